Source: an optimization exercise on an open RTL-to-GDS flow (aim: small area, a short achievable clock period and few clock cycles per item). Production flows keep margins and buffers that such runs may drop.
Where RTL was checked, it was by simulation tests only, not by an equivalence proof against the original.
Runs are listed by start time; runs that overlapped did not see each other's results, and the first one shown may already differ from the original design.
Some runs may be left out. An edit can pass the tests and still lose a function that they never use.
No functional check of the RTL was part of runs 2 to 4, 20, 30 and 31.
No activity file was given, so power comes from the tool's default toggle rates.

==> design/flow/design.v <==
module tc_uplink_codec (
    input  wire        clk,
    input  wire        rst_n,
    input  wire        in_valid,
    output wire        in_ready,
    input  wire [7:0]  in_data,
    input  wire        in_last,
    input  wire [1:0]  in_op,
    output reg         out_valid,
    input  wire        out_ready,
    output reg  [7:0]  out_data,
    output reg         out_last,
    output reg  [15:0] out_res
);
    localparam [1:0] OP_CRC  = 2'd0;
    localparam [1:0] OP_SCR  = 2'd1;
    localparam [1:0] OP_CLTU = 2'd2;
    localparam [1:0] OP_TC   = 2'd3;
    localparam [2:0] S_IDLE  = 3'd0;
    localparam [2:0] S_SYNC0 = 3'd1;
    localparam [2:0] S_SYNC1 = 3'd2;
    localparam [2:0] S_BODY  = 3'd3;
    localparam [2:0] S_PAR   = 3'd4;
    localparam [2:0] S_FILL  = 3'd5;
    localparam [2:0] S_TAIL  = 3'd6;
    localparam [1:0] SRC_DATA  = 2'd0;
    localparam [1:0] SRC_CRCHI = 2'd1;
    localparam [1:0] SRC_CRCLO = 2'd2;
    localparam [1:0] SRC_DONE  = 2'd3;
    function [15:0] crc16_byte;
        input [15:0] c;
        input [7:0]  b;
        integer k;
        reg [15:0] r;
        begin
            r = c ^ {b, 8'h00};
            for (k = 0; k < 8; k = k + 1)
                r = r[15] ? ((r << 1) ^ 16'h1021) : (r << 1);
            crc16_byte = r;
        end
    endfunction
    function [7:0] scr_byte;
        input [7:0] s;
        integer k;
        reg [7:0] st, g;
        begin
            st = s;
            g  = 8'h00;
            for (k = 0; k < 8; k = k + 1) begin
                g  = {g[6:0], st[0]};
                st = {st[2] ^ st[4] ^ st[6] ^ st[7], st[7:1]};
            end
            scr_byte = g;
        end
    endfunction
    function [7:0] scr_next;
        input [7:0] s;
        integer k;
        reg [7:0] st;
        begin
            st = s;
            for (k = 0; k < 8; k = k + 1)
                st = {st[2] ^ st[4] ^ st[6] ^ st[7], st[7:1]};
            scr_next = st;
        end
    endfunction
    function [7:0] par_step;
        input [7:0] a;
        input [7:0] b;
        reg [7:0] x;
        begin
            x = a ^ b;
            par_step = {x[6:0], x[7]};
        end
    endfunction
    reg [2:0]  state;
    reg [1:0]  op;
    reg [1:0]  src;
    reg [15:0] crc;
    reg [7:0]  par_all;    
    reg [7:0]  lfsr;
    reg [7:0]  blk_par;    
    reg [2:0]  blk_cnt;    
    reg [15:0] nblocks;
    reg [2:0]  tail_cnt;
    wire op_crc  = (op == OP_CRC) || (op == OP_TC);
    wire op_scr  = (op == OP_SCR) || (op == OP_TC);
    wire op_cltu = (op == OP_CLTU) || (op == OP_TC);
    wire load = !out_valid || out_ready;
    reg [7:0] pay_byte;
    reg       pay_avail;
    reg       pay_final;
    reg [1:0] src_next;
    always @(*) begin
        pay_byte  = in_data;
        pay_avail = 1'b0;
        src_next  = src;
        case (src)
            SRC_DATA: begin
                pay_byte  = in_data;
                pay_avail = in_valid;
                src_next  = in_last ? (op_crc ? SRC_CRCHI : SRC_DONE) : SRC_DATA;
            end
            SRC_CRCHI: begin
                pay_byte  = crc[15:8];
                pay_avail = 1'b1;
                src_next  = SRC_CRCLO;
            end
            SRC_CRCLO: begin
                pay_byte  = crc[7:0];
                pay_avail = 1'b1;
                src_next  = SRC_DONE;
            end
            default: begin
                pay_byte  = 8'h00;
                pay_avail = 1'b0;
                src_next  = SRC_DONE;
            end
        endcase
        pay_final = (src_next == SRC_DONE);
    end
    wire [7:0] coded_byte = op_scr ? (pay_byte ^ scr_byte(lfsr)) : pay_byte;
    assign in_ready = (state == S_BODY) && (src == SRC_DATA) && load;
    wire body_fire = (state == S_BODY) && pay_avail && load;
    reg [15:0] result;
    always @(*) begin
        case (op)
            OP_SCR:  result = {8'h00, par_all};
            OP_CLTU: result = nblocks;
            default: result = crc;
        endcase
    end
    always @(posedge clk) begin
        if (!rst_n) begin
            state     <= S_IDLE;
            op        <= OP_CRC;
            src       <= SRC_DATA;
            crc       <= 16'hFFFF;
            par_all   <= 8'h00;
            lfsr      <= 8'hFF;
            blk_par   <= 8'h00;
            blk_cnt   <= 3'd0;
            nblocks   <= 16'd0;
            tail_cnt  <= 3'd0;
            out_valid <= 1'b0;
            out_data  <= 8'h00;
            out_last  <= 1'b0;
            out_res   <= 16'h0000;
        end else begin
            if (out_valid && out_ready)
                out_valid <= 1'b0;
            case (state)
                S_IDLE: begin
                    if (in_valid) begin
                        op       <= in_op;
                        src      <= SRC_DATA;
                        crc      <= 16'hFFFF;
                        par_all  <= 8'h00;
                        lfsr     <= 8'hFF;
                        blk_par  <= 8'h00;
                        blk_cnt  <= 3'd0;
                        nblocks  <= 16'd0;
                        tail_cnt <= 3'd0;
                        state    <= (in_op == OP_CLTU || in_op == OP_TC) ? S_SYNC0 : S_BODY;
                    end
                end
                S_SYNC0: begin
                    if (load) begin
                        out_valid <= 1'b1;
                        out_data  <= 8'hEB;
                        out_last  <= 1'b0;
                        state     <= S_SYNC1;
                    end
                end
                S_SYNC1: begin
                    if (load) begin
                        out_valid <= 1'b1;
                        out_data  <= 8'h90;
                        out_last  <= 1'b0;
                        state     <= S_BODY;
                    end
                end
                S_BODY: begin
                    if (body_fire) begin
                        if (src == SRC_DATA) begin
                            crc     <= crc16_byte(crc, in_data);
                            par_all <= par_step(par_all, in_data);
                        end
                        src  <= src_next;
                        lfsr <= scr_next(lfsr);
                        out_valid <= 1'b1;
                        out_data  <= coded_byte;
                        if (op_cltu) begin
                            out_last <= 1'b0;
                            blk_par  <= par_step(blk_par, coded_byte);
                            if (blk_cnt == 3'd6) begin
                                blk_cnt <= 3'd0;
                                state   <= S_PAR;
                            end else begin
                                blk_cnt <= blk_cnt + 3'd1;
                                if (pay_final)
                                    state <= S_FILL;
                            end
                        end else begin
                            out_last <= pay_final;
                            if (pay_final) begin
                                out_res <= (op == OP_SCR) ? {8'h00, par_step(par_all, in_data)}
                                                          : crc;
                                state   <= S_IDLE;
                            end
                        end
                    end
                end
                S_FILL: begin
                    if (load) begin
                        out_valid <= 1'b1;
                        out_data  <= 8'h55;
                        out_last  <= 1'b0;
                        blk_par   <= par_step(blk_par, 8'h55);
                        if (blk_cnt == 3'd6) begin
                            blk_cnt <= 3'd0;
                            state   <= S_PAR;
                        end else begin
                            blk_cnt <= blk_cnt + 3'd1;
                        end
                    end
                end
                S_PAR: begin
                    if (load) begin
                        out_valid <= 1'b1;
                        out_data  <= blk_par;
                        out_last  <= 1'b0;
                        blk_par   <= 8'h00;
                        nblocks   <= nblocks + 16'd1;
                        state     <= (src == SRC_DONE) ? S_TAIL : S_BODY;
                    end
                end
                S_TAIL: begin
                    if (load) begin
                        out_valid <= 1'b1;
                        out_data  <= 8'hC5;
                        out_last  <= (tail_cnt == 3'd6);
                        tail_cnt  <= tail_cnt + 3'd1;
                        if (tail_cnt == 3'd6) begin
                            out_res <= result;
                            state   <= S_IDLE;
                        end
                    end
                end
                default: state <= S_IDLE;
            endcase
        end
    end
endmodule
==> design/flow/run.sh <==
#!/bin/bash
# synth_recipe.tcl (not shown) runs the flow's synth.tcl, then flattens the netlist and writes it again
# the make line also repeats each setting of config.mk as NAME=value (left out here)
make -C /OpenROAD-flow-scripts/flow DESIGN_CONFIG=/design/flow/config.mk WORK_HOME=/design/flow/orfs CLKGATE_MAP_FILE= SYNTH_SCRIPT=/design/flow/synth_recipe.tcl finish
==> design/flow/config.mk <==
export PLATFORM = sky130hd
export DESIGN_NAME = tc_uplink_codec
export DESIGN_NICKNAME = tc_uplink_codec
export VERILOG_FILES = /design/flow/design.v
export SDC_FILE = /design/flow/constraint.sdc
export NUM_CORES = 4
export LEC_CHECK = 0
export CAP_MARGIN = 20
export CORE_MARGIN = 2
export CORE_UTILIZATION = 40
export PLACE_DENSITY = 0.6
export SLEW_MARGIN = 20
==> design/flow/constraint.sdc <==
create_clock -name core_clock -period 5.0 [get_ports {clk}]
set_input_delay 1.0000 -clock core_clock [delete_from_list [all_inputs] [get_ports {clk}]]
set_output_delay 1.0000 -clock core_clock [all_outputs]
set_load 0.01 [all_outputs]
==> results of run 1 <==
-- routing by layer --
metal / vias up / part of all wire (%)
li1: 2446 / -
met3: 29 / 5.1
met2: 172 / 47
met5: - / 0
met4: 0 / 2.6
met1: 2474 / 45
-- report_power, final --
group / switching, mW / internal (mW)
clock: 0.306 / 0.430
sequential: 0.147 / 0.857
combinational: 0.692 / 0.450
-- worst max path at each step --
| stage | depth (start not counted) | slack [ns] | startpoint | to |
|---|---|---|---|---|
| floorplan | 7 | 2.61 | out_ready | out_res[7]$_SDFFE_PN0P_ |
| global placement | 8 | 1.63 | out_ready | crc[3]$_SDFFE_PN1P_ |
| detailed placement | 7 | 1.54 | in_valid | crc[3]$_SDFFE_PN1P_ |
| CTS | 5 | 1.30 | state[0]$_SDFFE_PN0P_ | in_ready |
| global route | 5 | 1.15 | state[0]$_SDFFE_PN0P_ | in_ready |
| finish | 5 | 1.28 | state[0]$_SDFFE_PN0P_ | in_ready |
-- stage by stage --
step / util, % / hold slack, ns / area, um^2 / setup WS [ns]
after floorplan: - / 0.457 / 5430 / 2.61
after detailed placement: 44.6 / 0.466 / 5900 / 1.54
after CTS: 46.9 / 0.480 / 6210 / 1.30
after global routing: 46.9 / 0.496 / 6210 / 1.15
final: 46.9 / 0.473 / 6210 / 1.28
after global placement: 44.6 / 0.457 / 5900 / 1.63
-- final cells by class --
type,count,share of cell area [%]
clock inverter,2,0.604
multi-input combinational,504,52.8
timing repair buffer,47,7.33
sequential,95,30.6
inverter,12,0.725
clock buffer,14,4.41
tap,176,3.54
-- cell families (layout without fill, tap and decap cells) --
| family | count (synthesis) | after routing | synth area share (%) |
|---|---|---|---|
| compound gates | 216 | 216 | 26.8 |
| xor+xnor | 67 | 67 | 11.1 |
| fa+ha+maj | 11 | 11 | 2.53 |
| buf+inv | 61 | 75 | 4.70 |
| flops | 95 | 95 | 35.0 |
| mux | 3 | 3 | 0.576 |
| simple gates | 207 | 207 | 19.3 |
-- flip-flops by register name, indices dropped and copies added, names as in the netlist, 8 cells and up --
name	count
crc	16
nblocks	16
out_res	16
blk_par	8
lfsr	8
out_data	8
par_all	8
-- cell usage in the layout (no fill, tap or decap), drive strengths merged, types with 3 or more instances in the layout --
cell type       n
o21ai          49
nand4           7
nand2b          4
a32o            3
inv            11
nand3b          7
o211ai         10
a31oi          12
clkdlybuf4s50  41
o221ai          9
ha             11
a211oi          8
and3b           3
a222oi          8
xor2           33
xnor2          33
dfxtp          95
clkbuf         14
and3           10
a21boi          4
nand2          58
a21oi          48
a21o            5
and2            4
nand3          25
nor3           14
o211a           8
nor2           46
o21a            7
buf             6
or3            17
o22ai          11
a22oi          17
-- worst register-to-register path, cell delays in order (launching register included) --
cell and delay, ns:
dfxtp_1 0.82, and3b_1 0.25, buf_4 0.34, nand2_1 0.19
a21oi_2 0.89, buf_4 0.29, nor2_1 0.04, o21ai_0 0.17
==> reports/metrics.cfg, run 1 <==
[status]
status=timing/DRC/antenna clean

[logic_synthesis]
synth_seq_cells=95
yosys.area.top_type_share_pct=35.0
synth.distinct_cells=67
avgSynthCellArea_um2=8.23
ys_warn_count=1
synth_area_leaders=dfxtp_1 (35%), xnor2_1 (5.3%), xor2_1 (5.3%)
async_reset_ff_share_pct=0
syn_nets=686
ys_seq_area_share_pct=35.0
synth_edf_count=0
yosysMostFrequentCell=dfxtp_1
synth_cells=660
synth_ff_type=dfxtp_1
synth_largest_area_cell=dfxtp_1
synthesis.area_um2=5430
synth_common_cells=dfxtp_1 (95), nand2_1 (58), o21ai_0 (48), a21oi_1 (47), nor2_1 (44)

[clock_network]
cts_made_buffers=9
clk_pin_slew_ns=0.07
htree_levels=3
clock_path_buffers=2
clk_latency_ns=0.36
cts.sinks=95
root_buffer=clkbuf_16
ctsResizeCount=0
postCtsHoldBufs=0
cts_tree=done
post-cts-setup-buffers=0

[timing]
slew_headroom_pct=26.8
worst_pin_slew_ns=1.10
fin_crit_sh_pct=74.5
fin_tns_setup_ns=0
skew_ns=0.0106
fmax_mhz=269
finalHoldViolations=0
rsz0062_at_grt=no
finalSetupViolations=0
fin_crit_ns=3.72
slew_viol_final=0

[route]
drt-total-wl_um=15700
routedWlPerCell_um=18.5
vias=5121
detail_route.iter0.violations=506
via_per_inst=6.02
drtAntennaViolNets=0
dr.pass1.iters=6
drc=0

[final_layout]
fin_nets=695
finalNonFillerCells=850
fillers=1323
register_area_um2=1900
layout-drive-gt1-share_pct=5.34
antenna_cells=0
area_growth_syn_to_layout_pct=14.4
multiInputGateArea_um2=3280

[floorplan]
core-area_um2=13200
die_w_um=121
dieArea_um2=14500
initial_utilization_pct=41.0
dieHeight_um=121
ioPinCount=42
num_rows=42

[grt]
antenna_found_initial=0
grt-busiest-layer=met2
overflow=0
grt_pass1_vias=4855
grt_pass1_wl_um=25300
grt_use_met2_pct=35.5
grtUsageMet3_pct=4.58
grt_max_degree=48
grt_usage_pct=22.1
use_met1_pct=28.9

[critical_path]
max_stage_delay_ns=0.82
cp.buffers_inverters=2
cp.arrival_ns=2.72
crit-reg2reg-launch=state[0]$_SDFFE_PN0P_
cp_max_fo=31
critPathKind=flip-flop to primary output
cpLargestDelayFamily=buffers and inverters
crit_slowest_cell=dfxtp_1
rr_worst_depth=7
crit_chain=and3b_1 > buf_4 > nand2_1 > nor2_1 > clkdlybuf4s50_1
end_kind=primary output
worst_r2r_endpoint=crc[3]$_SDFFE_PN1P_
r2r_slack_ns=1.92
cp.required_ns=4.00
critPathLaunchType=flip-flop

[min_path]
min-delay-start=out_data[6]$_SDFFE_PN0P_
hold_path_class=flip-flop to flip-flop
hold_path_end=out_data[6]$_SDFFE_PN0P_
min_path_cells=2

[placed_design]
place_congestion=0.907
place_hpwl_um=10900
placed_cells=834
place.port_buffers=41

[power]
powerDensity_nw_per_um2=464
total_power_mw=2.88
vdd_drop_max_mv=0.149
p_leak_nw=2.20

[job]
maxCapViolCount=0

Testbench counts, summed over its fixed seeds: cycles 19,261, bytes 15,499.
==> run 2: changes to the inputs <==
==> design/flow/design.v (replaced) <==
module tc_uplink_codec (
    input  wire        clk,
    input  wire        rst_n,
    input  wire        in_valid,
    output wire        in_ready,
    input  wire [7:0]  in_data,
    input  wire        in_last,
    input  wire [1:0]  in_op,
    output reg         out_valid,
    input  wire        out_ready,
    output reg  [7:0]  out_data,
    output reg         out_last,
    output wire [15:0] out_res
);
    localparam [1:0] OP_CRC  = 2'd0;
    localparam [1:0] OP_SCR  = 2'd1;
    localparam [1:0] OP_CLTU = 2'd2;
    localparam [1:0] OP_TC   = 2'd3;
    localparam [2:0] S_IDLE  = 3'd0;
    localparam [2:0] S_SYNC1 = 3'd1;
    localparam [2:0] S_HOLD  = 3'd2;
    localparam [2:0] S_BODY  = 3'd3;
    localparam [2:0] S_PAR   = 3'd4;
    localparam [2:0] S_FILL  = 3'd5;
    localparam [2:0] S_TAIL  = 3'd6;
    localparam [1:0] SRC_DATA  = 2'd0;
    localparam [1:0] SRC_CRCHI = 2'd1;
    localparam [1:0] SRC_CRCLO = 2'd2;
    localparam [1:0] SRC_DONE  = 2'd3;
    function [15:0] crc16_byte;
        input [15:0] c;
        input [7:0]  b;
        integer k;
        reg [15:0] r;
        begin
            r = c ^ {b, 8'h00};
            for (k = 0; k < 8; k = k + 1)
                r = r[15] ? ((r << 1) ^ 16'h1021) : (r << 1);
            crc16_byte = r;
        end
    endfunction
    function [7:0] scr_byte;
        input [7:0] s;
        scr_byte = {s[0], s[1], s[2], s[3], s[4], s[5], s[6], s[7]};
    endfunction
    function [7:0] scr_next;
        input [7:0] s;
        integer k;
        reg [7:0] st;
        begin
            st = s;
            for (k = 0; k < 8; k = k + 1)
                st = {st[2] ^ st[4] ^ st[6] ^ st[7], st[7:1]};
            scr_next = st;
        end
    endfunction
    function [7:0] par_step;
        input [7:0] a;
        input [7:0] b;
        reg [7:0] x;
        begin
            x = a ^ b;
            par_step = {x[6:0], x[7]};
        end
    endfunction
    reg [2:0]  state;
    reg [1:0]  op;
    reg [1:0]  src;
    reg [15:0] res;        
    reg [7:0]  lfsr;
    reg [7:0]  blk_par;    
    reg [2:0]  cnt;        
    assign out_res = res;
    wire idle    = (state == S_IDLE);
    wire [1:0] cur_op = idle ? in_op : op;
    wire op_crc  = (cur_op == OP_CRC) || (cur_op == OP_TC);
    wire op_scr  = (cur_op == OP_SCR) || (cur_op == OP_TC);
    wire op_cltu = cur_op[1];
    wire load = !out_valid || out_ready;
    wire take_src = idle || (state == S_BODY && src == SRC_DATA);
    assign in_ready = take_src && load;
    reg [7:0] pay_byte;
    reg       pay_avail;
    reg [1:0] src_next;
    always @(*) begin
        pay_byte  = in_data;
        pay_avail = in_valid;
        src_next  = in_last ? (op_crc ? SRC_CRCHI : SRC_DONE) : SRC_DATA;
        if (!idle) begin
            case (src)
                SRC_CRCHI: begin
                    pay_byte  = res[15:8];
                    pay_avail = 1'b1;
                    src_next  = SRC_CRCLO;
                end
                SRC_CRCLO: begin
                    pay_byte  = res[7:0];
                    pay_avail = 1'b1;
                    src_next  = SRC_DONE;
                end
                SRC_DONE: begin
                    pay_avail = 1'b0;
                    src_next  = SRC_DONE;
                end
                default: ;
            endcase
        end
    end
    wire pay_final = (src_next == SRC_DONE);
    wire is_data   = idle || (src == SRC_DATA);
    wire [7:0] lfsr_cur   = idle ? 8'hFF : lfsr;
    wire [7:0] coded_byte = op_scr ? (pay_byte ^ scr_byte(lfsr_cur)) : pay_byte;
    wire [7:0] par_base   = idle ? 8'h00 : blk_par;
    wire [7:0] par_coded  = par_step(par_base, coded_byte);
    wire [15:0] crc_base = idle ? 16'hFFFF : res;
    wire [7:0]  scr_base = idle ? 8'h00 : res[7:0];
    wire fire = load && pay_avail && (idle || state == S_BODY);
    always @(posedge clk) begin
        if (!rst_n) begin
            state     <= S_IDLE;
            out_valid <= 1'b0;
        end else begin
            if (out_valid && out_ready)
                out_valid <= 1'b0;
            if (fire) begin
                if (idle)
                    op <= in_op;
                if (is_data) begin
                    case (cur_op)
                        OP_SCR:  res <= {8'h00, par_step(scr_base, in_data)};
                        OP_CLTU: if (idle) res <= 16'd0;
                        default: res <= crc16_byte(crc_base, in_data);
                    endcase
                end
                src     <= src_next;
                lfsr    <= scr_next(lfsr_cur);
                blk_par <= par_coded;
                out_valid <= 1'b1;
                if (op_cltu) begin
                    out_last <= 1'b0;
                    if (idle) begin
                        out_data <= 8'hEB;
                        cnt      <= 3'd1;
                        state    <= S_SYNC1;
                    end else begin
                        out_data <= coded_byte;
                        if (cnt == 3'd6) begin
                            cnt   <= 3'd0;
                            state <= S_PAR;
                        end else begin
                            cnt <= cnt + 3'd1;
                            if (pay_final)
                                state <= S_FILL;
                        end
                    end
                end else begin
                    out_data <= coded_byte;
                    out_last <= pay_final;
                    state    <= pay_final ? S_IDLE : S_BODY;
                end
            end else if (load) begin
                case (state)
                    S_SYNC1: begin
                        out_valid <= 1'b1;
                        out_data  <= 8'h90;
                        state     <= S_HOLD;
                    end
                    S_HOLD: begin
                        out_valid <= 1'b1;
                        out_data  <= {blk_par[0], blk_par[7:1]};
                        state     <= (src == SRC_DONE) ? S_FILL : S_BODY;
                    end
                    S_FILL: begin
                        out_valid <= 1'b1;
                        out_data  <= 8'h55;
                        blk_par   <= par_step(blk_par, 8'h55);
                        if (cnt == 3'd6) begin
                            cnt   <= 3'd0;
                            state <= S_PAR;
                        end else begin
                            cnt <= cnt + 3'd1;
                        end
                    end
                    S_PAR: begin
                        out_valid <= 1'b1;
                        out_data  <= blk_par;
                        blk_par   <= 8'h00;
                        if (op == OP_CLTU)
                            res <= res + 16'd1;
                        state     <= (src == SRC_DONE) ? S_TAIL : S_BODY;
                    end
                    S_TAIL: begin
                        out_valid <= 1'b1;
                        out_data  <= 8'hC5;
                        out_last  <= (cnt == 3'd6);
                        cnt       <= cnt + 3'd1;
                        if (cnt == 3'd6)
                            state <= S_IDLE;
                    end
                    default: ;
                endcase
            end
        end
    end
endmodule
--- a/design/flow/config.mk
+++ b/design/flow/config.mk
@@ -10,3 +10,4 @@
 export CORE_UTILIZATION = 40
 export PLACE_DENSITY = 0.6
+export SETUP_SLACK_MARGIN = 2.5
 export SLEW_MARGIN = 20
==> run 2 against run 1 <==
Net effect: still clean; hold slack better by 0.16 ns; global-route usage up 2.3 points; utilization up 5.0 points; die area down 17%; synthesized cell count down 20%; clock power down 63%; worst setup slack better by 1.1 ns; clock skew down 0.0033 ns; count of clock-buffer cells in the layout down 9; largest power group unchanged.
==> reports/metrics.cfg, run 2 <==
[logic_synthesis]
yosys.area.top_type_share_pct=32.0
synth_area_leaders=edfxtp_1 (32%), xor2_1 (8.8%), xnor2_1 (6.6%)
async_reset_ff_share_pct=0
synth_ff_type=edfxtp_1
ys_warn_count=1
yosysMostFrequentCell=nand2_1
synth_seq_cells=52
synth_cells=526
syn_nets=550
synth_edf_count=48
ys_seq_area_share_pct=33.8
synth_largest_area_cell=edfxtp_1
synthesis.area_um2=4500
synth.distinct_cells=65
synth_common_cells=nand2_1 (50), edfxtp_1 (48), nor2_1 (48), xor2_1 (45), a21oi_1 (38)
avgSynthCellArea_um2=8.56

[final_layout]
final_common_cell=edfxtp_1
regMostFlops=res
fin_nets=603
layout-drive-gt1-share_pct=19.5
final_cell_mix=edfxtp_1 (48), nand2_1 (46), xor2_1 (45)
area_growth_syn_to_layout_pct=25.5
largest_reg_flops=16
antenna_cells=0

[status]
status=timing/DRC/antenna clean

[route]
detail_route.iter0.violations=347
wl_met2_um=7080
dr.pass1.iters=5
drc=0
wl_met1_um=6150
drtAntennaViolNets=0
routedWlPerCell_um=20.1
route.met3.wl_um=930
routed.top_layer=met4
drt-total-wl_um=14400
via_per_inst=5.98
vias=4302

[clock_network]
root_buffer=clkbuf_8
cts_tree=done
htree_levels=2
cts.sinks=52
cts_made_buffers=5
clk_pin_slew_ns=0.11
clk_latency_ns=0.32
clock_path_buffers=2

[grt]
antenna_found_initial=0
grt_pass1_vias=4059
grt_pass1_wl_um=22500
grt_max_degree=38
overflow=0
grt_usage_pct=24.4

[floorplan]
dieArea_um2=12100
dieHeight_um=110
die_w_um=110
initial_utilization_pct=41.3
num_rows=38
core-area_um2=10900
ioPinCount=42

[placed_design]
place_hpwl_um=9930
place_congestion=0.907
place.port_buffers=41

[timing]
worst_pin_slew_ns=0.671
rsz0062_at_grt=yes
fin_crit_sh_pct=52.5
finalHoldViolations=0
fin_crit_ns=2.63
slew_viol_final=0
skew_ns=0.00733
slew_headroom_pct=54.9
fin_tns_setup_ns=0
fmax_mhz=381
hold_slack_ns=0.635
finalSetupViolations=0

[power]
p_leak_nw=2.05
powerDensity_nw_per_um2=653
vdd_drop_max_mv=0.302

[critical_path]
critPathKind=primary input to flip-flop
cp.arrival_ns=2.68
critPathLaunchType=primary input
end_kind=flip-flop
cp.required_ns=5.05
cp_max_fo=8

[job]
maxCapViolCount=0

[min_path]
hold_path_class=flip-flop to flip-flop

run 2: cell count changes after synthesis, sizes merged, moves of 9 or more:
| cell | delta |
|---|---|
| clkbuf | -11 |
| dfxtp | -91 |
| or3 | -14 |
| a21oi | -10 |
| o21ai | -11 |
| xor2 | +12 |
| edfxtp | +48 |
| buf | +9 |
run 2: final cells by class:
cell class | instances | area (um^2)
repair buffers | 93 | 886
inverters | 15 | 62.6
multi-input cells | 412 | 2900
well taps | 140 | 175
clock buffers | 5 | 68.8
fillers | 1049 | 5240
clock inverters | 3 | 27.5
flip-flops and latches | 52 | 1530
run 2: path summary, 6_finish.rpt:
path | from | slack [ns] | to | depth (start not counted)
min reg2reg | blk_par[2]$_DFFE_PP_ | 0.64 | blk_par[3]$_DFFE_PP_ | 1
max | in_op[0] | 2.37 | res[8]$_DFFE_PP_ | 11
max reg2reg | state[2]$_SDFFE_PN0P_ | 2.45 | res[8]$_DFFE_PP_ | 11
min | blk_par[2]$_DFFE_PP_ | 0.64 | blk_par[3]$_DFFE_PP_ | 1
run 2: repair_timing:
action	CTS	global route
pin swaps	10	8
gates cloned	0	1
hold buffers	0	0
resized for setup	62	17
endpoints found under the setup margin	94	37
setup buffers	22	22
run 2: through the flow:
step | std cells | setup WS, ns | cell area [um^2] | power, mW | utilization, %
after global placement | 667 | 1.26 | 4980 | 2.94 | 45.7
after global routing | 720 | 2.30 | 5650 | 3.92 | 51.9
final | 720 | 2.37 | 5650 | 3.69 | 51.9
after floorplan | 526 | 2.17 | 4580 | 2.40 | -
after detailed placement | 667 | 1.14 | 4980 | 2.96 | 45.7
after CTS | 697 | 2.44 | 5400 | 3.48 | 49.6
run 2: cell families after synthesis:
logic type / synth area share [%]
and+or+nand+nor: 17.5
DFF: 33.8
adders and majority gates: 2.50
xor gates and xnor gates: 15.4
buffers and inverters: 6.17
muxes: 0.751
AOI/OAI and AO/OA: 23.9
run 2: power breakdown:
group	switching [mW]	internal (mW)
Sequential	0.139	0.700
Combinational	1.48	1.10
Clock	0.170	0.103
Total	1.79	1.90
run 2: metal layers:
layer / track usage (%) / vias to the layer above
li1: - / 2012
met1: 33.6 / 2086
met2: 40.5 / 183
met3: 3.23 / 21
met4: 6.15 / 0
met5: 0 / -
run 2: worst max-delay path, stage by stage:
cell and delay [ns]:
buf_12 0.08, or4b_4 0.48, nand2_4 0.09, buf_4 0.11
buf_6 0.09, inv_1 0.04, ha_2 0.16, nor2b_2 0.12
o21ai_2 0.09, a21oi_4 0.22, clkbuf_16 0.20
==> run 3: changes to the inputs <==
==> design/flow/design.v (replaced) <==
module tc_uplink_codec (
    input  wire        clk,
    input  wire        rst_n,
    input  wire        in_valid,
    output wire        in_ready,
    input  wire [7:0]  in_data,
    input  wire        in_last,
    input  wire [1:0]  in_op,
    output reg         out_valid,
    input  wire        out_ready,
    output reg  [7:0]  out_data,
    output reg         out_last,
    output wire [15:0] out_res
);
    localparam [1:0] OP_CRC  = 2'd0;
    localparam [1:0] OP_SCR  = 2'd1;
    localparam [1:0] OP_CLTU = 2'd2;
    localparam [1:0] OP_TC   = 2'd3;
    localparam [2:0] S_IDLE  = 3'd0;
    localparam [2:0] S_SYNC1 = 3'd1;
    localparam [2:0] S_BODY  = 3'd3;
    localparam [2:0] S_PAR   = 3'd4;
    localparam [2:0] S_FILL  = 3'd5;
    localparam [2:0] S_TAIL  = 3'd6;
    localparam [1:0] SRC_DATA  = 2'd0;
    localparam [1:0] SRC_CRCHI = 2'd1;
    localparam [1:0] SRC_CRCLO = 2'd2;
    localparam [1:0] SRC_DONE  = 2'd3;
    function [15:0] crc16_byte;
        input [15:0] c;
        input [7:0]  b;
        integer k;
        reg [15:0] r;
        begin
            r = c ^ {b, 8'h00};
            for (k = 0; k < 8; k = k + 1)
                r = r[15] ? ((r << 1) ^ 16'h1021) : (r << 1);
            crc16_byte = r;
        end
    endfunction
    function [7:0] scr_byte;
        input [7:0] s;
        scr_byte = {s[0], s[1], s[2], s[3], s[4], s[5], s[6], s[7]};
    endfunction
    function [7:0] scr_next;
        input [7:0] s;
        integer k;
        reg [7:0] st;
        begin
            st = s;
            for (k = 0; k < 8; k = k + 1)
                st = {st[2] ^ st[4] ^ st[6] ^ st[7], st[7:1]};
            scr_next = st;
        end
    endfunction
    function [7:0] par_step;
        input [7:0] a;
        input [7:0] b;
        reg [7:0] x;
        begin
            x = a ^ b;
            par_step = {x[6:0], x[7]};
        end
    endfunction
    reg [2:0]  state;
    reg [1:0]  op;
    reg [1:0]  src;
    reg        first;      
    reg [15:0] res;        
    reg [7:0]  lfsr;
    reg [7:0]  blk_par;    
    reg [2:0]  cnt;        
    reg        skid_full;
    reg [7:0]  skid_data;
    reg        skid_last;
    assign out_res = res;
    wire op_crc  = (op == OP_CRC) || (op == OP_TC);
    wire op_scr  = (op == OP_SCR) || (op == OP_TC);
    wire op_cltu = op[1];
    wire take_ok = (state == S_BODY) && (src == SRC_DATA) && !skid_full &&
                   !(first && out_valid && out_last);
    assign in_ready = take_ok;
    reg [7:0] pay_byte;
    reg       pay_avail;
    reg [1:0] src_next;
    always @(*) begin
        pay_byte  = in_data;
        pay_avail = take_ok && in_valid;
        src_next  = in_last ? (op_crc ? SRC_CRCHI : SRC_DONE) : SRC_DATA;
        case (src)
            SRC_CRCHI: begin
                pay_byte  = res[15:8];
                pay_avail = !skid_full;
                src_next  = SRC_CRCLO;
            end
            SRC_CRCLO: begin
                pay_byte  = res[7:0];
                pay_avail = !skid_full;
                src_next  = SRC_DONE;
            end
            SRC_DONE: begin
                pay_avail = 1'b0;
                src_next  = SRC_DONE;
            end
            default: ;
        endcase
    end
    wire pay_final = (src_next == SRC_DONE);
    wire [7:0] coded_byte = op_scr ? (pay_byte ^ scr_byte(lfsr)) : pay_byte;
    wire [15:0] crc_base = first ? 16'hFFFF : res;
    wire [7:0]  scr_base = first ? 8'h00 : res[7:0];
    reg       prod;
    reg [7:0] prod_data;
    reg       prod_last;
    always @(*) begin
        prod      = 1'b0;
        prod_data = coded_byte;
        prod_last = 1'b0;
        case (state)
            S_IDLE: begin
                prod      = in_valid && in_op[1] && !skid_full;
                prod_data = 8'hEB;
            end
            S_SYNC1: begin
                prod      = !skid_full;
                prod_data = 8'h90;
            end
            S_BODY: begin
                prod      = (state == S_BODY) && pay_avail;
                prod_data = coded_byte;
                prod_last = !op_cltu && pay_final;
            end
            S_FILL: begin
                prod      = !skid_full;
                prod_data = 8'h55;
            end
            S_PAR: begin
                prod      = !skid_full;
                prod_data = blk_par;
            end
            S_TAIL: begin
                prod      = !skid_full;
                prod_data = 8'hC5;
                prod_last = (cnt == 3'd6);
            end
            default: ;
        endcase
    end
    always @(posedge clk) begin
        if (!rst_n) begin
            out_valid <= 1'b0;
            skid_full <= 1'b0;
        end else if (skid_full) begin
            if (out_ready) begin
                out_data  <= skid_data;
                out_last  <= skid_last;
                skid_full <= 1'b0;
            end
        end else if (prod) begin
            if (!out_valid || out_ready) begin
                out_valid <= 1'b1;
                out_data  <= prod_data;
                out_last  <= prod_last;
            end else begin
                skid_full <= 1'b1;
                skid_data <= prod_data;
                skid_last <= prod_last;
            end
        end else if (out_ready) begin
            out_valid <= 1'b0;
        end
    end
    always @(posedge clk) begin
        if (!rst_n) begin
            state <= S_IDLE;
        end else begin
            case (state)
                S_IDLE: begin
                    lfsr    <= 8'hFF;
                    blk_par <= 8'h00;
                    cnt     <= 3'd0;
                    src     <= SRC_DATA;
                    first   <= 1'b1;
                    if (in_valid && !skid_full) begin
                        op <= in_op;
                        if (in_op[1])
                            state <= S_SYNC1;
                        else
                            state <= S_BODY;
                    end
                end
                S_SYNC1: begin
                    if (prod)
                        state <= S_BODY;
                end
                S_BODY: begin
                    if (prod) begin
                        if (src == SRC_DATA) begin
                            first <= 1'b0;
                            case (op)
                                OP_SCR:  res <= {8'h00, par_step(scr_base, in_data)};
                                OP_CLTU: if (first) res <= 16'd0;
                                default: res <= crc16_byte(crc_base, in_data);
                            endcase
                        end
                        src     <= src_next;
                        lfsr    <= scr_next(lfsr);
                        blk_par <= par_step(blk_par, coded_byte);
                        if (op_cltu) begin
                            if (cnt == 3'd6) begin
                                cnt   <= 3'd0;
                                state <= S_PAR;
                            end else begin
                                cnt <= cnt + 3'd1;
                                if (pay_final)
                                    state <= S_FILL;
                            end
                        end else if (pay_final) begin
                            state <= S_IDLE;
                        end
                    end
                end
                S_FILL: begin
                    if (prod) begin
                        blk_par <= par_step(blk_par, 8'h55);
                        if (cnt == 3'd6) begin
                            cnt   <= 3'd0;
                            state <= S_PAR;
                        end else begin
                            cnt <= cnt + 3'd1;
                        end
                    end
                end
                S_PAR: begin
                    if (prod) begin
                        blk_par <= 8'h00;
                        if (op == OP_CLTU)
                            res <= res + 16'd1;
                        state <= (src == SRC_DONE) ? S_TAIL : S_BODY;
                    end
                end
                S_TAIL: begin
                    if (prod) begin
                        cnt <= cnt + 3'd1;
                        if (cnt == 3'd6)
                            state <= S_IDLE;
                    end
                end
                default: state <= S_IDLE;
            endcase
        end
    end
endmodule
--- a/design/flow/config.mk
+++ b/design/flow/config.mk
@@ -10,4 +10,4 @@
 export CORE_UTILIZATION = 40
 export PLACE_DENSITY = 0.6
-export SETUP_SLACK_MARGIN = 2.5
+export SETUP_SLACK_MARGIN = 3.1
 export SLEW_MARGIN = 20
==> run 3 against run 2 <==
Net effect: maximum frequency up 13%; via count shrank 8.2%; sequential share of layout area rose by 2.4 points; worst setup slack gained 0.30 ns; area after synthesis decreased by 2.6%; global-route usage shrank 1.3 points; register-to-register slack better by 0.23 ns; final area grew 11%; clock skew increased by 0.0062 ns; hold slack lost 0.10 ns; die area is 2.5% lower; highest routed layer unchanged.
==> reports/metrics.cfg, run 3 <==
[status]
status=timing/DRC/antenna clean

[final_layout]
largest_reg_flops=16
multiInputGateArea_um2=2950
final_cell_mix=buf_4 (62), edfxtp_1 (58), xnor2_1 (49)
fin_area_um2=6290
fin_nets=591
fillers=884
final_common_cell=buf_4
finish.utilization_pct=58.5
register_area_um2=1860
regMostFlops=res
layout-drive-gt1-share_pct=43.4
area_growth_syn_to_layout_pct=43.5
antenna_cells=0

[min_path]
hold_path_class=flip-flop to flip-flop
min_path_cells=2
hold_path_end=out_data[0]$_DFFE_PP_
min-delay-start=skid_data[0]$_DFFE_PP_

[grt]
grt_max_degree=21
antenna_found_initial=0
grt_usage_pct=23.2
overflow=0
grt_pass1_wl_um=20500
grt_pass1_vias=3841

[logic_synthesis]
synth_ff_type=edfxtp_1
async_reset_ff_share_pct=0
ys_seq_area_share_pct=42.0
synth_largest_area_cell=edfxtp_1
yosys.area.top_type_share_pct=39.7
synthesis.area_um2=4380
avgSynthCellArea_um2=9.46
synth.distinct_cells=56
synth_common_cells=edfxtp_1 (58), xnor2_1 (58), nor2_1 (49), nand2_1 (43), a21oi_1 (32)
synth_edf_count=58
ys_warn_count=1
syn_nets=488
synth_cells=463
synth_area_leaders=edfxtp_1 (40%), xnor2_1 (12%), nor2_1 (4.2%)
synth_seq_cells=63

[floorplan]
core-area_um2=10700
dieHeight_um=109
die_w_um=109
num_rows=38
initial_utilization_pct=40.8
dieArea_um2=11800
ioPinCount=42

[timing]
finalHoldViolations=0
fmax_mhz=429
finalSetupViolations=0
skew_ns=0.0135
fin_tns_setup_ns=0
fin_crit_sh_pct=46.6
worst_pin_slew_ns=0.612
fin_crit_ns=2.33
rsz0062_at_grt=yes
slew_viol_final=0
slew_headroom_pct=59.2

[route]
detail_route.iter0.violations=312
via_per_inst=5.55
vias=3949
drtAntennaViolNets=0
dr.pass1.iters=5
routedWlPerCell_um=18.9
drc=0
drt-total-wl_um=13500

[clock_network]
root_buffer=clkbuf_8
cts_tree=done
cts_made_buffers=9
htree_levels=3
clk_pin_slew_ns=0.08
clk_latency_ns=0.36
cts.sinks=63
clock_path_buffers=2
postCtsHoldBufs=0

[critical_path]
end_kind=primary output
worst_r2r_endpoint=skid_data[4]$_DFFE_PP_
cp.arrival_ns=1.33
critPathKind=flip-flop to primary output
r2r_slack_ns=2.68
critPathLaunchType=flip-flop
rr_worst_depth=9
crit-reg2reg-launch=state[2]$_SDFFE_PN0P_
cp.required_ns=4.00
cp_max_fo=2

[power]
p_leak_nw=2.25
vdd_drop_max_mv=0.299
powerDensity_nw_per_um2=477

[placed_design]
placed_area_um2=4970
place.port_buffers=41
place_hpwl_um=7770
place_congestion=0.841

[job]
maxCapViolCount=0

run 3: changes by cell type in the layout (fill, tap and decap cells not counted), sizes merged, moves of 7 or more:
cell / delta
nor2b: +7
nand3: -8
edfxtp: +10
clkdlybuf4s50: -28
buf: +67
o21ai: -26
xor2: -28
nand2: -7
xnor2: +24
run 3: cell type report:
class	count	share of cell area, %
multi-input combinational	353	46.8
sequential	63	29.6
timing repair buffer	125	16.7
tap	140	2.79
clock buffer	9	1.97
clock inverter	7	1.17
inverter	14	0.935
run 3: timing repair:
action                     in CTS  in global routing
gates cloned                    4                  0
gates resized for setup       237                 41
setup endpoints to repair     144                111
setup buffers                  66                 16
pin swaps                      35                 36
run 3: worst max-delay path by stage:
stage	startpoint	to	cells after the start
3_5_place_dp	state[0]$_SDFFE_PN0P_	in_ready	4
5_1_grt	src[0]$_SDFFCE_PN0P_	in_ready	5
3_3_place_gp	state[0]$_SDFFE_PN0P_	in_ready	4
4_1_cts	state[2]$_SDFFE_PN0P_	in_ready	4
6_report	state[2]$_SDFFE_PN0P_	in_ready	4
2_1_floorplan	in_valid	skid_data[0]$_DFFE_PP_	4
run 3: kinds of logic after synthesis:
group                    after synthesis  share of synthesized area, %
AO/OA/AOI/OAI                        106                          16.4
flip-flops                            63                          42.0
AND/OR/NAND/NOR                      149                          16.2
buffers and inverters                 49                          4.77
adder cells (fa/ha/maj)               10                          2.86
multiplexers                          11                          2.71
XOR/XNOR                              75                          15.0
run 3: metal layers:
| metal | vias up | GRT usage (%) | share of wire, % |
|---|---|---|---|
| li1 | 1847 | - | - |
| met1 | 1879 | 31.6 | 43 |
| met2 | 189 | 35.6 | 46 |
| met3 | 34 | 4.18 | 7.3 |
| met4 | 0 | 11.0 | 3.2 |
| met5 | - | 0 | 0 |
run 3: worst max-delay path, stage by stage (launching register included):
cell and delay, ns:
dfxtp_4 0.36, and3b_4 0.32, nand3_2 0.07, nor2_2 0.09
buf_2 0.14
run 3: where the power goes:
| part | total (mW) | internal [mW] | switching, mW |
|---|---|---|---|
| Combinational | 1.73 | 0.832 | 0.897 |
| Clock | 0.461 | 0.231 | 0.230 |
| Sequential | 0.811 | 0.747 | 0.0640 |
| Total | 3.00 | 1.81 | 1.19 |
run 3: metrics by stage:
step	total power, mW	setup slack, ns	instances	hold WS (ns)
global route	3.15	2.61	711	0.570
detailed placement	1.84	1.61	609	0.519
floorplan	1.60	2.76	463	0.498
CTS	2.79	2.69	695	0.540
global placement	1.83	1.64	609	0.526
finish	3.00	2.67	711	0.535
==> run 4: changes to the inputs <==
--- a/design/flow/config.mk
+++ b/design/flow/config.mk
@@ -10,4 +10,4 @@
 export CORE_UTILIZATION = 40
 export PLACE_DENSITY = 0.6
-export SETUP_SLACK_MARGIN = 3.1
+export SETUP_SLACK_MARGIN = 2.8
 export SLEW_MARGIN = 20
==> run 4 against run 3 <==
Net effect: still clean on timing, DRC and antenna; worst setup slack worse by 0.072 ns; first-iteration DRC count down 22%; register-to-register slack about the same; routed wire length down 7.9%; global-route usage down 1.9 points; hold slack better by 0.0069 ns; utilization down 5.2 points; clock power about the same; sequential power about the same.
==> reports/metrics.cfg, run 4 <==
[timing]
finalSetupViolations=0
fin_tns_setup_ns=0
finalHoldViolations=0
slew_headroom_pct=65.8
fin_crit_ns=2.40
rsz0062_at_grt=yes
fin_crit_sh_pct=48.0
skew_ns=0.0128
hold_slack_ns=0.542
finalWorstSetupSlack_ns=2.60
worst_pin_slew_ns=0.513
slew_viol_final=0
fmax_mhz=417

[clock_network]
htree_levels=3
cts_tree=done
root_buffer=clkbuf_8
clk_latency_ns=0.36
postCtsHoldBufs=0
clk_pin_slew_ns=0.08
clock_path_buffers=2
cts.sinks=63
cts_made_buffers=9

[route]
dr.pass1.iters=4
drt-total-wl_um=12400
routedWlPerCell_um=18.2
drtAntennaViolNets=0
via_per_inst=5.53
detail_route.iter0.violations=242
drc=0
vias=3774

[placed_design]
place_congestion=0.892
place.port_buffers=41
dp_worst_setup_slack_ns=1.76
place_hpwl_um=7690

[critical_path]
cp.required_ns=4.00
crit-reg2reg-launch=state[2]$_SDFFE_PN0P_
rr_worst_depth=10
r2r_slack_ns=2.69
cp_max_fo=2
end_kind=primary output
critPathLaunchType=flip-flop
critPathKind=flip-flop to primary output
cp.arrival_ns=1.40
worst_r2r_endpoint=skid_data[0]$_DFFE_PP_

[power]
p_seq_share_pct=31.5
pwr-share-comb_pct=50.6
p_leak_nw=2.08
powerDensity_nw_per_um2=450
vdd_drop_max_mv=0.207
power.switching_mw=1.01
p_clk_share_pct=17.9
swShare_pct=39.4
internal_power_mw=1.56

[grt]
antenna_found_initial=0
grt_usage_pct=21.3
grt_pass1_vias=3568
grt_pass1_wl_um=19000
overflow=0
grt_max_degree=26

[logic_synthesis]
synth-xor-area-share_pct=15.0
ys_seq_area_share_pct=42.0
synth_edf_count=58
synth_cells=463
synth_seq_cells=63
synth_area_leaders=edfxtp_1 (40%), xnor2_1 (12%), nor2_1 (4.2%)
synth_largest_area_cell=edfxtp_1
synth-adder-area-share_pct=2.86
syn_nets=488
ys_warn_count=1
synth_comb_area_leader=compound AO/OA/AOI/OAI gates
synth-simple-area-share_pct=16.2
synthMuxAreaShare_pct=2.71
synth_ff_type=edfxtp_1
yosys.area.top_type_share_pct=39.7
synth_common_cells=edfxtp_1 (58), xnor2_1 (58), nor2_1 (49), nand2_1 (43), a21oi_1 (32)
synth_compound_area_share_pct=16.4
avgSynthCellArea_um2=9.46
synth.distinct_cells=56
synthesis.area_um2=4380
async_reset_ff_share_pct=0

[floorplan]
dieHeight_um=109
ioPinCount=42
initial_utilization_pct=40.8
dieArea_um2=11800
die_w_um=109
core-area_um2=10700
num_rows=38

[final_layout]
final_cell_mix=edfxtp_1 (58), xnor2_1 (53), buf_4 (48)
regMostFlops=res
finish.utilization_pct=53.3
layout-drive-gt1-share_pct=24.5
area_growth_syn_to_layout_pct=30.7
antenna_cells=0
fin_nets=563
largest_reg_flops=16
final_common_cell=edfxtp_1

[min_path]
hold_path_end=out_data[0]$_DFFE_PP_
min-delay-start=skid_data[0]$_DFFE_PP_
hold_path_class=flip-flop to flip-flop
min_path_cells=2

[job]
maxCapViolCount=0

[status]
status=timing/DRC/antenna clean

run 4: cell types whose count changed in the layout (fill, tap and decap cells not counted), moves of 5 or more:
cell           change
a22oi_1            +8
xnor2_4            -5
dlygate4sd2_1     +29
nand2_1            +5
a21oi_2           -16
buf_6             -20
buf_4             -14
nand2_2            -5
a22oi_2            -8
buf_2             -30
nor2_1             +5
a21oi_1           +19
run 4: power by group through the flow:
| stage | registers, mW | clock network (mW) | logic (mW) |
|---|---|---|---|
| floorplan | 0.816 | 0 | 0.730 |
| global placement | 0.868 | 0 | 0.924 |
| detailed placement | 0.874 | 0 | 0.933 |
| CTS | 0.810 | 0.465 | 1.17 |
| global route | 0.823 | 0.486 | 1.41 |
| finish | 0.811 | 0.460 | 1.30 |
run 4: stage by stage:
step	instance area, um^2	std cells	total power, mW
final	5730	683	2.57
after CTS	5470	665	2.44
after detailed placement	4860	611	1.81
after global placement	4860	611	1.79
after floorplan	4430	463	1.55
after global routing	5730	683	2.72
run 4: layout make-up:
type,instances,area (um^2)
well taps,140,175
repair buffers,97,891
inverters,14,53.8
flip-flops and latches,63,1860
fillers,998,5020
clock inverters,7,72.6
clock buffers,9,124
multi-input cells,353,2560
run 4: cell families after synthesis:
kind of cell | after synthesis
fa+ha+maj | 10
mux | 11
compound gates | 106
xor+xnor | 75
buf+inv | 49
flops | 63
simple gates | 149
run 4: worst max path at each step:
stage | cells past startpoint | end | slack [ns] | start
CTS | 5 | in_ready | 2.60 | state[2]$_SDFFE_PN0P_
floorplan | 4 | skid_data[0]$_DFFE_PP_ | 2.76 | in_valid
global placement | 5 | in_ready | 1.81 | state[0]$_SDFFE_PN0P_
finish | 5 | in_ready | 2.60 | state[2]$_SDFFE_PN0P_
detailed placement | 5 | in_ready | 1.76 | state[0]$_SDFFE_PN0P_
global route | 5 | in_ready | 2.56 | state[2]$_SDFFE_PN0P_
run 4: worst max-delay path, cell delays in order, from the launching register on:
cell	delay [ns]
dfxtp_4	0.36
and3b_2	0.27
buf_12	0.11
nand3_4	0.06
nor2_2	0.10
buf_2	0.14
run 4: metal layers:
layer	wire length, um	up-vias	GRT usage [%]
met1	5540	1812	29.5
met5	0	-	0
met4	231	0	7.78
met2	5720	145	33.0
met3	907	19	4.18
li1	-	1798	-
run 4: repair_timing:
item	in CTS	in global routing
gates resized for setup	70	30
cloned	2	2
hold endpoints to repair	0	0
endpoints found under the setup margin	121	68
pin swaps	9	10
setup buffers	36	16
==> run 5: changes to the inputs <==
==> design/flow/design.v (replaced) <==
module tc_uplink_codec (
    input  wire        clk,
    input  wire        rst_n,
    input  wire        in_valid,
    output reg         in_ready,
    input  wire [7:0]  in_data,
    input  wire        in_last,
    input  wire [1:0]  in_op,
    output reg         out_valid,
    input  wire        out_ready,
    output reg  [7:0]  out_data,
    output reg         out_last,
    output wire [15:0] out_res
);
    localparam [1:0] OP_CRC  = 2'd0;
    localparam [1:0] OP_SCR  = 2'd1;
    localparam [1:0] OP_CLTU = 2'd2;
    localparam [1:0] OP_TC   = 2'd3;
    localparam [2:0] S_IDLE  = 3'd0;
    localparam [2:0] S_SYNC1 = 3'd1;
    localparam [2:0] S_BODY  = 3'd2;
    localparam [2:0] S_FILL  = 3'd3;
    localparam [2:0] S_PAR   = 3'd4;
    localparam [2:0] S_TAIL  = 3'd5;
    localparam [1:0] SRC_DATA  = 2'd0;
    localparam [1:0] SRC_CRCHI = 2'd1;
    localparam [1:0] SRC_CRCLO = 2'd2;
    localparam [1:0] SRC_DONE  = 2'd3;
    function [15:0] crc16_byte;
        input [15:0] c;
        input [7:0]  b;
        integer k;
        reg [15:0] r;
        begin
            r = c ^ {b, 8'h00};
            for (k = 0; k < 8; k = k + 1)
                r = r[15] ? ((r << 1) ^ 16'h1021) : (r << 1);
            crc16_byte = r;
        end
    endfunction
    function [7:0] par_step;
        input [7:0] a;
        input [7:0] b;
        reg [7:0] x;
        begin
            x = a ^ b;
            par_step = {x[6:0], x[7]};
        end
    endfunction
    function [7:0] scr_step;
        input [7:0] y;
        scr_step = {y[0] ^ y[2] ^ y[7], y[4] ^ y[7], y[3] ^ y[6], y[2] ^ y[5],
                    y[1] ^ y[4], y[0] ^ y[3], y[0] ^ y[7], y[1] ^ y[4] ^ y[7]};
    endfunction
    reg [2:0]  state;
    reg [1:0]  op;
    reg [1:0]  src;
    reg        first;      
    reg [15:0] res;        
    reg        carry;      
    reg [7:0]  scr;        
    reg [7:0]  blk_par;    
    reg [2:0]  cnt;        
    reg        int_go;     
    reg        skid_full;
    reg [7:0]  skid_data;
    reg        skid_last;
    assign out_res = res;
    wire st_idle = (state == S_IDLE);
    wire st_body = (state == S_BODY);
    wire st_fill = (state == S_FILL);
    wire st_par  = (state == S_PAR);
    wire st_tail = (state == S_TAIL);
    wire op_crc  = (op == OP_CRC) || (op == OP_TC);
    wire op_scr  = (op == OP_SCR) || (op == OP_TC);
    wire op_cltu = op[1];
    wire load = !out_valid || out_ready;
    wire idle_go = st_idle && in_valid && !skid_full &&
                   !(out_valid && out_last && !out_ready);
    wire take    = in_ready && in_valid;
    wire prod    = take || int_go || (idle_go && in_op[1]);
    reg [7:0] pay_byte;
    always @(*) begin
        case (src)
            SRC_CRCHI: pay_byte = res[15:8];
            SRC_CRCLO: pay_byte = res[7:0];
            default:   pay_byte = in_data;
        endcase
    end
    wire [7:0] coded_byte = op_scr ? (pay_byte ^ scr) : pay_byte;
    reg [1:0] src_next;
    always @(*) begin
        case (src)
            SRC_DATA:  src_next = in_last ? (op_crc ? SRC_CRCHI : SRC_DONE) : SRC_DATA;
            SRC_CRCHI: src_next = SRC_CRCLO;
            default:   src_next = SRC_DONE;
        endcase
    end
    wire pay_final = (src_next == SRC_DONE);
    reg [7:0] prod_data;
    reg       prod_last;
    always @(*) begin
        prod_data = coded_byte;
        prod_last = 1'b0;
        case (state)
            S_IDLE:  prod_data = 8'hEB;
            S_SYNC1: prod_data = 8'h90;
            S_BODY:  prod_last = !op_cltu && pay_final;
            S_FILL:  prod_data = 8'h55;
            S_PAR:   prod_data = blk_par;
            S_TAIL: begin
                prod_data = 8'hC5;
                prod_last = (cnt == 3'd6);
            end
            default: ;
        endcase
    end
    reg [2:0] state_next;
    reg [1:0] src_upd;
    always @(*) begin
        state_next = state;
        src_upd    = src;
        case (state)
            S_IDLE: begin
                src_upd = SRC_DATA;
                if (idle_go)
                    state_next = in_op[1] ? S_SYNC1 : S_BODY;
            end
            S_SYNC1: if (prod) state_next = S_BODY;
            S_BODY: if (prod) begin
                src_upd = src_next;
                if (op_cltu) begin
                    if (cnt == 3'd6)
                        state_next = S_PAR;
                    else if (pay_final)
                        state_next = S_FILL;
                end else if (pay_final) begin
                    state_next = S_IDLE;
                end
            end
            S_FILL: if (prod && cnt == 3'd6) state_next = S_PAR;
            S_PAR:  if (prod) state_next = (src == SRC_DONE) ? S_TAIL : S_BODY;
            S_TAIL: if (prod && cnt == 3'd6) state_next = S_IDLE;
            default: state_next = S_IDLE;
        endcase
    end
    wire skid_next = !load && (skid_full || prod);
    wire body_data_next = (state_next == S_BODY) && (src_upd == SRC_DATA);
    wire int_next  = (state_next == S_SYNC1) || (state_next == S_FILL) ||
                     (state_next == S_PAR) || (state_next == S_TAIL) ||
                     ((state_next == S_BODY) && (src_upd == SRC_CRCHI || src_upd == SRC_CRCLO));
    always @(posedge clk) begin
        if (!rst_n) begin
            out_valid <= 1'b0;
            skid_full <= 1'b0;
        end else begin
            skid_full <= skid_next;
            if (load)
                out_valid <= skid_full || prod;
        end
        if (load) begin
            out_data <= skid_full ? skid_data : prod_data;
            out_last <= skid_full ? skid_last : prod_last;
        end
        if (!skid_full) begin
            skid_data <= prod_data;
            skid_last <= prod_last;
        end
    end
    wire       cin   = st_par || carry;
    wire [2:0] pair  = {1'b0, res[1:0]} + {2'b00, cin};
    always @(posedge clk) begin
        if (!rst_n) begin
            state    <= S_IDLE;
            in_ready <= 1'b0;
            int_go   <= 1'b0;
        end else begin
            state    <= state_next;
            in_ready <= body_data_next && !skid_next;
            int_go   <= int_next && !skid_next;
        end
        src <= src_upd;
        if (st_idle) begin
            scr     <= 8'hFF;
            first   <= 1'b1;
            blk_par <= 8'h00;
            cnt     <= 3'd0;
            carry   <= 1'b0;
        end
        if (idle_go) begin
            op  <= in_op;
            res <= {16{in_op[0] ~^ in_op[1]}};
        end
        if (prod && !st_idle) begin
            if (op == OP_CLTU) begin
                res   <= {pair[1:0], res[15:2]};
                carry <= pair[2];
            end
            if (st_body || st_fill || st_par)
                blk_par <= par_step(blk_par, prod_data);
            if (op_cltu && (st_body || st_fill || st_tail))
                cnt <= (cnt == 3'd6) ? 3'd0 : cnt + 3'd1;
        end
        if (take) begin
            first <= 1'b0;
            case (op)
                OP_SCR:  res[7:0] <= par_step(res[7:0], in_data);
                OP_CLTU: ;
                default: res <= crc16_byte(res, in_data);
            endcase
        end
        if (prod && st_body) begin
            scr <= scr_step(scr);
            if (first) begin
                scr[0] <= 1'b0;
                scr[1] <= 1'b1;
                scr[5] <= 1'b1;
                scr[6] <= 1'b1;
                scr[7] <= 1'b0;
            end
        end
    end
endmodule
--- a/design/flow/config.mk
+++ b/design/flow/config.mk
@@ -6,4 +6,5 @@
 export NUM_CORES = 4
 export LEC_CHECK = 0
+export ABC_AREA = 1
 export CAP_MARGIN = 20
 export CORE_MARGIN = 2
==> run 5 against run 4 <==
Net effect: highest routed layer unchanged; still clean; count of clock-buffer cells in the layout unchanged; flip-flop and latch count rose by 3; non-clock buffer count fell by 32; maximum frequency rose by 10%; critical endpoint is now res[15]$_DFF_P_; largest power group unchanged; largest cell class unchanged; synthesized cell count up 20%; die area fell by 8.8%; cell count increased by 11%.
==> reports/metrics.cfg, run 5 <==
[power]
vdd_drop_max_mv=0.229
p_leak_nw=2.31
powerDensity_nw_per_um2=496
total_power_mw=2.54

[logic_synthesis]
synth.distinct_cells=34
synth_largest_area_cell=dfxtp_1
synthesis.area_um2=3980
synth_ff_type=dfxtp_1
syn_nets=582
ys_seq_area_share_pct=38.0
synth_area_leaders=dfxtp_1 (24%), edfxtp_1 (14%), nand2_1 (14%)
synth_cells=557
synth_seq_cells=66
avgSynthCellArea_um2=7.15
yosysMostFrequentCell=nand2_1
ys_warn_count=1
synth_edf_count=19
synth_common_cells=nand2_1 (145), inv_1 (63), nand3_1 (62), o21ai_0 (57), dfxtp_1 (47)
async_reset_ff_share_pct=0
yosys.area.top_type_share_pct=23.6

[min_path]
hold_path_class=flip-flop to flip-flop
min-delay-start=skid_data[1]$_DFF_P_
hold_path_end=skid_data[1]$_DFF_P_
min_path_cells=2

[final_layout]
final_cell_mix=nand2_1 (137), nand3_1 (62), inv_1 (60)
area_growth_syn_to_layout_pct=28.7
finalNonFillerCells=756
fin_nets=643
finish.utilization_pct=52.7
final_common_cell=nand2_1
largest_reg_flops=16
layout-drive-gt1-share_pct=18.6
antenna_cells=0
regMostFlops=res

[route]
drtAntennaViolNets=0
drt-total-wl_um=11000
dr.pass1.iters=6
drc=0
detail_route.iter0.violations=188
routedWlPerCell_um=14.5
vias=3837
via_per_inst=5.08

[clock_network]
cts_made_buffers=9
root_buffer=clkbuf_8
clock_path_buffers=2
cts_tree=done
clk_latency_ns=0.35
clk_pin_slew_ns=0.09
htree_levels=3
cts.sinks=66

[timing]
fin_tns_setup_ns=0
fin_crit_sh_pct=43.5
skew_ns=0.00981
fmax_mhz=460
hold_slack_ns=0.470
rsz0062_at_grt=no
worst_pin_slew_ns=0.475
fin_crit_ns=2.17
finalSetupViolations=0
finalHoldViolations=0
slew_headroom_pct=68.3
slew_viol_final=0

[grt]
antenna_found_initial=0
grt_usage_pct=20.6
overflow=0
use_met1_pct=28.5
grt_use_met2_pct=32.9
grt_pass1_wl_um=17700
grtUsageMet3_pct=4.97
grt_max_degree=19
grt_pass1_vias=3575
grt-busiest-layer=met2

[critical_path]
critPathKind=primary input to flip-flop
critPathLaunchType=primary input
end_kind=flip-flop
worstSetupStartpoint=in_data[7]
rr_worst_depth=11
cp_max_fo=4
crit-reg2reg-launch=src[1]$_DFF_P_
worst_r2r_endpoint=int_go$_SDFF_PN0_
r2r_slack_ns=2.96
cp.required_ns=5.23
cp.arrival_ns=2.40

[placed_design]
place_congestion=0.918
place_hpwl_um=7950
place.port_buffers=41
placed_cells=715

[floorplan]
dieHeight_um=104
dieArea_um2=10800
ioPinCount=42
num_rows=36
die_w_um=104
initial_utilization_pct=40.9
core-area_um2=9730

[job]
maxCapViolCount=0

[status]
status=timing/DRC/antenna clean

-- run 5: cell types whose count changed in the layout (fill, tap and decap cells not counted), sizes merged, moves of 32 or more --
| cell | change |
|---|---|
| xnor2 | -32 |
| dfxtp | +42 |
| inv | +58 |
| edfxtp | -39 |
| o21ai | +51 |
| nand3 | +54 |
| nand2 | +108 |
-- run 5: logic make-up (layout without fill, tap and decap cells) --
group | after synthesis | count (layout) | share of synthesized area, %
AO/OA/AOI/OAI | 103 | 103 | 14.2
AND/OR/NAND/NOR | 256 | 256 | 28.0
XOR/XNOR | 37 | 37 | 8.14
buffers and inverters | 85 | 151 | 8.46
adder cells (fa/ha/maj) | 10 | 10 | 3.14
flip-flops | 66 | 66 | 38.0
-- run 5: metal layers --
layer,up-vias,wire length (um)
li1,1949,-
met1,1777,5180
met2,97,5030
met3,14,658
met4,0,121
met5,-,0
-- run 5: worst max path at each step --
stage / to / slack, ns / cells after the start
6_report: res[15]$_DFF_P_ / 2.83 / 6
3_5_place_dp: res[2]$_DFF_P_ / 1.86 / 13
4_1_cts: res[2]$_DFF_P_ / 2.71 / 13
2_1_floorplan: int_go$_SDFF_PN0_ / 2.70 / 13
3_3_place_gp: res[2]$_DFF_P_ / 1.94 / 13
5_1_grt: res[7]$_DFF_P_ / 2.80 / 7
-- run 5: final cells by class --
cell class | instances | area, um^2
timing repair inverter | 1 | 6.26
fill | 974 | 4610
tap | 133 | 166
inverter | 69 | 272
clock inverter | 7 | 52.6
sequential | 66 | 1550
timing repair buffer | 65 | 556
clock buffer | 9 | 124
multi-input combinational | 406 | 2390
-- run 5: critical path, cell delays in order --
cell,delay (ns)
clkdlybuf4s50_1,0.52
xnor2_2,0.24
xnor2_2,0.32
o21ai_0,0.13
a21oi_1,0.13
a31oi_1,0.05
-- run 5: power breakdown --
part / switching, mW / internal (mW) / total (mW)
combinational: 0.671 / 0.534 / 1.21
clock: 0.229 / 0.184 / 0.414
sequential: 0.192 / 0.730 / 0.922
-- run 5: per-stage QoR --
step                      instance area [um^2]  worst slack, ns
after CTS                                 4930             2.71
after global routing                      5120             2.80
after detailed placement                  4520             1.86
after floorplan                           4020             2.70
final                                     5120             2.83
after global placement                    4520             1.94
-- run 5: repair_timing --
action,4_1_cts,5_1_grt
gates resized for setup,90,36
setup endpoints to repair,71,36
setup buffers,11,13
pin swaps,11,13
hold buffers,0,0
cloned,1,0
Testbench counts for the RTL of run 5, summed over its fixed seeds: cycles 19,099, bytes 15,499.
==> run 6: changes to the inputs <==
--- a/design/flow/config.mk
+++ b/design/flow/config.mk
@@ -11,4 +11,4 @@
 export CORE_UTILIZATION = 40
 export PLACE_DENSITY = 0.6
-export SETUP_SLACK_MARGIN = 2.8
+export SETUP_SLACK_MARGIN = 3.0
 export SLEW_MARGIN = 20
==> run 6 against run 5 <==
Net effect: critical endpoint is now int_go$_SDFF_PN0_; non-clock buffer count grew 30; clock skew shrank 0.0043 ns; final area grew 9.7%; power is 13% higher.
==> reports/metrics.cfg, run 6 <==
[placed_design]
place.port_buffers=41
dp_worst_setup_slack_ns=1.96
placed_area_um2=4530
place_congestion=0.912
place_hpwl_um=8440

[timing]
fin_tns_setup_ns=0
finalHoldViolations=0
rsz0062_at_grt=yes
slew_headroom_pct=67.7
finalSetupViolations=0
fmax_mhz=475
fin_crit_sh_pct=42.1
finalWorstSetupSlack_ns=2.90
worst_pin_slew_ns=0.483
slew_viol_final=0
skew_ns=0.00553
fin_crit_ns=2.10

[logic_synthesis]
yosys.area.top_type_share_pct=23.6
synth_largest_area_cell=dfxtp_1
synth_area_leaders=dfxtp_1 (24%), edfxtp_1 (14%), nand2_1 (14%)
synth_common_cells=nand2_1 (145), inv_1 (63), nand3_1 (62), o21ai_0 (57), dfxtp_1 (47)
syn_nets=582
ys_seq_area_share_pct=38.0
avgSynthCellArea_um2=7.15
synth_ff_type=dfxtp_1
async_reset_ff_share_pct=0
yosysMostFrequentCell=nand2_1
synth_cells=557
ys_warn_count=1
synthesis.area_um2=3980
synth.distinct_cells=34
synth_edf_count=19
synth_seq_cells=66

[route]
drtAntennaViolNets=0
dr.pass1.iters=5
routedWlPerCell_um=16.2
via_per_inst=5.20
detail_route.iter0.violations=291
vias=4083
drc=0
drt-total-wl_um=12700

[final_layout]
fin_nets=672
largest_reg_flops=16
antenna_cells=0
final_common_cell=nand2_1
area_growth_syn_to_layout_pct=41.2
finish.utilization_pct=57.8
final_cell_mix=nand2_1 (127), nand3_1 (61), inv_1 (55)
fin_area_um2=5620
layout-drive-gt1-share_pct=30.4
regMostFlops=res

[clock_network]
cts_made_buffers=9
cts.sinks=66
root_buffer=clkbuf_8
htree_levels=3
cts_tree=done
clock_path_buffers=2
clk_pin_slew_ns=0.08
clk_latency_ns=0.36

[grt]
grt_max_degree=22
grt_pass1_wl_um=19800
antenna_found_initial=0
grt_pass1_vias=3831
grt_usage_pct=23.5
overflow=0

[power]
p_leak_nw=2.49
powerDensity_nw_per_um2=511
total_power_mw=2.87
vdd_drop_max_mv=0.318

[floorplan]
ioPinCount=42
core-area_um2=9730
dieArea_um2=10800
dieHeight_um=104
die_w_um=104
initial_utilization_pct=40.9
num_rows=36

[critical_path]
cp_max_fo=6
critPathKind=primary input to flip-flop
cp.arrival_ns=2.37
end_kind=flip-flop
critPathLaunchType=primary input
cp.required_ns=5.27

[status]
status=timing/DRC/antenna clean

[job]
maxCapViolCount=0

[min_path]
hold_path_class=flip-flop to flip-flop

-- run 6: cell families after synthesis --
| logic type | synth area share (%) |
|---|---|
| simple gates | 28.0 |
| compound gates | 14.2 |
| buf+inv | 8.46 |
| flops | 38.0 |
| xor+xnor | 8.14 |
| fa+ha+maj | 3.14 |
-- run 6: power breakdown --
part	switching, mW	total [mW]	internal (mW)
Sequential	0.123	0.865	0.742
Clock	0.228	0.459	0.231
Combinational	0.849	1.55	0.698
Total	1.20	2.87	1.67
-- run 6: area by class of cell --
cell class                      instances  area [um^2]
Sequential cell                        66         1580
Multi-Input combinational cell        406         2570
Fill cell                             922         4110
Tap cell                              133          166
Timing Repair Buffer                   95          831
Clock inverter                          6         65.1
Clock buffer                           10          128
Inverter                               69          284
-- run 6: what timing repair did --
item | CTS | global route
setup buffers | 36 | 18
hold buffers | 0 | 0
endpoints found under the setup margin | 95 | 54
resized for setup | 178 | 72
pin swaps | 19 | 23
-- run 6: worst max-delay path, cell delays in order --
cell	delay [ns]
buf_8	0.08
nand2_4	0.05
nor2_4	0.13
nand3_4	0.11
nand2_8	0.14
o21ai_4	0.06
a31oi_2	0.18
a21oi_2	0.07
ha_1	0.30
nand2_1	0.06
nand3_1	0.07
nand2_1	0.07
inv_1	0.04
-- run 6: worst paths after layout --
path | start | to | slack (ns) | depth (start not counted)
max reg2reg | state[2]$_SDFF_PN0_ | int_go$_SDFF_PN0_ | 2.98 | 13
min reg2reg | skid_data[5]$_DFF_P_ | skid_data[5]$_DFF_P_ | 0.47 | 2
min | skid_data[5]$_DFF_P_ | skid_data[5]$_DFF_P_ | 0.47 | 2
max | in_valid | int_go$_SDFF_PN0_ | 2.90 | 13
-- run 6: per-layer routing --
metal | vias to the layer above | track usage [%] | routed length, um
li1 | 2016 | - | -
met1 | 1918 | 32.0 | 5850
met2 | 124 | 38.1 | 5860
met3 | 25 | 3.71 | 729
met4 | 0 | 7.92 | 251
met5 | - | 0 | 0
-- run 6: metrics by stage --
stage	instances	hold slack (ns)
after floorplan	557	0.431
after global placement	715	0.448
after detailed placement	715	0.455
after CTS	767	0.475
after global routing	785	0.499
final	785	0.468
==> run 7: changes to the inputs <==
==> design/flow/flow/run.sh (new file) <==
#!/bin/bash
# Standard layout, with plain buffers (not delay cells) on the ports.
set -euo pipefail
export BUFFER_PORTS_ARGS="-buffer_cell sky130_fd_sc_hd__buf_2"
bash standard.sh > standard.log 2>&1
==> design/flow/standard.sh (new file) <==
#!/bin/bash
# synth_recipe.tcl (not shown) runs the flow's synth.tcl, then flattens the netlist and writes it again
# the make line also repeats each setting of config.mk as NAME=value (left out here)
make -C /OpenROAD-flow-scripts/flow DESIGN_CONFIG=/design/flow/config.mk WORK_HOME=/design/flow/orfs CLKGATE_MAP_FILE= SYNTH_SCRIPT=/design/flow/synth_recipe.tcl "${@:-finish}"
removed: design/flow/run.sh
==> run 7 against run 6 <==
Net effect: maximum frequency fell by 1.1%; routed wire length fell by 11%; combinational power fell by 24%; clock power rose by 2%; sequential share of layout area rose by 1.7 points; worst setup slack got worse by 0.024 ns; utilization fell by 4.8 points; critical path type unchanged; largest cell class unchanged; largest power group unchanged.
==> reports/metrics.cfg, run 7 <==
[status]
status=timing/DRC/antenna clean

[route]
routed.top_layer=met4
wl_met1_um=5430
via_per_inst=5.11
route.met3.wl_um=530
vias=3887
drtAntennaViolNets=0
detail_route.iter0.violations=230
dr.pass1.iters=5
drt-total-wl_um=11300
routedWlPerCell_um=14.8
wl_met2_um=5070
drc=0

[timing]
fin_tns_setup_ns=0
finalHoldViolations=0
skew_ns=0.0122
finalWorstSetupSlack_ns=2.87
rsz0062_at_grt=yes
worst_pin_slew_ns=0.494
slew_headroom_pct=66.9
fin_crit_ns=2.13
fmax_mhz=470
fin_crit_sh_pct=42.6
finalSetupViolations=0
slew_viol_final=0

[final_layout]
fin_area_um2=5160
regMostFlops=res
fillers=980
area_growth_syn_to_layout_pct=29.6
final_common_cell=nand2_1
largest_reg_flops=16
layout-drive-gt1-share_pct=27.9
antenna_cells=0
final_cell_mix=nand2_1 (129), nand3_1 (58), inv_1 (56)
fin_nets=648

[logic_synthesis]
synth_common_cells=nand2_1 (145), inv_1 (63), nand3_1 (62), o21ai_0 (57), dfxtp_1 (47)
synth_area_leaders=dfxtp_1 (24%), edfxtp_1 (14%), nand2_1 (14%)
synth_largest_area_cell=dfxtp_1
syn_nets=582
synth.distinct_cells=34
synth_ff_type=dfxtp_1
synth_cells=557
synth_seq_cells=66
ys_warn_count=1
synthesis.area_um2=3980
synth_edf_count=19
avgSynthCellArea_um2=7.15
async_reset_ff_share_pct=0
ys_seq_area_share_pct=38.0
yosys.area.top_type_share_pct=23.6
yosysMostFrequentCell=nand2_1

[power]
vdd_drop_max_mv=0.302
powerDensity_nw_per_um2=494
p_leak_nw=2.27

[placed_design]
place.port_buffers=41
placed_area_um2=4330
dp_worst_setup_slack_ns=2.31
place_hpwl_um=8180
place_congestion=0.940

[floorplan]
num_rows=36
ioPinCount=42
dieHeight_um=104
dieArea_um2=10800
core-area_um2=9730
die_w_um=104
initial_utilization_pct=40.9

[min_path]
min_path_cells=2
hold_path_end=skid_data[5]$_DFF_P_
hold_path_class=flip-flop to flip-flop
min-delay-start=skid_data[5]$_DFF_P_

[critical_path]
cp.required_ns=5.24
crit-reg2reg-launch=state[2]$_SDFF_PN0_
r2r_slack_ns=2.97
cp.arrival_ns=2.37
critPathLaunchType=primary input
cp_max_fo=5
critPathKind=primary input to flip-flop
end_kind=flip-flop
rr_worst_depth=11
worst_r2r_endpoint=int_go$_SDFF_PN0_

[grt]
grt_pass1_vias=3545
grt_pass1_wl_um=18000
grt_max_degree=22
antenna_found_initial=0
overflow=0
grt_usage_pct=20.7

[clock_network]
clk_pin_slew_ns=0.08
clock_path_buffers=2
cts_tree=done
cts_made_buffers=9
postCtsHoldBufs=0
clk_latency_ns=0.35
root_buffer=clkbuf_8
htree_levels=3
cts.sinks=66

[job]
maxCapViolCount=0

run 7: through the flow:
stage	total power, mW	hold slack [ns]	instances	util (%)
CTS	2.43	0.475	746	49.5
detailed placement	1.85	0.455	715	44.5
floorplan	1.53	0.431	557	-
finish	2.55	0.463	761	53.0
global placement	1.86	0.450	715	44.5
global route	2.71	0.488	761	53.0
run 7: power by group:
| part | switching (mW) | leakage (nW) | internal (mW) |
|---|---|---|---|
| Combinational | 0.690 | 1.61 | 0.491 |
| Sequential | 0.186 | 0.560 | 0.713 |
| Clock | 0.231 | 0.104 | 0.236 |
| Total | 1.11 | 2.27 | 1.44 |
run 7: area by class of cell:
class | instances | area, um^2 | area share, %
Multi-Input combinational cell | 406 | 2490 | 48.3
Sequential cell | 66 | 1540 | 29.8
Timing Repair Buffer | 71 | 479 | 9.29
Inverter | 69 | 283 | 5.48
Tap cell | 133 | 166 | 3.23
Clock buffer | 9 | 124 | 2.40
Clock inverter | 7 | 76.3 | 1.48
run 7: kinds of logic (layout without fill, tap and decap cells):
logic type	after synthesis	count (layout)	share of synthesized area [%]
fa+ha+maj	10	10	3.14
simple gates	256	256	28.0
buf+inv	85	156	8.46
flops	66	66	38.0
xor+xnor	37	37	8.14
compound gates	103	103	14.2
run 7: repair_timing:
item,in CTS,in global routing
gates resized for setup,50,56
endpoints found under the setup margin,51,51
pin swaps,9,24
setup buffers,15,15
run 7: worst max-delay path by stage:
stage / startpoint / endpoint / slack [ns] / cells after the start
CTS: out_ready / int_go$_SDFF_PN0_ / 2.89 / 13
global route: out_ready / int_go$_SDFF_PN0_ / 2.79 / 13
floorplan: out_ready / int_go$_SDFF_PN0_ / 2.70 / 13
detailed placement: out_ready / res[0]$_DFF_P_ / 2.31 / 13
global placement: out_ready / res[0]$_DFF_P_ / 2.35 / 13
finish: out_ready / int_go$_SDFF_PN0_ / 2.87 / 13
run 7: critical path, cell delays in order:
cell,delay (ns)
buf_6,0.10
nor2_4,0.10
nand2_4,0.08
nand3_4,0.11
nand2_8,0.08
o21ai_2,0.17
a31oi_2,0.06
a21oi_2,0.19
ha_4,0.23
nand2_2,0.06
nand3_2,0.08
nand2_1,0.06
inv_1,0.04
run 7: routing by layer:
layer  up-vias  GRT usage, %
met3        19          3.65
met5         -             0
li1       1956             -
met4         0          7.05
met1      1819          29.7
met2        93          31.5
==> run 8: changes to the inputs <==
--- a/design/flow/config.mk
+++ b/design/flow/config.mk
@@ -9,6 +9,6 @@
 export CAP_MARGIN = 20
 export CORE_MARGIN = 2
-export CORE_UTILIZATION = 40
-export PLACE_DENSITY = 0.6
-export SETUP_SLACK_MARGIN = 3.0
+export CORE_UTILIZATION = 60
+export PLACE_DENSITY = 0.8
+export SETUP_SLACK_MARGIN = 2.8
 export SLEW_MARGIN = 20
==> run 8 against run 7 <==
Net effect: clock skew down 0.0044 ns; sequential share of layout area up 2.1 points; critical endpoint unchanged; maximum frequency down 3.8%; still clean on timing, DRC and antenna.
==> reports/metrics.cfg, run 8 <==
[final_layout]
regMostFlops=res
antenna_cells=0
finalNonFillerCells=693
fin_nets=636
final_common_cell=nand2_1
fillers=499
final_cell_mix=nand2_1 (137), inv_1 (61), nand3_1 (61)
layout-drive-gt1-share_pct=20.0
area_growth_syn_to_layout_pct=19.1
largest_reg_flops=16
finish.utilization_pct=74.2

[route]
detail_route.iter0.violations=355
drtAntennaViolNets=0
drc=0
routedWlPerCell_um=15.7
dr.pass1.iters=7
drt-total-wl_um=10900
via_per_inst=5.76
vias=3989

[logic_synthesis]
avgSynthCellArea_um2=7.15
yosys.area.top_type_share_pct=23.6
ys_seq_area_share_pct=38.0
synthesis.area_um2=3980
ys_warn_count=1
yosysMostFrequentCell=nand2_1
synth_edf_count=19
synth.distinct_cells=34
synth_cells=557
synth_area_leaders=dfxtp_1 (24%), edfxtp_1 (14%), nand2_1 (14%)
synth_seq_cells=66
synth_ff_type=dfxtp_1
synth_largest_area_cell=dfxtp_1
synth_common_cells=nand2_1 (145), inv_1 (63), nand3_1 (62), o21ai_0 (57), dfxtp_1 (47)
syn_nets=582
async_reset_ff_share_pct=0

[floorplan]
ioPinCount=42
initial_utilization_pct=62.3
die_w_um=85.4
dieHeight_um=85.4
num_rows=29
core-area_um2=6390
dieArea_um2=7300

[critical_path]
crit_path_frequent_cell=nand2_1
end_kind=flip-flop
cp.arrival_ns=2.48
cp.buffers_inverters=2
max_stage_delay_ns=0.29
crit-reg2reg-launch=op[0]$_DFFE_PN_
critPathKind=primary input to flip-flop
rr_worst_depth=14
worst_r2r_endpoint=int_go$_SDFF_PN0_
cp.required_ns=5.27
r2r_slack_ns=2.85
cp_max_fo=5
critPathLaunchType=primary input
crit_slowest_cell=ha_1
crit_chain=buf_4 > nand2_2 > nor2_4 > nand3_4 > nand2_8 > o21ai_2 > a31oi_1 > a21oi_2 > ha_1 > nand2_1 > nand3_2 > nand2_1 > inv_1
cpLargestDelayFamily=simple AND/OR/NAND/NOR gates

[placed_design]
place.port_buffers=41
place_hpwl_um=7540
place_congestion=0.950
placed_cells=659

[grt]
antenna_found_initial=0
grt_usage_pct=28.9
grt_pass1_vias=3455
grt_max_degree=22
grt_pass1_wl_um=16500
overflow=0

[job]
maxCapViolCount=0

[power]
vdd_drop_max_mv=0.417
powerDensity_nw_per_um2=510
p_leak_nw=2.17

[timing]
finalHoldViolations=0
slew_viol_final=0
skew_ns=0.00789
finalSetupViolations=0
rsz0062_at_grt=yes
worst_pin_slew_ns=0.558
fin_crit_ns=2.21
slew_headroom_pct=62.5
fin_tns_setup_ns=0
fin_crit_sh_pct=44.2
fmax_mhz=452

[clock_network]
postCtsHoldBufs=0
cts_made_buffers=9
clk_pin_slew_ns=0.08
cts_tree=done
root_buffer=clkbuf_8
htree_levels=3
clock_path_buffers=2
cts.sinks=66
clk_latency_ns=0.36

[min_path]
min-delay-start=skid_data[6]$_DFF_P_
hold_path_class=flip-flop to flip-flop
min_path_cells=2
hold_path_end=skid_data[6]$_DFF_P_

[status]
status=timing/DRC/antenna clean

## run 8: what timing repair did
item                                    4_1_cts  5_1_grt
pin swaps                                     5        9
endpoints found under the setup margin       19       13
cloned                                        1        1
gates resized for setup                      12       27
setup buffers                                 4       12
## run 8: worst min-delay path, delay by kind of cell (launching register included)
family	cells	cell delay, ns
compound gates	1	0.08
flops	1	0.31
simple gates	1	0.04
## run 8: power breakdown
part           switching (mW)  internal (mW)  leakage [nW]
Clock                   0.233          0.234         0.100
Sequential              0.171          0.700         0.557
Combinational           0.649          0.430          1.52
## run 8: final cells by class
| type | instances | area (um^2) | share of cell area, % |
|---|---|---|---|
| clock inverters | 7 | 77.6 | 1.64 |
| well taps | 77 | 96.3 | 2.03 |
| flip-flops and latches | 66 | 1510 | 31.9 |
| inverters | 69 | 267 | 5.62 |
| multi-input cells | 407 | 2300 | 48.6 |
| clock buffers | 9 | 124 | 2.61 |
| repair buffers | 58 | 360 | 7.60 |
## run 8: per-stage QoR
stage	cell area, um^2	setup WS, ns	total power [mW]	hold WS, ns
2_1_floorplan	4020	2.70	1.53	0.431
3_3_place_gp	4250	2.32	1.82	0.441
3_5_place_dp	4250	2.20	1.83	0.459
4_1_cts	4530	2.80	2.32	0.475
5_1_grt	4740	2.71	2.55	0.501
6_report	4740	2.79	2.42	0.470
## run 8: worst max-delay path by stage
stage,startpoint,to,slack [ns],cells past startpoint
3_3_place_gp,out_ready,res[2]$_DFF_P_,2.32,13
5_1_grt,in_valid,int_go$_SDFF_PN0_,2.71,14
3_5_place_dp,out_ready,res[2]$_DFF_P_,2.20,13
4_1_cts,in_valid,int_go$_SDFF_PN0_,2.80,14
2_1_floorplan,out_ready,int_go$_SDFF_PN0_,2.70,13
6_report,in_valid,int_go$_SDFF_PN0_,2.79,13
## run 8: logic make-up (layout without fill, tap and decap cells)
kind of cell,Yosys count,in the layout,synth area share [%]
XOR/XNOR,37,37,8.14
adder cells (fa/ha/maj),10,10,3.14
flip-flops,66,66,38.0
buffers and inverters,85,143,8.46
AND/OR/NAND/NOR,256,257,28.0
AO/OA/AOI/OAI,103,103,14.2
## run 8: layer usage
layer	global-route usage [%]	vias up	share of wire, %	wire [um]
met5	0	-	0	0
met4	13.0	0	3.0	322
met3	3.89	34	7.9	866
met2	47.7	183	48	5220
met1	37.8	1837	41	4500
li1	-	1935	-	-
==> run 9: changes to the inputs <==
--- a/design/flow/config.mk
+++ b/design/flow/config.mk
@@ -9,6 +9,6 @@
 export CAP_MARGIN = 20
 export CORE_MARGIN = 2
-export CORE_UTILIZATION = 60
-export PLACE_DENSITY = 0.8
-export SETUP_SLACK_MARGIN = 2.8
+export CORE_UTILIZATION = 40
+export PLACE_DENSITY = 0.6
+export SETUP_SLACK_MARGIN = 2.9
 export SLEW_MARGIN = 20
==> run 9 against run 8 <==
Net effect: utilization is 22 points lower; count of clock-buffer cells in the layout stayed put; global-route usage decreased by 7.2 points; sequential share of layout area decreased by 2.1 points; maximum frequency grew 4.2%; first-iteration DRC count is 21% lower; final area grew 7.5%; die area up 47%; non-clock buffer count increased by 16.
==> reports/metrics.cfg, run 9 <==
[placed_design]
place_congestion=0.928
place.port_buffers=41
dp_worst_setup_slack_ns=2.14
place_hpwl_um=8510
placed_cells=715

[timing]
finalWorstSetupSlack_ns=2.88
slew_headroom_pct=67.4
skew_ns=0.00834
finalSetupViolations=0
worst_pin_slew_ns=0.485
slew_viol_final=0
finalHoldViolations=0
fin_crit_ns=2.12
rsz0062_at_grt=yes
hold_slack_ns=0.466
fin_tns_setup_ns=0
fmax_mhz=471
fin_crit_sh_pct=42.4

[final_layout]
area_growth_syn_to_layout_pct=28.1
fin_nets=653
antenna_cells=0
largest_reg_flops=16
final_common_cell=nand2_1
finalNonFillerCells=766
final_cell_mix=nand2_1 (130), nand3_1 (60), inv_1 (56)
layout-drive-gt1-share_pct=25.4
fillers=952
regMostFlops=res

[logic_synthesis]
yosysMostFrequentCell=nand2_1
synth_largest_area_cell=dfxtp_1
synth_common_cells=nand2_1 (145), inv_1 (63), nand3_1 (62), o21ai_0 (57), dfxtp_1 (47)
synth_seq_cells=66
synth_cells=557
yosys.area.top_type_share_pct=23.6
synth.distinct_cells=34
async_reset_ff_share_pct=0
syn_nets=582
ys_seq_area_share_pct=38.0
synthesis.area_um2=3980
ys_warn_count=1
synth_ff_type=dfxtp_1
avgSynthCellArea_um2=7.15
synth_area_leaders=dfxtp_1 (24%), edfxtp_1 (14%), nand2_1 (14%)
synth_edf_count=19

[critical_path]
crit_chain=buf_8 > nand2_4 > nor2_4 > nand3_4 > nand2_8 > buf_6 > nand2_4 > nor2_4 > buf_8 > buf_6 > nand2_2 > o211ai_1 > nand2_1
rr_worst_depth=7
cp.arrival_ns=2.37
cpLargestDelayFamily=simple AND/OR/NAND/NOR gates
critPathLaunchType=primary input
max_stage_delay_ns=0.25
r2r_slack_ns=2.95
cp.buffers_inverters=4
cp_max_fo=8
critPathKind=primary input to flip-flop
cp.required_ns=5.25
crit_slowest_cell=nor2_4
crit-reg2reg-launch=op[1]$_DFFE_PN_
end_kind=flip-flop
worst_r2r_endpoint=res[12]$_DFF_P_

[route]
routed.top_layer=met4
drt-total-wl_um=11900
wl_met1_um=5670
dr.pass1.iters=5
wl_met2_um=5260
route.met3.wl_um=753
routedWlPerCell_um=15.5
drc=0
via_per_inst=5.14
drtAntennaViolNets=0
vias=3938
detail_route.iter0.violations=279

[min_path]
hold_path_end=skid_data[5]$_DFF_P_
min-delay-start=skid_data[5]$_DFF_P_
hold_path_class=flip-flop to flip-flop
min_path_cells=2

[power]
p_leak_nw=2.28
vdd_drop_max_mv=0.228
powerDensity_nw_per_um2=502

[clock_network]
clk_pin_slew_ns=0.08
htree_levels=3
cts_tree=done
postCtsHoldBufs=0
clk_latency_ns=0.36
cts.sinks=66
clock_path_buffers=2
cts_made_buffers=9
root_buffer=clkbuf_8

[floorplan]
num_rows=36
ioPinCount=42
dieArea_um2=10800
initial_utilization_pct=40.9
die_w_um=104
core-area_um2=9730
dieHeight_um=104

[grt]
grt_usage_pct=21.8
grt_pass1_wl_um=18400
antenna_found_initial=0
grt_max_degree=22
overflow=0
grt_pass1_vias=3535

[job]
maxCapViolCount=0

[status]
status=timing/DRC/antenna clean

[run 9: cell families after synthesis]
family / after synthesis / synth area share (%)
AOI/OAI and AO/OA: 103 / 14.2
and+or+nand+nor: 256 / 28.0
buffers and inverters: 85 / 8.46
DFF: 66 / 38.0
xor gates and xnor gates: 37 / 8.14
adders and majority gates: 10 / 3.14
[run 9: metal layers]
metal  vias up  GRT usage, %
met5         -             0
met1      1820          31.4
met2       138          32.4
met4         0          7.34
li1       1964             -
met3        16          4.47
[run 9: stage by stage]
stage          power [mW]  instance area (um^2)  utilization (%)
2_1_floorplan        1.53                  4030                -
3_3_place_gp         1.85                  4320             44.4
3_5_place_dp         1.85                  4320             44.4
4_1_cts              2.43                  4720             48.5
5_1_grt              2.71                  5100             52.4
6_report             2.56                  5100             52.4
[run 9: area by class of cell]
| type | count | area, um^2 | area share (%) |
|---|---|---|---|
| multi-input cells | 406 | 2410 | 47.2 |
| flip-flops and latches | 66 | 1520 | 29.8 |
| repair buffers | 74 | 498 | 9.77 |
| inverters | 69 | 277 | 5.42 |
| well taps | 133 | 166 | 3.26 |
| clock buffers | 9 | 124 | 2.43 |
| clock inverters | 7 | 93.8 | 1.84 |
| repair inverters | 2 | 11.3 | 0.221 |
[run 9: worst max path at each step]
| stage | from | to | slack (ns) | cells past startpoint |
|---|---|---|---|---|
| 6_report | in_valid | res[5]$_DFF_P_ | 2.88 | 13 |
| 5_1_grt | in_valid | res[5]$_DFF_P_ | 2.81 | 13 |
| 4_1_cts | out_ready | res[12]$_DFF_P_ | 2.87 | 12 |
| 3_5_place_dp | out_ready | res[2]$_DFF_P_ | 2.14 | 13 |
| 3_3_place_gp | out_ready | res[2]$_DFF_P_ | 2.23 | 13 |
| 2_1_floorplan | out_ready | int_go$_SDFF_PN0_ | 2.70 | 13 |
[run 9: timing repair]
action                     4_1_cts  5_1_grt
pin swaps                        9       16
gates resized for setup         25       60
setup buffers                   13       20
setup endpoints to repair       30       30
gates cloned                     0        2
[run 9: tightest hold or removal path, delay by kind of cell, from the launching register on]
family           cells  cell delay, ns
AO/OA/AOI/OAI        1            0.06
flip-flops           1            0.30
AND/OR/NAND/NOR      1            0.05
[run 9: where the power goes]
group          switching [mW]  total (mW)  internal, mW
Clock                   0.230       0.509         0.280
Combinational           0.673        1.16         0.488
Sequential              0.186       0.888         0.702
==> run 10: changes to the inputs <==
--- a/design/flow/config.mk
+++ b/design/flow/config.mk
@@ -11,4 +11,5 @@
 export CORE_UTILIZATION = 40
 export PLACE_DENSITY = 0.6
-export SETUP_SLACK_MARGIN = 2.9
+export SETUP_SLACK_MARGIN = 2.8
 export SLEW_MARGIN = 20
+export TNS_END_PERCENT = 0
==> run 10 against run 9 <==
Net effect: power shrank 6.2%; critical endpoint is now int_go$_SDFF_PN0_; largest power group unchanged; flip-flop and latch count did not move; highest routed layer unchanged; die area stayed put; hold slack improved by 0.0017 ns; register-to-register slack lost 0.07 ns.
==> reports/metrics.cfg, run 10 <==
[clock_network]
clk_latency_ns=0.35
postCtsHoldBufs=0
cts.sinks=66
htree_levels=3
root_buffer=clkbuf_8
cts_made_buffers=9
clock_path_buffers=2
clk_pin_slew_ns=0.08
cts_tree=done

[timing]
rsz0062_at_grt=yes
slew_viol_final=0
worst_pin_slew_ns=0.577
fin_tns_setup_ns=0
fin_crit_sh_pct=44.0
fmax_mhz=455
finalSetupViolations=0
fin_crit_ns=2.20
skew_ns=0.0136
finalHoldViolations=0
slew_headroom_pct=61.2

[floorplan]
core-area_um2=9730
dieHeight_um=104
initial_utilization_pct=40.9
num_rows=36
die_w_um=104
ioPinCount=42
dieArea_um2=10800

[final_layout]
area_growth_syn_to_layout_pct=19.1
final_cell_mix=nand2_1 (138), nand3_1 (62), inv_1 (60)
regMostFlops=res
finish.utilization_pct=48.7
fillers=1014
fin_nets=635
largest_reg_flops=16
antenna_cells=0
final_common_cell=nand2_1
layout-drive-gt1-share_pct=18.7

[power]
pwr-share-comb_pct=44.2
p_leak_nw=2.15
p_seq_share_pct=36.7
p_clk_share_pct=19.1
powerDensity_nw_per_um2=506
internal_power_mw=1.36
swShare_pct=43.1
power.switching_mw=1.04
vdd_drop_max_mv=0.263

[route]
drc=0
routedWlPerCell_um=14.6
drtAntennaViolNets=0
via_per_inst=5.10
drt-total-wl_um=11000
detail_route.iter0.violations=330
vias=3818
dr.pass1.iters=5

[logic_synthesis]
synth_seq_cells=66
yosys.area.top_type_share_pct=23.6
synth_largest_area_cell=dfxtp_1
ys_seq_area_share_pct=38.0
ys_warn_count=1
async_reset_ff_share_pct=0
yosysMostFrequentCell=nand2_1
syn_nets=582
synth_ff_type=dfxtp_1
synthesis.area_um2=3980
synth_area_leaders=dfxtp_1 (24%), edfxtp_1 (14%), nand2_1 (14%)
synth.distinct_cells=34
synth_cells=557
synth_common_cells=nand2_1 (145), inv_1 (63), nand3_1 (62), o21ai_0 (57), dfxtp_1 (47)
synth_edf_count=19
avgSynthCellArea_um2=7.15

[critical_path]
r2r_slack_ns=2.88
worst_r2r_endpoint=out_data[2]$_DFFE_PP_
cp.required_ns=5.24
worstSetupEndpoint=int_go$_SDFF_PN0_
end_kind=flip-flop
worstSetupStartpoint=in_valid
cp_max_fo=6
crit-reg2reg-launch=op[1]$_DFFE_PN_
critPathLaunchType=primary input
cp.arrival_ns=2.44
critPathKind=primary input to flip-flop
rr_worst_depth=8

[min_path]
hold_path_class=flip-flop to flip-flop

[grt]
grt_pass1_vias=3491
grt_usage_pct=20.3
antenna_found_initial=0
grt_pass1_wl_um=17600
grt_max_degree=22
overflow=0

[placed_design]
place_hpwl_um=8030
place.port_buffers=41
place_congestion=0.915

[status]
status=timing/DRC/antenna clean

[job]
maxCapViolCount=0

[run 10: worst max-delay path, cell delays in order]
cell,delay (ns)
buf_2,0.12
nand2_2,0.07
nor2_4,0.15
nand3_4,0.13
nand2_8,0.12
o21ai_1,0.07
a31oi_1,0.17
a21oi_1,0.07
ha_1,0.30
nand2_1,0.06
nand3_1,0.07
nand2_1,0.07
inv_1,0.04
[run 10: kinds of logic (layout without fill, tap and decap cells)]
logic type | Yosys count | after routing | share of synthesized area, %
adders and majority gates | 10 | 10 | 3.14
DFF | 66 | 66 | 38.0
xor gates and xnor gates | 37 | 37 | 8.14
AOI/OAI and AO/OA | 103 | 103 | 14.2
buffers and inverters | 85 | 143 | 8.46
and+or+nand+nor | 256 | 256 | 28.0
[run 10: worst min-delay path by stage]
stage               depth (start not counted)              endpoint                  from  slack [ns]
finish                                      2  skid_data[5]$_DFF_P_  skid_data[5]$_DFF_P_        0.47
global route                                2    blk_par[5]$_DFF_P_    blk_par[5]$_DFF_P_        0.50
CTS                                         2  skid_data[1]$_DFF_P_  skid_data[1]$_DFF_P_        0.48
detailed placement                          2  skid_data[2]$_DFF_P_  skid_data[2]$_DFF_P_        0.46
global placement                            2  skid_data[7]$_DFF_P_  skid_data[7]$_DFF_P_        0.45
floorplan                                   2  skid_data[0]$_DFF_P_  skid_data[0]$_DFF_P_        0.43
[run 10: metrics by stage]
stage / total power [mW] / hold WS, ns / instances / setup slack [ns] / area (um^2)
after floorplan: 1.53 / 0.431 / 557 / 2.70 / 4020
after global placement: 1.84 / 0.450 / 715 / 2.27 / 4320
after detailed placement: 1.84 / 0.455 / 715 / 2.20 / 4320
after CTS: 2.31 / 0.475 / 732 / 2.70 / 4540
after global routing: 2.57 / 0.498 / 748 / 2.72 / 4740
final: 2.40 / 0.468 / 748 / 2.80 / 4740
[run 10: timing repair]
item | 4_1_cts | 5_1_grt
gates resized for setup | 5 | 21
setup buffers | 1 | 16
pin swaps | 1 | 9
setup endpoints to repair | 22 | 42
[run 10: cell type report]
type / instances / area (um^2) / share of cell area (%)
Sequential cell: 66 / 1510 / 31.9
Tap cell: 133 / 166 / 3.51
Multi-Input combinational cell: 406 / 2270 / 47.8
Timing Repair Buffer: 58 / 333 / 7.02
Clock inverter: 7 / 75.1 / 1.58
Clock buffer: 9 / 124 / 2.61
Inverter: 69 / 262 / 5.52
[run 10: layer usage]
layer	global-route usage [%]	wire length, um	vias to the layer above
li1	-	-	1929
met1	29.4	5190	1770
met2	31.1	4960	101
met3	3.71	631	18
met4	5.50	175	0
met5	0	0	-
[run 10: power groups by stage]
stage | Sequential [mW] | Combinational (mW) | Clock, mW
floorplan | 0.862 | 0.667 | 0
global placement | 0.885 | 0.958 | 0
detailed placement | 0.884 | 0.960 | 0
CTS | 0.873 | 0.971 | 0.468
global route | 0.894 | 1.18 | 0.493
finish | 0.880 | 1.06 | 0.458
==> run 11: changes to the inputs <==
==> design/flow/flow/run.sh (replaced) <==
#!/bin/bash
# Standard layout, with plain buffers (not delay cells) on the ports.
set -euo pipefail
export RECOVER_POWER=100
export BUFFER_PORTS_ARGS="-buffer_cell sky130_fd_sc_hd__buf_2"
bash standard.sh > standard.log 2>&1
--- a/design/flow/config.mk
+++ b/design/flow/config.mk
@@ -13,3 +13,2 @@
 export SETUP_SLACK_MARGIN = 2.8
 export SLEW_MARGIN = 20
-export TNS_END_PERCENT = 0
==> run 11 against run 10 <==
Net effect: combinational power is 5% lower; flip-flop and latch count stayed put; sequential share of layout area is 0.66 points higher; non-clock buffer count is 3 higher; via count is 0.55% higher; clock skew is 0.00087 ns higher; global-route usage is 0.053 points higher; maximum frequency is 31% lower; power is 2.2% lower.
==> reports/metrics.cfg, run 11 <==
[logic_synthesis]
synth_seq_cells=66
synth_ff_type=dfxtp_1
synth.distinct_cells=34
avgSynthCellArea_um2=7.15
synth_edf_count=19
synthesis.area_um2=3980
synth_common_cells=nand2_1 (145), inv_1 (63), nand3_1 (62), o21ai_0 (57), dfxtp_1 (47)
synth_cells=557
ys_seq_area_share_pct=38.0
yosysMostFrequentCell=nand2_1
yosys.area.top_type_share_pct=23.6
synth_area_leaders=dfxtp_1 (24%), edfxtp_1 (14%), nand2_1 (14%)
synth_largest_area_cell=dfxtp_1
syn_nets=582
ys_warn_count=1
async_reset_ff_share_pct=0

[critical_path]
cp.required_ns=5.24
crit_path_frequent_cell=nand2_1
cp_max_fo=21
cpLargestDelayFamily=simple AND/OR/NAND/NOR gates
crit_chain=clkbuf_1 > nand2_1 > nand2_1 > inv_1 > nand2_1 > nand2_1 > nor2_1 > clkinvlp_2 > or2_0 > nand3_1 > nand2_1
max_stage_delay_ns=0.62
crit_slowest_cell=clkinvlp_2
critPathKind=primary input to flip-flop
end_kind=flip-flop
cp.arrival_ns=3.42
cp.buffers_inverters=3
rr_worst_depth=11
critPathLaunchType=primary input
cp.depth=11

[timing]
finalHoldViolations=0
finalSetupViolations=0
rsz0062_at_grt=yes
hold_slack_ns=0.467
fin_tns_setup_ns=0
fmax_mhz=315
slew_viol_final=0
skew_ns=0.0145
fin_crit_sh_pct=63.6
fin_crit_ns=3.18
slew_headroom_pct=55.5
worst_pin_slew_ns=0.664

[floorplan]
initial_utilization_pct=40.9
core-area_um2=9730
dieArea_um2=10800
num_rows=36
dieHeight_um=104
ioPinCount=42
die_w_um=104

[min_path]
min_path_cells=2
hold_path_class=flip-flop to flip-flop

[placed_design]
place_hpwl_um=8030
place_congestion=0.915
placed_cells=715
place.port_buffers=41

[route]
vias=3839
drt-total-wl_um=11000
dr.pass1.iters=5
detail_route.iter0.violations=264
via_per_inst=5.11
drtAntennaViolNets=0
routedWlPerCell_um=14.7
drc=0

[grt]
grt_pass1_vias=3497
grt_pass1_wl_um=17600
grt_max_degree=22
grt_usage_pct=20.4
overflow=0
antenna_found_initial=0

[clock_network]
clock_path_buffers=2
clk_latency_ns=0.35
cts_tree=done
cts_made_buffers=9
cts.sinks=66
htree_levels=3
clk_pin_slew_ns=0.08
postCtsHoldBufs=0
root_buffer=clkbuf_8

[job]
maxCapViolCount=0

[final_layout]
layout-drive-gt1-share_pct=11.5
largest_reg_flops=16
regMostFlops=res
final_cell_mix=nand2_1 (144), inv_1 (63), nand3_1 (62)
fin_nets=638
finish.utilization_pct=47.8
final_common_cell=nand2_1
area_growth_syn_to_layout_pct=16.8
finalNonFillerCells=751
antenna_cells=0

[power]
p_leak_nw=2.02
vdd_drop_max_mv=0.273
total_power_mw=2.35
powerDensity_nw_per_um2=505

[status]
status=timing/DRC/antenna clean

-- run 11: cell counts after synthesis --
No cell type changed its count.
-- run 11: cells by family (layout without fill, tap and decap cells) --
logic type | Yosys count | in the layout | synth area share [%]
AOI/OAI and AO/OA | 103 | 103 | 14.2
buffers and inverters | 85 | 146 | 8.46
DFF | 66 | 66 | 38.0
adders and majority gates | 10 | 10 | 3.14
and+or+nand+nor | 256 | 256 | 28.0
xor gates and xnor gates | 37 | 37 | 8.14
-- run 11: path summary, 6_finish.rpt --
kind / start / to / slack (ns)
hold / removal: skid_data[5]$_DFF_P_ / skid_data[5]$_DFF_P_ / 0.47
setup reg to reg: state[0]$_SDFF_PN0_ / res[7]$_DFF_P_ / 2.03
hold reg to reg: skid_data[5]$_DFF_P_ / skid_data[5]$_DFF_P_ / 0.47
setup / recovery: in_valid / res[7]$_DFF_P_ / 1.82
-- run 11: power breakdown --
group | leakage [nW] | switching, mW | total [mW] | internal, mW
Clock | 0.104 | 0.224 | 0.458 | 0.234
Sequential | 0.557 | 0.183 | 0.883 | 0.700
Combinational | 1.36 | 0.614 | 1.01 | 0.393
-- run 11: area by class of cell --
cell class | count | area [um^2]
Timing Repair Buffer | 61 | 302
Clock inverter | 7 | 75.1
Multi-Input combinational cell | 406 | 2210
Clock buffer | 9 | 124
Sequential cell | 66 | 1510
Inverter | 69 | 262
Fill cell | 1028 | 5080
Tap cell | 133 | 166
-- run 11: per-stage QoR --
stage	setup slack, ns	area (um^2)
final	1.82	4650
after global routing	1.56	4650
after CTS	2.78	4560
after detailed placement	2.20	4320
after global placement	2.27	4320
after floorplan	2.70	4020
-- run 11: routing by layer --
layer	track usage (%)	wire [um]	vias to the layer above
met5	0	0	-
met4	5.50	174	0
met3	3.71	606	18
met2	31.2	5000	97
met1	29.6	5240	1787
li1	-	-	1937
-- run 11: worst reg2reg max path, cell delays in order (launching register included) --
cell and delay (ns):
dfxtp_1 0.37, nor2_2 0.20, nand2_4 0.16, nor2_4 0.16
nand3_4 0.09, nand2_1 0.30, nand2_1 0.15, nor2_1 0.25
clkinvlp_2 0.62, or2_0 0.41, nand3_1 0.12, nand2_1 0.06
-- run 11: repair_timing --
item	4_1_cts	5_1_grt
setup endpoints to repair	22	19
resized for setup	11	24
pin swaps	3	8
setup buffers	1	19
==> run 12: changes to the inputs <==
==> design/flow/flow/run.sh (replaced) <==
#!/bin/bash
# Standard layout, with plain buffers (not delay cells) on the ports.
set -euo pipefail
export BUFFER_PORTS_ARGS="-buffer_cell sky130_fd_sc_hd__buf_2"
bash standard.sh > standard.log 2>&1
==> run 12 against run 11 <==
Net effect: register-to-register slack gained 0.87 ns; first-iteration DRC count increased by 17%; clock skew decreased by 0.0014 ns; flip-flop and latch count stayed put; count of clock-buffer cells in the layout unchanged; cell count unchanged; routed wire length decreased by 0.85%; utilization is 1.6 points higher; worst setup slack improved by 1.0 ns; largest power group unchanged.
==> reports/metrics.cfg, run 12 <==
[status]
status=timing/DRC/antenna clean

[timing]
fin_crit_ns=2.16
fin_tns_setup_ns=0
slew_headroom_pct=61.1
skew_ns=0.0131
fin_crit_sh_pct=43.3
slew_viol_final=0
worst_pin_slew_ns=0.579
rsz0062_at_grt=yes
finalHoldViolations=0
finalSetupViolations=0
fmax_mhz=462

[power]
vdd_drop_max_mv=0.264
p_clk_share_pct=18.8
pwr-share-comb_pct=44.7
internal_power_mw=1.38
powerDensity_nw_per_um2=504
total_power_mw=2.42
p_leak_nw=2.17
power.switching_mw=1.04
p_seq_share_pct=36.5
swShare_pct=43.1

[route]
routedWlPerCell_um=14.5
vias=3850
drt-total-wl_um=10900
drtAntennaViolNets=0
drc=0
dr.pass1.iters=5
via_per_inst=5.13
detail_route.iter0.violations=309

[logic_synthesis]
synthMuxAreaShare_pct=0
async_reset_ff_share_pct=0
avgSynthCellArea_um2=7.15
synth_seq_cells=66
ys_seq_area_share_pct=38.0
synth_area_leaders=dfxtp_1 (24%), edfxtp_1 (14%), nand2_1 (14%)
synth-adder-area-share_pct=3.14
yosys.area.top_type_share_pct=23.6
synth-xor-area-share_pct=8.14
synth_cells=557
yosysMostFrequentCell=nand2_1
synth-simple-area-share_pct=28.0
synth_ff_type=dfxtp_1
synth_largest_area_cell=dfxtp_1
synth.distinct_cells=34
synth_common_cells=nand2_1 (145), inv_1 (63), nand3_1 (62), o21ai_0 (57), dfxtp_1 (47)
synth_edf_count=19
syn_nets=582
synthesis.area_um2=3980
ys_warn_count=1
synth_comb_area_leader=simple AND/OR/NAND/NOR gates
synth_compound_area_share_pct=14.2

[critical_path]
worst_r2r_endpoint=out_data[0]$_DFFE_PP_
crit_slowest_cell=ha_4
critPathLaunchType=primary input
r2r_slack_ns=2.90
end_kind=flip-flop
crit-reg2reg-launch=src[0]$_DFF_P_
cp_max_fo=6
rr_worst_depth=9
worstSetupStartpoint=in_valid
cp.arrival_ns=2.41
cp.required_ns=5.24
worstSetupEndpoint=int_go$_SDFF_PN0_
max_stage_delay_ns=0.22
critPathKind=primary input to flip-flop
crit_chain=buf_2 > nand2_2 > nor2_4 > nand3_4 > nand2_8 > o21ai_1 > a31oi_1 > a21oi_2 > ha_4 > nand2_1 > nand3_1 > nand2_1 > inv_1
crit_path_frequent_cell=nand2_1

[clock_network]
clock_path_buffers=2
htree_levels=3
clk_latency_ns=0.35
cts.sinks=66
clk_pin_slew_ns=0.08
cts_tree=done
cts_made_buffers=9
postCtsHoldBufs=0
root_buffer=clkbuf_8

[min_path]
hold_path_class=flip-flop to flip-flop
min_path_cells=2

[final_layout]
largest_reg_flops=16
final_cell_mix=nand2_1 (138), nand3_1 (62), inv_1 (60)
fin_area_um2=4800
area_growth_syn_to_layout_pct=20.7
antenna_cells=0
final_common_cell=nand2_1
fin_nets=638
regMostFlops=res
finish.utilization_pct=49.4
layout-drive-gt1-share_pct=19.9

[floorplan]
core-area_um2=9730
initial_utilization_pct=40.9
dieArea_um2=10800
num_rows=36
die_w_um=104
dieHeight_um=104
ioPinCount=42

[placed_design]
place_hpwl_um=8030
place_congestion=0.915
place.port_buffers=41
placed_area_um2=4320

[grt]
overflow=0
grt_pass1_wl_um=17600
grt_usage_pct=20.4
antenna_found_initial=0
grt_max_degree=22
grt_pass1_vias=3497

[job]
maxCapViolCount=0

## run 12: cell types whose count changed in the layout (fill, tap and decap cells not counted), moves of 3 or more
| cell | previous run | this run |
|---|---|---|
| nand2_1 | 144 | 138 |
| clkbuf_1 | 35 | 0 |
| inv_1 | 63 | 60 |
| clkbuf_4 | 5 | 0 |
| buf_2 | 10 | 41 |
| o21ai_1 | 2 | 8 |
| nor2_1 | 28 | 25 |
| buf_4 | 11 | 20 |
| inv_2 | 1 | 6 |
| o21ai_0 | 60 | 54 |
## run 12: cell families (layout without fill, tap and decap cells)
group                    count (synthesis)  after routing
AO/OA/AOI/OAI                          103            103
AND/OR/NAND/NOR                        256            256
buffers and inverters                   85            146
XOR/XNOR                                37             37
flip-flops                              66             66
adder cells (fa/ha/maj)                 10             10
## run 12: per-layer routing
metal	wire (um)	share of wire (%)	GRT usage [%]
met2	4910	45	31.2
met4	201	1.8	5.50
met3	624	5.7	3.71
met1	5190	48	29.6
met5	0	0	0
## run 12: how the worst min path moves through the flow
stage / startpoint / to / slack, ns
3_5_place_dp: skid_data[2]$_DFF_P_ / skid_data[2]$_DFF_P_ / 0.46
6_report: skid_data[5]$_DFF_P_ / skid_data[5]$_DFF_P_ / 0.47
3_3_place_gp: skid_data[7]$_DFF_P_ / skid_data[7]$_DFF_P_ / 0.45
5_1_grt: blk_par[5]$_DFF_P_ / blk_par[5]$_DFF_P_ / 0.50
4_1_cts: skid_data[1]$_DFF_P_ / skid_data[1]$_DFF_P_ / 0.48
2_1_floorplan: skid_data[0]$_DFF_P_ / skid_data[0]$_DFF_P_ / 0.43
## run 12: area by class of cell
cell class	instances	area, um^2
timing repair buffer	61	355
multi-input combinational	406	2300
fill	993	4930
sequential	66	1510
clock buffer	9	124
tap	133	166
inverter	69	264
clock inverter	7	75.1
## run 12: critical path: cells and delay by family
family,cells,cell delay [ns]
buffers and inverters,2,0.16
AO/OA/AOI/OAI,3,0.35
adder cells (fa/ha/maj),1,0.22
AND/OR/NAND/NOR,7,0.67
## run 12: what timing repair did
action | CTS | global route
setup buffers | 1 | 19
setup endpoints to repair | 22 | 19
pin swaps | 3 | 8
resized for setup | 11 | 24
## run 12: power by group through the flow
stage | logic, mW | clock network [mW] | registers, mW
floorplan | 0.667 | 0 | 0.862
global placement | 0.958 | 0 | 0.885
detailed placement | 0.960 | 0 | 0.884
global route | 1.20 | 0.492 | 0.895
finish | 1.08 | 0.455 | 0.882
CTS | 0.982 | 0.468 | 0.873
## run 12: through the flow
step	hold WS (ns)	setup WS [ns]	std cells
final	0.467	2.84	751
after global routing	0.498	2.76	751
after CTS	0.475	2.78	732
after detailed placement	0.455	2.20	715
after global placement	0.450	2.27	715
after floorplan	0.431	2.70	557
==> run 13: changes to the inputs <==
--- a/design/flow/config.mk
+++ b/design/flow/config.mk
@@ -10,4 +10,6 @@
 export CORE_MARGIN = 2
 export CORE_UTILIZATION = 40
+export CTS_CLUSTER_DIAMETER = 150
+export CTS_CLUSTER_SIZE = 35
 export PLACE_DENSITY = 0.6
 export SETUP_SLACK_MARGIN = 2.8
==> run 13 against run 12 <==
Net effect: worst setup slack unchanged; global-route usage stayed put; sequential share of layout area unchanged; largest power group unchanged; critical path type unchanged.
==> reports/metrics.cfg, run 13 <==
[route]
routedWlPerCell_um=14.5
detail_route.iter0.violations=309
vias=3850
dr.pass1.iters=5
via_per_inst=5.13
drtAntennaViolNets=0
drc=0
drt-total-wl_um=10900

[timing]
skew_ns=0.0131
rsz0062_at_grt=yes
finalSetupViolations=0
finalWorstSetupSlack_ns=2.84
slew_viol_final=0
slew_headroom_pct=61.1
fmax_mhz=462
fin_crit_ns=2.16
finalHoldViolations=0
fin_tns_setup_ns=0
fin_crit_sh_pct=43.3
worst_pin_slew_ns=0.579

[floorplan]
initial_utilization_pct=40.9
dieArea_um2=10800
die_w_um=104
dieHeight_um=104
core-area_um2=9730
num_rows=36
ioPinCount=42

[power]
powerDensity_nw_per_um2=504
p_leak_nw=2.17
total_power_mw=2.42
vdd_drop_max_mv=0.264

[logic_synthesis]
ys_warn_count=1
syn_nets=582
synth_ff_type=dfxtp_1
synth_seq_cells=66
async_reset_ff_share_pct=0
synth_cells=557
yosys.area.top_type_share_pct=23.6
synth.distinct_cells=34
synth_common_cells=nand2_1 (145), inv_1 (63), nand3_1 (62), o21ai_0 (57), dfxtp_1 (47)
synth_area_leaders=dfxtp_1 (24%), edfxtp_1 (14%), nand2_1 (14%)
synth_edf_count=19
synthesis.area_um2=3980
ys_seq_area_share_pct=38.0
avgSynthCellArea_um2=7.15
synth_largest_area_cell=dfxtp_1
yosysMostFrequentCell=nand2_1

[clock_network]
root_buffer=clkbuf_8
cts_made_buffers=9
cts_tree=done
clk_latency_ns=0.35
clk_pin_slew_ns=0.08
cts.sinks=66
htree_levels=3
clock_path_buffers=2
postCtsHoldBufs=0

[critical_path]
critPathKind=primary input to flip-flop
cp.required_ns=5.24
cp_max_fo=6
critPathLaunchType=primary input
cp.arrival_ns=2.41
end_kind=flip-flop

[final_layout]
final_cell_mix=nand2_1 (138), nand3_1 (62), inv_1 (60)
final_common_cell=nand2_1
antenna_cells=0
area_growth_syn_to_layout_pct=20.7
layout-drive-gt1-share_pct=19.9
fin_nets=638
finish.utilization_pct=49.4
largest_reg_flops=16
regMostFlops=res

[placed_design]
place_hpwl_um=8030
dp_worst_setup_slack_ns=2.20
place.port_buffers=41
place_congestion=0.915

[grt]
grt_max_degree=22
antenna_found_initial=0
overflow=0
grt_usage_pct=20.4
grt_pass1_vias=3497
grt_pass1_wl_um=17600

[job]
maxCapViolCount=0

[min_path]
hold_path_class=flip-flop to flip-flop

[status]
status=timing/DRC/antenna clean

[run 13: cell counts after synthesis]
No cell type changed its count.
[run 13: critical path, stage by stage]
cell,delay [ns]
buf_2,0.12
nand2_2,0.07
nor2_4,0.15
nand3_4,0.13
nand2_8,0.13
o21ai_1,0.07
a31oi_1,0.21
a21oi_2,0.07
ha_4,0.22
nand2_1,0.05
nand3_1,0.07
nand2_1,0.07
inv_1,0.04
[run 13: repair_timing]
item                       in CTS  in global routing
pin swaps                       3                  8
gates cloned                    0                  0
setup endpoints to repair      22                 19
setup buffers                   1                 19
gates resized for setup        11                 24
[run 13: kinds of logic after synthesis]
group | Yosys count | share of synthesized area (%)
AOI/OAI and AO/OA | 103 | 14.2
xor gates and xnor gates | 37 | 8.14
adders and majority gates | 10 | 3.14
buffers and inverters | 85 | 8.46
DFF | 66 | 38.0
and+or+nand+nor | 256 | 28.0
[run 13: final cells by class]
cell class | count | area [um^2]
fill | 993 | 4930
inverter | 69 | 264
clock inverter | 7 | 75.1
timing repair buffer | 61 | 355
multi-input combinational | 406 | 2300
tap | 133 | 166
clock buffer | 9 | 124
sequential | 66 | 1510
[run 13: stage by stage]
stage / area [um^2] / hold slack, ns / cells
after floorplan: 4020 / 0.431 / 557
after global placement: 4320 / 0.450 / 715
after detailed placement: 4320 / 0.455 / 715
after CTS: 4560 / 0.475 / 732
after global routing: 4800 / 0.498 / 751
final: 4800 / 0.467 / 751
[run 13: path summary, 6_finish.rpt]
path / slack, ns / start / end / depth (start not counted)
worst max-delay path: 2.84 / in_valid / int_go$_SDFF_PN0_ / 13
worst min-delay path: 0.47 / skid_data[5]$_DFF_P_ / skid_data[5]$_DFF_P_ / 2
worst max register to register: 2.90 / src[0]$_DFF_P_ / out_data[0]$_DFFE_PP_ / 9
worst min register to register: 0.47 / skid_data[5]$_DFF_P_ / skid_data[5]$_DFF_P_ / 2
[run 13: report_power, final]
part	internal (mW)	leakage, nW	total, mW	switching (mW)
logic	0.444	1.51	1.08	0.639
registers	0.700	0.557	0.882	0.182
clock network	0.234	0.104	0.455	0.221
[run 13: per-layer routing]
layer	global-route usage [%]	vias to the layer above	wire length [um]
met1	29.6	1767	5190
met3	3.71	22	624
met5	0	-	0
met4	5.50	0	201
met2	31.2	115	4910
li1	-	1946	-
==> run 14: changes to the inputs <==
==> design/flow/flow/run.sh (replaced) <==
#!/bin/bash
# The standard layout (standard.sh) with two changes:
#  - plain buffers, not delay cells, on the ports;
#  - synthesis maps the logic with the ABC script in flow/map.abc (an
#    area-recovering mapping) in place of ORFS's. Every other synthesis step,
#    and so every register, is the standard synthesis's.
# Logs: standard.log here, and ORFS's own logs under orfs/logs.
set -euo pipefail
here=$(pwd)
export BUFFER_PORTS_ARGS="-buffer_cell sky130_fd_sc_hd__buf_2"
{
  head -n 1 synth_recipe.tcl
  cat <<EOT
proc abc {args} {
  set i [lsearch -exact \$args -script]
  if {\$i >= 0} { set args [lreplace \$args [expr {\$i + 1}] [expr {\$i + 1}] $here/flow/map.abc] }
  yosys abc {*}\$args
}
EOT
  tail -n +2 synth_recipe.tcl
} > my_synth.tcl
sed "s|SYNTH_SCRIPT=[^ ]*|SYNTH_SCRIPT=$here/my_synth.tcl|" standard.sh > my_standard.sh
bash my_standard.sh > standard.log 2>&1
==> design/flow/flow/map.abc (new file) <==
strash; &get -n; &dch -f; &nf -R 1000; &put
--- a/design/flow/config.mk
+++ b/design/flow/config.mk
@@ -10,6 +10,4 @@
 export CORE_MARGIN = 2
 export CORE_UTILIZATION = 40
-export CTS_CLUSTER_DIAMETER = 150
-export CTS_CLUSTER_SIZE = 35
 export PLACE_DENSITY = 0.6
 export SETUP_SLACK_MARGIN = 2.8
==> run 14 against run 13 <==
Net effect: clock skew grew 0.0016 ns; clock power shrank 2%; routed wire length grew 1.2%; maximum frequency shrank 15%; global-route usage grew 2.6 points.
==> reports/metrics.cfg, run 14 <==
[clock_network]
cts.sinks=66
clk_pin_slew_ns=0.09
cts_made_buffers=9
clock_path_buffers=2
root_buffer=clkbuf_8
clk_latency_ns=0.36
postCtsHoldBufs=0
cts_tree=done
htree_levels=3

[logic_synthesis]
ys_warn_count=1
ys_seq_area_share_pct=42.3
synthesis.area_um2=3570
synth_area_leaders=dfxtp_1 (26%), edfxtp_1 (16%), a21oi_1 (10%)
yosysMostFrequentCell=a21oi_1
synth_largest_area_cell=dfxtp_1
synth_common_cells=a21oi_1 (73), nand2_1 (56), dfxtp_1 (47), o21ai_0 (45), nor2_1 (38)
synth.distinct_cells=32
syn_nets=448
yosys.area.top_type_share_pct=26.4
avgSynthCellArea_um2=8.44
synth_edf_count=19
synth_ff_type=dfxtp_1
async_reset_ff_share_pct=0
synth_cells=423
synth_seq_cells=66

[final_layout]
final_common_cell=a21oi_1
area_growth_syn_to_layout_pct=36.6
multiInputGateArea_um2=2390
register_area_um2=1520
regMostFlops=res
finish.utilization_pct=56.2
final_cell_mix=a21oi_1 (62), nand2_1 (53), dfxtp_1 (42)
layout-drive-gt1-share_pct=30.2
fillers=815
antenna_cells=0
fin_nets=543
largest_reg_flops=16

[power]
p_leak_nw=1.89
powerDensity_nw_per_um2=505
vdd_drop_max_mv=0.238

[timing]
slew_viol_final=0
fin_tns_setup_ns=0
fmax_mhz=393
rsz0062_at_grt=yes
finalSetupViolations=0
fin_crit_sh_pct=50.9
slew_headroom_pct=46.4
finalHoldViolations=0
fin_crit_ns=2.55
skew_ns=0.0147
worst_pin_slew_ns=0.798

[status]
status=timing/DRC/antenna clean

[grt]
grt_pass1_wl_um=17700
grt_usage_pct=23.0
antenna_found_initial=0
grt_max_degree=22
grt_pass1_vias=3476
overflow=0

[route]
vias=3572
routedWlPerCell_um=17.5
detail_route.iter0.violations=235
dr.pass1.iters=6
drc=0
via_per_inst=5.66
drt-total-wl_um=11100
drtAntennaViolNets=0

[floorplan]
dieArea_um2=9700
num_rows=34
initial_utilization_pct=41.1
core-area_um2=8680
ioPinCount=42
die_w_um=98.5
dieHeight_um=98.5

[critical_path]
end_kind=flip-flop
critPathLaunchType=primary input
cp_max_fo=6
cp.required_ns=5.26
critPathKind=primary input to flip-flop
cp.arrival_ns=2.81

[placed_design]
place.port_buffers=41
place_congestion=0.907
place_hpwl_um=7010

[min_path]
hold_path_class=flip-flop to flip-flop

[job]
maxCapViolCount=0

[run 14: cell types whose count changed after synthesis, moves of 6 or more]
| cell | change |
|---|---|
| o21ai_0 | -12 |
| a211oi_1 | +9 |
| nand2_1 | -89 |
| nor2_1 | +9 |
| nand3_1 | -58 |
| clkbuf_1 | -9 |
| inv_1 | -63 |
| o21ai_1 | -6 |
| nor3_1 | +6 |
| a21oi_1 | +55 |
| clkinv_1 | +10 |
| xor2_1 | +13 |
| a22oi_1 | +7 |
[run 14: through the flow]
step / hold slack (ns) / area (um^2) / instances / power [mW] / worst slack (ns)
2_1_floorplan: 0.423 / 3620 / 423 / 1.45 / 1.93
3_3_place_gp: 0.445 / 3980 / 574 / 1.74 / 1.91
3_5_place_dp: 0.451 / 3980 / 574 / 1.75 / 1.84
4_1_cts: 0.461 / 4690 / 619 / 2.38 / 2.56
5_1_grt: 0.480 / 4880 / 631 / 2.61 / 2.32
6_report: 0.454 / 4880 / 631 / 2.46 / 2.45
[run 14: timing repair]
action                                  4_1_cts  5_1_grt
gates resized for setup                      65       27
endpoints found under the setup margin       70       54
pin swaps                                    26       18
setup buffers                                25       12
gates cloned                                  4        0
[run 14: worst max-delay path: stages]
cell      delay, ns
buf_6          0.07
nor2b_4        0.03
a21oi_2        0.13
nand3b_1       0.15
buf_12         0.17
o21ai_4        0.24
buf_6          0.14
nand3_4        0.17
nor2_4         0.18
a21oi_4        0.04
a211oi_2       0.23
a211oi_2       0.07
a21o_1         0.18
[run 14: power breakdown]
part           leakage (nW)  internal, mW  switching, mW
Clock                0.0984         0.214          0.233
Sequential            0.560         0.698          0.203
Combinational          1.23         0.500          0.612
[run 14: path summary, 6_finish.rpt]
kind	cells after the start	endpoint	slack, ns	startpoint
hold reg to reg	2	carry$_DFF_P_	0.45	carry$_DFF_P_
hold / removal	2	carry$_DFF_P_	0.45	carry$_DFF_P_
setup / recovery	13	res[0]$_DFF_P_	2.45	out_ready
setup reg to reg	12	res[0]$_DFF_P_	2.46	state[0]$_SDFF_PN0_
[run 14: cell families (layout without fill, tap and decap cells)]
| logic type | after synthesis | in the layout | synth area share, % |
|---|---|---|---|
| buf+inv | 12 | 109 | 1.26 |
| xor+xnor | 48 | 48 | 11.8 |
| mux | 1 | 1 | 0.280 |
| flops | 66 | 66 | 42.3 |
| simple gates | 122 | 125 | 14.5 |
| fa+ha+maj | 10 | 10 | 3.51 |
| compound gates | 164 | 164 | 26.4 |
[run 14: layout make-up]
cell class              count  share of cell area [%]
inverters                  12                    1.03
clock buffers              10                    3.05
clock inverters             6                   0.975
flip-flops and latches     66                    31.2
multi-input cells         348                    49.0
repair buffers             81                    12.0
well taps                 108                    2.77
[run 14: routing by layer]
layer	up-vias	part of all wire, %	GRT usage (%)
li1	1730	-	-
met1	1689	44	31.2
met2	134	48	37.2
met3	19	6.5	5.53
met4	0	1.4	5.58
met5	-	0	0
==> run 15: changes to the inputs <==
==> design/flow/flow/map.abc (replaced) <==
strash; dch; map -a
==> run 15 against run 14 <==
Net effect: still clean; critical path depth grew 2; die area grew 2.6%; area after synthesis grew 2.7%; power grew 1.9%; maximum frequency grew 3.9%; largest power group unchanged; highest routed layer unchanged.
==> reports/metrics.cfg, run 15 <==
[critical_path]
cp.required_ns=5.25
crit_path_frequent_cell=clkinv_4
cpLargestDelayFamily=simple AND/OR/NAND/NOR gates
cp.buffers_inverters=6
max_stage_delay_ns=0.28
end_kind=flip-flop
critPathKind=primary input to flip-flop
crit_chain=buf_8 > clkinv_4 > nor2_4 > nand3_4 > clkinv_4 > nand2_4 > clkinv_4 > nor3_4 > buf_6 > buf_6 > nor2_2 > a21oi_2 > a221oi_2 > nand2_1 > nor4b_2
cp_max_fo=5
cp.arrival_ns=2.70
critPathLaunchType=primary input
crit_slowest_cell=nor4b_2

[clock_network]
cts_tree=done
htree_levels=3
root_buffer=clkbuf_8
clk_latency_ns=0.35
cts_made_buffers=9
cts.sinks=66
clock_path_buffers=2
clk_pin_slew_ns=0.08

[floorplan]
die_w_um=99.7
core-area_um2=8810
ioPinCount=42
initial_utilization_pct=41.6
num_rows=34
dieArea_um2=9940
dieHeight_um=99.7

[route]
wl_met1_um=5330
wl_met2_um=5250
via_per_inst=5.64
route.met3.wl_um=691
routed.top_layer=met4
dr.pass1.iters=5
detail_route.iter0.violations=349
drc=0
routedWlPerCell_um=17.2
drt-total-wl_um=11500
drtAntennaViolNets=0
vias=3765

[timing]
slew_viol_final=0
fin_crit_sh_pct=49.0
rsz0062_at_grt=yes
fmax_mhz=408
skew_ns=0.0136
finalHoldViolations=0
slew_headroom_pct=54.5
hold_slack_ns=0.465
fin_crit_ns=2.45
worst_pin_slew_ns=0.679
finalSetupViolations=0
fin_tns_setup_ns=0

[power]
vdd_drop_max_mv=0.195
total_power_mw=2.51
p_leak_nw=1.88
powerDensity_nw_per_um2=497

[grt]
grt_usage_pct=22.8
antenna_found_initial=0
grt_pass1_wl_um=17700
grt_pass1_vias=3476
grt_max_degree=19
overflow=0

[logic_synthesis]
ys_seq_area_share_pct=41.2
ys_warn_count=1
synth.distinct_cells=28
synthesis.area_um2=3660
synth_cells=475
yosys.area.top_type_share_pct=25.7
synth_area_leaders=dfxtp_1 (26%), edfxtp_1 (16%), nand2_1 (7.1%)
async_reset_ff_share_pct=0
synth_edf_count=19
synth_common_cells=nand2_1 (69), nor2_1 (63), clkinv_1 (59), o21ai_0 (51), dfxtp_1 (47)
synth_seq_cells=66
avgSynthCellArea_um2=7.72
syn_nets=500
yosysMostFrequentCell=nand2_1
synth_ff_type=dfxtp_1
synth_largest_area_cell=dfxtp_1

[final_layout]
fin_nets=580
fillers=797
area_growth_syn_to_layout_pct=37.6
final_common_cell=nand2_1
final_cell_mix=nand2_1 (60), dfxtp_1 (47), nor2_1 (45)
fin_area_um2=5040
layout-drive-gt1-share_pct=32.9
regMostFlops=res
largest_reg_flops=16
antenna_cells=0

[placed_design]
place.port_buffers=41
place_hpwl_um=8080
placed_area_um2=4100
place_congestion=0.917

[min_path]
hold_path_class=flip-flop to flip-flop

[job]
maxCapViolCount=0

[status]
status=timing/DRC/antenna clean

[run 15: report_power, final]
| group | switching, mW | internal (mW) | total [mW] |
|---|---|---|---|
| sequential | 0.194 | 0.695 | 0.888 |
| clock | 0.224 | 0.284 | 0.508 |
| combinational | 0.648 | 0.463 | 1.11 |
| total | 1.06 | 1.44 | 2.51 |
[run 15: kinds of logic after synthesis]
| family | synth area share (%) |
|---|---|
| and+or+nand+nor | 17.6 |
| buffers and inverters | 6.04 |
| xor gates and xnor gates | 6.93 |
| muxes | 0.546 |
| DFF | 41.2 |
| adders and majority gates | 3.41 |
| AOI/OAI and AO/OA | 24.2 |
[run 15: through the flow]
stage               cells  utilization, %  setup slack [ns]
floorplan             475               -              2.10
global route          668            57.3              2.47
global placement      624            46.6              1.62
finish                668            57.3              2.55
detailed placement    624            46.6              1.57
CTS                   658            53.3              2.56
[run 15: final timing paths]
path,start,end,slack [ns],cells past startpoint
setup reg to reg,state[2]$_SDFF_PN0_,out_data[0]$_DFFE_PP_,2.61,5
hold reg to reg,carry$_DFF_P_,carry$_DFF_P_,0.47,2
hold / removal,carry$_DFF_P_,carry$_DFF_P_,0.47,2
setup / recovery,in_valid,in_ready$_SDFF_PN0_,2.55,15
[run 15: layout make-up]
class	instances	area (um^2)	area share (%)
Multi-Input combinational cell	350	2380	47.2
Sequential cell	66	1510	30.0
Timing Repair Buffer	67	502	9.95
Inverter	59	282	5.58
Tap cell	108	135	2.68
Clock buffer	9	124	2.46
Clock inverter	7	98.8	1.96
Timing Repair inverter	2	10.0	0.199
[run 15: per-layer routing]
metal	vias to the layer above	global-route usage (%)
met5	-	0
met4	0	6.64
met3	19	4.57
met2	148	33.9
met1	1783	33.4
li1	1815	-
[run 15: repair_timing]
item                                    in CTS  in global routing
pin swaps                                   27                 25
gates resized for setup                     64                 63
hold buffers                                 0                  0
gates cloned                                 1                  2
setup buffers                               17                  8
endpoints found under the setup margin      68                 56
[run 15: worst register-to-register path, delay by kind of cell, from the launching register on]
kind,cells,cell delay [ns]
AOI/OAI and AO/OA,2,0.53
buffers and inverters,2,0.61
DFF,1,0.42
and+or+nand+nor,1,0.56
==> run 16: changes to the inputs <==
==> design/flow/flow/map.abc (replaced) <==
strash; dch; map -a; topo; stime -c; buffer -c; upsize -c; dnsize -c
==> run 16 against run 15 <==
Net effect: synthesized cell count grew 2.3%; flip-flop and latch count is the same; sequential power grew 2%; global-route usage grew 0.95 points; non-clock buffer count grew 18; power grew 2.1%; utilization shrank 1.4 points; final area grew 2.3%.
==> reports/metrics.cfg, run 16 <==
[floorplan]
num_rows=35
dieHeight_um=102
dieArea_um2=10400
initial_utilization_pct=41.4
ioPinCount=42
core-area_um2=9240
die_w_um=102

[placed_design]
place.port_buffers=41
place_hpwl_um=8050
placed_cells=646
place_congestion=0.922

[final_layout]
layout-drive-gt1-share_pct=33.1
antenna_cells=0
fillers=825
final_cell_mix=nand2_1 (59), nor2_1 (48), dfxtp_1 (45)
largest_reg_flops=16
regMostFlops=res
finalNonFillerCells=706
area_growth_syn_to_layout_pct=35.0
final_common_cell=nand2_1
fin_nets=597

[critical_path]
cp.arrival_ns=2.71
cp_max_fo=5
worstSetupEndpoint=in_ready$_SDFF_PN0_
crit-reg2reg-launch=state[0]$_SDFF_PN0_
r2r_slack_ns=2.64
worst_r2r_endpoint=in_ready$_SDFF_PN0_
cp.required_ns=5.26
end_kind=flip-flop
critPathKind=primary input to flip-flop
worstSetupStartpoint=in_valid
critPathLaunchType=primary input
rr_worst_depth=16

[logic_synthesis]
avgSynthCellArea_um2=7.86
synth.distinct_cells=44
synthesis.area_um2=3820
ys_seq_area_share_pct=39.6
ys_warn_count=1
synth_largest_area_cell=dfxtp_1
syn_nets=511
synth_cells=486
synth_common_cells=nand2_1 (68), nor2_1 (57), inv_1 (49), o21ai_0 (48), dfxtp_1 (47)
synth_seq_cells=66
yosys.area.top_type_share_pct=24.6
synth_ff_type=dfxtp_1
synth_edf_count=19
synth_area_leaders=dfxtp_1 (25%), edfxtp_1 (15%), nand2_1 (6.7%)
async_reset_ff_share_pct=0
yosysMostFrequentCell=nand2_1

[timing]
skew_ns=0.0162
rsz0062_at_grt=yes
finalSetupViolations=0
slew_headroom_pct=55.9
fin_crit_ns=2.45
fin_tns_setup_ns=0
hold_slack_ns=0.475
slew_viol_final=0
finalHoldViolations=0
fin_crit_sh_pct=48.9
worst_pin_slew_ns=0.656
fmax_mhz=409

[clock_network]
cts.sinks=66
htree_levels=3
cts_tree=done
root_buffer=clkbuf_8
postCtsHoldBufs=0
clk_latency_ns=0.36
cts_made_buffers=9
clk_pin_slew_ns=0.08
clock_path_buffers=2

[route]
drtAntennaViolNets=0
drc=0
detail_route.iter0.violations=220
dr.pass1.iters=4
vias=3839
drt-total-wl_um=11900
via_per_inst=5.44
routedWlPerCell_um=16.9

[grt]
grt_pass1_vias=3678
overflow=0
antenna_found_initial=0
grt_max_degree=19
grt_pass1_wl_um=18600
grt_usage_pct=23.7

[min_path]
hold_path_class=flip-flop to flip-flop

[power]
p_leak_nw=2.10
powerDensity_nw_per_um2=496
vdd_drop_max_mv=0.287

[status]
status=timing/DRC/antenna clean

[job]
maxCapViolCount=0

-- run 16: cell types whose count changed after synthesis, moves of 2 or more --
cell      change
o21ai_2       +2
buf_6         +2
inv_1        +49
inv_2         +6
clkbuf_1      +8
nor2_4        +2
nor2_2        +3
clkinv_1     -57
o21ai_0       -3
nor2_1        -6
-- run 16: final cells by class --
class	instances	area (um^2)	area share (%)
inverters	59	244	4.73
clock buffers	9	124	2.40
repair buffers	85	634	12.3
flip-flops and latches	66	1510	29.4
well taps	129	161	3.13
multi-input cells	350	2350	45.7
repair inverters	1	7.51	0.146
clock inverters	7	118	2.28
-- run 16: how the worst min path moves through the flow --
| stage | startpoint | endpoint | slack, ns | depth (start not counted) |
|---|---|---|---|---|
| after global routing | carry$_DFF_P_ | carry$_DFF_P_ | 0.50 | 2 |
| after floorplan | skid_data[0]$_DFF_P_ | skid_data[0]$_DFF_P_ | 0.43 | 2 |
| after detailed placement | skid_data[5]$_DFF_P_ | skid_data[5]$_DFF_P_ | 0.46 | 2 |
| after global placement | skid_data[1]$_DFF_P_ | skid_data[1]$_DFF_P_ | 0.44 | 2 |
| after CTS | skid_data[1]$_DFF_P_ | skid_data[1]$_DFF_P_ | 0.48 | 2 |
| final | skid_data[1]$_DFF_P_ | skid_data[1]$_DFF_P_ | 0.48 | 2 |
-- run 16: power breakdown --
| group | switching [mW] | internal [mW] | total, mW |
|---|---|---|---|
| Clock | 0.220 | 0.331 | 0.551 |
| Sequential | 0.213 | 0.695 | 0.908 |
| Combinational | 0.628 | 0.472 | 1.10 |
-- run 16: kinds of logic after synthesis --
family	after synthesis	share of synthesized area, %
simple gates	160	18.7
compound gates	149	23.8
buf+inv	70	7.50
flops	66	39.6
xor+xnor	29	6.65
fa+ha+maj	10	3.27
mux	2	0.524
-- run 16: critical path, cell delays in order --
cell and delay (ns):
buf_8 0.08, inv_4 0.03, nor2_4 0.09, nand3_4 0.11, inv_4 0.07, nand2_2 0.04
inv_2 0.07, nor3_4 0.04, buf_6 0.12, buf_6 0.11, buf_6 0.12, nor2_4 0.10
inv_2 0.06, a221oi_2 0.25, nand2_1 0.13, nor4b_2 0.27
-- run 16: what timing repair did --
item / CTS / global route
cloned: 1 / 1
pin swaps: 26 / 18
gates resized for setup: 60 / 42
setup endpoints to repair: 56 / 46
setup buffers: 34 / 8
-- run 16: metrics by stage --
step | setup WS [ns] | utilization, % | power (mW) | instance area (um^2)
global route | 2.47 | 55.8 | 2.70 | 5160
detailed placement | 1.63 | 45.6 | 1.79 | 4210
floorplan | 2.23 | - | 1.47 | 3900
CTS | 2.57 | 53.2 | 2.46 | 4920
global placement | 1.72 | 45.6 | 1.78 | 4210
finish | 2.55 | 55.8 | 2.56 | 5160
-- run 16: layer usage --
layer	global-route usage, %	wire, um
met1	29.6	5160
met2	38.1	5580
met3	4.42	571
met4	14.3	586
met5	0	0
==> run 17: changes to the inputs <==
==> design/flow/flow/map.abc (replaced) <==
strash; &get -n; &dch -f; &nf; &put; topo; stime -c; buffer -c; upsize -c; dnsize -c
==> run 17 against run 16 <==
Net effect: via count fell by 5.5%; register-to-register slack better by 0.02 ns; worst setup slack improved by 0.052 ns; area after synthesis fell by 0.69%; critical path depth down 7; global-route usage decreased by 2.6 points; combinational power about the same; highest routed layer unchanged.
==> reports/metrics.cfg, run 17 <==
[grt]
grt_max_degree=20
grt_usage_pct=21.1
grt_pass1_wl_um=16700
grt_pass1_vias=3228
antenna_found_initial=0
overflow=0

[logic_synthesis]
avgSynthCellArea_um2=8.29
synthMuxAreaShare_pct=0.593
synth-simple-area-share_pct=15.7
synth_ff_type=dfxtp_1
ys_warn_count=1
async_reset_ff_share_pct=0
synth_compound_area_share_pct=25.7
synth_comb_area_leader=compound AO/OA/AOI/OAI gates
synth-xor-area-share_pct=10.8
synthesis.area_um2=3790
synth_largest_area_cell=dfxtp_1
synth_seq_cells=66
synth_common_cells=a21oi_1 (86), dfxtp_1 (47), nor2_1 (46), nand2_1 (43), o21ai_0 (40)
synth_edf_count=19
synth_area_leaders=dfxtp_1 (25%), edfxtp_1 (15%), a21oi_1 (11%)
synth_cells=458
yosysMostFrequentCell=a21oi_1
synth-adder-area-share_pct=3.30
yosys.area.top_type_share_pct=24.8
syn_nets=483
synth.distinct_cells=48
ys_seq_area_share_pct=39.8

[clock_network]
clk_latency_ns=0.36
clock_path_buffers=2
htree_levels=3
root_buffer=clkbuf_8
postCtsHoldBufs=0
clk_pin_slew_ns=0.08
cts_made_buffers=9
cts.sinks=66
cts_tree=done

[final_layout]
fin_nets=544
layout-drive-gt1-share_pct=31.3
fillers=849
antenna_cells=0
area_growth_syn_to_layout_pct=30.5
multiInputGateArea_um2=2440
regMostFlops=res
largest_reg_flops=16
register_area_um2=1520
final_common_cell=a21oi_1
final_cell_mix=a21oi_1 (58), nor2_1 (43), dfxtp_1 (43)

[placed_design]
place_congestion=0.913
place.port_buffers=41
place_hpwl_um=7250

[critical_path]
cp.arrival_ns=2.63
critPathKind=primary input to flip-flop
cp.required_ns=5.24
critPathLaunchType=primary input
end_kind=flip-flop
cp_max_fo=7

[power]
p_leak_nw=1.93
pwr-share-comb_pct=43.9
powerDensity_nw_per_um2=515
internal_power_mw=1.51
total_power_mw=2.55
vdd_drop_max_mv=0.197
power.switching_mw=1.04
p_seq_share_pct=35.5
p_clk_share_pct=20.6
swShare_pct=40.8

[timing]
fmax_mhz=417
worst_pin_slew_ns=0.734
rsz0062_at_grt=yes
skew_ns=0.00681
finalSetupViolations=0
finalHoldViolations=0
slew_viol_final=0
fin_crit_sh_pct=47.9
fin_tns_setup_ns=0
fin_crit_ns=2.40
slew_headroom_pct=50.4

[status]
status=timing/DRC/antenna clean

[floorplan]
dieArea_um2=10300
dieHeight_um=101
num_rows=35
die_w_um=101
ioPinCount=42
core-area_um2=9240
initial_utilization_pct=41.1

[route]
drt-total-wl_um=11100
wl_met1_um=5070
drtAntennaViolNets=0
wl_met2_um=5130
vias=3629
routedWlPerCell_um=17.1
routed.top_layer=met4
drc=0
dr.pass1.iters=6
via_per_inst=5.56
route.met3.wl_um=723
detail_route.iter0.violations=176

[min_path]
hold_path_class=flip-flop to flip-flop

[job]
maxCapViolCount=0

[run 17: changes by cell type after synthesis, moves of 10 or more]
cell      before  now
xnor2_1       11   27
nor2_1        57   46
nand3_1       13    3
clkbuf_1       8   21
a21oi_1       39   86
inv_1         49   12
o22ai_1       14    3
nand2_1       68   43
[run 17: logic make-up after synthesis]
kind of cell | Yosys count
buffers and inverters | 37
DFF | 66
AOI/OAI and AO/OA | 167
and+or+nand+nor | 129
xor gates and xnor gates | 47
muxes | 2
adders and majority gates | 10
[run 17: power by group through the flow]
stage	Sequential, mW	Clock (mW)	Combinational (mW)
after detailed placement	0.895	0	0.916
final	0.905	0.526	1.12
after CTS	0.885	0.528	0.990
after global placement	0.895	0	0.907
after global routing	0.924	0.555	1.21
after floorplan	0.879	0	0.646
[run 17: layer usage]
metal / vias to the layer above / track usage (%)
li1: 1751 / -
met1: 1726 / 29.4
met2: 131 / 32.7
met3: 21 / 3.73
met4: 0 / 7.80
met5: - / 0
[run 17: path summary, 6_finish.rpt]
| kind | to | cells after the start | start | slack [ns] |
|---|---|---|---|---|
| worst min register to register | carry$_DFF_P_ | 2 | carry$_DFF_P_ | 0.46 |
| worst max-delay path | int_go$_SDFF_PN0_ | 9 | out_ready | 2.60 |
| worst min-delay path | carry$_DFF_P_ | 2 | carry$_DFF_P_ | 0.46 |
| worst max register to register | int_go$_SDFF_PN0_ | 8 | state[2]$_SDFF_PN0_ | 2.66 |
[run 17: through the flow]
stage	hold slack, ns	std cells	setup WS, ns	area, um^2	utilization [%]
2_1_floorplan	0.430	458	2.40	3860	-
3_3_place_gp	0.443	603	2.06	4110	44.4
3_5_place_dp	0.449	603	2.02	4110	44.4
4_1_cts	0.459	633	2.57	4560	49.4
5_1_grt	0.494	653	2.55	4950	53.6
6_report	0.462	653	2.60	4950	53.6
[run 17: worst max-delay path, cell delays in order]
cell	delay [ns]
buf_6	0.06
and3b_2	0.24
o41a_4	0.50
nor2_4	0.14
nor2_4	0.05
a21boi_2	0.19
ha_1	0.27
o31ai_2	0.07
a31oi_1	0.10
[run 17: layout make-up]
class / count / area share (%)
Clock buffer: 10 / 2.78
Tap cell: 129 / 3.26
Inverter: 12 / 1.06
Clock inverter: 6 / 1.77
Timing Repair Buffer: 74 / 11.1
Sequential cell: 66 / 30.6
Multi-Input combinational cell: 356 / 49.4
[run 17: what timing repair did]
action,in CTS,in global routing
gates cloned,1,2
setup buffers,13,18
resized for setup,24,46
pin swaps,8,31
setup endpoints to repair,57,51
==> run 18: changes to the inputs <==
==> design/flow/flow/run.sh (replaced) <==
#!/bin/bash
# Standard layout, with plain buffers (not delay cells) on the ports.
set -euo pipefail
export BUFFER_PORTS_ARGS="-buffer_cell sky130_fd_sc_hd__buf_2"
bash standard.sh > standard.log 2>&1
--- a/design/flow/config.mk
+++ b/design/flow/config.mk
@@ -6,5 +6,5 @@
 export NUM_CORES = 4
 export LEC_CHECK = 0
-export ABC_AREA = 1
+export ABC_AREA = 0
 export CAP_MARGIN = 20
 export CORE_MARGIN = 2
removed: design/flow/flow/map.abc
==> run 18 against run 17 <==
Net effect: still clean; first-iteration DRC count increased by 53%; critical path depth fell by 1; clock skew up 0.010 ns; power rose by 27%; flip-flop and latch count did not move; maximum frequency up 8.8%; die area is 7.4% higher; final area shrank 3.3%; register-to-register slack better by 0.20 ns; cell count shrank 5.5%.
==> reports/metrics.cfg, run 18 <==
[logic_synthesis]
synth_ff_type=dfxtp_1
ys_warn_count=1
yosys.area.top_type_share_pct=23.0
synth_cells=433
yosysMostFrequentCell=dfxtp_1
synth_seq_cells=66
synth.distinct_cells=71
async_reset_ff_share_pct=0
syn_nets=458
ys_seq_area_share_pct=37.0
synth_common_cells=dfxtp_1 (47), nor2_1 (34), o21ai_0 (30), xnor2_1 (26), nand2_1 (25)
avgSynthCellArea_um2=9.44
synth_largest_area_cell=dfxtp_1
synth_area_leaders=dfxtp_1 (23%), edfxtp_1 (14%), xnor2_1 (5.6%)
synthesis.area_um2=4090
synth_edf_count=19

[final_layout]
multiInputGateArea_um2=2440
fillers=933
finish.utilization_pct=48.5
final_cell_mix=dfxtp_1 (42), buf_2 (40), nor2_1 (34)
final_common_cell=dfxtp_1
register_area_um2=1520
antenna_cells=0
largest_reg_flops=16
fin_area_um2=4790
layout-drive-gt1-share_pct=27.9
fin_nets=504
area_growth_syn_to_layout_pct=17.1
regMostFlops=res
finalNonFillerCells=617

[placed_design]
place.port_buffers=41
place_congestion=0.901
dp_worst_setup_slack_ns=1.95
placed_cells=581
place_hpwl_um=7800
placed_area_um2=4240

[floorplan]
initial_utilization_pct=41.4
num_rows=36
ioPinCount=42
die_w_um=105
core-area_um2=9860
dieArea_um2=11000
dieHeight_um=105

[power]
p_seq_share_pct=32.7
pwr-share-comb_pct=51.7
vdd_drop_max_mv=0.337
total_power_mw=3.25
power.switching_mw=1.41
p_clk_share_pct=15.6
powerDensity_nw_per_um2=678
swShare_pct=43.4
p_leak_nw=1.83
internal_power_mw=1.84

[timing]
finalSetupViolations=0
fin_crit_sh_pct=44.0
finalWorstSetupSlack_ns=2.80
finalHoldViolations=0
fin_tns_setup_ns=0
worst_pin_slew_ns=0.703
skew_ns=0.0168
slew_headroom_pct=53.0
hold_slack_ns=0.465
slew_viol_final=0
rsz0062_at_grt=yes
fmax_mhz=454
fin_crit_ns=2.20

[route]
dr.pass1.iters=5
detail_route.iter0.violations=270
drtAntennaViolNets=0
drt-total-wl_um=11200
via_per_inst=5.82
drc=0
routedWlPerCell_um=18.2
vias=3594

[grt]
grt_pass1_vias=3413
antenna_found_initial=0
grt_usage_pct=20.0
grt_pass1_wl_um=17500
grt_max_degree=27
overflow=0

[clock_network]
clk_latency_ns=0.36
clock_path_buffers=2
postCtsHoldBufs=0
clk_pin_slew_ns=0.08
cts_made_buffers=9
cts_tree=done
cts.sinks=66
htree_levels=3
root_buffer=clkbuf_8

[critical_path]
end_kind=flip-flop
critPathKind=primary input to flip-flop
cp.arrival_ns=2.46
critPathLaunchType=primary input
cp_max_fo=4
cp.required_ns=5.26

[min_path]
hold_path_class=flip-flop to flip-flop

[status]
status=timing/DRC/antenna clean

[job]
maxCapViolCount=0

run 18: cell types whose count changed after synthesis, sizes merged, moves of 8 or more:
cell	previous run	this run
nor3	8	0
a21oi	86	11
a211oi	1	18
nand3	3	14
nor2	46	36
nand2	43	25
o32ai	1	9
run 18: metal layers:
| metal | vias up | track usage, % | share of wire, % |
|---|---|---|---|
| li1 | 1695 | - | - |
| met1 | 1768 | 26.8 | 46 |
| met2 | 110 | 31.9 | 48 |
| met3 | 21 | 3.62 | 4.6 |
| met4 | 0 | 7.62 | 2.0 |
| met5 | - | 0 | 0 |
run 18: worst paths after layout:
kind                   startpoint              endpoint  slack, ns  depth (start not counted)
max reg2reg       op[1]$_DFFE_PN_    blk_par[7]$_DFF_P_       2.86                          7
max                      in_valid     int_go$_SDFF_PN0_       2.80                          8
min reg2reg  skid_data[2]$_DFF_P_  skid_data[2]$_DFF_P_       0.47                          2
min          skid_data[2]$_DFF_P_  skid_data[2]$_DFF_P_       0.47                          2
run 18: worst max-delay path, stage by stage:
cell and delay, ns:
buf_8 0.08, or3b_4 0.38, o41ai_4 0.24, and2_4 0.22, a22oi_2 0.08, ha_4 0.22, o21a_1 0.09, o21ba_1 0.15
run 18: timing repair:
item | 4_1_cts | 5_1_grt
gates cloned | 0 | 2
gates resized for setup | 23 | 28
setup endpoints to repair | 46 | 42
setup buffers | 7 | 11
pin swaps | 4 | 8
hold endpoints to repair | 0 | 0
run 18: area by class of cell:
| class | instances | area share (%) |
|---|---|---|
| Clock inverter | 7 | 1.96 |
| Sequential cell | 66 | 31.8 |
| Tap cell | 133 | 3.48 |
| Inverter | 20 | 1.70 |
| Timing Repair Buffer | 59 | 7.58 |
| Clock buffer | 9 | 2.59 |
| Multi-Input combinational cell | 323 | 50.9 |
run 18: logic make-up (layout without fill, tap and decap cells):
| kind of cell | Yosys count | count (layout) | synth area share (%) |
|---|---|---|---|
| compound gates | 143 | 143 | 25.9 |
| xor+xnor | 46 | 46 | 9.86 |
| fa+ha+maj | 10 | 10 | 3.06 |
| buf+inv | 46 | 95 | 7.59 |
| flops | 66 | 66 | 37.0 |
| mux | 4 | 4 | 1.07 |
| simple gates | 118 | 120 | 15.5 |
run 18: power groups by stage:
| stage | Sequential (mW) | Clock (mW) | Combinational, mW |
|---|---|---|---|
| 2_1_floorplan | 1.00 | 0 | 1.20 |
| 3_3_place_gp | 1.05 | 0 | 1.44 |
| 3_5_place_dp | 1.05 | 0 | 1.46 |
| 4_1_cts | 1.04 | 0.514 | 1.55 |
| 5_1_grt | 1.09 | 0.534 | 1.85 |
| 6_report | 1.06 | 0.507 | 1.68 |
==> run 19: changes to the inputs <==
--- a/design/flow/design.v
+++ b/design/flow/design.v
@@ -111,5 +111,5 @@
             S_TAIL: begin
                 prod_data = 8'hC5;
-                prod_last = (cnt == 3'd6);
+                prod_last = (cnt == 3'b100);
             end
             default: ;
@@ -131,5 +131,5 @@
                 src_upd = src_next;
                 if (op_cltu) begin
-                    if (cnt == 3'd6)
+                    if (cnt == 3'b100)
                         state_next = S_PAR;
                     else if (pay_final)
@@ -139,7 +139,7 @@
                 end
             end
-            S_FILL: if (prod && cnt == 3'd6) state_next = S_PAR;
+            S_FILL: if (prod && cnt == 3'b100) state_next = S_PAR;
             S_PAR:  if (prod) state_next = (src == SRC_DONE) ? S_TAIL : S_BODY;
-            S_TAIL: if (prod && cnt == 3'd6) state_next = S_IDLE;
+            S_TAIL: if (prod && cnt == 3'b100) state_next = S_IDLE;
             default: state_next = S_IDLE;
         endcase
@@ -185,5 +185,5 @@
             first   <= 1'b1;
             blk_par <= 8'h00;
-            cnt     <= 3'd0;
+            cnt     <= 3'b001;
             carry   <= 1'b0;
         end
@@ -200,5 +200,5 @@
                 blk_par <= par_step(blk_par, prod_data);
             if (op_cltu && (st_body || st_fill || st_tail))
-                cnt <= (cnt == 3'd6) ? 3'd0 : cnt + 3'd1;
+                cnt <= {cnt[1:0], cnt[2] ^ cnt[1]};
         end
         if (take) begin
@@ -207,5 +207,5 @@
                 OP_SCR:  res[7:0] <= par_step(res[7:0], in_data);
                 OP_CLTU: ;
-                default: res <= crc16_byte(res, in_data);
+                default: res <= crc16_byte(res, 8'h00) ^ crc16_byte(16'h0000, in_data);
             endcase
         end
--- a/design/flow/config.mk
+++ b/design/flow/config.mk
@@ -6,5 +6,5 @@
 export NUM_CORES = 4
 export LEC_CHECK = 0
-export ABC_AREA = 0
+export ABC_AREA = 1
 export CAP_MARGIN = 20
 export CORE_MARGIN = 2
==> run 19 against run 18 <==
Net effect: still clean; utilization grew 0.40 points; count of clock-buffer cells in the layout did not move; sequential share of layout area is 0.17 points higher; synthesized cell count rose by 22%; first-iteration DRC count is 20% lower; final area down 1.0%; sequential power fell by 23%; register-to-register slack better by 0.08 ns; die area fell by 3.1%; clock skew is 0.00054 ns lower; power is 36% lower; critical path type unchanged; largest power group is now sequential cells.
==> reports/metrics.cfg, run 19 <==
[status]
status=timing/DRC/antenna clean

[grt]
grt_usage_pct=21.3
grt_pass1_wl_um=17500
antenna_found_initial=0
use_met1_pct=29.4
grt_max_degree=35
grtUsageMet3_pct=2.69
grt-busiest-layer=met2
grt_use_met2_pct=34.3
grt_pass1_vias=3437
overflow=0

[logic_synthesis]
async_reset_ff_share_pct=0
synth_edf_count=19
yosysMostFrequentCell=nand2_1
synth_cells=529
synth.distinct_cells=38
synth_ff_type=dfxtp_1
avgSynthCellArea_um2=7.48
yosys.area.top_type_share_pct=23.8
synth_seq_cells=66
ys_warn_count=1
syn_nets=554
ys_seq_area_share_pct=38.2
synthesis.area_um2=3960
synth_common_cells=nand2_1 (113), inv_1 (65), o21ai_0 (61), dfxtp_1 (47), nand3_1 (44)
synth_largest_area_cell=dfxtp_1
synth_area_leaders=dfxtp_1 (24%), edfxtp_1 (14%), nand2_1 (11%)

[final_layout]
regMostFlops=res
layout-drive-gt1-share_pct=19.2
fin_area_um2=4740
finish.utilization_pct=48.9
fin_nets=603
largest_reg_flops=16
area_growth_syn_to_layout_pct=19.7
antenna_cells=0
final_cell_mix=nand2_1 (108), inv_1 (63), o21ai_0 (59)
final_common_cell=nand2_1

[min_path]
hold_path_class=flip-flop to flip-flop
min_path_cells=2

[route]
detail_route.iter0.violations=215
drtAntennaViolNets=0
drc=0
dr.pass1.iters=5
routedWlPerCell_um=15.2
drt-total-wl_um=10900
vias=3748
via_per_inst=5.23

[floorplan]
ioPinCount=42
num_rows=36
initial_utilization_pct=40.9
dieHeight_um=103
dieArea_um2=10700
die_w_um=103
core-area_um2=9680

[placed_design]
place_hpwl_um=7930
place.port_buffers=41
placed_area_um2=4330
place_congestion=0.888
dp_worst_setup_slack_ns=2.29

[critical_path]
crit_chain=buf_4 > nand2_8 > inv_2 > nor2_4 > nand2_8 > nand2_8 > nand2_8 > o22ai_4 > inv_1 > ha_4 > nand3_2 > a21oi_2
crit_slowest_cell=ha_4
cp.buffers_inverters=3
critPathLaunchType=primary input
cp.required_ns=5.30
rr_worst_depth=8
crit_path_frequent_cell=nand2_8
cp.depth=12
end_kind=flip-flop
max_stage_delay_ns=0.28
critPathKind=primary input to flip-flop
cpLargestDelayFamily=simple AND/OR/NAND/NOR gates
cp_max_fo=6
cp.arrival_ns=2.46

[timing]
fin_tns_setup_ns=0
rsz0062_at_grt=yes
finalSetupViolations=0
fin_crit_ns=2.16
skew_ns=0.0163
finalWorstSetupSlack_ns=2.84
fmax_mhz=463
slew_viol_final=0
worst_pin_slew_ns=0.562
finalHoldViolations=0
slew_headroom_pct=62.4
fin_crit_sh_pct=43.2

[clock_network]
clk_pin_slew_ns=0.09
postCtsHoldBufs=0
cts_made_buffers=9
htree_levels=3
cts_tree=done
cts.sinks=66
clk_latency_ns=0.36
clock_path_buffers=2
root_buffer=clkbuf_8

[power]
p_leak_nw=1.99
vdd_drop_max_mv=0.232
total_power_mw=2.08
powerDensity_nw_per_um2=439

[job]
maxCapViolCount=0

run 19: cell count changes in the layout (fill, tap and decap cells not counted), moves of 9 or more:
cell      delta
a211oi_1    -17
a22oi_1     -14
inv_1       +47
nand2_1     +84
nand2b_1     -9
nand3_1     +32
o211ai_1    +16
o21ai_0     +36
run 19: power breakdown:
group          internal [mW]  switching [mW]
registers              0.663           0.157
clock network          0.236           0.240
logic                  0.314           0.468
total                   1.21           0.865
run 19: final cells by class:
| class | instances | area, um^2 |
|---|---|---|
| clock inverter | 7 | 76.3 |
| tap | 133 | 166 |
| timing repair buffer | 51 | 283 |
| multi-input combinational | 381 | 2310 |
| clock buffer | 9 | 124 |
| fill | 975 | 4950 |
| inverter | 69 | 262 |
| sequential | 66 | 1510 |
run 19: routing by layer:
metal	vias to the layer above	share of wire [%]
met3	16	5.0
li1	1871	-
met4	0	1.6
met1	1747	45
met2	114	48
met5	-	0
run 19: final timing paths:
path                                     startpoint  slack, ns                end
worst max-delay path                       in_valid       2.84  int_go$_SDFF_PN0_
worst min-delay path              skid_last$_DFF_P_       0.47  skid_last$_DFF_P_
worst max register to register  state[0]$_SDFF_PN0_       2.94    res[15]$_DFF_P_
worst min register to register    skid_last$_DFF_P_       0.47  skid_last$_DFF_P_
run 19: cells by family (layout without fill, tap and decap cells):
family	Yosys count	count (layout)	share of synthesized area, %
buffers and inverters	82	136	8.35
AND/OR/NAND/NOR	212	212	24.1
flip-flops	66	66	38.2
AO/OA/AOI/OAI	123	123	18.2
adder cells (fa/ha/maj)	10	10	3.16
XOR/XNOR	36	36	7.97
run 19: stage by stage:
| step | hold WS, ns | cells |
|---|---|---|
| floorplan | 0.418 | 529 |
| detailed placement | 0.451 | 690 |
| global route | 0.484 | 716 |
| finish | 0.465 | 716 |
| CTS | 0.471 | 710 |
| global placement | 0.435 | 690 |
run 19: worst reg2reg max path: stages (launching register included):
cell      delay [ns]
dfxtp_1         0.43
inv_1           0.15
nand3_2         0.21
inv_1           0.15
or2_2           0.31
ha_1            0.19
ha_1            0.28
o211ai_1        0.17
nand2_1         0.07
run 19: timing repair:
action / CTS / global route
gates resized for setup: 10 / 17
gates cloned: 0 / 0
pin swaps: 1 / 8
endpoints found under the setup margin: 26 / 33
setup buffers: 4 / 6
Testbench counts for the RTL of run 19, summed over its fixed seeds: cycles 19,099, bytes 15,499.
==> run 20: changes to the inputs <==
--- a/design/flow/design.v
+++ b/design/flow/design.v
@@ -146,8 +146,33 @@
     end
     wire skid_next = !load && (skid_full || prod);
-    wire body_data_next = (state_next == S_BODY) && (src_upd == SRC_DATA);
-    wire int_next  = (state_next == S_SYNC1) || (state_next == S_FILL) ||
-                     (state_next == S_PAR) || (state_next == S_TAIL) ||
-                     ((state_next == S_BODY) && (src_upd == SRC_CRCHI || src_upd == SRC_CRCLO));
+    wire st_bd    = st_body && (src == SRC_DATA);
+    wire idle_eb  = idle_go && in_op[1];
+    wire cnt_end  = (cnt == 3'b100);
+    wire cltu_end = op_cltu && cnt_end;
+    reg  bd_int, bd_data;    
+    always @(*) begin
+        bd_int  = 1'b0;
+        bd_data = 1'b0;
+        case (state)
+            S_SYNC1: begin
+                bd_int  = !int_go;
+                bd_data = int_go;
+            end
+            S_BODY: bd_int = !(int_go && src == SRC_CRCLO && !op_cltu);
+            S_FILL: bd_int = 1'b1;
+            S_PAR: begin
+                bd_int  = !int_go || (src != SRC_DATA);
+                bd_data = int_go && (src == SRC_DATA);
+            end
+            S_TAIL: bd_int = !(int_go && cnt_end);
+            default: ;
+        endcase
+    end
+    wire take_int1 = op_crc || op_cltu;
+    wire data_int  = in_last ? take_int1 : cltu_end;
+    wire body_data_next = st_idle ? (idle_go && !in_op[1]) :
+                          st_bd   ? (!take || (!in_last && !cltu_end)) : bd_data;
+    wire int_next  = st_idle ? idle_eb :
+                     st_bd   ? (take && data_int) : bd_int;
     always @(posedge clk) begin
         if (!rst_n) begin
==> run 20 against run 19 <==
Net effect: sequential power is 27% higher; synthesized cell count up 15%; die area grew 6.4%; routed wire length up 10%.
==> reports/metrics.cfg, run 20 <==
[power]
power.switching_mw=1.61
swShare_pct=47.0
internal_power_mw=1.81
powerDensity_nw_per_um2=691
p_clk_share_pct=17.4
pwr-share-comb_pct=52.3
total_power_mw=3.42
p_leak_nw=2.32
p_seq_share_pct=30.3
vdd_drop_max_mv=0.278

[clock_network]
clk_pin_slew_ns=0.08
clock_path_buffers=2
root_buffer=clkbuf_8
postCtsHoldBufs=0
cts.sinks=66
cts_tree=done
htree_levels=3
cts_made_buffers=9
clk_latency_ns=0.36

[final_layout]
layout-drive-gt1-share_pct=15.8
finish.utilization_pct=48.2
regMostFlops=res
final_common_cell=nand2_1
fin_nets=677
fillers=1048
area_growth_syn_to_layout_pct=17.2
finalNonFillerCells=793
antenna_cells=0
final_cell_mix=nand2_1 (170), inv_1 (72), nand3_1 (72)
largest_reg_flops=16
fin_area_um2=4950

[grt]
grt_usage_pct=22.4
grt_pass1_wl_um=19800
overflow=0
grt_pass1_vias=3819
antenna_found_initial=0
grt_max_degree=27

[critical_path]
critPathLaunchType=flip-flop
max_stage_delay_ns=0.56
cp.required_ns=4.00
cp.arrival_ns=1.13
cpLargestDelayFamily=flip-flops
end_kind=primary output
cp_max_fo=8
crit_slowest_cell=dfxtp_1
crit_chain=buf_2
cp.buffers_inverters=1
critPathKind=flip-flop to primary output

[timing]
hold_slack_ns=0.469
finalSetupViolations=0
finalHoldViolations=0
fin_crit_sh_pct=42.5
fmax_mhz=470
finalWorstSetupSlack_ns=2.87
slew_headroom_pct=55.3
slew_viol_final=0
fin_crit_ns=2.13
skew_ns=0.00780
fin_tns_setup_ns=0
rsz0062_at_grt=yes
worst_pin_slew_ns=0.666

[route]
wl_met1_um=5750
detail_route.iter0.violations=262
routedWlPerCell_um=15.1
via_per_inst=5.21
route.met3.wl_um=667
drtAntennaViolNets=0
routed.top_layer=met4
drt-total-wl_um=12000
wl_met2_um=5320
vias=4133
drc=0
dr.pass1.iters=5

[placed_design]
place_congestion=0.908
placed_area_um2=4500
dp_worst_setup_slack_ns=2.18
placed_cells=769
place.port_buffers=41
place_hpwl_um=8740

[logic_synthesis]
synth.distinct_cells=35
async_reset_ff_share_pct=0
synth_seq_cells=66
avgSynthCellArea_um2=6.93
synth_area_leaders=dfxtp_1 (21%), nand2_1 (15%), edfxtp_1 (15%)
yosysMostFrequentCell=nand2_1
yosys.area.top_type_share_pct=21.3
ys_seq_area_share_pct=36.3
synth_common_cells=nand2_1 (173), inv_1 (75), nand3_1 (72), dfxtp_1 (45), o21ai_0 (44)
synth_cells=609
syn_nets=634
synthesis.area_um2=4220
synth_largest_area_cell=dfxtp_1
synth_ff_type=dfxtp_1
synth_edf_count=21
ys_warn_count=1

[floorplan]
core-area_um2=10300
initial_utilization_pct=41.1
dieHeight_um=107
ioPinCount=42
die_w_um=107
dieArea_um2=11400
num_rows=37

[job]
maxCapViolCount=0

[status]
status=timing/DRC/antenna clean

[min_path]
hold_path_class=flip-flop to flip-flop

run 20: cell count changes after synthesis, sizes merged, moves of 6 or more:
cell / delta
inv: +11
o21ai: -12
nand4: +6
o211ai: -7
nand2: +59
nand3: +27
run 20: layout make-up:
cell class	count	area [um^2]	share of cell area, %
multi-input cells	446	2420	48.9
clock buffers	11	153	3.08
flip-flops and latches	66	1530	30.9
clock inverters	5	108	2.17
repair buffers	48	258	5.21
inverters	81	313	6.32
well taps	136	170	3.44
run 20: kinds of logic (layout without fill, tap and decap cells):
group,after synthesis,count (layout),share of synthesized area [%]
fa+ha+maj,10,10,2.96
flops,66,66,36.3
xor+xnor,32,32,6.64
buf+inv,98,145,9.54
compound gates,91,91,12.3
simple gates,312,313,32.3
run 20: metal layers:
layer,global-route usage (%),up-vias
met2,35.2,128
li1,-,2080
met4,6.68,0
met3,3.95,21
met1,31.3,1904
met5,0,-
run 20: path summary, 6_finish.rpt:
path                         start              end  slack [ns]  depth (start not counted)
max                 res[0]$_DFF_P_       out_res[0]        2.87                          1
min                  carry$_DFF_P_    carry$_DFF_P_        0.47                          2
min reg2reg          carry$_DFF_P_    carry$_DFF_P_        0.47                          2
max reg2reg  state[1]$_SDFFE_PN0P_  res[15]$_DFF_P_        2.90                          8
run 20: power by group through the flow:
stage / clock network (mW) / registers, mW / logic, mW
3_5_place_dp: 0 / 1.04 / 1.66
3_3_place_gp: 0 / 1.03 / 1.64
5_1_grt: 0.627 / 1.06 / 2.02
4_1_cts: 0.603 / 1.03 / 1.71
6_report: 0.597 / 1.04 / 1.79
2_1_floorplan: 0 / 1.00 / 1.23
run 20: timing repair:
action                                  4_1_cts  5_1_grt
pin swaps                                     1        0
endpoints found under the setup margin       50       48
gates cloned                                  1        0
setup buffers                                 1        6
resized for setup                            11       18
==> run 21: changes to the inputs <==
--- a/design/flow/design.v
+++ b/design/flow/design.v
@@ -146,33 +146,8 @@
     end
     wire skid_next = !load && (skid_full || prod);
-    wire st_bd    = st_body && (src == SRC_DATA);
-    wire idle_eb  = idle_go && in_op[1];
-    wire cnt_end  = (cnt == 3'b100);
-    wire cltu_end = op_cltu && cnt_end;
-    reg  bd_int, bd_data;    
-    always @(*) begin
-        bd_int  = 1'b0;
-        bd_data = 1'b0;
-        case (state)
-            S_SYNC1: begin
-                bd_int  = !int_go;
-                bd_data = int_go;
-            end
-            S_BODY: bd_int = !(int_go && src == SRC_CRCLO && !op_cltu);
-            S_FILL: bd_int = 1'b1;
-            S_PAR: begin
-                bd_int  = !int_go || (src != SRC_DATA);
-                bd_data = int_go && (src == SRC_DATA);
-            end
-            S_TAIL: bd_int = !(int_go && cnt_end);
-            default: ;
-        endcase
-    end
-    wire take_int1 = op_crc || op_cltu;
-    wire data_int  = in_last ? take_int1 : cltu_end;
-    wire body_data_next = st_idle ? (idle_go && !in_op[1]) :
-                          st_bd   ? (!take || (!in_last && !cltu_end)) : bd_data;
-    wire int_next  = st_idle ? idle_eb :
-                     st_bd   ? (take && data_int) : bd_int;
+    wire body_data_next = (state_next == S_BODY) && (src_upd == SRC_DATA);
+    wire int_next  = (state_next == S_SYNC1) || (state_next == S_FILL) ||
+                     (state_next == S_PAR) || (state_next == S_TAIL) ||
+                     ((state_next == S_BODY) && (src_upd == SRC_CRCHI || src_upd == SRC_CRCLO));
     always @(posedge clk) begin
         if (!rst_n) begin
--- a/design/flow/config.mk
+++ b/design/flow/config.mk
@@ -11,4 +11,4 @@
 export CORE_UTILIZATION = 40
 export PLACE_DENSITY = 0.6
-export SETUP_SLACK_MARGIN = 2.8
+export SETUP_SLACK_MARGIN = 2.85
 export SLEW_MARGIN = 20
==> run 21 against run 20 <==
Net effect: still clean; flip-flop and latch count unchanged; utilization increased by 2.1 points; routed wire length is 6.1% lower; critical path depth is the same; synthesized cell count decreased by 13%; final area shrank 1.6%; first-iteration DRC count is 8.0% higher; clock power shrank about 20%; combinational power shrank 55%; power decreased by 38%; critical path type unchanged; highest routed layer unchanged.
==> reports/metrics.cfg, run 21 <==
[route]
route.met3.wl_um=684
routed.top_layer=met4
via_per_inst=5.30
detail_route.iter0.violations=283
drt-total-wl_um=11300
drc=0
vias=3848
wl_met1_um=5000
routedWlPerCell_um=15.5
wl_met2_um=5380
dr.pass1.iters=7
drtAntennaViolNets=0

[critical_path]
cp.arrival_ns=1.10
critPathKind=flip-flop to primary output
cp.required_ns=4.00
critPathLaunchType=flip-flop
crit_slowest_cell=dfxtp_1
cpLargestDelayFamily=flip-flops
crit-reg2reg-launch=state[2]$_SDFF_PN0_
max_stage_delay_ns=0.54
cp.buffers_inverters=1
worstSetupStartpoint=res[4]$_DFF_P_
end_kind=primary output
crit_chain=buf_2
cp_max_fo=7

[floorplan]
dieArea_um2=10700
dieHeight_um=103
core-area_um2=9680
die_w_um=103
num_rows=36
initial_utilization_pct=40.9
ioPinCount=42

[clock_network]
postCtsHoldBufs=0
clk_pin_slew_ns=0.08
clock_path_buffers=2
cts_tree=done
cts_made_buffers=9
clk_latency_ns=0.36
root_buffer=clkbuf_8
htree_levels=3
cts.sinks=66

[logic_synthesis]
synthesis.area_um2=3960
synth.distinct_cells=38
synth_seq_cells=66
synth_cells=529
yosys.area.top_type_share_pct=23.8
yosysMostFrequentCell=nand2_1
ys_seq_area_share_pct=38.2
avgSynthCellArea_um2=7.48
synth_largest_area_cell=dfxtp_1
synth_common_cells=nand2_1 (113), inv_1 (65), o21ai_0 (61), dfxtp_1 (47), nand3_1 (44)
synth_edf_count=19
async_reset_ff_share_pct=0
syn_nets=554
synth_area_leaders=dfxtp_1 (24%), edfxtp_1 (14%), nand2_1 (11%)
synth_ff_type=dfxtp_1
ys_warn_count=1

[timing]
finalHoldViolations=0
slew_viol_final=0
fin_crit_ns=2.10
fin_tns_setup_ns=0
fin_crit_sh_pct=42.0
finalWorstSetupSlack_ns=2.90
worst_pin_slew_ns=0.522
skew_ns=0.0171
fmax_mhz=476
rsz0062_at_grt=yes
slew_headroom_pct=65.1
finalSetupViolations=0

[status]
status=timing/DRC/antenna clean

[final_layout]
antenna_cells=0
area_growth_syn_to_layout_pct=23.1
largest_reg_flops=16
final_common_cell=nand2_1
final_cell_mix=nand2_1 (106), inv_1 (59), o21ai_0 (57)
finish.utilization_pct=50.3
fin_nets=613
finalNonFillerCells=726
regMostFlops=res
layout-drive-gt1-share_pct=21.9

[power]
p_leak_nw=2.04
vdd_drop_max_mv=0.232
powerDensity_nw_per_um2=433

[placed_design]
place_hpwl_um=7930
place.port_buffers=41
place_congestion=0.888
placed_cells=690
dp_worst_setup_slack_ns=2.29

[grt]
antenna_found_initial=0
grt_max_degree=35
grt_pass1_wl_um=17600
grt_pass1_vias=3449
grt_usage_pct=21.5
overflow=0

[job]
maxCapViolCount=0

[min_path]
min-delay-start=skid_last$_DFF_P_
hold_path_class=flip-flop to flip-flop

==> run 21: changes by cell type after synthesis, sizes merged, moves of 6 or more <==
cell / before / now
nand2: 178 / 119
o21ai: 52 / 64
o211ai: 11 / 18
inv: 80 / 69
nand4: 6 / 0
nand3: 75 / 48
==> run 21: path summary, 6_finish.rpt <==
path | endpoint | slack [ns] | cells after the start
worst max-delay path | out_res[4] | 2.90 | 1
worst min-delay path | skid_last$_DFF_P_ | 0.47 | 2
worst max register to register | res[7]$_DFF_P_ | 2.98 | 10
worst min register to register | skid_last$_DFF_P_ | 0.47 | 2
==> run 21: logic make-up (layout without fill, tap and decap cells) <==
family          count (synthesis)  in the layout  synth area share [%]
simple gates                  212            213                  24.1
compound gates                123            123                  18.2
buf+inv                        82            145                  8.35
flops                          66             66                  38.2
xor+xnor                       36             36                  7.97
fa+ha+maj                      10             10                  3.16
==> run 21: what timing repair did <==
action                     CTS  global route
hold endpoints to repair     0             0
gates cloned                 0             1
setup buffers                4            15
pin swaps                    3            14
gates resized for setup     13            31
setup endpoints to repair   32            35
==> run 21: power by group <==
| group | internal, mW | switching (mW) |
|---|---|---|
| Clock | 0.236 | 0.241 |
| Combinational | 0.330 | 0.481 |
| Sequential | 0.663 | 0.159 |
==> run 21: stage by stage <==
step	total power, mW	hold slack, ns	area [um^2]
floorplan	1.31	0.418	4030
global placement	1.55	0.435	4330
detailed placement	1.55	0.451	4330
CTS	2.04	0.471	4620
global route	2.24	0.484	4870
finish	2.11	0.465	4870
==> run 21: cell type report <==
cell class | count | area, um^2
multi-input combinational | 382 | 2370
tap | 133 | 166
fill | 959 | 4810
clock inverter | 7 | 76.3
inverter | 69 | 264
clock buffer | 9 | 124
timing repair buffer | 60 | 360
sequential | 66 | 1510
==> run 21: worst register-to-register path, delay by kind of cell, from the launching register on <==
family / cells / cell delay [ns]
DFF: 1 / 0.39
and+or+nand+nor: 7 / 1.13
AOI/OAI and AO/OA: 2 / 0.32
buffers and inverters: 1 / 0.13
==> run 21: routing by layer <==
| metal | track usage [%] | up-vias |
|---|---|---|
| met5 | 0 | - |
| met4 | 8.10 | 0 |
| met3 | 2.69 | 19 |
| met2 | 34.9 | 152 |
| met1 | 29.2 | 1782 |
| li1 | - | 1895 |
Testbench counts for the RTL of run 21, summed over its fixed seeds: cycles 19,099, bytes 15,499.
==> run 22: changes to the inputs <==
--- a/design/flow/config.mk
+++ b/design/flow/config.mk
@@ -11,4 +11,4 @@
 export CORE_UTILIZATION = 40
 export PLACE_DENSITY = 0.6
-export SETUP_SLACK_MARGIN = 2.85
+export SETUP_SLACK_MARGIN = 2.9
 export SLEW_MARGIN = 20
==> run 22 against run 21 <==
Net effect: worst setup slack lost 0.017 ns; clock skew shrank 0.0041 ns; highest routed layer unchanged; still clean on timing, DRC and antenna; maximum frequency shrank 0.79%; critical endpoint is now int_go$_SDFF_PN0_; flip-flop and latch count is the same; final area shrank 0.46%; area after synthesis is the same; count of clock-buffer cells in the layout is the same; sequential power grew 2%; largest power group unchanged; utilization shrank 0.23 points.
==> reports/metrics.cfg, run 22 <==
[critical_path]
worstSetupEndpoint=int_go$_SDFF_PN0_
end_kind=flip-flop
cp.required_ns=5.28
r2r_slack_ns=2.99
critPathKind=primary input to flip-flop
cp.arrival_ns=2.40
rr_worst_depth=12
critPathLaunchType=primary input
cp_max_fo=6
worstSetupStartpoint=in_valid
crit-reg2reg-launch=state[1]$_SDFF_PN0_
worst_r2r_endpoint=int_go$_SDFF_PN0_

[floorplan]
dieHeight_um=103
die_w_um=103
ioPinCount=42
core-area_um2=9680
num_rows=36
dieArea_um2=10700
initial_utilization_pct=40.9

[route]
drt-total-wl_um=11100
vias=3790
dr.pass1.iters=5
drc=0
detail_route.iter0.violations=209
via_per_inst=5.24
routedWlPerCell_um=15.3
drtAntennaViolNets=0

[timing]
slew_viol_final=0
finalHoldViolations=0
fin_crit_sh_pct=42.4
finalWorstSetupSlack_ns=2.88
slew_headroom_pct=65.6
worst_pin_slew_ns=0.513
fin_tns_setup_ns=0
finalSetupViolations=0
fmax_mhz=472
skew_ns=0.0129
fin_crit_ns=2.12
rsz0062_at_grt=yes

[logic_synthesis]
synth.distinct_cells=38
synth_edf_count=19
synth_ff_type=dfxtp_1
synth_seq_cells=66
syn_nets=554
synth_area_leaders=dfxtp_1 (24%), edfxtp_1 (14%), nand2_1 (11%)
async_reset_ff_share_pct=0
ys_warn_count=1
ys_seq_area_share_pct=38.2
yosysMostFrequentCell=nand2_1
yosys.area.top_type_share_pct=23.8
synth_common_cells=nand2_1 (113), inv_1 (65), o21ai_0 (61), dfxtp_1 (47), nand3_1 (44)
synth_cells=529
synth_largest_area_cell=dfxtp_1
avgSynthCellArea_um2=7.48
synthesis.area_um2=3960

[clock_network]
cts_tree=done
root_buffer=clkbuf_8
cts_made_buffers=9
clk_latency_ns=0.35
clk_pin_slew_ns=0.08
clock_path_buffers=2
cts.sinks=66
htree_levels=3

[final_layout]
largest_reg_flops=16
fillers=930
regMostFlops=res
final_cell_mix=nand2_1 (108), o21ai_0 (59), inv_1 (57)
final_common_cell=nand2_1
layout-drive-gt1-share_pct=23.1
area_growth_syn_to_layout_pct=22.5
fin_nets=610
antenna_cells=0
multiInputGateArea_um2=2360
register_area_um2=1520

[grt]
grt_max_degree=35
grt_usage_pct=21.4
grt_pass1_vias=3479
antenna_found_initial=0
overflow=0
grt_pass1_wl_um=17600

[power]
vdd_drop_max_mv=0.258
p_leak_nw=2.03
powerDensity_nw_per_um2=426

[status]
status=timing/DRC/antenna clean

[placed_design]
place_hpwl_um=7880
dp_worst_setup_slack_ns=2.24
place.port_buffers=41
place_congestion=0.922

[min_path]
min_path_cells=2
hold_path_class=flip-flop to flip-flop

[job]
maxCapViolCount=0

==> run 22: worst min-delay path by stage <==
| stage | start | endpoint | slack (ns) |
|---|---|---|---|
| final | skid_data[7]$_DFF_P_ | skid_data[7]$_DFF_P_ | 0.46 |
| after global placement | skid_data[7]$_DFF_P_ | skid_data[7]$_DFF_P_ | 0.43 |
| after floorplan | skid_data[7]$_DFF_P_ | skid_data[7]$_DFF_P_ | 0.42 |
| after detailed placement | skid_data[7]$_DFF_P_ | skid_data[7]$_DFF_P_ | 0.46 |
| after CTS | skid_data[7]$_DFF_P_ | skid_data[7]$_DFF_P_ | 0.47 |
| after global routing | skid_data[7]$_DFF_P_ | skid_data[7]$_DFF_P_ | 0.50 |
==> run 22: final cells by class <==
type                            count  share of cell area (%)
Clock buffer                        9                    2.55
Clock inverter                      7                    1.08
Inverter                           69                    5.50
Multi-Input combinational cell    381                    48.7
Sequential cell                    66                    31.4
Tap cell                          133                    3.43
Timing Repair Buffer               58                    7.30
==> run 22: critical path, cell delays in order <==
cell     delay (ns)
buf_12         0.11
nand2_8        0.06
inv_6          0.03
nor2_4         0.17
nand2_8        0.10
nand2_8        0.11
nand2_8        0.07
o22ai_4        0.16
inv_2          0.06
ha_4           0.27
nand3_2        0.08
a21oi_2        0.15
==> run 22: logic make-up (layout without fill, tap and decap cells) <==
kind of cell               count (synthesis)  after routing  synth area share, %
DFF                                       66             66                 38.2
xor gates and xnor gates                  36             36                 7.97
and+or+nand+nor                          212            212                 24.1
adders and majority gates                 10             10                 3.16
buffers and inverters                     82            143                 8.35
AOI/OAI and AO/OA                        123            123                 18.2
==> run 22: metrics by stage <==
step,std cells,area [um^2],hold slack (ns),util [%],power [mW]
after global placement,690,4330,0.434,44.7,1.56
after floorplan,529,4030,0.418,-,1.31
after CTS,711,4590,0.474,47.4,2.01
final,723,4850,0.460,50.1,2.06
after detailed placement,690,4330,0.455,44.7,1.57
after global routing,723,4850,0.505,50.1,2.20
==> run 22: repair_timing <==
item                                    4_1_cts  5_1_grt
pin swaps                                     3       12
endpoints found under the setup margin       37       42
hold buffers                                  0        0
gates resized for setup                      14       40
gates cloned                                  0        0
setup buffers                                 5       12
==> run 22: power breakdown <==
group,total (mW),switching [mW],internal (mW)
Sequential,0.835,0.167,0.669
Combinational,0.804,0.478,0.326
Clock,0.425,0.240,0.184
==> run 22: metal layers <==
metal	routed length [um]	global-route usage, %	part of all wire [%]
met1	4930	29.4	45
met2	5300	34.3	48
met3	678	3.97	6.1
met4	163	6.28	1.5
met5	0	0	0
==> run 23: changes to the inputs <==
==> design/flow/flow/run.sh (replaced) <==
#!/bin/bash
# The standard layout (standard.sh) with two changes:
#  - plain buffers, not delay cells, on the ports;
#  - synthesis maps the logic with the ABC script in flow/map.abc (an
#    area-recovering mapping) in place of ORFS's. Every other synthesis step,
#    and so every register, is the standard synthesis's.
# Logs: standard.log here, and ORFS's own logs under orfs/logs.
set -euo pipefail
here=$(pwd)
export BUFFER_PORTS_ARGS="-buffer_cell sky130_fd_sc_hd__buf_2"
{
  head -n 1 synth_recipe.tcl
  cat <<EOT
proc abc {args} {
  set i [lsearch -exact \$args -script]
  if {\$i >= 0} { set args [lreplace \$args [expr {\$i + 1}] [expr {\$i + 1}] $here/flow/map.abc] }
  yosys abc {*}\$args
}
EOT
  tail -n +2 synth_recipe.tcl
} > my_synth.tcl
sed "s|SYNTH_SCRIPT=[^ ]*|SYNTH_SCRIPT=$here/my_synth.tcl|" standard.sh > my_standard.sh
bash my_standard.sh > standard.log 2>&1
==> design/flow/flow/map.abc (new file) <==
strash; dch; map -B 0.9
--- a/design/flow/config.mk
+++ b/design/flow/config.mk
@@ -11,4 +11,4 @@
 export CORE_UTILIZATION = 40
 export PLACE_DENSITY = 0.6
-export SETUP_SLACK_MARGIN = 2.9
+export SETUP_SLACK_MARGIN = 2.85
 export SLEW_MARGIN = 20
==> run 23 against run 22 <==
Net effect: still clean; count of clock-buffer cells in the layout unchanged; hold slack lost 0.0043 ns; synthesized cell count decreased by 2.5%; non-clock buffer count grew 3; clock power rose by 22%; utilization grew 3.1 points; sequential power fell by 2.4%; register-to-register slack got worse by 0.05 ns; maximum frequency down 0.41%; critical endpoint unchanged; largest power group unchanged.
==> reports/metrics.cfg, run 23 <==
[timing]
finalSetupViolations=0
finalWorstSetupSlack_ns=2.87
worst_pin_slew_ns=0.644
slew_headroom_pct=56.9
fmax_mhz=470
slew_viol_final=0
finalHoldViolations=0
fin_crit_sh_pct=42.5
fin_crit_ns=2.13
skew_ns=0.00861
rsz0062_at_grt=yes
fin_tns_setup_ns=0
hold_slack_ns=0.456

[route]
drt-total-wl_um=11100
via_per_inst=5.26
detail_route.iter0.violations=211
drc=0
routedWlPerCell_um=15.4
dr.pass1.iters=5
drtAntennaViolNets=0
vias=3800

[critical_path]
crit_slowest_cell=ha_4
crit_path_frequent_cell=nand2_8
cp.required_ns=5.29
max_stage_delay_ns=0.27
critPathLaunchType=primary input
cp_max_fo=6
end_kind=flip-flop
cp.arrival_ns=2.42
critPathKind=primary input to flip-flop
crit_chain=buf_12 > nand2_8 > clkinv_8 > nor2_4 > nand2_8 > nand2_8 > nand2_8 > o22ai_4 > clkinv_2 > ha_4 > nand3_2 > a21oi_2
r2r_slack_ns=2.94

[logic_synthesis]
yosys.area.top_type_share_pct=24.8
synth_largest_area_cell=dfxtp_1
yosysMostFrequentCell=nand2_1
synth_common_cells=nand2_1 (119), clkinv_1 (69), o21ai_0 (64), nand3_1 (48), dfxtp_1 (47)
syn_nets=541
synthesis.area_um2=3800
avgSynthCellArea_um2=7.36
ys_warn_count=1
async_reset_ff_share_pct=0
synth_area_leaders=dfxtp_1 (25%), edfxtp_1 (15%), nand2_1 (12%)
synth.distinct_cells=25
synth_seq_cells=66
synth_cells=516
ys_seq_area_share_pct=39.8
synth_ff_type=dfxtp_1
synth_edf_count=19

[status]
status=timing/DRC/antenna clean

[clock_network]
clk_pin_slew_ns=0.08
clk_latency_ns=0.35
htree_levels=3
root_buffer=clkbuf_8
cts.sinks=66
cts_tree=done
clock_path_buffers=2
cts_made_buffers=9

[final_layout]
final_common_cell=nand2_1
fin_area_um2=4910
largest_reg_flops=16
layout-drive-gt1-share_pct=22.6
regMostFlops=res
fin_nets=614
final_cell_mix=nand2_1 (109), o21ai_0 (59), clkinv_1 (55)
fillers=888
antenna_cells=0
finish.utilization_pct=53.2
area_growth_syn_to_layout_pct=29.4

[placed_design]
placed_area_um2=4320
place_hpwl_um=7950
place.port_buffers=41
dp_worst_setup_slack_ns=1.95
place_congestion=0.893

[grt]
antenna_found_initial=0
grt_pass1_wl_um=17800
grt_pass1_vias=3513
grt_max_degree=35
overflow=0
grt_usage_pct=22.2

[floorplan]
initial_utilization_pct=41.1
die_w_um=101
num_rows=35
dieHeight_um=101
ioPinCount=42
dieArea_um2=10300
core-area_um2=9240

[power]
powerDensity_nw_per_um2=436
p_leak_nw=1.89
vdd_drop_max_mv=0.266

[min_path]
hold_path_class=flip-flop to flip-flop

[job]
maxCapViolCount=0

[run 23: area by class of cell]
| type | count | area (um^2) | share of cell area, % |
|---|---|---|---|
| Clock buffer | 9 | 124 | 2.52 |
| Inverter | 69 | 285 | 5.81 |
| Clock inverter | 7 | 101 | 2.06 |
| Sequential cell | 66 | 1520 | 30.9 |
| Timing Repair Buffer | 61 | 370 | 7.54 |
| Tap cell | 129 | 161 | 3.28 |
| Multi-Input combinational cell | 382 | 2350 | 47.9 |
[run 23: worst paths after layout]
kind	startpoint	end	cells after the start
max	in_valid	int_go$_SDFF_PN0_	12
min	skid_data[7]$_DFF_P_	skid_data[7]$_DFF_P_	2
max reg2reg	op[1]$_DFFE_PN_	int_go$_SDFF_PN0_	11
min reg2reg	skid_data[7]$_DFF_P_	skid_data[7]$_DFF_P_	2
[run 23: power by group]
part / switching (mW) / total, mW / internal (mW)
clock network: 0.236 / 0.520 / 0.284
registers: 0.152 / 0.815 / 0.663
logic: 0.480 / 0.810 / 0.330
[run 23: per-layer routing]
layer	wire length [um]	part of all wire [%]	GRT usage, %
met1	5110	46	30.0
met2	5320	48	36.2
met3	459	4.1	2.97
met4	245	2.2	8.73
met5	0	0	0
[run 23: critical path: cells and delay by family]
family / cells / cell delay (ns)
fa+ha+maj: 1 / 0.27
simple gates: 6 / 0.62
compound gates: 2 / 0.26
buf+inv: 3 / 0.25
[run 23: cells by family after synthesis]
kind of cell               after synthesis  synth area share [%]
AOI/OAI and AO/OA                      123                  18.9
buffers and inverters                   69                  6.82
DFF                                     66                  39.8
and+or+nand+nor                        212                  22.9
xor gates and xnor gates                36                  8.30
adders and majority gates               10                  3.29
[run 23: what timing repair did]
item                                    4_1_cts  5_1_grt
pin swaps                                     9       15
endpoints found under the setup margin       44       42
gates cloned                                  0        1
resized for setup                            33       27
setup buffers                                10       10
hold buffers                                  0        0
[run 23: per-stage QoR]
step | total power [mW] | cells
after floorplan | 1.30 | 516
after global routing | 2.28 | 723
after global placement | 1.54 | 686
after detailed placement | 1.55 | 686
after CTS | 2.11 | 712
final | 2.14 | 723
==> run 24: changes to the inputs <==
==> design/flow/flow/run.sh (replaced) <==
#!/bin/bash
# Standard layout, with plain buffers (not delay cells) on the ports.
set -euo pipefail
export BUFFER_PORTS_ARGS="-buffer_cell sky130_fd_sc_hd__buf_2"
bash standard.sh > standard.log 2>&1
--- a/design/flow/config.mk
+++ b/design/flow/config.mk
@@ -10,4 +10,7 @@
 export CORE_MARGIN = 2
 export CORE_UTILIZATION = 40
+export CTS_BUF_LIST = sky130_fd_sc_hd__clkbuf_16
+export CTS_CLUSTER_DIAMETER = 200
+export CTS_CLUSTER_SIZE = 40
 export PLACE_DENSITY = 0.6
 export SETUP_SLACK_MARGIN = 2.85
removed: design/flow/flow/map.abc
==> run 24 against run 23 <==
Net effect: die area is 4.0% higher; sequential power is 0.9% higher; largest cell class unchanged; highest routed layer unchanged; via count is 0.13% lower; first-iteration DRC count is 45% higher; still clean on timing, DRC and antenna; critical path type unchanged; non-clock buffer count is 5 lower.
==> reports/metrics.cfg, run 24 <==
[critical_path]
cp.buffers_inverters=3
cp_max_fo=6
crit_chain=buf_6 > nand2_8 > inv_6 > nor2_4 > nand2_8 > nand2_8 > nand2_8 > o22ai_4 > inv_2 > ha_4 > nand3_2 > a21oi_2
cp.required_ns=5.27
rr_worst_depth=8
crit_slowest_cell=ha_4
max_stage_delay_ns=0.27
crit_path_frequent_cell=nand2_8
cp.arrival_ns=2.37
critPathKind=primary input to flip-flop
cp.depth=12
cpLargestDelayFamily=simple AND/OR/NAND/NOR gates
critPathLaunchType=primary input
end_kind=flip-flop

[grt]
grt_pass1_vias=3476
grt_usage_pct=21.5
antenna_found_initial=0
overflow=0
grt_pass1_wl_um=17600
grt_max_degree=35

[timing]
fin_tns_setup_ns=0
skew_ns=0.00939
rsz0062_at_grt=yes
fin_crit_sh_pct=41.9
slew_headroom_pct=62.2
fmax_mhz=477
fin_crit_ns=2.10
finalHoldViolations=0
worst_pin_slew_ns=0.562
finalSetupViolations=0
slew_viol_final=0

[clock_network]
clk_pin_slew_ns=0.06
clk_latency_ns=0.34
cts_made_buffers=9
clock_path_buffers=2
cts_tree=done
root_buffer=clkbuf_16
htree_levels=3
cts.sinks=66

[route]
vias=3795
drt-total-wl_um=11000
routed.top_layer=met4
detail_route.iter0.violations=307
dr.pass1.iters=5
wl_met2_um=5200
via_per_inst=5.26
routedWlPerCell_um=15.3
drc=0
drtAntennaViolNets=0
route.met3.wl_um=646
wl_met1_um=4910

[placed_design]
place.port_buffers=41
place_hpwl_um=7930
place_congestion=0.888

[floorplan]
dieHeight_um=103
initial_utilization_pct=40.9
dieArea_um2=10700
die_w_um=103
ioPinCount=42
num_rows=36
core-area_um2=9680

[logic_synthesis]
synth-xor-area-share_pct=7.97
synth_comb_area_leader=simple AND/OR/NAND/NOR gates
yosysMostFrequentCell=nand2_1
avgSynthCellArea_um2=7.48
synth_compound_area_share_pct=18.2
async_reset_ff_share_pct=0
synth_cells=529
synth_area_leaders=dfxtp_1 (24%), edfxtp_1 (14%), nand2_1 (11%)
synth_edf_count=19
yosys.area.top_type_share_pct=23.8
synthMuxAreaShare_pct=0
ys_warn_count=1
syn_nets=554
ys_seq_area_share_pct=38.2
synth_largest_area_cell=dfxtp_1
synth.distinct_cells=38
synth-adder-area-share_pct=3.16
synth_seq_cells=66
synth-simple-area-share_pct=24.1
synth_common_cells=nand2_1 (113), inv_1 (65), o21ai_0 (61), dfxtp_1 (47), nand3_1 (44)
synthesis.area_um2=3960
synth_ff_type=dfxtp_1

[final_layout]
fillers=949
largest_reg_flops=16
layout-drive-gt1-share_pct=21.3
antenna_cells=0
register_area_um2=1510
final_cell_mix=nand2_1 (107), inv_1 (60), o21ai_0 (58)
regMostFlops=res
fin_nets=608
area_growth_syn_to_layout_pct=24.5
final_common_cell=nand2_1
multiInputGateArea_um2=2350

[power]
total_power_mw=2.26
vdd_drop_max_mv=0.233
p_leak_nw=2.07
powerDensity_nw_per_um2=459

[status]
status=timing/DRC/antenna clean

[min_path]
min_path_cells=2
hold_path_class=flip-flop to flip-flop

[job]
maxCapViolCount=0

run 24: cell families (layout without fill, tap and decap cells):
family                     Yosys count  count (layout)
and+or+nand+nor                    212             212
AOI/OAI and AO/OA                  123             123
buffers and inverters               82             141
DFF                                 66              66
xor gates and xnor gates            36              36
adders and majority gates           10              10
run 24: what timing repair did:
item	4_1_cts	5_1_grt
hold buffers	0	0
setup endpoints to repair	33	36
setup buffers	7	8
gates resized for setup	14	28
pin swaps	4	13
run 24: cell type report:
| class | instances | share of cell area, % |
|---|---|---|
| multi-input combinational | 381 | 47.7 |
| clock inverter | 7 | 1.55 |
| timing repair buffer | 56 | 6.71 |
| clock buffer | 9 | 4.57 |
| sequential | 66 | 30.7 |
| inverter | 69 | 5.41 |
| tap | 133 | 3.38 |
run 24: final timing paths:
check | from | to | slack (ns)
min reg2reg | skid_data[7]$_DFF_P_ | skid_data[7]$_DFF_P_ | 0.46
min | skid_data[7]$_DFF_P_ | skid_data[7]$_DFF_P_ | 0.46
max | in_valid | int_go$_SDFF_PN0_ | 2.90
max reg2reg | state[0]$_SDFF_PN0_ | res[15]$_DFF_P_ | 2.98
run 24: metrics by stage:
step	std cells	util, %	area [um^2]	worst slack (ns)	hold slack (ns)
floorplan	529	-	4030	2.70	0.418
global placement	690	44.7	4330	2.31	0.435
detailed placement	690	44.7	4330	2.29	0.451
CTS	713	49.0	4750	2.85	0.466
global route	721	50.9	4930	2.80	0.480
finish	721	50.9	4930	2.90	0.460
run 24: tightest hold or removal path, delay by kind of cell, from the launching register on:
| kind | cells | cell delay, ns |
|---|---|---|
| flops | 1 | 0.31 |
| simple gates | 2 | 0.12 |
run 24: power by group:
group          total (mW)  internal (mW)  switching (mW)
sequential          0.822          0.664           0.158
clock               0.648          0.391           0.257
combinational       0.792          0.319           0.473
run 24: layer usage:
metal	GRT usage, %	vias up
met5	0	-
met1	28.7	1765
met2	34.6	124
met4	9.01	0
met3	3.29	23
li1	-	1883
==> run 25: changes to the inputs <==
--- a/design/flow/config.mk
+++ b/design/flow/config.mk
@@ -10,7 +10,5 @@
 export CORE_MARGIN = 2
 export CORE_UTILIZATION = 40
-export CTS_BUF_LIST = sky130_fd_sc_hd__clkbuf_16
-export CTS_CLUSTER_DIAMETER = 200
-export CTS_CLUSTER_SIZE = 40
+export CTS_BUF_LIST = sky130_fd_sc_hd__clkbuf_4 sky130_fd_sc_hd__clkbuf_8
 export PLACE_DENSITY = 0.6
 export SETUP_SLACK_MARGIN = 2.85
==> run 25 against run 24 <==
Net effect: still clean on timing, DRC and antenna; hold slack improved by 0.0051 ns; utilization fell by 0.56 points; critical path depth is 11 lower; count of clock-buffer cells in the layout stayed put; worst setup slack got worse by 0.0047 ns; critical endpoint is now out_res[4]; highest routed layer unchanged.
==> reports/metrics.cfg, run 25 <==
[route]
routedWlPerCell_um=15.5
drt-total-wl_um=11300
vias=3848
drc=0
via_per_inst=5.30
drtAntennaViolNets=0
detail_route.iter0.violations=283
dr.pass1.iters=7

[logic_synthesis]
syn_nets=554
ys_warn_count=1
avgSynthCellArea_um2=7.48
synth_ff_type=dfxtp_1
synth_seq_cells=66
synth_cells=529
synth_area_leaders=dfxtp_1 (24%), edfxtp_1 (14%), nand2_1 (11%)
async_reset_ff_share_pct=0
synthesis.area_um2=3960
synth_common_cells=nand2_1 (113), inv_1 (65), o21ai_0 (61), dfxtp_1 (47), nand3_1 (44)
synth.distinct_cells=38
yosysMostFrequentCell=nand2_1
synth_largest_area_cell=dfxtp_1
synth_edf_count=19
ys_seq_area_share_pct=38.2
yosys.area.top_type_share_pct=23.8

[timing]
skew_ns=0.0171
fmax_mhz=476
fin_tns_setup_ns=0
finalSetupViolations=0
finalHoldViolations=0
slew_viol_final=0
fin_crit_sh_pct=42.0
fin_crit_ns=2.10
slew_headroom_pct=65.1
worst_pin_slew_ns=0.522
rsz0062_at_grt=yes

[critical_path]
crit-reg2reg-launch=state[2]$_SDFF_PN0_
critPathLaunchType=flip-flop
cp.required_ns=4.00
crit_chain=buf_2
end_kind=primary output
crit_slowest_cell=dfxtp_1
cp.arrival_ns=1.10
max_stage_delay_ns=0.54
cp_max_fo=7
critPathKind=flip-flop to primary output
cpLargestDelayFamily=flip-flops
cp.buffers_inverters=1
worstSetupStartpoint=res[4]$_DFF_P_

[floorplan]
initial_utilization_pct=40.9
die_w_um=103
dieHeight_um=103
num_rows=36
ioPinCount=42
core-area_um2=9680
dieArea_um2=10700

[job]
maxCapViolCount=0

[final_layout]
antenna_cells=0
final_common_cell=nand2_1
final_cell_mix=nand2_1 (106), inv_1 (59), o21ai_0 (57)
fin_nets=613
regMostFlops=res
multiInputGateArea_um2=2370
layout-drive-gt1-share_pct=21.9
fin_area_um2=4870
area_growth_syn_to_layout_pct=23.1
fillers=959
largest_reg_flops=16
register_area_um2=1510

[grt]
grt_pass1_wl_um=17600
grt_max_degree=35
grt_usage_pct=21.5
grt_pass1_vias=3449
overflow=0
antenna_found_initial=0

[clock_network]
postCtsHoldBufs=0
cts.sinks=66
root_buffer=clkbuf_8
cts_made_buffers=9
cts_tree=done
clock_path_buffers=2
htree_levels=3
clk_pin_slew_ns=0.08
clk_latency_ns=0.36

[placed_design]
place.port_buffers=41
placed_area_um2=4330
place_congestion=0.888
place_hpwl_um=7930

[min_path]
min-delay-start=skid_last$_DFF_P_
hold_path_class=flip-flop to flip-flop

[power]
vdd_drop_max_mv=0.232
powerDensity_nw_per_um2=433
p_leak_nw=2.04

[status]
status=timing/DRC/antenna clean

-- run 25: cell counts after synthesis --
Identical to the previous run, type by type.
-- run 25: stage by stage --
stage	power, mW	utilization (%)	setup slack, ns	hold slack (ns)	std cells
after global placement	1.55	44.7	2.31	0.435	690
after floorplan	1.31	-	2.70	0.418	529
after CTS	2.04	47.7	2.85	0.471	710
final	2.11	50.3	2.90	0.465	726
after detailed placement	1.55	44.7	2.29	0.451	690
after global routing	2.24	50.3	2.82	0.484	726
-- run 25: path summary, 6_finish.rpt --
check             depth (start not counted)  slack [ns]           endpoint
hold reg to reg                           2        0.47  skid_last$_DFF_P_
setup reg to reg                         10        2.98     res[7]$_DFF_P_
setup / recovery                          1        2.90         out_res[4]
hold / removal                            2        0.47  skid_last$_DFF_P_
-- run 25: layer usage --
metal / routed length (um) / GRT usage [%] / vias up
met2: 5380 / 34.9 / 152
met5: 0 / 0 / -
met1: 5000 / 29.2 / 1782
met4: 192 / 8.10 / 0
li1: - / - / 1895
met3: 684 / 2.69 / 19
-- run 25: where the power goes --
group          switching, mW  leakage [nW]  internal, mW
sequential             0.159         0.555         0.663
combinational          0.481          1.38         0.330
clock                  0.241         0.104         0.236
-- run 25: cell families (layout without fill, tap and decap cells) --
kind of cell | Yosys count | count (layout) | share of synthesized area [%]
AO/OA/AOI/OAI | 123 | 123 | 18.2
XOR/XNOR | 36 | 36 | 7.97
adder cells (fa/ha/maj) | 10 | 10 | 3.16
buffers and inverters | 82 | 145 | 8.35
flip-flops | 66 | 66 | 38.2
AND/OR/NAND/NOR | 212 | 213 | 24.1
-- run 25: cell type report --
| class | count | area share (%) |
|---|---|---|
| Clock buffer | 9 | 2.54 |
| Clock inverter | 7 | 1.57 |
| Inverter | 69 | 5.42 |
| Multi-Input combinational cell | 382 | 48.6 |
| Sequential cell | 66 | 31.0 |
| Tap cell | 133 | 3.42 |
| Timing Repair Buffer | 60 | 7.40 |
-- run 25: worst reg2reg max path, stage by stage, from the launching register on --
cell and delay [ns]:
dfxtp_1 0.39, nor2_4 0.14, nand2_4 0.17, nor2_4 0.18
nand3_4 0.11, nand2_8 0.11, buf_4 0.13, nand3_2 0.32
o211ai_1 0.21, o211ai_1 0.11, nand2_1 0.10
-- run 25: what timing repair did --
item / CTS / global route
setup buffers: 4 / 15
setup endpoints to repair: 32 / 35
gates resized for setup: 13 / 31
pin swaps: 3 / 14
gates cloned: 0 / 1
==> run 26: changes to the inputs <==
--- a/design/flow/config.mk
+++ b/design/flow/config.mk
@@ -10,5 +10,5 @@
 export CORE_MARGIN = 2
 export CORE_UTILIZATION = 40
-export CTS_BUF_LIST = sky130_fd_sc_hd__clkbuf_4 sky130_fd_sc_hd__clkbuf_8
+export GPL_TIMING_DRIVEN = 1
 export PLACE_DENSITY = 0.6
 export SETUP_SLACK_MARGIN = 2.85
==> run 26 against run 25 <==
Net effect: critical path depth stayed put; cell count did not move; area after synthesis did not move; combinational power hardly changed; maximum frequency unchanged; highest routed layer unchanged; sequential share of layout area unchanged; hold slack stayed put; utilization did not move.
==> reports/metrics.cfg, run 26 <==
[status]
status=timing/DRC/antenna clean

[clock_network]
clk_latency_ns=0.36
root_buffer=clkbuf_8
cts_tree=done
clock_path_buffers=2
postCtsHoldBufs=0
cts_made_buffers=9
cts.sinks=66
htree_levels=3
clk_pin_slew_ns=0.08

[logic_synthesis]
synthesis.area_um2=3960
synth_cells=529
synth_ff_type=dfxtp_1
yosysMostFrequentCell=nand2_1
ys_seq_area_share_pct=38.2
syn_nets=554
synth_edf_count=19
async_reset_ff_share_pct=0
yosys.area.top_type_share_pct=23.8
synth_common_cells=nand2_1 (113), inv_1 (65), o21ai_0 (61), dfxtp_1 (47), nand3_1 (44)
synth_area_leaders=dfxtp_1 (24%), edfxtp_1 (14%), nand2_1 (11%)
synth_largest_area_cell=dfxtp_1
ys_warn_count=1
synth_seq_cells=66
avgSynthCellArea_um2=7.48
synth.distinct_cells=38

[min_path]
hold_path_class=flip-flop to flip-flop

[power]
p_leak_nw=2.04
p_seq_share_pct=39.0
internal_power_mw=1.23
p_clk_share_pct=22.6
vdd_drop_max_mv=0.232
pwr-share-comb_pct=38.5
swShare_pct=41.7
power.switching_mw=0.881
powerDensity_nw_per_um2=433

[floorplan]
dieHeight_um=103
die_w_um=103
num_rows=36
ioPinCount=42
core-area_um2=9680
initial_utilization_pct=40.9
dieArea_um2=10700

[route]
drtAntennaViolNets=0
wl_met1_um=5000
routedWlPerCell_um=15.5
dr.pass1.iters=7
via_per_inst=5.30
drc=0
routed.top_layer=met4
detail_route.iter0.violations=283
wl_met2_um=5380
route.met3.wl_um=684
vias=3848
drt-total-wl_um=11300

[critical_path]
cp.required_ns=4.00
cp_max_fo=7
cp.arrival_ns=1.10
crit_chain=buf_2
max_stage_delay_ns=0.54
critPathLaunchType=flip-flop
end_kind=primary output
crit_slowest_cell=dfxtp_1
cpLargestDelayFamily=flip-flops
critPathKind=flip-flop to primary output
cp.buffers_inverters=1

[placed_design]
place_hpwl_um=7930
place_congestion=0.888
place.port_buffers=41
placed_area_um2=4330

[timing]
slew_viol_final=0
slew_headroom_pct=65.1
fin_tns_setup_ns=0
worst_pin_slew_ns=0.522
fmax_mhz=476
fin_crit_ns=2.10
rsz0062_at_grt=yes
skew_ns=0.0171
finalHoldViolations=0
finalSetupViolations=0
fin_crit_sh_pct=42.0

[final_layout]
fin_area_um2=4870
final_cell_mix=nand2_1 (106), inv_1 (59), o21ai_0 (57)
regMostFlops=res
largest_reg_flops=16
final_common_cell=nand2_1
fin_nets=613
antenna_cells=0
area_growth_syn_to_layout_pct=23.1
layout-drive-gt1-share_pct=21.9

[grt]
overflow=0
antenna_found_initial=0
grt_pass1_wl_um=17600
grt_pass1_vias=3449
grt_max_degree=35
grt_usage_pct=21.5

[job]
maxCapViolCount=0

## run 26: worst paths after layout
path / depth (start not counted) / startpoint / to / slack (ns)
hold / removal: 2 / skid_last$_DFF_P_ / skid_last$_DFF_P_ / 0.47
setup reg to reg: 10 / state[2]$_SDFF_PN0_ / res[7]$_DFF_P_ / 2.98
setup / recovery: 1 / res[4]$_DFF_P_ / out_res[4] / 2.90
hold reg to reg: 2 / skid_last$_DFF_P_ / skid_last$_DFF_P_ / 0.47
## run 26: layout make-up
cell class | count | area (um^2)
flip-flops and latches | 66 | 1510
fillers | 959 | 4810
inverters | 69 | 264
clock buffers | 9 | 124
repair buffers | 60 | 360
multi-input cells | 382 | 2370
well taps | 133 | 166
clock inverters | 7 | 76.3
## run 26: power groups by stage
| stage | combinational (mW) | clock [mW] | sequential [mW] |
|---|---|---|---|
| after floorplan | 0.497 | 0 | 0.809 |
| after global placement | 0.722 | 0 | 0.828 |
| after detailed placement | 0.724 | 0 | 0.828 |
| after CTS | 0.750 | 0.478 | 0.817 |
| after global routing | 0.901 | 0.505 | 0.834 |
| final | 0.811 | 0.476 | 0.822 |
## run 26: per-stage QoR
step / std cells / power [mW] / util, % / setup slack, ns / hold WS, ns
finish: 726 / 2.11 / 50.3 / 2.90 / 0.465
global route: 726 / 2.24 / 50.3 / 2.82 / 0.484
CTS: 710 / 2.04 / 47.7 / 2.85 / 0.471
detailed placement: 690 / 1.55 / 44.7 / 2.29 / 0.451
global placement: 690 / 1.55 / 44.7 / 2.31 / 0.435
floorplan: 529 / 1.31 / - / 2.70 / 0.418
## run 26: kinds of logic after synthesis
group | count (synthesis) | share of synthesized area [%]
adder cells (fa/ha/maj) | 10 | 3.16
AO/OA/AOI/OAI | 123 | 18.2
flip-flops | 66 | 38.2
XOR/XNOR | 36 | 7.97
buffers and inverters | 82 | 8.35
AND/OR/NAND/NOR | 212 | 24.1
## run 26: repair_timing
action                     in CTS  in global routing
cloned                          0                  1
pin swaps                       3                 14
gates resized for setup        13                 31
setup buffers                   4                 15
hold endpoints to repair        0                  0
setup endpoints to repair      32                 35
## run 26: routing by layer
layer	track usage, %	vias up
met5	0	-
met4	8.10	0
met3	2.69	19
met2	34.9	152
met1	29.2	1782
li1	-	1895
==> run 27: changes to the inputs <==
--- a/design/flow/config.mk
+++ b/design/flow/config.mk
@@ -10,6 +10,5 @@
 export CORE_MARGIN = 2
 export CORE_UTILIZATION = 40
-export GPL_TIMING_DRIVEN = 1
-export PLACE_DENSITY = 0.6
+export PLACE_DENSITY = 0.7
 export SETUP_SLACK_MARGIN = 2.85
 export SLEW_MARGIN = 20
==> run 27 against run 26 <==
Net effect: sequential share of layout area decreased by 0.088 points; final area increased by 0.28%; non-clock buffer count increased by 3; critical path type unchanged; critical endpoint is now out_res[15].
==> reports/metrics.cfg, run 27 <==
[power]
power.switching_mw=0.865
swShare_pct=40.2
vdd_drop_max_mv=0.289
p_clk_share_pct=23.7
internal_power_mw=1.28
powerDensity_nw_per_um2=440
p_seq_share_pct=38.4
pwr-share-comb_pct=37.9
total_power_mw=2.15
p_leak_nw=2.08

[final_layout]
layout-drive-gt1-share_pct=21.1
fin_nets=616
regMostFlops=res
largest_reg_flops=16
area_growth_syn_to_layout_pct=23.5
antenna_cells=0
finalNonFillerCells=729
fin_area_um2=4890
finish.utilization_pct=50.5
final_cell_mix=nand2_1 (109), inv_1 (61), o21ai_0 (58)
final_common_cell=nand2_1

[timing]
rsz0062_at_grt=yes
skew_ns=0.0132
finalSetupViolations=0
hold_slack_ns=0.452
fin_tns_setup_ns=0
worst_pin_slew_ns=0.618
fmax_mhz=475
finalHoldViolations=0
fin_crit_ns=2.11
slew_viol_final=0
finalWorstSetupSlack_ns=2.89
fin_crit_sh_pct=42.1
slew_headroom_pct=58.5

[grt]
grt_pass1_vias=3381
grt_pass1_wl_um=16800
grt_usage_pct=20.8
grt_max_degree=35
overflow=0
antenna_found_initial=0

[logic_synthesis]
synth_area_leaders=dfxtp_1 (24%), edfxtp_1 (14%), nand2_1 (11%)
synth_cells=529
async_reset_ff_share_pct=0
syn_nets=554
synth_seq_cells=66
synth.distinct_cells=38
avgSynthCellArea_um2=7.48
synthesis.area_um2=3960
ys_seq_area_share_pct=38.2
synth_largest_area_cell=dfxtp_1
synth_edf_count=19
synth_common_cells=nand2_1 (113), inv_1 (65), o21ai_0 (61), dfxtp_1 (47), nand3_1 (44)
yosys.area.top_type_share_pct=23.8
synth_ff_type=dfxtp_1
ys_warn_count=1
yosysMostFrequentCell=nand2_1

[critical_path]
critPathKind=flip-flop to primary output
cp_max_fo=6
cp.arrival_ns=1.11
cpLargestDelayFamily=flip-flops
critPathLaunchType=flip-flop
crit_chain=buf_2
max_stage_delay_ns=0.54
crit_slowest_cell=dfxtp_1
cp.required_ns=4.00
end_kind=primary output
cp.buffers_inverters=1

[route]
detail_route.iter0.violations=229
drtAntennaViolNets=0
vias=3774
drt-total-wl_um=10900
drc=0
dr.pass1.iters=5
routedWlPerCell_um=15.0
via_per_inst=5.18

[min_path]
hold_path_class=flip-flop to flip-flop

[floorplan]
die_w_um=103
initial_utilization_pct=40.9
core-area_um2=9680
num_rows=36
ioPinCount=42
dieHeight_um=103
dieArea_um2=10700

[clock_network]
clk_latency_ns=0.37
root_buffer=clkbuf_8
clock_path_buffers=2
cts_made_buffers=9
cts.sinks=66
cts_tree=done
htree_levels=3
clk_pin_slew_ns=0.08
postCtsHoldBufs=0

[placed_design]
dp_worst_setup_slack_ns=2.33
place_congestion=0.939
placed_cells=691
placed_area_um2=4340
place.port_buffers=41
place_hpwl_um=7760

[job]
maxCapViolCount=0

[status]
status=timing/DRC/antenna clean

==> run 27: final cells by class <==
type	count	area, um^2
Clock buffer	9	124
Clock inverter	7	100
Fill cell	935	4800
Inverter	69	262
Multi-Input combinational cell	382	2330
Sequential cell	66	1510
Tap cell	133	166
Timing Repair Buffer	63	392
==> run 27: timing repair <==
item | in CTS | in global routing
pin swaps | 2 | 12
gates resized for setup | 4 | 26
setup buffers | 3 | 18
endpoints found under the setup margin | 26 | 44
cloned | 0 | 1
==> run 27: logic make-up (layout without fill, tap and decap cells) <==
group | Yosys count | count (layout) | synth area share (%)
flops | 66 | 66 | 38.2
fa+ha+maj | 10 | 10 | 3.16
compound gates | 123 | 123 | 18.2
xor+xnor | 36 | 36 | 7.97
simple gates | 212 | 213 | 24.1
buf+inv | 82 | 148 | 8.35
==> run 27: path summary, 6_finish.rpt <==
check	startpoint	end	slack, ns	depth (start not counted)
min reg2reg	skid_data[7]$_DFF_P_	skid_data[7]$_DFF_P_	0.45	2
max reg2reg	src[0]$_DFF_P_	blk_par[3]$_DFF_P_	2.94	9
max	res[15]$_DFF_P_	out_res[15]	2.89	1
min	skid_data[7]$_DFF_P_	skid_data[7]$_DFF_P_	0.45	2
==> run 27: power by group through the flow <==
| stage | registers [mW] | clock network [mW] | logic (mW) |
|---|---|---|---|
| finish | 0.826 | 0.510 | 0.814 |
| global route | 0.836 | 0.540 | 0.906 |
| CTS | 0.817 | 0.518 | 0.735 |
| detailed placement | 0.830 | 0 | 0.725 |
| global placement | 0.829 | 0 | 0.719 |
| floorplan | 0.809 | 0 | 0.497 |
==> run 27: metal layers <==
layer,global-route usage [%],wire (um)
met4,8.40,284
met5,0,0
met3,4.50,602
met2,34.2,5310
met1,26.6,4740
==> run 28: changes to the inputs <==
--- a/design/flow/config.mk
+++ b/design/flow/config.mk
@@ -7,8 +7,8 @@
 export LEC_CHECK = 0
 export ABC_AREA = 1
-export CAP_MARGIN = 20
+export CAP_MARGIN = 5
 export CORE_MARGIN = 2
 export CORE_UTILIZATION = 40
-export PLACE_DENSITY = 0.7
+export PLACE_DENSITY = 0.6
 export SETUP_SLACK_MARGIN = 2.85
-export SLEW_MARGIN = 20
+export SLEW_MARGIN = 5
==> run 28 against run 27 <==
Net effect: power is 1.9% lower; critical path type unchanged; cell count is 0.41% lower; maximum frequency is 0.16% higher; die area stayed put; clock skew is 0.0039 ns higher; combinational power hardly changed.
==> reports/metrics.cfg, run 28 <==
[logic_synthesis]
synth_cells=529
ys_seq_area_share_pct=38.2
yosys.area.top_type_share_pct=23.8
synth_seq_cells=66
synth_ff_type=dfxtp_1
avgSynthCellArea_um2=7.48
synth_largest_area_cell=dfxtp_1
synth_common_cells=nand2_1 (113), inv_1 (65), o21ai_0 (61), dfxtp_1 (47), nand3_1 (44)
synth_area_leaders=dfxtp_1 (24%), edfxtp_1 (14%), nand2_1 (11%)
synthesis.area_um2=3960
synth_edf_count=19
synth.distinct_cells=38
async_reset_ff_share_pct=0
ys_warn_count=1
yosysMostFrequentCell=nand2_1
syn_nets=554

[critical_path]
cp.arrival_ns=1.10
critPathKind=flip-flop to primary output
worstSetupEndpoint=out_res[4]
crit-reg2reg-launch=state[2]$_SDFF_PN0_
worstSetupStartpoint=res[4]$_DFF_P_
crit_chain=buf_2
critPathLaunchType=flip-flop
cp.required_ns=4.00
worst_r2r_endpoint=res[7]$_DFF_P_
crit_slowest_cell=dfxtp_1
r2r_slack_ns=2.98
cp.depth=1
cp_max_fo=7
cpLargestDelayFamily=flip-flops
end_kind=primary output
cp.buffers_inverters=1
rr_worst_depth=10
max_stage_delay_ns=0.54

[min_path]
hold_path_class=flip-flop to flip-flop

[final_layout]
final_common_cell=nand2_1
antenna_cells=0
fin_nets=613
area_growth_syn_to_layout_pct=23.1
final_cell_mix=nand2_1 (106), inv_1 (59), o21ai_0 (57)
regMostFlops=res
layout-drive-gt1-share_pct=21.9
largest_reg_flops=16

[route]
detail_route.iter0.violations=283
drt-total-wl_um=11300
via_per_inst=5.30
drc=0
dr.pass1.iters=7
vias=3848
drtAntennaViolNets=0
routedWlPerCell_um=15.5

[grt]
grt_pass1_vias=3449
grt_usage_pct=21.5
grt_pass1_wl_um=17600
overflow=0
antenna_found_initial=0
grt_max_degree=35

[floorplan]
dieHeight_um=103
die_w_um=103
core-area_um2=9680
ioPinCount=42
initial_utilization_pct=40.9
num_rows=36
dieArea_um2=10700

[timing]
fin_crit_sh_pct=42.0
fin_crit_ns=2.10
finalSetupViolations=0
fin_tns_setup_ns=0
worst_pin_slew_ns=0.522
slew_viol_final=0
skew_ns=0.0171
rsz0062_at_grt=yes
slew_headroom_pct=65.1
finalHoldViolations=0
fmax_mhz=476

[placed_design]
place.port_buffers=41
place_hpwl_um=7930
place_congestion=0.888

[clock_network]
clock_path_buffers=2
cts_tree=done
cts_made_buffers=9
clk_pin_slew_ns=0.08
clk_latency_ns=0.36
root_buffer=clkbuf_8
htree_levels=3
postCtsHoldBufs=0
cts.sinks=66

[power]
vdd_drop_max_mv=0.232
total_power_mw=2.11
powerDensity_nw_per_um2=433
p_leak_nw=2.04

[status]
status=timing/DRC/antenna clean

[job]
maxCapViolCount=0

[run 28: cell counts after synthesis]
No cell type changed its count.
[run 28: routing by layer]
metal	share of wire [%]	up-vias	track usage, %
met5	0	-	0
li1	-	1895	-
met1	44	1782	29.2
met4	1.7	0	8.10
met3	6.1	19	2.69
met2	48	152	34.9
[run 28: area by class of cell]
class | count | area (um^2)
inverters | 69 | 264
clock buffers | 9 | 124
fillers | 959 | 4810
multi-input cells | 382 | 2370
well taps | 133 | 166
repair buffers | 60 | 360
clock inverters | 7 | 76.3
flip-flops and latches | 66 | 1510
[run 28: worst min-delay path by stage]
| stage | start | endpoint | slack, ns | depth (start not counted) |
|---|---|---|---|---|
| 3_3_place_gp | skid_data[7]$_DFF_P_ | skid_data[7]$_DFF_P_ | 0.43 | 2 |
| 6_report | skid_last$_DFF_P_ | skid_last$_DFF_P_ | 0.47 | 2 |
| 5_1_grt | skid_data[7]$_DFF_P_ | skid_data[7]$_DFF_P_ | 0.48 | 2 |
| 4_1_cts | skid_data[7]$_DFF_P_ | skid_data[7]$_DFF_P_ | 0.47 | 2 |
| 3_5_place_dp | skid_data[7]$_DFF_P_ | skid_data[7]$_DFF_P_ | 0.45 | 2 |
| 2_1_floorplan | skid_data[7]$_DFF_P_ | skid_data[7]$_DFF_P_ | 0.42 | 2 |
[run 28: repair_timing]
item	4_1_cts	5_1_grt
pin swaps	3	14
cloned	0	1
setup buffers	4	15
setup endpoints to repair	32	35
resized for setup	13	31
[run 28: cell families (layout without fill, tap and decap cells)]
group	after synthesis	after routing	share of synthesized area (%)
AND/OR/NAND/NOR	212	213	24.1
AO/OA/AOI/OAI	123	123	18.2
buffers and inverters	82	145	8.35
flip-flops	66	66	38.2
XOR/XNOR	36	36	7.97
adder cells (fa/ha/maj)	10	10	3.16
[run 28: metrics by stage]
| stage | utilization (%) | setup WS, ns | hold slack, ns | std cells | cell area (um^2) |
|---|---|---|---|---|---|
| 5_1_grt | 50.3 | 2.82 | 0.484 | 726 | 4870 |
| 3_5_place_dp | 44.7 | 2.29 | 0.451 | 690 | 4330 |
| 3_3_place_gp | 44.7 | 2.31 | 0.435 | 690 | 4330 |
| 6_report | 50.3 | 2.90 | 0.465 | 726 | 4870 |
| 4_1_cts | 47.7 | 2.85 | 0.471 | 710 | 4620 |
| 2_1_floorplan | - | 2.70 | 0.418 | 529 | 4030 |
[run 28: worst register-to-register path, delay by kind of cell, from the launching register on]
family	cells	cell delay, ns
AND/OR/NAND/NOR	7	1.13
flip-flops	1	0.39
AO/OA/AOI/OAI	2	0.32
buffers and inverters	1	0.13
[run 28: where the power goes]
| part | internal [mW] | total (mW) | switching [mW] |
|---|---|---|---|
| logic | 0.330 | 0.811 | 0.481 |
| registers | 0.663 | 0.822 | 0.159 |
| clock network | 0.236 | 0.476 | 0.241 |
==> run 29: changes to the inputs <==
--- a/design/flow/config.mk
+++ b/design/flow/config.mk
@@ -7,8 +7,9 @@
 export LEC_CHECK = 0
 export ABC_AREA = 1
-export CAP_MARGIN = 5
+export CAP_MARGIN = 20
 export CORE_MARGIN = 2
 export CORE_UTILIZATION = 40
 export PLACE_DENSITY = 0.6
-export SETUP_SLACK_MARGIN = 2.85
-export SLEW_MARGIN = 5
+export SETUP_SLACK_MARGIN = 3.0
+export SLEW_MARGIN = 20
+export TNS_END_PERCENT = 0
==> run 29 against run 28 <==
Net effect: first-iteration DRC count increased by 12%; worst setup slack improved by 0.0074 ns; global-route usage increased by 0.070 points; sequential share of layout area increased by 0.051 points; via count decreased by 1.0%; largest cell class unchanged; hold slack got worse by 0.00096 ns; utilization unchanged; clock skew decreased by 0.0027 ns; cell count decreased by 0.14%; non-clock buffer count decreased by 1; flip-flop and latch count unchanged; highest routed layer unchanged.
==> reports/metrics.cfg, run 29 <==
[placed_design]
place.port_buffers=41
place_congestion=0.888
placed_area_um2=4330
place_hpwl_um=7930
placed_cells=690

[logic_synthesis]
yosysMostFrequentCell=nand2_1
synth_seq_cells=66
synth_ff_type=dfxtp_1
synth_common_cells=nand2_1 (113), inv_1 (65), o21ai_0 (61), dfxtp_1 (47), nand3_1 (44)
avgSynthCellArea_um2=7.48
ys_seq_area_share_pct=38.2
synth_cells=529
synth_edf_count=19
synth.distinct_cells=38
syn_nets=554
yosys.area.top_type_share_pct=23.8
synthesis.area_um2=3960
async_reset_ff_share_pct=0
synth_largest_area_cell=dfxtp_1
ys_warn_count=1
synth_area_leaders=dfxtp_1 (24%), edfxtp_1 (14%), nand2_1 (11%)

[final_layout]
finish.utilization_pct=50.3
fin_area_um2=4870
fin_nets=612
final_cell_mix=nand2_1 (107), inv_1 (59), o21ai_0 (56)
register_area_um2=1520
regMostFlops=res
layout-drive-gt1-share_pct=22.3
final_common_cell=nand2_1
antenna_cells=0
finalNonFillerCells=725
multiInputGateArea_um2=2370
largest_reg_flops=16
area_growth_syn_to_layout_pct=23.1
fillers=968

[clock_network]
cts_made_buffers=9
root_buffer=clkbuf_8
clk_latency_ns=0.36
clk_pin_slew_ns=0.08
clock_path_buffers=2
postCtsHoldBufs=0
cts.sinks=66
htree_levels=3
cts_tree=done

[power]
p_seq_share_pct=39.1
p_clk_share_pct=22.6
power.switching_mw=0.875
internal_power_mw=1.23
p_leak_nw=2.05
swShare_pct=41.7
pwr-share-comb_pct=38.3
powerDensity_nw_per_um2=431
vdd_drop_max_mv=0.231

[critical_path]
end_kind=flip-flop
r2r_slack_ns=2.99
critPathLaunchType=primary input
cp.required_ns=5.30
cp.arrival_ns=2.39
cp_max_fo=7
critPathKind=primary input to flip-flop

[route]
drtAntennaViolNets=0
vias=3808
dr.pass1.iters=5
detail_route.iter0.violations=317
routedWlPerCell_um=15.4
drt-total-wl_um=11200
via_per_inst=5.25
drc=0

[timing]
finalSetupViolations=0
slew_headroom_pct=63.5
slew_viol_final=0
fmax_mhz=477
fin_tns_setup_ns=0
skew_ns=0.0144
fin_crit_ns=2.09
rsz0062_at_grt=yes
finalHoldViolations=0
fin_crit_sh_pct=41.9
worst_pin_slew_ns=0.546

[floorplan]
core-area_um2=9680
initial_utilization_pct=40.9
ioPinCount=42
dieArea_um2=10700
dieHeight_um=103
num_rows=36
die_w_um=103

[min_path]
hold_path_class=flip-flop to flip-flop

[status]
status=timing/DRC/antenna clean

[grt]
grt_max_degree=35
grt_pass1_vias=3483
overflow=0
grt_usage_pct=21.5
grt_pass1_wl_um=17600
antenna_found_initial=0

[job]
maxCapViolCount=0

==> run 29: cell count changes in the layout (fill, tap and decap cells not counted), moves of 2 or more <==
cell and delta:
nand3_1 -3, nand3_2 +3, dfxtp_1 -2, dfxtp_2 +2
==> run 29: kinds of logic after synthesis <==
| group | count (synthesis) | share of synthesized area [%] |
|---|---|---|
| compound gates | 123 | 18.2 |
| xor+xnor | 36 | 7.97 |
| fa+ha+maj | 10 | 3.16 |
| buf+inv | 82 | 8.35 |
| flops | 66 | 38.2 |
| simple gates | 212 | 24.1 |
==> run 29: path summary, 6_finish.rpt <==
check,start,endpoint,cells past startpoint
min,skid_last$_DFF_P_,skid_last$_DFF_P_,2
max,in_valid,int_go$_SDFF_PN0_,12
max reg2reg,state[1]$_SDFF_PN0_,int_go$_SDFF_PN0_,12
min reg2reg,skid_last$_DFF_P_,skid_last$_DFF_P_,2
==> run 29: layout make-up <==
type / instances / share of cell area, %
sequential: 66 / 31.1
timing repair buffer: 59 / 7.32
clock buffer: 9 / 2.54
tap: 133 / 3.42
inverter: 69 / 5.42
multi-input combinational: 382 / 48.6
clock inverter: 7 / 1.57
==> run 29: layer usage <==
| layer | vias to the layer above | wire [um] | global-route usage [%] |
|---|---|---|---|
| met2 | 129 | 5300 | 35.2 |
| met1 | 1766 | 4930 | 29.1 |
| met5 | - | 0 | 0 |
| met4 | 0 | 243 | 8.10 |
| met3 | 23 | 675 | 2.69 |
| li1 | 1890 | - | - |
==> run 29: worst max-delay path, cell delays in order <==
cell and delay [ns]:
buf_8 0.11, nand2_4 0.06, inv_4 0.04, nor2_4 0.17
nand2_8 0.10, nand2_8 0.11, nand2_8 0.07, o22ai_4 0.16
inv_2 0.07, ha_4 0.27, nand3_2 0.08, a21oi_2 0.14
==> run 29: metrics by stage <==
stage | setup slack (ns) | power (mW) | hold WS (ns)
2_1_floorplan | 2.70 | 1.31 | 0.418
3_3_place_gp | 2.31 | 1.55 | 0.435
3_5_place_dp | 2.29 | 1.55 | 0.451
4_1_cts | 2.90 | 2.06 | 0.471
5_1_grt | 2.84 | 2.23 | 0.484
6_report | 2.91 | 2.10 | 0.464
==> run 29: power by group through the flow <==
stage,logic (mW),registers (mW),clock network [mW]
detailed placement,0.724,0.828,0
finish,0.805,0.821,0.474
CTS,0.762,0.817,0.478
global route,0.895,0.834,0.505
floorplan,0.497,0.809,0
global placement,0.722,0.828,0
==> run 29: repair_timing <==
| item | CTS | global route |
|---|---|---|
| setup buffers | 10 | 8 |
| pin swaps | 4 | 14 |
| gates resized for setup | 18 | 30 |
| gates cloned | 0 | 1 |
| setup endpoints to repair | 68 | 68 |
==> run 30: changes to the inputs <==
--- a/design/flow/design.v
+++ b/design/flow/design.v
@@ -3,5 +3,5 @@
     input  wire        rst_n,
     input  wire        in_valid,
-    output reg         in_ready,
+    output wire        in_ready,
     input  wire [7:0]  in_data,
     input  wire        in_last,
@@ -62,5 +62,4 @@
     reg [7:0]  blk_par;    
     reg [2:0]  cnt;        
-    reg        int_go;     
     reg        skid_full;
     reg [7:0]  skid_data;
@@ -76,4 +75,8 @@
     wire op_cltu = op[1];
     wire load = !out_valid || out_ready;
+    wire st_int = (state == S_SYNC1) || (state == S_FILL) || (state == S_PAR) ||
+                  (state == S_TAIL) || (st_body && src != SRC_DATA);
+    assign in_ready = st_body && (src == SRC_DATA) && !skid_full;
+    wire int_go  = st_int && !skid_full;
     wire idle_go = st_idle && in_valid && !skid_full &&
                    !(out_valid && out_last && !out_ready);
@@ -146,8 +149,4 @@
     end
     wire skid_next = !load && (skid_full || prod);
-    wire body_data_next = (state_next == S_BODY) && (src_upd == SRC_DATA);
-    wire int_next  = (state_next == S_SYNC1) || (state_next == S_FILL) ||
-                     (state_next == S_PAR) || (state_next == S_TAIL) ||
-                     ((state_next == S_BODY) && (src_upd == SRC_CRCHI || src_upd == SRC_CRCLO));
     always @(posedge clk) begin
         if (!rst_n) begin
@@ -173,10 +172,6 @@
         if (!rst_n) begin
             state    <= S_IDLE;
-            in_ready <= 1'b0;
-            int_go   <= 1'b0;
         end else begin
             state    <= state_next;
-            in_ready <= body_data_next && !skid_next;
-            int_go   <= int_next && !skid_next;
         end
         src <= src_upd;
--- a/design/flow/config.mk
+++ b/design/flow/config.mk
@@ -11,5 +11,4 @@
 export CORE_UTILIZATION = 40
 export PLACE_DENSITY = 0.6
-export SETUP_SLACK_MARGIN = 3.0
+export SETUP_SLACK_MARGIN = 2.85
 export SLEW_MARGIN = 20
-export TNS_END_PERCENT = 0
==> run 30 against run 29 <==
Net effect: register-to-register slack got worse by 0.03 ns; critical endpoint is now in_ready; non-clock buffer count shrank 3; area after synthesis is 6.7% higher.
==> reports/metrics.cfg, run 30 <==
[logic_synthesis]
ys_warn_count=1
syn_nets=577
synth_cells=553
yosysMostFrequentCell=nand2_1
avgSynthCellArea_um2=7.64
synth.distinct_cells=48
synth_seq_cells=64
synth_largest_area_cell=dfxtp_1
synth_ff_type=dfxtp_1
ys_seq_area_share_pct=35.3
synth_area_leaders=dfxtp_1 (20%), edfxtp_1 (15%), nand2_1 (13%)
synth_edf_count=21
async_reset_ff_share_pct=0
synthesis.area_um2=4220
synth_common_cells=nand2_1 (146), nand3_1 (62), inv_1 (52), dfxtp_1 (43), o21ai_0 (36)
yosys.area.top_type_share_pct=20.4

[final_layout]
regMostFlops=res
antenna_cells=0
area_growth_syn_to_layout_pct=15.1
final_common_cell=nand2_1
largest_reg_flops=16
final_cell_mix=nand2_1 (145), nand3_1 (62), inv_1 (48)
fin_nets=626
fillers=1044
finalNonFillerCells=743
layout-drive-gt1-share_pct=23.1

[critical_path]
crit_slowest_cell=edfxtp_1
critPathLaunchType=flip-flop
max_stage_delay_ns=0.41
critPathKind=flip-flop to primary output
crit_chain=inv_2 > ha_4 > inv_4 > nor3_2 > buf_2
worst_r2r_endpoint=scr[3]$_SDFFCE_PN1P_
cp.arrival_ns=1.29
cp_max_fo=2
cp.required_ns=4.00
crit-reg2reg-launch=state[0]$_SDFFE_PN0P_
rr_worst_depth=8
end_kind=primary output
r2r_slack_ns=2.96

[clock_network]
cts_made_buffers=9
clk_latency_ns=0.34
root_buffer=clkbuf_8
htree_levels=3
clk_pin_slew_ns=0.08
clock_path_buffers=2
cts_tree=done
cts.sinks=64

[power]
p_leak_nw=2.23
powerDensity_nw_per_um2=712
vdd_drop_max_mv=0.386

[floorplan]
die_w_um=107
initial_utilization_pct=41.1
num_rows=37
dieHeight_um=107
ioPinCount=42
core-area_um2=10300
dieArea_um2=11400

[min_path]
min_path_cells=2
hold_path_class=flip-flop to flip-flop
hold_path_end=skid_data[0]$_DFF_P_
min-delay-start=skid_data[0]$_DFF_P_

[route]
via_per_inst=5.21
dr.pass1.iters=6
drtAntennaViolNets=0
drc=0
detail_route.iter0.violations=179
vias=3871
routedWlPerCell_um=15.0
drt-total-wl_um=11100

[job]
maxCapViolCount=0

[grt]
grt_pass1_vias=3652
grt_pass1_wl_um=18300
antenna_found_initial=0
grt_usage_pct=20.3
grt_max_degree=34
overflow=0

[timing]
finalSetupViolations=0
fin_crit_ns=2.29
fin_tns_setup_ns=0
rsz0062_at_grt=yes
hold_slack_ns=0.454
fin_crit_sh_pct=45.7
slew_viol_final=0
finalHoldViolations=0
slew_headroom_pct=63.1
worst_pin_slew_ns=0.550
fmax_mhz=438
finalWorstSetupSlack_ns=2.71
skew_ns=0.0101

[placed_design]
place_congestion=0.887
placed_cells=712
dp_worst_setup_slack_ns=2.57
place.port_buffers=41
place_hpwl_um=7960

[status]
status=timing/DRC/antenna clean

-- run 30: changes by cell type in the layout (fill, tap and decap cells not counted), sizes merged, moves of 4 or more --
cell and delta:
o21ai -15, o22ai -4, o31ai -5, xnor2 -7
dfxtp -4, xor2 +4, a21oi +7, or2 +5
nand2 +37, nand3 +15, nor2 -5, inv -15
-- run 30: what timing repair did --
action	CTS	global route
hold buffers	0	0
setup buffers	11	4
endpoints found under the hold margin	0	0
pin swaps	2	2
endpoints found under the setup margin	10	18
gates resized for setup	16	5
-- run 30: how the worst max path moves through the flow --
| stage | from | end | slack [ns] |
|---|---|---|---|
| 2_1_floorplan | in_valid | scr[0]$_SDFFCE_PN1P_ | 2.88 |
| 3_3_place_gp | out_ready | scr[7]$_SDFFCE_PN1P_ | 2.64 |
| 3_5_place_dp | out_ready | scr[3]$_SDFFCE_PN1P_ | 2.57 |
| 4_1_cts | src[1]$_SDFFCE_PP0P_ | in_ready | 2.69 |
| 5_1_grt | src[0]$_SDFFCE_PP0P_ | in_ready | 2.64 |
| 6_report | src[1]$_SDFFCE_PP0P_ | in_ready | 2.71 |
-- run 30: metrics by stage --
stage	power (mW)	cell area (um^2)	util, %
finish	3.46	4860	47.3
global placement	2.77	4470	43.5
floorplan	2.36	4220	-
detailed placement	2.80	4470	43.5
CTS	3.42	4810	46.8
global route	3.74	4860	47.3
-- run 30: cells by family after synthesis --
kind of cell | count (synthesis) | synth area share (%)
AND/OR/NAND/NOR | 266 | 29.6
AO/OA/AOI/OAI | 105 | 17.0
buffers and inverters | 76 | 8.59
flip-flops | 64 | 35.3
XOR/XNOR | 33 | 6.84
adder cells (fa/ha/maj) | 9 | 2.67
-- run 30: area by class of cell --
type	count	area (um^2)	share of cell area [%]
clock buffers	11	141	2.91
inverters	58	236	4.87
flip-flops and latches	64	1500	30.9
multi-input cells	413	2410	49.6
clock inverters	5	80.1	1.65
repair buffers	56	318	6.54
well taps	136	170	3.50
-- run 30: worst max-delay path, delay by kind of cell, from the launching register on --
family                     cells  cell delay [ns]
adders and majority gates      1             0.15
and+or+nand+nor                1             0.10
buffers and inverters          3             0.29
DFF                            1             0.41
-- run 30: where the power goes --
part / total, mW / switching (mW) / internal (mW)
Sequential: 1.04 / 0.252 / 0.788
Combinational: 1.91 / 1.16 / 0.747
Clock: 0.508 / 0.214 / 0.294
Total: 3.46 / 1.63 / 1.83
-- run 30: routing by layer --
layer | vias up | global-route usage, % | part of all wire (%) | wire (um)
met5 | - | 0 | 0 | 0
met2 | 127 | 33.5 | 48 | 5290
li1 | 1932 | - | - | -
met3 | 26 | 3.89 | 5.0 | 556
met1 | 1786 | 26.6 | 45 | 5030
met4 | 0 | 6.96 | 2.2 | 242
==> run 31: changes to the inputs <==
==> design/flow/design.v: back to that of run 20 <==
--- a/design/flow/config.mk
+++ b/design/flow/config.mk
@@ -11,4 +11,5 @@
 export CORE_UTILIZATION = 40
 export PLACE_DENSITY = 0.6
-export SETUP_SLACK_MARGIN = 2.85
+export SETUP_SLACK_MARGIN = 3.0
 export SLEW_MARGIN = 20
+export TNS_END_PERCENT = 0
==> run 31 against run 30 <==
Net effect: still clean; critical path depth decreased by 4; routed wire length increased by 9.3%; utilization rose by 1.3 points; synthesized cell count is 10% higher; final area up 2.8%; die area unchanged; register-to-register slack improved by 0.05 ns; cell count grew 7.5%; critical path type unchanged; highest routed layer unchanged.
==> reports/metrics.cfg, run 31 <==
[logic_synthesis]
synth_compound_area_share_pct=12.3
synth-simple-area-share_pct=32.3
synth_comb_area_leader=simple AND/OR/NAND/NOR gates
yosysMostFrequentCell=nand2_1
synth-xor-area-share_pct=6.64
async_reset_ff_share_pct=0
synth_seq_cells=66
synth_cells=609
synth_ff_type=dfxtp_1
ys_warn_count=1
ys_seq_area_share_pct=36.3
synth_common_cells=nand2_1 (173), inv_1 (75), nand3_1 (72), dfxtp_1 (45), o21ai_0 (44)
synth_edf_count=21
synth_largest_area_cell=dfxtp_1
avgSynthCellArea_um2=6.93
synthMuxAreaShare_pct=0
yosys.area.top_type_share_pct=21.3
syn_nets=634
synth_area_leaders=dfxtp_1 (21%), nand2_1 (15%), edfxtp_1 (15%)
synth.distinct_cells=35
synthesis.area_um2=4220
synth-adder-area-share_pct=2.96

[timing]
slew_viol_final=0
slew_headroom_pct=62.3
fin_tns_setup_ns=0
finalSetupViolations=0
finalHoldViolations=0
fin_crit_ns=2.08
fin_crit_sh_pct=41.5
worst_pin_slew_ns=0.561
rsz0062_at_grt=yes
skew_ns=0.0106
fmax_mhz=482

[final_layout]
finish.utilization_pct=48.6
regMostFlops=res
area_growth_syn_to_layout_pct=18.3
layout-drive-gt1-share_pct=18.7
antenna_cells=0
final_cell_mix=nand2_1 (170), nand3_1 (72), inv_1 (69)
fin_nets=683
final_common_cell=nand2_1
largest_reg_flops=16

[min_path]
hold_path_class=flip-flop to flip-flop

[clock_network]
clock_path_buffers=2
cts_tree=done
cts.sinks=66
htree_levels=3
cts_made_buffers=9
clk_pin_slew_ns=0.07
postCtsHoldBufs=0
root_buffer=clkbuf_8
clk_latency_ns=0.35

[placed_design]
place.port_buffers=41
place_hpwl_um=8900
place_congestion=0.911

[floorplan]
dieArea_um2=11400
num_rows=37
core-area_um2=10300
ioPinCount=42
dieHeight_um=107
initial_utilization_pct=41.1
die_w_um=107

[grt]
grt_pass1_vias=3866
grt_usage_pct=21.7
grt_pass1_wl_um=19400
grt_max_degree=29
overflow=0
antenna_found_initial=0

[critical_path]
crit_slowest_cell=dfxtp_1
cp_max_fo=6
critPathLaunchType=flip-flop
max_stage_delay_ns=0.52
end_kind=primary output
cp.arrival_ns=1.08
cpLargestDelayFamily=flip-flops
crit_chain=buf_2
cp.required_ns=4.00
cp.buffers_inverters=1
critPathKind=flip-flop to primary output

[power]
powerDensity_nw_per_um2=675
vdd_drop_max_mv=0.270
p_leak_nw=2.34

[status]
status=timing/DRC/antenna clean

[route]
via_per_inst=5.28
drt-total-wl_um=12100
vias=4222
drtAntennaViolNets=0
drc=0
routedWlPerCell_um=15.2
dr.pass1.iters=5
detail_route.iter0.violations=313

[job]
maxCapViolCount=0

==> run 31: cell types whose count changed in the layout (fill, tap and decap cells not counted), moves of 5 or more <==
cell	change
nand2_1	+25
nand3_1	+10
a21oi_2	-9
nor2_1	+8
inv_1	+21
o211ai_2	-7
xnor2_1	+5
nand4_1	+5
xor2_1	-6
==> run 31: layer usage <==
metal | vias to the layer above | track usage (%) | part of all wire, % | wire, um
met5 | - | 0 | 0 | 0
met4 | 0 | 8.81 | 3.3 | 404
met3 | 31 | 3.40 | 5.4 | 656
met2 | 145 | 34.4 | 45 | 5480
met1 | 1959 | 29.4 | 46 | 5610
li1 | 2087 | - | - | -
==> run 31: kinds of logic after synthesis <==
| logic type | Yosys count |
|---|---|
| AOI/OAI and AO/OA | 91 |
| and+or+nand+nor | 312 |
| DFF | 66 |
| xor gates and xnor gates | 32 |
| buffers and inverters | 98 |
| adders and majority gates | 10 |
==> run 31: path summary, 6_finish.rpt <==
path	from	end	slack (ns)	depth (start not counted)
setup / recovery	res[15]$_DFF_P_	out_res[15]	2.92	1
hold / removal	skid_data[3]$_DFF_P_	skid_data[3]$_DFF_P_	0.47	2
setup reg to reg	src[0]$_SDFFCE_PN0P_	out_data[7]$_DFFE_PP_	3.01	8
hold reg to reg	skid_data[3]$_DFF_P_	skid_data[3]$_DFF_P_	0.47	2
==> run 31: final cells by class <==
cell class / count / area, um^2
fillers: 1078 / 5280
clock inverters: 6 / 40.0
repair buffers: 54 / 313
flip-flops and latches: 66 / 1540
inverters: 81 / 320
multi-input cells: 446 / 2460
well taps: 136 / 170
clock buffers: 10 / 149
==> run 31: metrics by stage <==
step | area, um^2 | total power, mW | hold slack (ns) | worst slack [ns] | cells
after floorplan | 4240 | 2.24 | 0.427 | 2.96 | 609
after global placement | 4520 | 2.69 | 0.449 | 2.34 | 769
after detailed placement | 4520 | 2.70 | 0.457 | 2.27 | 769
after CTS | 4750 | 3.17 | 0.471 | 2.90 | 787
after global routing | 4990 | 3.67 | 0.492 | 2.89 | 799
final | 4990 | 3.37 | 0.468 | 2.92 | 799
==> run 31: where the power goes <==
part	switching [mW]	internal [mW]	leakage [nW]
clock network	0.225	0.209	0.0971
registers	0.245	0.796	0.564
logic	1.18	0.716	1.68
==> run 31: repair_timing <==
action                                  4_1_cts  5_1_grt
setup buffers                                 2       11
pin swaps                                     1        3
resized for setup                            13       37
endpoints found under the setup margin       81       82
gates cloned                                  0        1

## static timing again, ports no longer ideal
In the flow no input, the clock included, has a driving cell. The finished layouts below were timed again as built, in two steps. Step 1, drivers: a clkbuf_16 drives clk and a buf_2 each remaining input, both assumed. Step 2, shift: input delay + t, output delay - t, t = (earliest + latest rising clock arrival at the registers) / 2. This alone moves slack from input paths to output paths. Three values: ideal, step 1, step 2; two values: the first two.
run | t, ns | setup slack, ns | hold WS [ns]
run 1 | 0.390 | 1.276 / 1.238 / 1.485 | 0.473 / 0.473 / 0.473
run 2 | 0.355 | 2.374 / 2.336 / 1.981 | 0.635 / 0.635 / 0.635
run 3 | 0.388 | 2.671 / 2.635 / 2.525 | 0.535 / 0.535 / 0.535
run 4 | 0.390 | 2.599 / 2.564 / 2.461 | 0.542 / 0.542 / 0.542
run 5 | 0.373 | 2.826 / 2.837 / 2.464 | 0.470 / 0.470 / 0.470
run 6 | 0.394 | 2.896 / 2.874 / 2.480 | 0.468 / 0.468 / 0.468
run 7 | 0.374 | 2.872 / 2.869 / 2.495 | 0.463 / 0.463 / 0.463
run 8 | 0.388 | 2.788 / 2.792 / 2.404 | 0.470 / 0.470 / 0.470
run 9 | 0.392 | 2.878 / 2.858 / 2.470 | 0.466 / 0.466 / 0.466
run 10 | 0.371 | 2.802 / 2.811 / 2.440 | 0.468 / 0.468 / 0.468
run 11 | 0.372 | 1.821 / 1.827 / 1.455 | 0.467 / 0.467 / 0.467
run 12 | 0.371 | 2.835 / 2.845 / 2.473 | 0.467 / 0.467 / 0.467
run 13 | 0.371 | 2.835 / 2.845 / 2.473 | 0.467 / 0.467 / 0.467
run 14 | 0.384 | 2.454 / 2.448 / 2.065 | 0.454 / 0.454 / 0.454
run 15 | 0.371 | 2.550 / 2.530 / 2.159 | 0.465 / 0.465 / 0.465
run 16 | 0.388 | 2.553 / 2.526 / 2.138 | 0.475 / 0.475 / 0.475
run 17 | 0.386 | 2.605 / 2.598 / 2.212 | 0.462 / 0.462 / 0.462
run 18 | 0.382 | 2.798 / 2.780 / 2.398 | 0.465 / 0.465 / 0.465
run 19 | 0.386 | 2.842 / 2.852 / 2.466 | 0.465 / 0.465 / 0.465
run 20 | 0.387 | 2.874 / 2.842 / 2.551 | 0.469 / 0.469 / 0.469
run 21 | 0.389 | 2.898 / 2.864 / 2.523 | 0.465 / 0.465 / 0.465
run 22 | 0.376 | 2.881 / 2.866 / 2.490 | 0.460 / 0.460 / 0.460
run 23 | 0.380 | 2.873 / 2.857 / 2.477 | 0.456 / 0.456 / 0.456
run 24 | 0.368 | 2.903 / 2.898 / 2.539 | 0.460 / 0.460 / 0.460
run 25 | 0.389 | 2.898 / 2.864 / 2.523 | 0.465 / 0.465 / 0.465
run 26 | 0.389 | 2.898 / 2.864 / 2.523 | 0.465 / 0.465 / 0.465
run 27 | 0.391 | 2.895 / 2.862 / 2.522 | 0.452 / 0.452 / 0.452
run 28 | 0.389 | 2.898 / 2.864 / 2.523 | 0.465 / 0.465 / 0.465
run 29 | 0.384 | 2.905 / 2.883 / 2.515 | 0.464 / 0.464 / 0.464
run 30 | 0.373 | 2.715 / 2.681 / 2.595 | 0.454 / 0.454 / 0.454
run 31 | 0.380 | 2.925 / 2.893 / 2.599 | 0.468 / 0.468 / 0.468
After both steps every run listed still meets setup and hold. The setup slack of run 6, which loses most, moves by -0.022 ns with the drivers and by -0.416 ns with both steps.
